This is an optimization exercise on Yosys and OpenROAD, whose aim is small area, a short achievable clock period and few clock cycles, not a production implementation.
RTL that was checked went through simulation tests only; none was proved equivalent to the original.
Order is by start time. A run may have started before the one above it ended, and the first run may already hold edits.
Not every run is shown, and edits may drop behaviour that the tests do not exercise.
No functional check of the RTL was part of run 1.

**design/flow/run.sh**
```bash
#!/bin/bash
# synth_recipe.tcl (not shown) runs the flow's synth.tcl, then flattens the netlist and writes it again
# the make line also repeats each setting of config.mk as NAME=value (left out here)
make -C /OpenROAD-flow-scripts/flow DESIGN_CONFIG=/design/flow/config.mk WORK_HOME=/design/flow/orfs CLKGATE_MAP_FILE= SYNTH_SCRIPT=/design/flow/synth_recipe.tcl finish
```
**design/flow/config.mk**
```make
export PLATFORM = sky130hd
export DESIGN_NAME = phase_accumulator_oscillator
export DESIGN_NICKNAME = phase_accumulator_oscillator
export VERILOG_FILES = /design/flow/design.v
export SDC_FILE = /design/flow/constraint.sdc
export NUM_CORES = 4
export LEC_CHECK = 0
export CAP_MARGIN = 20
export CORE_MARGIN = 2
export CORE_UTILIZATION = 40
export PLACE_DENSITY = 0.6
export SLEW_MARGIN = 20
```
**design/flow/constraint.sdc**
```tcl
create_clock -name core_clock -period 13.0 [get_ports {clk}]
set_input_delay 2.6000 -clock core_clock [delete_from_list [all_inputs] [get_ports {clk}]]
set_output_delay 2.6000 -clock core_clock [all_outputs]
set_load 0.01 [all_outputs]
```
**design/flow/design.v**
```verilog
module phase_accumulator_oscillator #(
    parameter integer MAX_GRAINS = 4,
    parameter integer G          = 2,
    parameter integer L          = 16
) (
    input  wire                clk,
    input  wire                rst,
    input  wire                cmd_valid,
    output wire                cmd_ready,
    input  wire [47:0]         cmd,
    output wire                rsp_valid,
    output reg  [2:0]          rsp_status,
    output reg  [31:0]         rsp_data,
    output wire                tick_valid,
    output reg  [15:0]         sample_out,
    output reg  [15+$clog2(MAX_GRAINS*G):0] mix_out,
    output reg  [15:0]         fold_out,
    output reg                 trigger_out,
    output reg  [$clog2(MAX_GRAINS*G+1)-1:0] active_out
);
    localparam integer CAP  = MAX_GRAINS * G;
    localparam integer SIW  = (CAP > 1) ? $clog2(CAP) : 1;    
    localparam integer CNTW = $clog2(CAP + 1);                
    localparam integer MIXW = 16 + $clog2(CAP);               
    localparam integer GW   = (G > 1) ? $clog2(G) : 1;
    localparam integer LW   = (L > 1) ? $clog2(L) : 1;
    localparam integer FW   = MIXW + 1;                       
    localparam [15:0] M = 16'd32767;
    localparam [2:0] ST_OK = 3'd0, ST_EOP = 3'd1, ST_ESTATE = 3'd2,
                     ST_EADDR = 3'd3, ST_EVALUE = 3'd4;
    localparam [7:0] OP_NOP = 8'h00, OP_TICK = 8'h01, OP_INIT = 8'h02,
                     OP_STOP = 8'h03, OP_WR = 8'h04, OP_RD = 8'h05,
                     OP_ALLOC = 8'h06;
    localparam [4:0] S_IDLE     = 5'd0,
                     S_DEC      = 5'd1,
                     S_INIT_DIV = 5'd2,
                     S_TRIG     = 5'd3,
                     S_TRIG_DIV = 5'd4,
                     S_V_MOD    = 5'd5,
                     S_V_CAR    = 5'd6,
                     S_V_ENV    = 5'd7,
                     S_V_OUT    = 5'd8,
                     S_F_LFO    = 5'd9,
                     S_F_HI     = 5'd10,
                     S_F_PREP   = 5'd11,
                     S_F_DIV    = 5'd12,
                     S_F_OUT    = 5'd13,
                     S_DELAY    = 5'd14,
                     S_RESP     = 5'd15;
    reg                 run;
    reg                 err_op, err_state, err_addr, err_value;
    reg  [31:0]         cfg_density;
    reg  [31:0]         cfg_life;
    reg  [14:0]         cfg_fb_gain;
    reg  [15:0]         cfg_mod_depth;
    reg  [31:0]         cfg_fold_rate;
    reg  [14:0]         cfg_fold_base;
    reg  [14:0]         cfg_fold_depth;
    reg  [31:0]         cfg_car_inc [0:G-1];
    reg  [31:0]         cfg_mod_inc [0:G-1];
    reg                 v_act  [0:CAP-1];
    reg  [31:0]         v_cph  [0:CAP-1];
    reg  [31:0]         v_mph  [0:CAP-1];
    reg  [31:0]         v_cinc [0:CAP-1];
    reg  [31:0]         v_minc [0:CAP-1];
    reg  [31:0]         v_rem  [0:CAP-1];
    reg  [31:0]         v_tot  [0:CAP-1];
    reg  [31:0]         lfsr;
    reg  [31:0]         dust;
    reg  [GW-1:0]       gptr;
    reg  [31:0]         lfo;
    reg  [15:0]         dbuf [0:L-1];
    reg  [LW-1:0]       cursor;
    reg  [4:0]          state;
    reg  [47:0]         cmd_r;
    reg                 rsp_is_tick;
    reg  [SIW-1:0]      vi;
    reg  [MIXW-1:0]     mix;
    reg  [CNTW-1:0]     nact;
    reg                 fired;
    reg  [15:0]         hi;           
    reg                 fneg;         
    reg  [31:0]         div_rem;
    reg  [31:0]         div_sh;
    reg  [31:0]         div_den;
    reg  [7:0]          div_q;
    reg  [5:0]          div_cnt;
    wire [32:0]         div_t    = {div_rem, div_sh[31]};
    wire                div_ge   = (div_t >= {1'b0, div_den});
    wire [32:0]         div_sub  = div_t - {1'b0, div_den};
    wire [31:0]         div_rem_n = div_ge ? div_sub[31:0] : div_t[31:0];
    wire                div_last = (div_cnt == 6'd1);
    assign cmd_ready  = (state == S_IDLE);
    assign rsp_valid  = (state == S_RESP);
    assign tick_valid = rsp_valid & rsp_is_tick;
    wire [7:0]  c_op   = cmd_r[47:40];
    wire [7:0]  c_addr = cmd_r[39:32];
    wire [31:0] c_data = cmd_r[31:0];
    reg  [7:0]  wave_addr;
    wire [15:0] wave_q;
    wire [7:0]  win_addr = div_q;
    wire [15:0] win_q;
    always @(*) begin
        case (state)
            S_V_CAR: wave_addr = v_mph[vi][31:24];
            S_V_OUT: wave_addr = v_cph[vi][31:24];
            default: wave_addr = lfo[31:24];
        endcase
    end
    wave_rom u_wave (.addr(wave_addr), .data(wave_q));
    win_rom  u_win  (.addr(win_addr),  .data(win_q));
    wire [31:0] x1 = lfsr ^ (lfsr << 13);
    wire [31:0] x2 = x1 ^ (x1 >> 17);
    wire [31:0] lfsr_n = x2 ^ (x2 << 5);
    reg             free_found;
    reg [SIW-1:0]   free_idx;
    integer         fi;
    always @(*) begin
        free_found = 1'b0;
        free_idx   = {SIW{1'b0}};
        for (fi = CAP - 1; fi >= 0; fi = fi - 1) begin
            if (!v_act[fi]) begin
                free_found = 1'b1;
                free_idx   = fi[SIW-1:0];
            end
        end
    end
    reg [CNTW-1:0] act_count;
    integer        ci;
    always @(*) begin
        act_count = {CNTW{1'b0}};
        for (ci = 0; ci < CAP; ci = ci + 1)
            act_count = act_count + {{(CNTW-1){1'b0}}, v_act[ci]};
    end
    wire        a_scalar_rw = (c_addr <= 8'h06);
    wire        a_ro        = (c_addr >= 8'h10) && (c_addr <= 8'h16);
    wire        a_car       = (c_addr[7:6] == 2'b01) && ({2'b00, c_addr[5:0]} < G);
    wire        a_mod       = (c_addr[7:6] == 2'b10) && ({2'b00, c_addr[5:0]} < G);
    wire        a_rw        = a_scalar_rw | a_car | a_mod;
    wire        a_mapped    = a_rw | a_ro;
    wire [GW-1:0] a_g       = c_addr[GW-1:0];
    reg [31:0] rd_val;
    always @(*) begin
        rd_val = 32'd0;
        if (a_car)      rd_val = cfg_car_inc[a_g];
        else if (a_mod) rd_val = cfg_mod_inc[a_g];
        else begin
            case (c_addr)
                8'h00: rd_val = cfg_density;
                8'h01: rd_val = cfg_life;
                8'h02: rd_val = {17'd0, cfg_fb_gain};
                8'h03: rd_val = {16'd0, cfg_mod_depth};
                8'h04: rd_val = cfg_fold_rate;
                8'h05: rd_val = {17'd0, cfg_fold_base};
                8'h06: rd_val = {17'd0, cfg_fold_depth};
                8'h10: rd_val = {27'd0, err_value, err_addr, err_state, err_op, run};
                8'h11: rd_val = {{(32-CNTW){1'b0}}, act_count};
                8'h12: rd_val = lfsr;
                8'h13: rd_val = dust;
                8'h14: rd_val = {{(32-LW){1'b0}}, cursor};
                8'h15: rd_val = {{(32-GW){1'b0}}, gptr};
                8'h16: rd_val = lfo;
                default: rd_val = 32'd0;
            endcase
        end
    end
    reg wr_too_wide;
    always @(*) begin
        case (c_addr)
            8'h02, 8'h05, 8'h06: wr_too_wide = |c_data[31:15];
            8'h03:               wr_too_wide = |c_data[31:16];
            default:             wr_too_wide = 1'b0;
        endcase
    end
    wire op_bad = (c_op > OP_ALLOC) ||
                  (((c_op == OP_NOP) || (c_op == OP_TICK) || (c_op == OP_STOP)) &&
                   ((c_addr != 8'd0) || (c_data != 32'd0))) ||
                  ((c_op == OP_INIT) && (c_addr != 8'd0)) ||
                  (((c_op == OP_RD) || (c_op == OP_ALLOC)) && (c_data != 32'd0));
    wire signed [15:0] wave_s   = wave_q;
    wire signed [31:0] fm_scale = wave_s * $signed({1'b0, cfg_mod_depth});
    wire signed [31:0] env_prod = wave_s * $signed(win_q);
    wire signed [31:0] env_shr  = env_prod >>> 15;
    wire [MIXW-1:0]    voice_out = env_shr[MIXW-1:0];
    wire signed [31:0] fdep_prod = wave_s * $signed({1'b0, cfg_fold_depth});
    wire signed [31:0] fdep_shr  = fdep_prod >>> 15;
    wire signed [31:0] hi_raw    = $signed({17'd0, cfg_fold_base}) + fdep_shr;
    wire [15:0]        hi_clamp  = (hi_raw < 32'sd1) ? 16'd1 :
                                   (hi_raw > 32'sd32767) ? M : hi_raw[15:0];
    wire signed [31:0] fv      = $signed({{(32-MIXW){mix[MIXW-1]}}, mix}) + $signed({16'd0, hi});
    wire [31:0]        fv_mag  = fv[31] ? ~fv : fv;                   
    wire [31:0]        fmod    = {14'd0, hi, 2'b00};
    wire [31:0]        fy      = fneg ? (fmod - 32'd1 - div_rem) : div_rem;
    wire [31:0]        fd      = {15'd0, hi, 1'b0};
    wire [31:0]        fres    = (fy <= fd) ? (fy - {16'd0, hi})
                                            : ({15'd0, hi, 1'b0} + {16'd0, hi} - fy);
    wire signed [15:0] d_out    = dbuf[cursor];
    wire signed [31:0] fb_prod  = d_out * $signed({1'b0, cfg_fb_gain});
    wire signed [31:0] fb_shr   = fb_prod >>> 15;
    wire signed [31:0] d_sum    = $signed({{16{fold_out[15]}}, fold_out}) + fb_shr;
    wire [15:0]        d_wr     = (d_sum > 32'sd32767)  ? 16'h7FFF :
                                  (d_sum < -32'sd32768) ? 16'h8000 : d_sum[15:0];
    integer i;
    task clear_datapath;
        begin
            for (i = 0; i < CAP; i = i + 1) begin
                v_act[i]  <= 1'b0;
                v_cph[i]  <= 32'd0;
                v_mph[i]  <= 32'd0;
                v_cinc[i] <= 32'd0;
                v_minc[i] <= 32'd0;
                v_rem[i]  <= 32'd0;
                v_tot[i]  <= 32'd0;
            end
            for (i = 0; i < L; i = i + 1)
                dbuf[i] <= 16'd0;
            lfsr   <= 32'd1;
            dust   <= 32'd0;
            gptr   <= {GW{1'b0}};
            lfo    <= 32'd0;
            cursor <= {LW{1'b0}};
        end
    endtask
    task reject(input [2:0] code);
        begin
            rsp_status <= code;
            rsp_data   <= 32'd0;
            case (code)
                ST_EOP:    err_op    <= 1'b1;
                ST_ESTATE: err_state <= 1'b1;
                ST_EADDR:  err_addr  <= 1'b1;
                default:   err_value <= 1'b1;
            endcase
            state <= S_RESP;
        end
    endtask
    task respond(input [31:0] d);
        begin
            rsp_status <= ST_OK;
            rsp_data   <= d;
            state      <= S_RESP;
        end
    endtask
    task div_start(input [31:0] rem0, input [31:0] sh0, input [31:0] den, input [5:0] n);
        begin
            div_rem <= rem0;
            div_sh  <= sh0;
            div_den <= den;
            div_q   <= 8'd0;
            div_cnt <= n;
        end
    endtask
    task div_step;
        begin
            div_rem <= div_rem_n;
            div_sh  <= {div_sh[30:0], 1'b0};
            div_q   <= {div_q[6:0], div_ge};
            div_cnt <= div_cnt - 6'd1;
        end
    endtask
    task next_voice;
        begin
            if (vi == CAP - 1) state <= S_F_LFO;
            else begin
                vi    <= vi + 1'b1;
                state <= S_V_MOD;
            end
        end
    endtask
    always @(posedge clk) begin
        if (rst) begin
            state          <= S_IDLE;
            run            <= 1'b0;
            err_op         <= 1'b0;
            err_state      <= 1'b0;
            err_addr       <= 1'b0;
            err_value      <= 1'b0;
            cfg_density    <= 32'd0;
            cfg_life       <= 32'd0;
            cfg_fb_gain    <= 15'd0;
            cfg_mod_depth  <= 16'd0;
            cfg_fold_rate  <= 32'd0;
            cfg_fold_base  <= 15'd0;
            cfg_fold_depth <= 15'd0;
            for (i = 0; i < G; i = i + 1) begin
                cfg_car_inc[i] <= 32'd0;
                cfg_mod_inc[i] <= 32'd0;
            end
            for (i = 0; i < CAP; i = i + 1)
                v_act[i] <= 1'b0;
            lfsr   <= 32'd1;
            dust   <= 32'd0;
            gptr   <= {GW{1'b0}};
            lfo    <= 32'd0;
            cursor <= {LW{1'b0}};
        end else begin
            case (state)
            S_IDLE: begin
                if (cmd_valid) begin
                    cmd_r       <= cmd;
                    rsp_is_tick <= 1'b0;
                    state       <= S_DEC;
                end
            end
            S_DEC: begin
                if (op_bad) begin
                    reject(ST_EOP);
                end else begin
                    case (c_op)
                    OP_NOP: respond(32'd0);
                    OP_TICK: begin
                        if (!run) reject(ST_ESTATE);
                        else begin
                            mix   <= {MIXW{1'b0}};
                            nact  <= {CNTW{1'b0}};
                            vi    <= {SIW{1'b0}};
                            state <= S_TRIG;
                        end
                    end
                    OP_INIT: begin
                        if ((c_data == 32'd0) || (cfg_density == 32'd0) || (cfg_life == 32'd0))
                            reject(ST_EVALUE);
                        else begin
                            clear_datapath;
                            lfsr <= c_data;
                            div_start(32'd0, c_data, cfg_density, 6'd32);
                            state <= S_INIT_DIV;
                        end
                    end
                    OP_STOP: begin
                        clear_datapath;
                        run <= 1'b0;
                        respond(32'd0);
                    end
                    OP_WR: begin
                        if (!a_rw) reject(ST_EADDR);
                        else if (wr_too_wide) reject(ST_EVALUE);
                        else if (run && (c_addr <= 8'h01) && (c_data == 32'd0)) reject(ST_EVALUE);
                        else begin
                            if (a_car)      cfg_car_inc[a_g] <= c_data;
                            else if (a_mod) cfg_mod_inc[a_g] <= c_data;
                            else begin
                                case (c_addr)
                                    8'h00: cfg_density    <= c_data;
                                    8'h01: cfg_life       <= c_data;
                                    8'h02: cfg_fb_gain    <= c_data[14:0];
                                    8'h03: cfg_mod_depth  <= c_data[15:0];
                                    8'h04: cfg_fold_rate  <= c_data;
                                    8'h05: cfg_fold_base  <= c_data[14:0];
                                    default: cfg_fold_depth <= c_data[14:0];
                                endcase
                            end
                            respond(32'd0);
                        end
                    end
                    OP_RD: begin
                        if (!a_mapped) reject(ST_EADDR);
                        else respond(rd_val);
                    end
                    default: begin  
                        if (!run) reject(ST_ESTATE);
                        else if ({24'd0, c_addr} >= G) reject(ST_EADDR);
                        else if (!free_found) respond(32'hFFFF_FFFF);
                        else begin
                            v_act[free_idx]  <= 1'b1;
                            v_cph[free_idx]  <= 32'd0;
                            v_mph[free_idx]  <= 32'd0;
                            v_cinc[free_idx] <= cfg_car_inc[a_g];
                            v_minc[free_idx] <= cfg_mod_inc[a_g];
                            v_rem[free_idx]  <= cfg_life;
                            v_tot[free_idx]  <= cfg_life;
                            respond({{(32-SIW){1'b0}}, free_idx});
                        end
                    end
                    endcase
                end
            end
            S_INIT_DIV: begin
                div_step;
                if (div_last) begin
                    dust <= div_rem_n;
                    run  <= 1'b1;
                    respond(32'd0);
                end
            end
            S_TRIG: begin
                lfsr <= lfsr_n;
                if (dust <= 32'd1) begin
                    fired <= 1'b1;
                    gptr  <= (gptr == G - 1) ? {GW{1'b0}} : gptr + 1'b1;
                    if (free_found) begin
                        v_act[free_idx]  <= 1'b1;
                        v_cph[free_idx]  <= 32'd0;
                        v_mph[free_idx]  <= 32'd0;
                        v_cinc[free_idx] <= cfg_car_inc[gptr];
                        v_minc[free_idx] <= cfg_mod_inc[gptr];
                        v_rem[free_idx]  <= cfg_life;
                        v_tot[free_idx]  <= cfg_life;
                    end
                    div_start(32'd0, lfsr_n, cfg_density, 6'd32);
                    state <= S_TRIG_DIV;
                end else begin
                    fired <= 1'b0;
                    dust  <= dust - 32'd1;
                    state <= S_V_MOD;
                end
            end
            S_TRIG_DIV: begin
                div_step;
                if (div_last) begin
                    dust  <= div_rem_n;
                    state <= S_V_MOD;
                end
            end
            S_V_MOD: begin
                if (v_act[vi]) begin
                    v_mph[vi] <= v_mph[vi] + v_minc[vi];
                    state     <= S_V_CAR;
                end else begin
                    next_voice;
                end
            end
            S_V_CAR: begin
                v_cph[vi] <= v_cph[vi] + v_cinc[vi] + fm_scale;
                div_start(v_tot[vi] - v_rem[vi], 32'd0, v_tot[vi], 6'd8);
                state <= S_V_ENV;
            end
            S_V_ENV: begin
                div_step;
                if (div_last) state <= S_V_OUT;
            end
            S_V_OUT: begin
                mix       <= mix + voice_out;
                nact      <= nact + 1'b1;
                v_rem[vi] <= v_rem[vi] - 32'd1;
                next_voice;
            end
            S_F_LFO: begin
                lfo   <= lfo + cfg_fold_rate;
                state <= S_F_HI;
            end
            S_F_HI: begin
                hi    <= hi_clamp;
                state <= S_F_PREP;
            end
            S_F_PREP: begin
                fneg <= fv[31];
                div_start(32'd0, {fv_mag[FW-1:0], {(32-FW){1'b0}}}, fmod, FW[5:0]);
                state <= S_F_DIV;
            end
            S_F_DIV: begin
                div_step;
                if (div_last) state <= S_F_OUT;
            end
            S_F_OUT: begin
                fold_out <= fres[15:0];
                state    <= S_DELAY;
            end
            S_DELAY: begin
                dbuf[cursor] <= d_wr;
                cursor       <= (cursor == L - 1) ? {LW{1'b0}} : cursor + 1'b1;
                sample_out   <= d_out;
                mix_out      <= mix;
                trigger_out  <= fired;
                active_out   <= nact;
                rsp_is_tick  <= 1'b1;
                for (i = 0; i < CAP; i = i + 1) begin
                    if (v_act[i] && (v_rem[i] == 32'd0)) begin
                        v_act[i]  <= 1'b0;
                        v_cph[i]  <= 32'd0;
                        v_mph[i]  <= 32'd0;
                        v_cinc[i] <= 32'd0;
                        v_minc[i] <= 32'd0;
                        v_tot[i]  <= 32'd0;
                    end
                end
                respond({{16{d_out[15]}}, d_out});
            end
            S_RESP: begin
                state <= S_IDLE;
            end
            default: state <= S_IDLE;
            endcase
        end
    end
endmodule
module wave_rom (
    input  wire [7:0]  addr,
    output reg  [15:0] data
);
    always @(*) begin
        case (addr)
            8'd0: data = 16'h0000;
            8'd1: data = 16'h0324;
            8'd2: data = 16'h0648;
            8'd3: data = 16'h096a;
            8'd4: data = 16'h0c8c;
            8'd5: data = 16'h0fab;
            8'd6: data = 16'h12c8;
            8'd7: data = 16'h15e2;
            8'd8: data = 16'h18f9;
            8'd9: data = 16'h1c0b;
            8'd10: data = 16'h1f1a;
            8'd11: data = 16'h2223;
            8'd12: data = 16'h2528;
            8'd13: data = 16'h2826;
            8'd14: data = 16'h2b1f;
            8'd15: data = 16'h2e11;
            8'd16: data = 16'h30fb;
            8'd17: data = 16'h33df;
            8'd18: data = 16'h36ba;
            8'd19: data = 16'h398c;
            8'd20: data = 16'h3c56;
            8'd21: data = 16'h3f17;
            8'd22: data = 16'h41ce;
            8'd23: data = 16'h447a;
            8'd24: data = 16'h471c;
            8'd25: data = 16'h49b4;
            8'd26: data = 16'h4c3f;
            8'd27: data = 16'h4ebf;
            8'd28: data = 16'h5133;
            8'd29: data = 16'h539b;
            8'd30: data = 16'h55f5;
            8'd31: data = 16'h5842;
            8'd32: data = 16'h5a82;
            8'd33: data = 16'h5cb3;
            8'd34: data = 16'h5ed7;
            8'd35: data = 16'h60eb;
            8'd36: data = 16'h62f1;
            8'd37: data = 16'h64e8;
            8'd38: data = 16'h66cf;
            8'd39: data = 16'h68a6;
            8'd40: data = 16'h6a6d;
            8'd41: data = 16'h6c23;
            8'd42: data = 16'h6dc9;
            8'd43: data = 16'h6f5e;
            8'd44: data = 16'h70e2;
            8'd45: data = 16'h7254;
            8'd46: data = 16'h73b5;
            8'd47: data = 16'h7504;
            8'd48: data = 16'h7641;
            8'd49: data = 16'h776b;
            8'd50: data = 16'h7884;
            8'd51: data = 16'h7989;
            8'd52: data = 16'h7a7c;
            8'd53: data = 16'h7b5c;
            8'd54: data = 16'h7c29;
            8'd55: data = 16'h7ce3;
            8'd56: data = 16'h7d89;
            8'd57: data = 16'h7e1d;
            8'd58: data = 16'h7e9c;
            8'd59: data = 16'h7f09;
            8'd60: data = 16'h7f61;
            8'd61: data = 16'h7fa6;
            8'd62: data = 16'h7fd8;
            8'd63: data = 16'h7ff5;
            8'd64: data = 16'h7fff;
            8'd65: data = 16'h7ff5;
            8'd66: data = 16'h7fd8;
            8'd67: data = 16'h7fa6;
            8'd68: data = 16'h7f61;
            8'd69: data = 16'h7f09;
            8'd70: data = 16'h7e9c;
            8'd71: data = 16'h7e1d;
            8'd72: data = 16'h7d89;
            8'd73: data = 16'h7ce3;
            8'd74: data = 16'h7c29;
            8'd75: data = 16'h7b5c;
            8'd76: data = 16'h7a7c;
            8'd77: data = 16'h7989;
            8'd78: data = 16'h7884;
            8'd79: data = 16'h776b;
            8'd80: data = 16'h7641;
            8'd81: data = 16'h7504;
            8'd82: data = 16'h73b5;
            8'd83: data = 16'h7254;
            8'd84: data = 16'h70e2;
            8'd85: data = 16'h6f5e;
            8'd86: data = 16'h6dc9;
            8'd87: data = 16'h6c23;
            8'd88: data = 16'h6a6d;
            8'd89: data = 16'h68a6;
            8'd90: data = 16'h66cf;
            8'd91: data = 16'h64e8;
            8'd92: data = 16'h62f1;
            8'd93: data = 16'h60eb;
            8'd94: data = 16'h5ed7;
            8'd95: data = 16'h5cb3;
            8'd96: data = 16'h5a82;
            8'd97: data = 16'h5842;
            8'd98: data = 16'h55f5;
            8'd99: data = 16'h539b;
            8'd100: data = 16'h5133;
            8'd101: data = 16'h4ebf;
            8'd102: data = 16'h4c3f;
            8'd103: data = 16'h49b4;
            8'd104: data = 16'h471c;
            8'd105: data = 16'h447a;
            8'd106: data = 16'h41ce;
            8'd107: data = 16'h3f17;
            8'd108: data = 16'h3c56;
            8'd109: data = 16'h398c;
            8'd110: data = 16'h36ba;
            8'd111: data = 16'h33df;
            8'd112: data = 16'h30fb;
            8'd113: data = 16'h2e11;
            8'd114: data = 16'h2b1f;
            8'd115: data = 16'h2826;
            8'd116: data = 16'h2528;
            8'd117: data = 16'h2223;
            8'd118: data = 16'h1f1a;
            8'd119: data = 16'h1c0b;
            8'd120: data = 16'h18f9;
            8'd121: data = 16'h15e2;
            8'd122: data = 16'h12c8;
            8'd123: data = 16'h0fab;
            8'd124: data = 16'h0c8c;
            8'd125: data = 16'h096a;
            8'd126: data = 16'h0648;
            8'd127: data = 16'h0324;
            8'd128: data = 16'h0000;
            8'd129: data = 16'hfcdc;
            8'd130: data = 16'hf9b8;
            8'd131: data = 16'hf696;
            8'd132: data = 16'hf374;
            8'd133: data = 16'hf055;
            8'd134: data = 16'hed38;
            8'd135: data = 16'hea1e;
            8'd136: data = 16'he707;
            8'd137: data = 16'he3f5;
            8'd138: data = 16'he0e6;
            8'd139: data = 16'hdddd;
            8'd140: data = 16'hdad8;
            8'd141: data = 16'hd7da;
            8'd142: data = 16'hd4e1;
            8'd143: data = 16'hd1ef;
            8'd144: data = 16'hcf05;
            8'd145: data = 16'hcc21;
            8'd146: data = 16'hc946;
            8'd147: data = 16'hc674;
            8'd148: data = 16'hc3aa;
            8'd149: data = 16'hc0e9;
            8'd150: data = 16'hbe32;
            8'd151: data = 16'hbb86;
            8'd152: data = 16'hb8e4;
            8'd153: data = 16'hb64c;
            8'd154: data = 16'hb3c1;
            8'd155: data = 16'hb141;
            8'd156: data = 16'haecd;
            8'd157: data = 16'hac65;
            8'd158: data = 16'haa0b;
            8'd159: data = 16'ha7be;
            8'd160: data = 16'ha57e;
            8'd161: data = 16'ha34d;
            8'd162: data = 16'ha129;
            8'd163: data = 16'h9f15;
            8'd164: data = 16'h9d0f;
            8'd165: data = 16'h9b18;
            8'd166: data = 16'h9931;
            8'd167: data = 16'h975a;
            8'd168: data = 16'h9593;
            8'd169: data = 16'h93dd;
            8'd170: data = 16'h9237;
            8'd171: data = 16'h90a2;
            8'd172: data = 16'h8f1e;
            8'd173: data = 16'h8dac;
            8'd174: data = 16'h8c4b;
            8'd175: data = 16'h8afc;
            8'd176: data = 16'h89bf;
            8'd177: data = 16'h8895;
            8'd178: data = 16'h877c;
            8'd179: data = 16'h8677;
            8'd180: data = 16'h8584;
            8'd181: data = 16'h84a4;
            8'd182: data = 16'h83d7;
            8'd183: data = 16'h831d;
            8'd184: data = 16'h8277;
            8'd185: data = 16'h81e3;
            8'd186: data = 16'h8164;
            8'd187: data = 16'h80f7;
            8'd188: data = 16'h809f;
            8'd189: data = 16'h805a;
            8'd190: data = 16'h8028;
            8'd191: data = 16'h800b;
            8'd192: data = 16'h8001;
            8'd193: data = 16'h800b;
            8'd194: data = 16'h8028;
            8'd195: data = 16'h805a;
            8'd196: data = 16'h809f;
            8'd197: data = 16'h80f7;
            8'd198: data = 16'h8164;
            8'd199: data = 16'h81e3;
            8'd200: data = 16'h8277;
            8'd201: data = 16'h831d;
            8'd202: data = 16'h83d7;
            8'd203: data = 16'h84a4;
            8'd204: data = 16'h8584;
            8'd205: data = 16'h8677;
            8'd206: data = 16'h877c;
            8'd207: data = 16'h8895;
            8'd208: data = 16'h89bf;
            8'd209: data = 16'h8afc;
            8'd210: data = 16'h8c4b;
            8'd211: data = 16'h8dac;
            8'd212: data = 16'h8f1e;
            8'd213: data = 16'h90a2;
            8'd214: data = 16'h9237;
            8'd215: data = 16'h93dd;
            8'd216: data = 16'h9593;
            8'd217: data = 16'h975a;
            8'd218: data = 16'h9931;
            8'd219: data = 16'h9b18;
            8'd220: data = 16'h9d0f;
            8'd221: data = 16'h9f15;
            8'd222: data = 16'ha129;
            8'd223: data = 16'ha34d;
            8'd224: data = 16'ha57e;
            8'd225: data = 16'ha7be;
            8'd226: data = 16'haa0b;
            8'd227: data = 16'hac65;
            8'd228: data = 16'haecd;
            8'd229: data = 16'hb141;
            8'd230: data = 16'hb3c1;
            8'd231: data = 16'hb64c;
            8'd232: data = 16'hb8e4;
            8'd233: data = 16'hbb86;
            8'd234: data = 16'hbe32;
            8'd235: data = 16'hc0e9;
            8'd236: data = 16'hc3aa;
            8'd237: data = 16'hc674;
            8'd238: data = 16'hc946;
            8'd239: data = 16'hcc21;
            8'd240: data = 16'hcf05;
            8'd241: data = 16'hd1ef;
            8'd242: data = 16'hd4e1;
            8'd243: data = 16'hd7da;
            8'd244: data = 16'hdad8;
            8'd245: data = 16'hdddd;
            8'd246: data = 16'he0e6;
            8'd247: data = 16'he3f5;
            8'd248: data = 16'he707;
            8'd249: data = 16'hea1e;
            8'd250: data = 16'hed38;
            8'd251: data = 16'hf055;
            8'd252: data = 16'hf374;
            8'd253: data = 16'hf696;
            8'd254: data = 16'hf9b8;
            8'd255: data = 16'hfcdc;
            default: data = 16'h0000;
        endcase
    end
endmodule
module win_rom (
    input  wire [7:0]  addr,
    output reg  [15:0] data
);
    always @(*) begin
        case (addr)
            8'd0: data = 16'h0000;
            8'd1: data = 16'h0005;
            8'd2: data = 16'h0014;
            8'd3: data = 16'h002c;
            8'd4: data = 16'h004f;
            8'd5: data = 16'h007b;
            8'd6: data = 16'h00b1;
            8'd7: data = 16'h00f1;
            8'd8: data = 16'h013b;
            8'd9: data = 16'h018e;
            8'd10: data = 16'h01eb;
            8'd11: data = 16'h0251;
            8'd12: data = 16'h02c1;
            8'd13: data = 16'h033b;
            8'd14: data = 16'h03be;
            8'd15: data = 16'h044a;
            8'd16: data = 16'h04df;
            8'd17: data = 16'h057e;
            8'd18: data = 16'h0625;
            8'd19: data = 16'h06d5;
            8'd20: data = 16'h078f;
            8'd21: data = 16'h0850;
            8'd22: data = 16'h091b;
            8'd23: data = 16'h09ee;
            8'd24: data = 16'h0ac9;
            8'd25: data = 16'h0bad;
            8'd26: data = 16'h0c98;
            8'd27: data = 16'h0d8c;
            8'd28: data = 16'h0e87;
            8'd29: data = 16'h0f8a;
            8'd30: data = 16'h1094;
            8'd31: data = 16'h11a6;
            8'd32: data = 16'h12bf;
            8'd33: data = 16'h13de;
            8'd34: data = 16'h1505;
            8'd35: data = 16'h1632;
            8'd36: data = 16'h1766;
            8'd37: data = 16'h18a0;
            8'd38: data = 16'h19e0;
            8'd39: data = 16'h1b26;
            8'd40: data = 16'h1c71;
            8'd41: data = 16'h1dc2;
            8'd42: data = 16'h1f19;
            8'd43: data = 16'h2074;
            8'd44: data = 16'h21d4;
            8'd45: data = 16'h2339;
            8'd46: data = 16'h24a3;
            8'd47: data = 16'h2610;
            8'd48: data = 16'h2782;
            8'd49: data = 16'h28f7;
            8'd50: data = 16'h2a70;
            8'd51: data = 16'h2bec;
            8'd52: data = 16'h2d6c;
            8'd53: data = 16'h2eee;
            8'd54: data = 16'h3073;
            8'd55: data = 16'h31fa;
            8'd56: data = 16'h3383;
            8'd57: data = 16'h350f;
            8'd58: data = 16'h369c;
            8'd59: data = 16'h382a;
            8'd60: data = 16'h39ba;
            8'd61: data = 16'h3b4a;
            8'd62: data = 16'h3cdc;
            8'd63: data = 16'h3e6d;
            8'd64: data = 16'h4000;
            8'd65: data = 16'h4192;
            8'd66: data = 16'h4323;
            8'd67: data = 16'h44b5;
            8'd68: data = 16'h4645;
            8'd69: data = 16'h47d5;
            8'd70: data = 16'h4963;
            8'd71: data = 16'h4af0;
            8'd72: data = 16'h4c7c;
            8'd73: data = 16'h4e05;
            8'd74: data = 16'h4f8c;
            8'd75: data = 16'h5111;
            8'd76: data = 16'h5293;
            8'd77: data = 16'h5413;
            8'd78: data = 16'h558f;
            8'd79: data = 16'h5708;
            8'd80: data = 16'h587d;
            8'd81: data = 16'h59ef;
            8'd82: data = 16'h5b5c;
            8'd83: data = 16'h5cc6;
            8'd84: data = 16'h5e2b;
            8'd85: data = 16'h5f8b;
            8'd86: data = 16'h60e6;
            8'd87: data = 16'h623d;
            8'd88: data = 16'h638e;
            8'd89: data = 16'h64d9;
            8'd90: data = 16'h661f;
            8'd91: data = 16'h675f;
            8'd92: data = 16'h6899;
            8'd93: data = 16'h69cd;
            8'd94: data = 16'h6afa;
            8'd95: data = 16'h6c21;
            8'd96: data = 16'h6d40;
            8'd97: data = 16'h6e59;
            8'd98: data = 16'h6f6b;
            8'd99: data = 16'h7075;
            8'd100: data = 16'h7178;
            8'd101: data = 16'h7273;
            8'd102: data = 16'h7367;
            8'd103: data = 16'h7452;
            8'd104: data = 16'h7536;
            8'd105: data = 16'h7611;
            8'd106: data = 16'h76e4;
            8'd107: data = 16'h77af;
            8'd108: data = 16'h7870;
            8'd109: data = 16'h792a;
            8'd110: data = 16'h79da;
            8'd111: data = 16'h7a81;
            8'd112: data = 16'h7b20;
            8'd113: data = 16'h7bb5;
            8'd114: data = 16'h7c41;
            8'd115: data = 16'h7cc4;
            8'd116: data = 16'h7d3e;
            8'd117: data = 16'h7dae;
            8'd118: data = 16'h7e14;
            8'd119: data = 16'h7e71;
            8'd120: data = 16'h7ec4;
            8'd121: data = 16'h7f0e;
            8'd122: data = 16'h7f4e;
            8'd123: data = 16'h7f84;
            8'd124: data = 16'h7fb0;
            8'd125: data = 16'h7fd3;
            8'd126: data = 16'h7feb;
            8'd127: data = 16'h7ffa;
            8'd128: data = 16'h7fff;
            8'd129: data = 16'h7ffa;
            8'd130: data = 16'h7feb;
            8'd131: data = 16'h7fd3;
            8'd132: data = 16'h7fb0;
            8'd133: data = 16'h7f84;
            8'd134: data = 16'h7f4e;
            8'd135: data = 16'h7f0e;
            8'd136: data = 16'h7ec4;
            8'd137: data = 16'h7e71;
            8'd138: data = 16'h7e14;
            8'd139: data = 16'h7dae;
            8'd140: data = 16'h7d3e;
            8'd141: data = 16'h7cc4;
            8'd142: data = 16'h7c41;
            8'd143: data = 16'h7bb5;
            8'd144: data = 16'h7b20;
            8'd145: data = 16'h7a81;
            8'd146: data = 16'h79da;
            8'd147: data = 16'h792a;
            8'd148: data = 16'h7870;
            8'd149: data = 16'h77af;
            8'd150: data = 16'h76e4;
            8'd151: data = 16'h7611;
            8'd152: data = 16'h7536;
            8'd153: data = 16'h7452;
            8'd154: data = 16'h7367;
            8'd155: data = 16'h7273;
            8'd156: data = 16'h7178;
            8'd157: data = 16'h7075;
            8'd158: data = 16'h6f6b;
            8'd159: data = 16'h6e59;
            8'd160: data = 16'h6d40;
            8'd161: data = 16'h6c21;
            8'd162: data = 16'h6afa;
            8'd163: data = 16'h69cd;
            8'd164: data = 16'h6899;
            8'd165: data = 16'h675f;
            8'd166: data = 16'h661f;
            8'd167: data = 16'h64d9;
            8'd168: data = 16'h638e;
            8'd169: data = 16'h623d;
            8'd170: data = 16'h60e6;
            8'd171: data = 16'h5f8b;
            8'd172: data = 16'h5e2b;
            8'd173: data = 16'h5cc6;
            8'd174: data = 16'h5b5c;
            8'd175: data = 16'h59ef;
            8'd176: data = 16'h587d;
            8'd177: data = 16'h5708;
            8'd178: data = 16'h558f;
            8'd179: data = 16'h5413;
            8'd180: data = 16'h5293;
            8'd181: data = 16'h5111;
            8'd182: data = 16'h4f8c;
            8'd183: data = 16'h4e05;
            8'd184: data = 16'h4c7c;
            8'd185: data = 16'h4af0;
            8'd186: data = 16'h4963;
            8'd187: data = 16'h47d5;
            8'd188: data = 16'h4645;
            8'd189: data = 16'h44b5;
            8'd190: data = 16'h4323;
            8'd191: data = 16'h4192;
            8'd192: data = 16'h4000;
            8'd193: data = 16'h3e6d;
            8'd194: data = 16'h3cdc;
            8'd195: data = 16'h3b4a;
            8'd196: data = 16'h39ba;
            8'd197: data = 16'h382a;
            8'd198: data = 16'h369c;
            8'd199: data = 16'h350f;
            8'd200: data = 16'h3383;
            8'd201: data = 16'h31fa;
            8'd202: data = 16'h3073;
            8'd203: data = 16'h2eee;
            8'd204: data = 16'h2d6c;
            8'd205: data = 16'h2bec;
            8'd206: data = 16'h2a70;
            8'd207: data = 16'h28f7;
            8'd208: data = 16'h2782;
            8'd209: data = 16'h2610;
            8'd210: data = 16'h24a3;
            8'd211: data = 16'h2339;
            8'd212: data = 16'h21d4;
            8'd213: data = 16'h2074;
            8'd214: data = 16'h1f19;
            8'd215: data = 16'h1dc2;
            8'd216: data = 16'h1c71;
            8'd217: data = 16'h1b26;
            8'd218: data = 16'h19e0;
            8'd219: data = 16'h18a0;
            8'd220: data = 16'h1766;
            8'd221: data = 16'h1632;
            8'd222: data = 16'h1505;
            8'd223: data = 16'h13de;
            8'd224: data = 16'h12bf;
            8'd225: data = 16'h11a6;
            8'd226: data = 16'h1094;
            8'd227: data = 16'h0f8a;
            8'd228: data = 16'h0e87;
            8'd229: data = 16'h0d8c;
            8'd230: data = 16'h0c98;
            8'd231: data = 16'h0bad;
            8'd232: data = 16'h0ac9;
            8'd233: data = 16'h09ee;
            8'd234: data = 16'h091b;
            8'd235: data = 16'h0850;
            8'd236: data = 16'h078f;
            8'd237: data = 16'h06d5;
            8'd238: data = 16'h0625;
            8'd239: data = 16'h057e;
            8'd240: data = 16'h04df;
            8'd241: data = 16'h044a;
            8'd242: data = 16'h03be;
            8'd243: data = 16'h033b;
            8'd244: data = 16'h02c1;
            8'd245: data = 16'h0251;
            8'd246: data = 16'h01eb;
            8'd247: data = 16'h018e;
            8'd248: data = 16'h013b;
            8'd249: data = 16'h00f1;
            8'd250: data = 16'h00b1;
            8'd251: data = 16'h007b;
            8'd252: data = 16'h004f;
            8'd253: data = 16'h002c;
            8'd254: data = 16'h0014;
            8'd255: data = 16'h0005;
            default: data = 16'h0000;
        endcase
    end
endmodule
```
==> results.toml, run 1 <==
[timing]
finalSetupViolCount = 0
finalCritPeriodShare = 0.956
slew_viol_final = 0
relSlewSlack = 0.163
worst_slew_pin_slew_ns = 1.22
fmax_ghz = 0.0805
finClkSkew_ns = 0.0832
timing.final.hold_violations = 0
fin_crit_ns = 12.42

[status]
outcome = "finished clean"

[cells_and_area]
nFillCells = 38900
layout_common_cells = "edfxtp_1, nor2_1, nand2_1"
nets = 17400
area_delta_synth_final_pct = 11.8
layout-drive-gt1-share = 0.118
fin_util = 0.448
final_common_cell = "edfxtp_1"

[synth]
netlist_instances = 15500
synth_area_per_cell_um2 = 10.7
seq_area_frac_synth = 0.434
synth_area_um2 = 167000
ys_async_sr_fraction = 0
synth_edf_count = 2214
synth-xor-area-share = 0.0228
synth_comb_area_leader = "adder cells"
ys_seq_elements = 2513
muxShareOfSynthArea = 0.0838
synth_fa_ha_area_frac = 0.174
synth_top_flop_cell = "edfxtp_1"
synth_compound_area_frac = 0.0887
yosysWarnings = 3
yosys.area_share.simple = 0.141
ys_types = 110

[min_path]
hold_path.class = "flip-flop to flip-flop"

[floorplan]
die_area_um2 = 423000
start_util = 0.401
ios = 145
die_x_um = 650
core_area_um2 = 416000
row_count = 237
fp.dieH_um = 650

[worst_setup_path]
critPathMaxFanout = 46
worst-r2r-setup-slack_ns = 0.58
critPathMaxStageDelay_ns = 0.63
slowest_stage = "or4b_1"
path_common_cell = "fa_1"
crit_required_ns = 13.64
cp_top_family = "adder cells"
cp_num_buf_inv = 14
crit_type = "flip-flop to flip-flop"
worst_setup_path_start_kind = "flip-flop"
cp.arrival_ns = 13.07
end_kind = "flip-flop"

[clocking]
clkTransAtPathRegs_ns = 0.07
clk_latency_ns = 0.96
clockRootBuffer = "clkbuf_16"
cts_made_buffers = 282
cts_tree = "done"
htree_levels = 5
clock_sinks = 2513
ctsHoldBuffers = 0
clockBufferDepth = 4

[placed_design]
place.port_buffers = 144
place_hpwl_um = 403000
place_congestion = 1.00

[grt]
grt_pass1_wl_um = 843000
grt_max_degree = 102
overflow = 0
grt.total_usage = 0.266
antenna_found_initial = 29
grt_pass1_vias = 124000

[detailed_routing]
drtAntennaViolNets = 0
dr.pass1.iters = 8
drt_iter0_markers = 15000
route.vias.total = 125000
wirelength_um = 575000
viasPerCell = 5.86
post_drt_wl_per_cell_um = 27.0
drc_errors = 0

[flow_run]
drv_cap = 0
==> tightest hold or removal path, stage by stage, from the launching register on <==
cell,delay [ns]
dfxtp_1,0.31
nand2_1,0.05
a21oi_1,0.05
==> through the flow <==
step / hold slack, ns / setup TNS (ns) / area, um2 / instances / worst slack [ns]
after detailed placement: 0.446 / -1.92 / 177000 / 20800 / -0.187
after global routing: 0.488 / -0.0205 / 187000 / 21300 / -0.0205
after global placement: 0.439 / -1.77 / 177000 / 20800 / -0.210
after CTS: 0.454 / 0 / 186000 / 21300 / 0.0457
final: 0.454 / 0 / 187000 / 21300 / 0.577
after floorplan: 0.400 / 0 / 167000 / 15500 / 0.283
==> Yosys cell counts (all sizes together), types with 28 or more instances <==
| library cell | instances | area, um2 |
|---|---|---|
| xor2 | 114 | 998 |
| o311ai | 35 | 307 |
| o211ai | 59 | 448 |
| o22ai | 71 | 444 |
| a21o | 61 | 458 |
| mux4 | 442 | 9950 |
| o21ai | 492 | 2470 |
| nand4 | 51 | 319 |
| mux2i | 230 | 2300 |
| nor2b | 53 | 332 |
| buf | 156 | 687 |
| a221oi | 88 | 788 |
| xnor2 | 317 | 2780 |
| nand3 | 181 | 906 |
| mux2 | 155 | 1750 |
| a21boi | 29 | 218 |
| and3 | 296 | 1850 |
| o221ai | 28 | 245 |
| inv | 1449 | 5440 |
| a222oi | 47 | 470 |
| fa | 1015 | 20300 |
| a21oi | 806 | 4040 |
| a22oi | 102 | 771 |
| dfxtp | 299 | 5990 |
| or3 | 39 | 244 |
| nor4 | 112 | 701 |
| o21a | 37 | 278 |
| a211oi | 92 | 691 |
| nand2 | 1487 | 5580 |
| a311oi | 30 | 263 |
| o21bai | 77 | 578 |
| nand2b | 52 | 325 |
| nor2 | 2166 | 8150 |
| and2 | 562 | 3520 |
| ha | 699 | 8750 |
| a31oi | 66 | 419 |
| a221o | 34 | 340 |
| edfxtp | 2214 | 66500 |
| clkbuf | 851 | 3190 |
| nor3 | 178 | 896 |
==> what timing repair did <==
item	in CTS	in global routing
gates resized for setup	2	110
setup buffers	0	28
pin swaps	0	19
endpoints found under the setup margin	17	43
cloned	0	4
==> registers in the layout, indices dropped and copies added, names as in the netlist, 48 cells and up, named ones only <==
| signal | cells |
|---|---|
| v_minc | 256 |
| v_cph | 256 |
| cfg_car_inc | 64 |
| dbuf | 256 |
| v_cinc | 256 |
| v_mph | 256 |
| cmd_r | 48 |
| v_rem | 256 |
| v_tot | 256 |
| cfg_mod_inc | 64 |
==> per-layer routing <==
metal	global-route usage	share of wire	up-vias
met4	0.135	0.060	10
met1	0.355	0.40	62900
met2	0.418	0.45	6530
li1	-	-	54200
met3	0.0462	0.092	1321
met5	0	0.00011	-
==> cells by family after synthesis <==
logic type,count (synthesis)
compound gates,2329
xor+xnor,432
fa+ha+maj,1714
buf+inv,2458
flops,2513
mux,827
other cells,1
simple gates,5270
==> path summary, 6_finish.rpt <==
path | startpoint | endpoint | cells past startpoint
max | flip-flop | hi[0]$_SDFFCE_PP1P_ | 55
min | cfg_fb_gain[1]$_SDFFE_PP0P_ | cfg_fb_gain[1]$_SDFFE_PP0P_ | 2
max reg2reg | flip-flop | hi[0]$_SDFFCE_PP1P_ | 55
min reg2reg | cfg_fb_gain[1]$_SDFFE_PP0P_ | cfg_fb_gain[1]$_SDFFE_PP0P_ | 2
==> layout make-up <==
type / count / area [um2] / share of cell area
tap: 5497 / 6880 / 0.0368
antenna: 16 / 40.0 / 0.000214
multi-input combinational: 10600 / 86400 / 0.463
timing repair buffer: 766 / 6490 / 0.0347
clock buffer: 367 / 7630 / 0.0409
sequential: 2513 / 72500 / 0.388
clock inverter: 137 / 1350 / 0.00724
inverter: 1451 / 5450 / 0.0292
Power of run 1 is not shown: the default activity estimate is doubtful for this run.
==> run 2: changes to the inputs <==
==> design/flow/design.v (replaced) <==
module phase_accumulator_oscillator #(
    parameter integer MAX_GRAINS = 4,
    parameter integer G          = 2,
    parameter integer L          = 16
) (
    input  wire                clk,
    input  wire                rst,
    input  wire                cmd_valid,
    output wire                cmd_ready,
    input  wire [47:0]         cmd,
    output wire                rsp_valid,
    output reg  [2:0]          rsp_status,
    output reg  [31:0]         rsp_data,
    output wire                tick_valid,
    output reg  [15:0]         sample_out,
    output reg  [15+$clog2(MAX_GRAINS*G):0] mix_out,
    output reg  [15:0]         fold_out,
    output reg                 trigger_out,
    output reg  [$clog2(MAX_GRAINS*G+1)-1:0] active_out
);
    localparam integer CAP  = MAX_GRAINS * G;
    localparam integer SIW  = (CAP > 1) ? $clog2(CAP) : 1;
    localparam integer CNTW = $clog2(CAP + 1);
    localparam integer MIXW = 16 + $clog2(CAP);
    localparam integer GW   = (G > 1) ? $clog2(G) : 1;
    localparam integer LW   = (L > 1) ? $clog2(L) : 1;
    localparam integer FW   = MIXW + 1;
    localparam integer NL   = 2;        
    localparam integer NP   = CAP / NL;      
    localparam [15:0] M = 16'd32767;
    localparam [2:0] ST_OK = 3'd0, ST_EOP = 3'd1, ST_ESTATE = 3'd2,
                     ST_EADDR = 3'd3, ST_EVALUE = 3'd4;
    localparam [7:0] OP_NOP = 8'h00, OP_TICK = 8'h01, OP_INIT = 8'h02,
                     OP_STOP = 8'h03, OP_WR = 8'h04, OP_RD = 8'h05,
                     OP_ALLOC = 8'h06;
    localparam [2:0] S_IDLE  = 3'd0,
                     S_RESP  = 3'd1,
                     S_TICK  = 3'd2,
                     S_ALLOC = 3'd3,
                     S_INIT  = 3'd4,
                     S_FDIV  = 3'd5;
    reg                 run;
    reg                 err_op, err_state, err_addr, err_value;
    reg  [31:0]         cfg_density;
    reg  [31:0]         cfg_life;
    reg  [14:0]         cfg_fb_gain;
    reg  [15:0]         cfg_mod_depth;
    reg  [31:0]         cfg_fold_rate;
    reg  [14:0]         cfg_fold_base;
    reg  [14:0]         cfg_fold_depth;
    reg  [31:0]         cfg_car_inc [0:G-1];
    reg  [31:0]         cfg_mod_inc [0:G-1];
    reg                 v_act  [0:CAP-1];
    reg  [31:0]         v_cph  [0:CAP-1];
    reg  [31:0]         v_mph  [0:CAP-1];
    reg  [31:0]         v_cinc [0:CAP-1];
    reg  [31:0]         v_minc [0:CAP-1];
    reg  [31:0]         v_tot  [0:CAP-1];    
    reg                 v_sm   [0:CAP-1];    
    reg  [7:0]          v_q    [0:CAP-1];    
    reg  [31:0]         v_r    [0:CAP-1];    
    reg  [31:0]         lfsr;
    reg  [31:0]         dust;
    reg  [GW-1:0]       gptr;
    reg  [31:0]         lfo;
    reg  [31:0]         lfo_nx;              
    reg                 fire_r;              
    reg                 cfg_sm;              
    reg  [8:0]          cfg_a;               
    reg  [9:0]          ab_rem;              
    reg  [3:0]          ab_cnt;
    reg  [15:0]         dbuf [0:L-1];        
    reg  [LW:0]         dfill;               
    reg  [LW-1:0]       cursor;
    reg  [2:0]          state;
    reg  [2:0]          tc;                  
    reg                 rsp_is_tick;
    reg                 al_en;               
    reg  [SIW-1:0]      al_idx;
    reg  [GW-1:0]       al_grp;
    reg  [15:0]         hi;
    reg  signed [16:0]  fb_shr;
    reg                 b_v    [0:NL-1];
    reg  [7:0]          b_ca   [0:NL-1];
    reg  [7:0]          b_q    [0:NL-1];
    reg  [31:0]         dv_rem;
    reg  [31:0]         dv_sh;               
    reg  [5:0]          dv_cnt;              
    reg  [FW-1:0]       fd_rem;
    reg  [FW-1:0]       fd_sh;
    reg  [4:0]          fd_cnt;
    reg                 fd_done;
    assign rsp_valid  = (state == S_RESP);
    assign tick_valid = rsp_valid & rsp_is_tick;
    wire [7:0]  c_op   = cmd[47:40];
    wire [7:0]  c_addr = cmd[39:32];
    wire [31:0] c_data = cmd[31:0];
    wire        accept = cmd_valid && cmd_ready;
    wire [31:0] x1 = lfsr ^ (lfsr << 13);
    wire [31:0] x2 = x1 ^ (x1 >> 17);
    wire [31:0] lfsr_n = x2 ^ (x2 << 5);
    function [31:0] xs;
        input [31:0] v;
        reg   [31:0] a, b;
        begin
            a  = v ^ (v << 13);
            b  = a ^ (a >> 17);
            xs = b ^ (b << 5);
        end
    endfunction
    wire        dv_nar = (cfg_density[31:8] == 24'd0);
    reg  [31:0] dv_rem_n;
    reg  [8:0]  dn_t;
    reg  [9:0]  dn_d;
    reg  [7:0]  dn_r;
    reg  [32:0] dw_t;
    reg  [33:0] dw_d;
    integer     dj;
    always @(*) begin
        dn_r = dv_rem[7:0];
        for (dj = 0; dj < 4; dj = dj + 1) begin
            dn_t = {dn_r, dv_sh[31 - dj]};
            dn_d = {1'b0, dn_t} - {2'b00, cfg_density[7:0]};
            dn_r = dn_d[9] ? dn_t[7:0] : dn_d[7:0];
        end
        dw_t = {dv_rem, dv_sh[31]};
        dw_d = {1'b0, dw_t} - {2'b00, cfg_density};
        dv_rem_n = dv_nar ? {24'd0, dn_r} : (dw_d[33] ? dw_t[31:0] : dw_d[31:0]);
    end
    wire        dv_done  = dv_cnt[5];
    wire        dv_avail = dv_done || (dv_nar ? (dv_cnt == 6'd28) : (dv_cnt == 6'd31));
    wire [31:0] dv_m     = dv_done ? dv_rem : dv_rem_n;
    wire        fire     = fire_r;
    wire        dust_wait = run && fire && !dv_avail;
    assign cmd_ready  = (state == S_IDLE) && !dust_wait && (ab_cnt == 4'd0);
    wire [9:0]  ab_t = {ab_rem[8:0], (ab_cnt == 4'd9)};
    wire [10:0] ab_d = {1'b0, ab_t} - {2'b00, cfg_life[8:0]};
    wire [31:0] cfg_totp = cfg_sm ? {5'd0, ab_rem[8:0], cfg_a, cfg_life[8:0]} : cfg_life;
    reg             free_found;
    reg [SIW-1:0]   free_idx;
    integer         fi;
    always @(*) begin
        free_found = 1'b0;
        free_idx   = {SIW{1'b0}};
        for (fi = CAP - 1; fi >= 0; fi = fi - 1) begin
            if (!v_act[fi]) begin
                free_found = 1'b1;
                free_idx   = fi[SIW-1:0];
            end
        end
    end
    reg [CNTW-1:0] act_count;
    integer        ci;
    always @(*) begin
        act_count = {CNTW{1'b0}};
        for (ci = 0; ci < CAP; ci = ci + 1)
            act_count = act_count + {{(CNTW-1){1'b0}}, v_act[ci]};
    end
    wire        a_scalar_rw = (c_addr <= 8'h06);
    wire        a_ro        = (c_addr >= 8'h10) && (c_addr <= 8'h16);
    wire        a_car       = (c_addr[7:6] == 2'b01) && ({2'b00, c_addr[5:0]} < G);
    wire        a_mod       = (c_addr[7:6] == 2'b10) && ({2'b00, c_addr[5:0]} < G);
    wire        a_rw        = a_scalar_rw | a_car | a_mod;
    wire        a_mapped    = a_rw | a_ro;
    wire [GW-1:0] a_g       = c_addr[GW-1:0];
    reg [31:0] rd_val;
    always @(*) begin
        rd_val = 32'd0;
        if (a_car)      rd_val = cfg_car_inc[a_g];
        else if (a_mod) rd_val = cfg_mod_inc[a_g];
        else begin
            case (c_addr)
                8'h00: rd_val = cfg_density;
                8'h01: rd_val = cfg_life;
                8'h02: rd_val = {17'd0, cfg_fb_gain};
                8'h03: rd_val = {16'd0, cfg_mod_depth};
                8'h04: rd_val = cfg_fold_rate;
                8'h05: rd_val = {17'd0, cfg_fold_base};
                8'h06: rd_val = {17'd0, cfg_fold_depth};
                8'h10: rd_val = {27'd0, err_value, err_addr, err_state, err_op, run};
                8'h11: rd_val = {{(32-CNTW){1'b0}}, act_count};
                8'h12: rd_val = lfsr;
                8'h13: rd_val = dust;
                8'h14: rd_val = {{(32-LW){1'b0}}, cursor};
                8'h15: rd_val = {{(32-GW){1'b0}}, gptr};
                8'h16: rd_val = lfo;
                default: rd_val = 32'd0;
            endcase
        end
    end
    reg wr_too_wide;
    always @(*) begin
        case (c_addr)
            8'h02, 8'h05, 8'h06: wr_too_wide = |c_data[31:15];
            8'h03:               wr_too_wide = |c_data[31:16];
            default:             wr_too_wide = 1'b0;
        endcase
    end
    wire op_bad = (c_op > OP_ALLOC) ||
                  (((c_op == OP_NOP) || (c_op == OP_TICK) || (c_op == OP_STOP)) &&
                   ((c_addr != 8'd0) || (c_data != 32'd0))) ||
                  ((c_op == OP_INIT) && (c_addr != 8'd0)) ||
                  (((c_op == OP_RD) || (c_op == OP_ALLOC)) && (c_data != 32'd0));
    wire go_tick  = accept && !op_bad && (c_op == OP_TICK) && run;
    wire [15:0] dbuf_out = dfill[LW] ? dbuf[0] : 16'd0;
    wire        idle      = (state == S_IDLE);
    wire        ring_step = go_tick ||
                            (((state == S_TICK) || (state == S_ALLOC)) && (tc < NP));
    wire        tick_mode = idle || (state == S_TICK);
    wire [2:0]  step      = idle ? 3'd0 : tc;
    wire        al_c_en  = idle ? (fire && free_found) : al_en;
    wire [SIW-1:0] al_c_idx = idle ? free_idx : al_idx;
    wire [GW-1:0]  al_c_grp = (idle || state == S_RESP) ? gptr : al_grp;
    wire [31:0] init_cinc_c = cfg_car_inc[al_c_grp];
    wire [31:0] init_minc_c = cfg_mod_inc[al_c_grp];
    wire        hi_mode   = (state == S_TICK) && (tc == NP);
    wire        fb_mode   = idle;
    reg         t_act  [0:NL-1];
    reg  [31:0] t_cph  [0:NL-1];
    reg  [31:0] t_mph  [0:NL-1];
    reg  [31:0] t_cinc [0:NL-1];
    reg  [31:0] t_minc [0:NL-1];
    reg  [31:0] t_tot  [0:NL-1];
    reg         t_sm   [0:NL-1];
    reg  [31:0] l_hmn  [0:NL-1];         
    reg  [15:0] l_w1   [0:NL-1];         
    reg  [15:0] xw;                      
    wire [31:0] l_sum1 [0:NL-1];
    reg  [7:0]  t_q    [0:NL-1];
    reg  [31:0] t_r    [0:NL-1];
    reg         a_v    [0:NL-1];
    reg  [7:0]  a_ca   [0:NL-1];
    reg  [7:0]  a_qo   [0:NL-1];
    wire [7:0]  wa_addr [0:NL-1];
    wire [15:0] wa_q    [0:NL-1];
    wire [7:0]  wb_addr [0:NL-1];
    wire [15:0] wb_q    [0:NL-1];
    wire [15:0] wn_q    [0:NL-1];
    reg  [31:0] l_mphn  [0:NL-1];
    reg  signed [31:0] l_proda [0:NL-1];
    reg  signed [31:0] l_prodb [0:NL-1];
    reg  signed [MIXW-1:0] l_vo [0:NL-1];
    genvar gl;
    generate
        for (gl = 0; gl < NL; gl = gl + 1) begin : lane
            wire        h_act  = v_act [gl*NP];
            wire [31:0] h_cph  = v_cph [gl*NP];
            wire [31:0] h_mph  = v_mph [gl*NP];
            wire [31:0] h_cinc = v_cinc[gl*NP];
            wire [31:0] h_minc = v_minc[gl*NP];
            wire [31:0] h_tot  = v_tot [gl*NP];
            wire        h_sm   = v_sm  [gl*NP];
            wire [7:0]  h_q    = v_q   [gl*NP];
            wire [31:0] h_r    = v_r   [gl*NP];
            wire [SIW-1:0] vid = gl * NP + step;
            wire        tgt_c  = al_c_en && (al_c_idx == vid);
            wire        i_act  = tgt_c | h_act;
            wire [31:0] i_cph  = tgt_c ? 32'd0 : h_cph;
            wire [31:0] i_mph  = tgt_c ? 32'd0 : h_mph;
            wire [31:0] i_cinc = tgt_c ? init_cinc_c : h_cinc;
            wire [31:0] i_minc = tgt_c ? init_minc_c : h_minc;
            wire [31:0] i_totp = tgt_c ? cfg_totp : h_tot;
            wire        i_sm   = tgt_c ? cfg_sm : h_sm;
            wire [31:0] i_tot  = i_sm ? {23'd0, i_totp[8:0]} : i_totp;
            wire [31:0] i_mphn = tgt_c ? init_minc_c : l_hmn[gl];
            wire [7:0]  i_q    = tgt_c ? 8'd0 : h_q;
            wire [31:0] i_r    = tgt_c ? 32'd0 : h_r;
            wire [31:0] mph_n  = i_mphn;
            assign l_sum1[gl]  = v_mph[gl*NP+1] + v_minc[gl*NP+1];
            assign wa_addr[gl] = l_sum1[gl][31:24];
            wave_rom u_wa (.addr(wa_addr[gl]), .data(wa_q[gl]));
            wire        use_xw = (gl == 0 && hi_mode) || tgt_c;
            wire [15:0] w1_eff = use_xw ? xw : l_w1[gl];
            wire [15:0] mul_k  = (gl == 0 && hi_mode) ? {1'b0, cfg_fold_depth} : cfg_mod_depth;
            wire signed [31:0] prod_a = $signed(w1_eff) * $signed({1'b0, mul_k});
            wire [31:0] cph_n  = i_cph + i_cinc + prod_a;
            wire [8:0]  env_a = i_sm ? i_totp[17:9]  : 9'd0;
            wire [8:0]  env_b = i_sm ? i_totp[26:18] : 9'd256;
            wire [32:0] e_s   = {1'b0, i_r} + {24'd0, env_b};
            wire [33:0] e_d   = {1'b0, e_s} - {2'b00, i_tot};
            wire        e_ge  = !e_d[33];
            wire [32:0] e_rn  = e_ge ? e_d[32:0] : e_s;
            wire [9:0]  e_qn  = {2'b00, i_q} + {1'b0, env_a} + {9'd0, e_ge};
            wire        upd   = tick_mode && i_act;
            always @(*) begin
                t_act[gl]  = i_act && !(upd && e_qn[8]);
                t_cph[gl]  = upd ? cph_n : i_cph;
                t_mph[gl]  = upd ? mph_n : i_mph;
                t_cinc[gl] = i_cinc;
                t_minc[gl] = i_minc;
                t_tot[gl]  = i_totp;
                t_sm[gl]   = i_sm;
                t_q[gl]    = upd ? e_qn[7:0] : i_q;
                t_r[gl]    = upd ? e_rn[31:0] : i_r;
                a_v[gl]    = upd;
                a_ca[gl]   = cph_n[31:24];
                a_qo[gl]   = i_q;
                l_mphn[gl] = mph_n;
                l_proda[gl] = prod_a;
            end
            assign wb_addr[gl] = b_ca[gl];
            wave_rom u_wb (.addr(wb_addr[gl]), .data(wb_q[gl]));
            win_rom  u_wn (.addr(b_q[gl]),     .data(wn_q[gl]));
            wire [15:0] mb_a = (gl == 1 && fb_mode) ? dbuf_out : wb_q[gl];
            wire [15:0] mb_b = (gl == 1 && fb_mode) ? {1'b0, cfg_fb_gain} : wn_q[gl];
            wire signed [31:0] prod_b = $signed(mb_a) * $signed({1'b0, mb_b[14:0]});
            always @(*) begin
                l_prodb[gl] = prod_b;
                l_vo[gl]    = b_v[gl] ? {{(MIXW-17){prod_b[31]}}, prod_b[31:15]} : {MIXW{1'b0}};
            end
        end
    endgenerate
    reg signed [MIXW-1:0] vo_sum;
    integer vs;
    always @(*) begin
        vo_sum = {MIXW{1'b0}};
        for (vs = 0; vs < NL; vs = vs + 1)
            vo_sum = vo_sum + l_vo[vs];
    end
    wire signed [31:0] hprod    = l_proda[0];
    wire signed [16:0] fdep_shr = hprod[31:15];
    wire signed [17:0] hi_raw   = $signed({3'd0, cfg_fold_base}) + fdep_shr;
    wire [15:0]        hi_clamp = (hi_raw < 18'sd1) ? 16'd1 :
                                   (hi_raw > 18'sd32767) ? M : hi_raw[15:0];
    wire signed [FW-1:0] fv   = $signed({mix_out[MIXW-1], mix_out}) + $signed({{(FW-16){1'b0}}, hi});
    wire                 fneg = fv[FW-1];
    wire [FW-1:0]        fmag = fneg ? ~fv : fv;              
    wire [FW:0]          h1   = {{(FW-15){1'b0}}, hi};
    wire [FW:0]          h2   = {h1[FW-1:0], 1'b0};
    wire [FW:0]          h4   = {h1[FW-2:0], 2'b00};
    wire [FW:0]          h8   = {h1[FW-3:0], 3'b000};
    wire [FW:0]          h16  = {h1[FW-4:0], 4'b0000};
    wire [FW:0]          h6   = h4 + h2;
    wire [FW:0]          h10  = h8 + h2;
    wire [FW:0]          h12  = h8 + h4;
    wire [FW:0]          h14  = h16 - h2;
    wire [FW:0]          fm0  = {1'b0, fmag};
    wire [FW:0]          fd1  = fm0 - h4;
    wire [FW:0]          fd2  = fm0 - h8;
    wire [FW:0]          fd3  = fm0 - h12;
    wire [FW:0]          fd4  = fm0 - h16;
    wire [FW:0]          fw0  = fm0 - h2;
    wire [FW:0]          fw1  = fm0 - h6;
    wire [FW:0]          fw2  = fm0 - h10;
    wire [FW:0]          fw3  = fm0 - h14;
    wire                 f_fast = fd4[FW];                    
    wire [FW:0]          fw_f = !fd1[FW] ? (!fd2[FW] ? (!fd3[FW] ? fw3 : fw2) : fw1) : fw0;
    wire [FW:0]          fw_s = {1'b0, fd_rem} - h2;
    wire [FW:0]          fw_u = fd_done ? fw_s : fw_f;
    wire [FW:0]          fw   = fneg ? ~fw_u : fw_u;
    wire                 fwn  = fw[FW];
    wire [FW:0]          fres = fwn ? (h1 + fw) : (h1 - fw);
    wire [FW:0]          fm1  = h4;
    wire [FW:0]          fd_t  = {fd_rem, fd_sh[FW-1]};
    wire [FW+1:0]        fd_df = {1'b0, fd_t} - {1'b0, fm1};
    wire [FW-1:0]        fd_rn = fd_df[FW+1] ? fd_t[FW-1:0] : fd_df[FW-1:0];
    wire signed [FW+1:0] d_hf  = $signed({{(FW-15){1'b0}}, hi}) + $signed(fb_shr);
    wire signed [FW+1:0] d_sum = fwn ? (d_hf + $signed({fw[FW], fw})) : (d_hf - $signed({fw[FW], fw}));
    wire [15:0]        d_wr     = (d_sum > 22'sd32767)  ? 16'h7FFF :
                                  (d_sum < -22'sd32768) ? 16'h8000 : d_sum[15:0];
    integer i, l, k;
    task reject(input [2:0] code);
        begin
            rsp_status  <= code;
            rsp_data    <= 32'd0;
            rsp_is_tick <= 1'b0;
            case (code)
                ST_EOP:    err_op    <= 1'b1;
                ST_ESTATE: err_state <= 1'b1;
                ST_EADDR:  err_addr  <= 1'b1;
                default:   err_value <= 1'b1;
            endcase
            state <= S_RESP;
        end
    endtask
    task respond(input [31:0] d);
        begin
            rsp_status  <= ST_OK;
            rsp_data    <= d;
            rsp_is_tick <= 1'b0;
            state       <= S_RESP;
        end
    endtask
    always @(posedge clk) begin
        if (rst) begin
            for (i = 0; i < CAP; i = i + 1)
                v_act[i] <= 1'b0;
        end else if (accept && !op_bad && ((c_op == OP_INIT && c_data != 32'd0 &&
                     cfg_density != 32'd0 && cfg_life != 32'd0) || c_op == OP_STOP)) begin
            for (i = 0; i < CAP; i = i + 1)
                v_act[i] <= 1'b0;
        end else if (ring_step) begin
            for (l = 0; l < NL; l = l + 1) begin
                for (k = 0; k < NP - 1; k = k + 1) begin
                    v_act [l*NP+k] <= v_act [l*NP+k+1];
                    v_cph [l*NP+k] <= v_cph [l*NP+k+1];
                    v_mph [l*NP+k] <= v_mph [l*NP+k+1];
                    v_cinc[l*NP+k] <= v_cinc[l*NP+k+1];
                    v_minc[l*NP+k] <= v_minc[l*NP+k+1];
                    v_tot [l*NP+k] <= v_tot [l*NP+k+1];
                    v_sm  [l*NP+k] <= v_sm  [l*NP+k+1];
                    v_q   [l*NP+k] <= v_q   [l*NP+k+1];
                    v_r   [l*NP+k] <= v_r   [l*NP+k+1];
                end
                v_act [l*NP+NP-1] <= t_act [l];
                v_cph [l*NP+NP-1] <= t_cph [l];
                v_mph [l*NP+NP-1] <= t_mph [l];
                v_cinc[l*NP+NP-1] <= t_cinc[l];
                v_minc[l*NP+NP-1] <= t_minc[l];
                v_tot [l*NP+NP-1] <= t_tot [l];
                v_sm  [l*NP+NP-1] <= t_sm  [l];
                v_q   [l*NP+NP-1] <= t_q   [l];
                v_r   [l*NP+NP-1] <= t_r   [l];
            end
        end
    end
    always @(posedge clk) begin
        if (ring_step)
            for (l = 0; l < NL; l = l + 1) begin
                l_hmn[l] <= l_sum1[l];
                l_w1[l]  <= wa_q[l];
            end
    end
    wire [7:0]  xw_addr = ((state == S_TICK) && (tc == NP - 1)) ? lfo_nx[31:24] : init_minc_c[31:24];
    wire [15:0] xw_q;
    wave_rom u_xw (.addr(xw_addr), .data(xw_q));
    always @(posedge clk)
        xw <= xw_q;
    always @(posedge clk)
        lfo_nx <= lfo + cfg_fold_rate;
    always @(posedge clk) begin
        for (l = 0; l < NL; l = l + 1) begin
            if (ring_step) begin
                b_v[l]  <= a_v[l];
                b_ca[l] <= a_ca[l];
                b_q[l]  <= a_qo[l];
            end else begin
                b_v[l]  <= 1'b0;
            end
        end
    end
    always @(posedge clk) begin
        if (rst) begin
            dv_cnt <= 6'd0;
            dv_rem <= 32'd0;
            dv_sh  <= 32'd0;
        end else if (accept && !op_bad && c_op == OP_INIT && c_data != 32'd0 &&
                     cfg_density != 32'd0 && cfg_life != 32'd0) begin
            dv_cnt <= 6'd0;
            dv_rem <= 32'd0;
            dv_sh  <= c_data;
        end else if (go_tick) begin
            dv_cnt <= 6'd0;
            dv_rem <= 32'd0;
            dv_sh  <= xs(lfsr_n);
        end else if ((state == S_INIT && dv_avail) ||
                     (accept && !op_bad && c_op == OP_WR && c_addr == 8'h00) ||
                     (accept && !op_bad && c_op == OP_STOP)) begin
            dv_cnt <= 6'd0;
            dv_rem <= 32'd0;
            dv_sh  <= lfsr_n;
        end else if (!dv_done) begin
            dv_cnt <= dv_cnt + (dv_nar ? 6'd4 : 6'd1);
            dv_rem <= dv_rem_n;
            dv_sh  <= dv_nar ? {dv_sh[27:0], 4'd0} : {dv_sh[30:0], 1'b0};
        end
    end
    always @(posedge clk) begin
        if (state == S_TICK && tc == NP + 1 && (f_fast || fd_done)) begin
            for (i = 0; i < L - 1; i = i + 1)
                dbuf[i] <= dbuf[i+1];
            dbuf[L-1] <= d_wr;
        end
    end
    always @(posedge clk) begin
        if (rst) begin
            state          <= S_IDLE;
            tc             <= 3'd0;
            run            <= 1'b0;
            err_op         <= 1'b0;
            err_state      <= 1'b0;
            err_addr       <= 1'b0;
            err_value      <= 1'b0;
            cfg_density    <= 32'd0;
            cfg_life       <= 32'd0;
            cfg_sm         <= 1'b1;
            ab_cnt         <= 4'd0;
            ab_rem         <= 10'd0;
            cfg_fb_gain    <= 15'd0;
            cfg_mod_depth  <= 16'd0;
            cfg_fold_rate  <= 32'd0;
            cfg_fold_base  <= 15'd0;
            cfg_fold_depth <= 15'd0;
            for (i = 0; i < G; i = i + 1) begin
                cfg_car_inc[i] <= 32'd0;
                cfg_mod_inc[i] <= 32'd0;
            end
            lfsr   <= 32'd1;
            dust   <= 32'd0;
            fire_r <= 1'b1;
            gptr   <= {GW{1'b0}};
            lfo    <= 32'd0;
            cursor <= {LW{1'b0}};
            dfill  <= {(LW+1){1'b0}};
            fd_done <= 1'b0;
        end else begin
            if (ab_cnt != 4'd0) begin
                ab_cnt <= ab_cnt - 4'd1;
                ab_rem <= ab_d[10] ? ab_t : ab_d[9:0];
                cfg_a  <= {cfg_a[7:0], !ab_d[10]};
            end
            case (state)
            S_IDLE: begin
                if (accept) begin
                    if (op_bad) begin
                        reject(ST_EOP);
                    end else begin
                        case (c_op)
                        OP_NOP: respond(32'd0);
                        OP_TICK: begin
                            if (!run) reject(ST_ESTATE);
                            else begin
                                lfsr        <= lfsr_n;
                                trigger_out <= fire;
                                active_out  <= act_count + {{(CNTW-1){1'b0}}, fire & free_found};
                                sample_out  <= dbuf_out;
                                mix_out     <= {MIXW{1'b0}};
                                fb_shr      <= l_prodb[1][31:15];
                                al_en       <= fire & free_found;
                                al_idx      <= free_idx;
                                al_grp      <= gptr;
                                if (fire) begin
                                    gptr   <= (gptr == G - 1) ? {GW{1'b0}} : gptr + 1'b1;
                                    dust   <= dv_m;
                                    fire_r <= (dv_m <= 32'd1);
                                end else begin
                                    dust   <= dust - 32'd1;
                                    fire_r <= (dust == 32'd2);
                                end
                                tc    <= 3'd1;
                                state <= S_TICK;
                            end
                        end
                        OP_INIT: begin
                            if ((c_data == 32'd0) || (cfg_density == 32'd0) || (cfg_life == 32'd0))
                                reject(ST_EVALUE);
                            else begin
                                lfsr   <= c_data;
                                dust   <= 32'd0;
                                fire_r <= 1'b1;
                                gptr   <= {GW{1'b0}};
                                lfo    <= 32'd0;
                                cursor <= {LW{1'b0}};
                                dfill  <= {(LW+1){1'b0}};
                                state  <= S_INIT;
                            end
                        end
                        OP_STOP: begin
                            lfsr   <= 32'd1;
                            dust   <= 32'd0;
                            fire_r <= 1'b1;
                            gptr   <= {GW{1'b0}};
                            lfo    <= 32'd0;
                            cursor <= {LW{1'b0}};
                            dfill  <= {(LW+1){1'b0}};
                            run    <= 1'b0;
                            respond(32'd0);
                        end
                        OP_WR: begin
                            if (!a_rw) reject(ST_EADDR);
                            else if (wr_too_wide) reject(ST_EVALUE);
                            else if (run && (c_addr <= 8'h01) && (c_data == 32'd0)) reject(ST_EVALUE);
                            else begin
                                if (a_car)      cfg_car_inc[a_g] <= c_data;
                                else if (a_mod) cfg_mod_inc[a_g] <= c_data;
                                else begin
                                    case (c_addr)
                                        8'h00: cfg_density    <= c_data;
                                        8'h01: begin
                                            cfg_life <= c_data;
                                            cfg_sm   <= (c_data <= 32'd256);
                                            ab_cnt   <= 4'd9;
                                            ab_rem   <= 10'd0;
                                        end
                                        8'h02: cfg_fb_gain    <= c_data[14:0];
                                        8'h03: cfg_mod_depth  <= c_data[15:0];
                                        8'h04: cfg_fold_rate  <= c_data;
                                        8'h05: cfg_fold_base  <= c_data[14:0];
                                        default: cfg_fold_depth <= c_data[14:0];
                                    endcase
                                end
                                respond(32'd0);
                            end
                        end
                        OP_RD: begin
                            if (!a_mapped) reject(ST_EADDR);
                            else respond(rd_val);
                        end
                        default: begin  
                            if (!run) reject(ST_ESTATE);
                            else if ({24'd0, c_addr} >= G) reject(ST_EADDR);
                            else if (!free_found) respond(32'hFFFF_FFFF);
                            else begin
                                al_en  <= 1'b1;
                                al_idx <= free_idx;
                                al_grp <= a_g;
                                tc     <= 3'd0;
                                state  <= S_ALLOC;
                            end
                        end
                        endcase
                    end
                end
            end
            S_ALLOC: begin
                tc <= tc + 3'd1;
                if (tc == NP - 1)
                    respond({{(32-SIW){1'b0}}, al_idx});
            end
            S_INIT: begin
                if (dv_avail) begin
                    dust   <= dv_m;
                    fire_r <= (dv_m <= 32'd1);
                    run    <= 1'b1;
                    respond(32'd0);
                end
            end
            S_TICK: begin
                tc <= tc + 3'd1;
                if (tc <= NP)
                    mix_out <= mix_out + vo_sum;
                if (tc == NP) begin
                    lfo <= lfo_nx;
                    hi  <= hi_clamp;
                end
                if (tc == NP + 1) begin
                    if (f_fast || fd_done) begin
                        fold_out    <= fres[15:0];
                        fd_done     <= 1'b0;
                        cursor      <= (cursor == L - 1) ? {LW{1'b0}} : cursor + 1'b1;
                        if (!dfill[LW]) dfill <= dfill + 1'b1;
                        rsp_status  <= ST_OK;
                        rsp_data    <= {{16{sample_out[15]}}, sample_out};
                        rsp_is_tick <= 1'b1;
                        state       <= S_RESP;
                    end else begin
                        fd_rem <= {FW{1'b0}};
                        fd_sh  <= fmag;
                        fd_cnt <= FW[4:0];
                        tc     <= tc;
                        state  <= S_FDIV;
                    end
                end
            end
            S_FDIV: begin
                fd_rem <= fd_rn;
                fd_sh  <= {fd_sh[FW-2:0], 1'b0};
                fd_cnt <= fd_cnt - 5'd1;
                if (fd_cnt == 5'd1) begin
                    fd_done <= 1'b1;
                    state   <= S_TICK;
                end
            end
            S_RESP: begin
                state <= S_IDLE;
            end
            default: state <= S_IDLE;
            endcase
        end
    end
endmodule
module wave_rom (
    input  wire [7:0]  addr,
    output wire [15:0] data
);
    wire [6:0] a7 = addr[6] ? (7'd64 - {1'b0, addr[5:0]}) : {1'b0, addr[5:0]};
    reg  [14:0] qm;
    always @(*) begin
        case (a7)
            7'd0: qm = 15'h0000;
            7'd1: qm = 15'h0324;
            7'd2: qm = 15'h0648;
            7'd3: qm = 15'h096a;
            7'd4: qm = 15'h0c8c;
            7'd5: qm = 15'h0fab;
            7'd6: qm = 15'h12c8;
            7'd7: qm = 15'h15e2;
            7'd8: qm = 15'h18f9;
            7'd9: qm = 15'h1c0b;
            7'd10: qm = 15'h1f1a;
            7'd11: qm = 15'h2223;
            7'd12: qm = 15'h2528;
            7'd13: qm = 15'h2826;
            7'd14: qm = 15'h2b1f;
            7'd15: qm = 15'h2e11;
            7'd16: qm = 15'h30fb;
            7'd17: qm = 15'h33df;
            7'd18: qm = 15'h36ba;
            7'd19: qm = 15'h398c;
            7'd20: qm = 15'h3c56;
            7'd21: qm = 15'h3f17;
            7'd22: qm = 15'h41ce;
            7'd23: qm = 15'h447a;
            7'd24: qm = 15'h471c;
            7'd25: qm = 15'h49b4;
            7'd26: qm = 15'h4c3f;
            7'd27: qm = 15'h4ebf;
            7'd28: qm = 15'h5133;
            7'd29: qm = 15'h539b;
            7'd30: qm = 15'h55f5;
            7'd31: qm = 15'h5842;
            7'd32: qm = 15'h5a82;
            7'd33: qm = 15'h5cb3;
            7'd34: qm = 15'h5ed7;
            7'd35: qm = 15'h60eb;
            7'd36: qm = 15'h62f1;
            7'd37: qm = 15'h64e8;
            7'd38: qm = 15'h66cf;
            7'd39: qm = 15'h68a6;
            7'd40: qm = 15'h6a6d;
            7'd41: qm = 15'h6c23;
            7'd42: qm = 15'h6dc9;
            7'd43: qm = 15'h6f5e;
            7'd44: qm = 15'h70e2;
            7'd45: qm = 15'h7254;
            7'd46: qm = 15'h73b5;
            7'd47: qm = 15'h7504;
            7'd48: qm = 15'h7641;
            7'd49: qm = 15'h776b;
            7'd50: qm = 15'h7884;
            7'd51: qm = 15'h7989;
            7'd52: qm = 15'h7a7c;
            7'd53: qm = 15'h7b5c;
            7'd54: qm = 15'h7c29;
            7'd55: qm = 15'h7ce3;
            7'd56: qm = 15'h7d89;
            7'd57: qm = 15'h7e1d;
            7'd58: qm = 15'h7e9c;
            7'd59: qm = 15'h7f09;
            7'd60: qm = 15'h7f61;
            7'd61: qm = 15'h7fa6;
            7'd62: qm = 15'h7fd8;
            7'd63: qm = 15'h7ff5;
            7'd64: qm = 15'h7fff;
            default: qm = 15'h0000;
        endcase
    end
    assign data = addr[7] ? (16'd0 - {1'b0, qm}) : {1'b0, qm};
endmodule
module win_rom (
    input  wire [7:0]  addr,
    output wire [15:0] data
);
    wire [7:0] a8 = addr[7] ? (8'd0 - addr) : addr;    
    reg  [14:0] hm;
    always @(*) begin
        case (a8)
            8'd0: hm = 15'h0000;
            8'd1: hm = 15'h0005;
            8'd2: hm = 15'h0014;
            8'd3: hm = 15'h002c;
            8'd4: hm = 15'h004f;
            8'd5: hm = 15'h007b;
            8'd6: hm = 15'h00b1;
            8'd7: hm = 15'h00f1;
            8'd8: hm = 15'h013b;
            8'd9: hm = 15'h018e;
            8'd10: hm = 15'h01eb;
            8'd11: hm = 15'h0251;
            8'd12: hm = 15'h02c1;
            8'd13: hm = 15'h033b;
            8'd14: hm = 15'h03be;
            8'd15: hm = 15'h044a;
            8'd16: hm = 15'h04df;
            8'd17: hm = 15'h057e;
            8'd18: hm = 15'h0625;
            8'd19: hm = 15'h06d5;
            8'd20: hm = 15'h078f;
            8'd21: hm = 15'h0850;
            8'd22: hm = 15'h091b;
            8'd23: hm = 15'h09ee;
            8'd24: hm = 15'h0ac9;
            8'd25: hm = 15'h0bad;
            8'd26: hm = 15'h0c98;
            8'd27: hm = 15'h0d8c;
            8'd28: hm = 15'h0e87;
            8'd29: hm = 15'h0f8a;
            8'd30: hm = 15'h1094;
            8'd31: hm = 15'h11a6;
            8'd32: hm = 15'h12bf;
            8'd33: hm = 15'h13de;
            8'd34: hm = 15'h1505;
            8'd35: hm = 15'h1632;
            8'd36: hm = 15'h1766;
            8'd37: hm = 15'h18a0;
            8'd38: hm = 15'h19e0;
            8'd39: hm = 15'h1b26;
            8'd40: hm = 15'h1c71;
            8'd41: hm = 15'h1dc2;
            8'd42: hm = 15'h1f19;
            8'd43: hm = 15'h2074;
            8'd44: hm = 15'h21d4;
            8'd45: hm = 15'h2339;
            8'd46: hm = 15'h24a3;
            8'd47: hm = 15'h2610;
            8'd48: hm = 15'h2782;
            8'd49: hm = 15'h28f7;
            8'd50: hm = 15'h2a70;
            8'd51: hm = 15'h2bec;
            8'd52: hm = 15'h2d6c;
            8'd53: hm = 15'h2eee;
            8'd54: hm = 15'h3073;
            8'd55: hm = 15'h31fa;
            8'd56: hm = 15'h3383;
            8'd57: hm = 15'h350f;
            8'd58: hm = 15'h369c;
            8'd59: hm = 15'h382a;
            8'd60: hm = 15'h39ba;
            8'd61: hm = 15'h3b4a;
            8'd62: hm = 15'h3cdc;
            8'd63: hm = 15'h3e6d;
            8'd64: hm = 15'h4000;
            8'd65: hm = 15'h4192;
            8'd66: hm = 15'h4323;
            8'd67: hm = 15'h44b5;
            8'd68: hm = 15'h4645;
            8'd69: hm = 15'h47d5;
            8'd70: hm = 15'h4963;
            8'd71: hm = 15'h4af0;
            8'd72: hm = 15'h4c7c;
            8'd73: hm = 15'h4e05;
            8'd74: hm = 15'h4f8c;
            8'd75: hm = 15'h5111;
            8'd76: hm = 15'h5293;
            8'd77: hm = 15'h5413;
            8'd78: hm = 15'h558f;
            8'd79: hm = 15'h5708;
            8'd80: hm = 15'h587d;
            8'd81: hm = 15'h59ef;
            8'd82: hm = 15'h5b5c;
            8'd83: hm = 15'h5cc6;
            8'd84: hm = 15'h5e2b;
            8'd85: hm = 15'h5f8b;
            8'd86: hm = 15'h60e6;
            8'd87: hm = 15'h623d;
            8'd88: hm = 15'h638e;
            8'd89: hm = 15'h64d9;
            8'd90: hm = 15'h661f;
            8'd91: hm = 15'h675f;
            8'd92: hm = 15'h6899;
            8'd93: hm = 15'h69cd;
            8'd94: hm = 15'h6afa;
            8'd95: hm = 15'h6c21;
            8'd96: hm = 15'h6d40;
            8'd97: hm = 15'h6e59;
            8'd98: hm = 15'h6f6b;
            8'd99: hm = 15'h7075;
            8'd100: hm = 15'h7178;
            8'd101: hm = 15'h7273;
            8'd102: hm = 15'h7367;
            8'd103: hm = 15'h7452;
            8'd104: hm = 15'h7536;
            8'd105: hm = 15'h7611;
            8'd106: hm = 15'h76e4;
            8'd107: hm = 15'h77af;
            8'd108: hm = 15'h7870;
            8'd109: hm = 15'h792a;
            8'd110: hm = 15'h79da;
            8'd111: hm = 15'h7a81;
            8'd112: hm = 15'h7b20;
            8'd113: hm = 15'h7bb5;
            8'd114: hm = 15'h7c41;
            8'd115: hm = 15'h7cc4;
            8'd116: hm = 15'h7d3e;
            8'd117: hm = 15'h7dae;
            8'd118: hm = 15'h7e14;
            8'd119: hm = 15'h7e71;
            8'd120: hm = 15'h7ec4;
            8'd121: hm = 15'h7f0e;
            8'd122: hm = 15'h7f4e;
            8'd123: hm = 15'h7f84;
            8'd124: hm = 15'h7fb0;
            8'd125: hm = 15'h7fd3;
            8'd126: hm = 15'h7feb;
            8'd127: hm = 15'h7ffa;
            8'd128: hm = 15'h7fff;
            default: hm = 15'h0000;
        endcase
    end
    assign data = {1'b0, hm};
endmodule
==> results.toml, run 2 <==
[detailed_routing]
route.vias.total = 140000
post_drt_wl_per_cell_um = 24.1
drt_iter0_markers = 14500
wirelength_um = 601000
viasPerCell = 5.63
drc_errors = 0
dr.pass1.iters = 10
drtAntennaViolNets = 0

[grt]
antenna_found_initial = 76
grt_pass1_vias = 137000
grt.total_usage = 0.253
grt_max_degree = 158
grt_pass1_wl_um = 892000
overflow = 0

[floorplan]
row_count = 248
core_area_um2 = 457000
die_area_um2 = 465000
fp.dieH_um = 682
start_util = 0.402
die_x_um = 682
ios = 145

[worst_setup_path]
critPathMaxFanout = 15
crit_required_ns = 13.66
crit_type = "flip-flop to flip-flop"
critPathMaxStageDelay_ns = 0.54
cp.arrival_ns = 13.08
end_kind = "flip-flop"
slowest_stage = "fa_1"
path_common_cell = "fa_1"
worst_setup_path_start_kind = "flip-flop"

[timing]
finalSetupViolCount = 0
timing.final.hold_violations = 0
fin_ws_ns = 0.581
worst_slew_pin_slew_ns = 1.26
relSlewSlack = 0.151
finClkSkew_ns = 0.125
slew_viol_final = 0
fmax_ghz = 0.0805
rsz0062_at_grt = "yes"
finalCritPeriodShare = 0.955
fin_crit_ns = 12.42

[clocking]
clock_sinks = 2722
htree_levels = 5
ctsHoldBuffers = 0
clk_latency_ns = 1.01
clockBufferDepth = 4
cts_made_buffers = 308
clkTransAtPathRegs_ns = 0.07
clockRootBuffer = "clkbuf_16"
cts_tree = "done"

[flow_run]
drv_cap = 0

[synth]
seq_area_frac_synth = 0.422
synth_compound_area_frac = 0.134
synth_top_area_cell = "edfxtp_1"
ys_types = 111
synth_area_um2 = 184000
synthTopCellsByArea = "edfxtp_1, fa_1, ha_1"
ys_seq_elements = 2722
ys_async_sr_fraction = 0
synth_top_flop_cell = "edfxtp_1"
post-synth-top-count-cell = "edfxtp_1"
synth_common_cells = "edfxtp_1, nand2_1, inv_1, nor2_1, ha_1"
yosysWarnings = 65
synth_fa_ha_area_frac = 0.190
synth-xor-area-share = 0.0401
netlist_instances = 18100
synth_top_area_frac = 0.376
synth_comb_area_leader = "adder cells"
synth_edf_count = 2304
synth_area_per_cell_um2 = 10.2
yosys.area_share.simple = 0.136
muxShareOfSynthArea = 0.0234

[cells_and_area]
layout_common_cells = "edfxtp_1, nand2_1, inv_1"
layout-drive-gt1-share = 0.0955
final_common_cell = "edfxtp_1"
final_cell_count_no_fill = 25000
area_delta_synth_final_pct = 13.2
nets = 20700
fin_util = 0.455

[placed_design]
place.port_buffers = 144
pre_cts_ws_ns = -0.139
place_congestion = 0.982
place_hpwl_um = 449000
dpl.cell_count = 24300

[min_path]
hold_path.class = "flip-flop to flip-flop"

[status]
outcome = "finished clean"
==> run 2: cell count changes in the layout (fill, tap and decap cells not counted), sizes merged, moves of 265 or more <==
cell	before	now
ha	699	1080
mux4	442	5
o21ai	492	849
xnor2	317	599
buf	620	892
nor2	2167	1250
inv	1466	1771
nand2	1487	2263
a21oi	806	1071
==> run 2: final timing paths <==
kind / end / cells past startpoint / start / slack, ns
worst max-delay path: mix_out[17]$_SDFFCE_PN0P_ / 56 / b_ca[1][1]$_DFFE_PP_ / 0.58
worst min-delay path: v_q[4][1]$_DFFE_PP_ / 0 / v_q[5][1]$_DFFE_PP_ / 0.38
worst max register to register: mix_out[17]$_SDFFCE_PN0P_ / 56 / b_ca[1][1]$_DFFE_PP_ / 0.58
worst min register to register: v_q[4][1]$_DFFE_PP_ / 0 / v_q[5][1]$_DFFE_PP_ / 0.38
==> run 2: final cells by class <==
type                            instances  area (um2)
Antenna cell                           50         125
Clock buffer                          379        8200
Clock inverter                        182        1910
Fill cell                           42900      249000
Inverter                             1752        6590
Multi-Input combinational cell      12700       97300
Sequential cell                      2722       77600
Tap cell                             6125        7660
Timing Repair Buffer                 1034        8700
==> run 2: repair_timing <==
action / CTS / global route
endpoints found under the hold margin: 0 / 0
endpoints found under the setup margin: 3 / 24
resized for setup: 10 / 94
pin swaps: 3 / 26
setup buffers: 3 / 8
==> run 2: metal layers <==
layer  GRT usage  vias up  share of wire
met5           0        -        0.00050
met4       0.100       48          0.045
met3      0.0540     1113          0.086
met2       0.387     5396           0.44
met1       0.351    69600           0.43
li1            -    64300              -
==> run 2: metrics by stage <==
stage	area [um2]	TNS (ns)	hold WS, ns
3_3_place_gp	197000	-0.202	0.400
3_5_place_dp	197000	-0.159	0.405
4_1_cts	207000	0	0.368
6_report	208000	0	0.379
2_1_floorplan	184000	-	0.400
5_1_grt	208000	-0.357	0.380
==> run 2: kinds of logic (layout without fill, tap and decap cells) <==
kind of cell	Yosys count	in the layout
AO/OA/AOI/OAI	3818	3818
XOR/XNOR	841	841
adder cells (fa/ha/maj)	2152	2152
buffers and inverters	2648	3347
flip-flops	2722	2722
multiplexers	411	411
other	1	51
AND/OR/NAND/NOR	5489	5489
==> run 2: critical path, delay by kind of cell (launching register included) <==
family,cells,cell delay (ns)
AO/OA/AOI/OAI,23,4.43
XOR/XNOR,2,0.30
adder cells (fa/ha/maj),10,4.15
buffers and inverters,11,1.28
AND/OR/NAND/NOR,10,1.53
flip-flops,1,0.41
Testbench counts for the RTL of run 2, summed over its fixed seeds: cycles 26,365.
Power of run 2 is not shown: the default activity estimate is doubtful for this run.
==> run 3: changes to the inputs <==
--- a/design/flow/config.mk
+++ b/design/flow/config.mk
@@ -10,3 +10,4 @@
 export CORE_UTILIZATION = 40
 export PLACE_DENSITY = 0.6
+export SETUP_SLACK_MARGIN = 2.0
 export SLEW_MARGIN = 20
==> results.toml, run 3 <==
[status]
outcome = "finished clean"

[floorplan]
fp.dieH_um = 682
row_count = 248
core_area_um2 = 457000
die_x_um = 682
die_area_um2 = 465000
ios = 145
start_util = 0.402

[detailed_routing]
viasPerCell = 5.62
drt_iter0_markers = 14900
post_drt_wl_per_cell_um = 24.1
drtAntennaViolNets = 0
dr.pass1.iters = 10
wirelength_um = 605000
route.vias.total = 141000
drc_errors = 0

[timing]
finalCritPeriodShare = 0.932
timing.hold.ws_ns = 0.381
relSlewSlack = 0.168
fmax_ghz = 0.0826
timing.final.hold_violations = 0
finClkSkew_ns = 0.127
slew_viol_final = 0
rsz0062_at_grt = "yes"
fin_crit_ns = 12.11
finalSetupViolCount = 0
worst_slew_pin_slew_ns = 1.24

[worst_setup_path]
cp.arrival_ns = 12.77
crit_type = "flip-flop to flip-flop"
path_common_cell = "buf_4"
crit_required_ns = 13.66
critPathMaxFanout = 15
slowest_stage = "edfxtp_1"
worst-r2r-setup-slack_ns = 0.89
cp_num_buf_inv = 11
critPathMaxStageDelay_ns = 0.61
worst_setup_path_start_kind = "flip-flop"
end_kind = "flip-flop"
cp_top_family = "compound AO/OA/AOI/OAI gates"

[synth]
ys_types = 111
synth_common_cells = "edfxtp_1, nand2_1, inv_1, nor2_1, ha_1"
synth_top_area_cell = "edfxtp_1"
ys_async_sr_fraction = 0
synth_area_um2 = 184000
synth_top_area_frac = 0.376
synth_top_flop_cell = "edfxtp_1"
synth_area_per_cell_um2 = 10.2
seq_area_frac_synth = 0.422
ys_seq_elements = 2722
synth_edf_count = 2304
post-synth-top-count-cell = "edfxtp_1"
netlist_instances = 18100
synthTopCellsByArea = "edfxtp_1, fa_1, ha_1"
yosysWarnings = 65

[cells_and_area]
area_delta_synth_final_pct = 14.7
final_area_um2 = 211000
layout-drive-gt1-share = 0.114
layout_common_cells = "edfxtp_1, nand2_1, inv_1"
final_common_cell = "edfxtp_1"
nets = 20900
fin_util = 0.461

[clocking]
clkTransAtPathRegs_ns = 0.07
cts_made_buffers = 308
clockRootBuffer = "clkbuf_16"
clk_latency_ns = 1.02
htree_levels = 5
ctsHoldBuffers = 0
clock_sinks = 2722
cts_tree = "done"
clockBufferDepth = 4

[grt]
antenna_found_initial = 79
grt.total_usage = 0.255
met2_usage = 0.390
grt.met1_usage = 0.352
grt_pass1_vias = 138000
grt_max_degree = 158
overflow = 0
top_usage_layer = "met2"
grt_pass1_wl_um = 896000
use_met3 = 0.0545

[flow_run]
drv_cap = 0

[placed_design]
place_hpwl_um = 449000
place.port_buffers = 144
dpl_cell_area_um2 = 197000
place_congestion = 0.982

[min_path]
hold_path.class = "flip-flop to flip-flop"
[run 3: path summary, 6_finish.rpt]
check                      start                         to  depth (start not counted)
max          b_q[1][2]$_DFFE_PP_  mix_out[17]$_SDFFCE_PN0P_                         53
min          v_q[5][1]$_DFFE_PP_        v_q[4][1]$_DFFE_PP_                          0
max reg2reg  b_q[1][2]$_DFFE_PP_  mix_out[17]$_SDFFCE_PN0P_                         53
min reg2reg  v_q[5][1]$_DFFE_PP_        v_q[4][1]$_DFFE_PP_                          0
[run 3: per-stage QoR]
step	TNS (ns)	instances	setup slack, ns
floorplan	-	18100	-16.23
global placement	-0.202	24300	-0.168
detailed placement	-0.159	24300	-0.139
CTS	0	25000	1.03
global route	0	25100	0.234
finish	0	25100	0.888
[run 3: cells by family (layout without fill, tap and decap cells)]
group | Yosys count | after routing | synth area share
AND/OR/NAND/NOR | 5489 | 5490 | 0.136
AO/OA/AOI/OAI | 3818 | 3819 | 0.134
adder cells (fa/ha/maj) | 2152 | 2152 | 0.190
XOR/XNOR | 841 | 841 | 0.0401
flip-flops | 2722 | 2722 | 0.422
other | 1 | 55 | 0.0000204
buffers and inverters | 2648 | 3476 | 0.0544
multiplexers | 411 | 411 | 0.0234
[run 3: area by class of cell]
cell class	count	area (um2)
fill	42700	246000
tap	6125	7660
sequential	2722	77600
inverter	1752	6610
timing repair buffer	1163	9970
antenna	54	135
multi-input combinational	12700	98800
clock inverter	182	1910
clock buffer	379	8200
[run 3: what timing repair did]
action	in CTS	in global routing
gates resized for setup	311	215
pin swaps	127	98
setup buffers	79	56
setup endpoints to repair	74	85
cloned	4	2
[run 3: routing by layer]
layer | share of wire | up-vias
met4 | 0.046 | 44
met5 | 0.00046 | -
met1 | 0.43 | 70000
li1 | - | 64500
met2 | 0.44 | 5410
met3 | 0.086 | 1131
Power of run 3 is not shown: the default activity estimate is doubtful for this run.
==> run 4: changes to the inputs <==
--- a/design/flow/design.v
+++ b/design/flow/design.v
@@ -64,5 +64,7 @@
     reg  [GW-1:0]       gptr;
     reg  [31:0]         lfo;
-    reg  [31:0]         lfo_nx;              
+    reg  signed [16:0]  hp_r;                
+    reg  [7:0]          dv_pre;              
+    reg  signed [FW-1:0] fv_acc;             
     reg                 fire_r;              
     reg                 cfg_sm;              
@@ -83,5 +85,5 @@
     reg                 b_v    [0:NL-1];
     reg  [7:0]          b_ca   [0:NL-1];
-    reg  [7:0]          b_q    [0:NL-1];
+    reg  [14:0]         b_wn   [0:NL-1];     
     reg  [31:0]         dv_rem;
     reg  [31:0]         dv_sh;               
@@ -117,18 +119,35 @@
     reg  [33:0] dw_d;
     integer     dj;
+    wire [31:0] dv_x1 = xs(lfsr_n);
+    reg  [8:0]  dp_t;
+    reg  [9:0]  dp_d;
+    reg  [7:0]  dp_r;
+    integer     dk;
     always @(*) begin
-        dn_r = dv_rem[7:0];
+        dp_r = 8'd0;
+        for (dk = 0; dk < 4; dk = dk + 1) begin
+            dp_t = {dp_r, dv_x1[31 - dk]};
+            dp_d = {1'b0, dp_t} - {2'b00, cfg_density[7:0]};
+            dp_r = dp_d[9] ? dp_t[7:0] : dp_d[7:0];
+        end
+    end
+    always @(posedge clk)
+        dv_pre <= dp_r;
+    wire [31:0] dv_rem_i = dv_rem;
+    wire [31:0] dv_sh_i  = dv_sh;
+    always @(*) begin
+        dn_r = dv_rem_i[7:0];
         for (dj = 0; dj < 4; dj = dj + 1) begin
-            dn_t = {dn_r, dv_sh[31 - dj]};
+            dn_t = {dn_r, dv_sh_i[31 - dj]};
             dn_d = {1'b0, dn_t} - {2'b00, cfg_density[7:0]};
             dn_r = dn_d[9] ? dn_t[7:0] : dn_d[7:0];
         end
-        dw_t = {dv_rem, dv_sh[31]};
+        dw_t = {dv_rem_i, dv_sh_i[31]};
         dw_d = {1'b0, dw_t} - {2'b00, cfg_density};
         dv_rem_n = dv_nar ? {24'd0, dn_r} : (dw_d[33] ? dw_t[31:0] : dw_d[31:0]);
     end
     wire        dv_done  = dv_cnt[5];
-    wire        dv_avail = dv_done || (dv_nar ? (dv_cnt == 6'd28) : (dv_cnt == 6'd31));
-    wire [31:0] dv_m     = dv_done ? dv_rem : dv_rem_n;
+    wire        dv_avail = dv_done;
+    wire [31:0] dv_m     = dv_rem;
     wire        fire     = fire_r;
     wire        dust_wait = run && fire && !dv_avail;
@@ -204,4 +223,5 @@
     wire go_tick  = accept && !op_bad && (c_op == OP_TICK) && run;
     wire [15:0] dbuf_out = dfill[LW] ? dbuf[0] : 16'd0;
+    wire [31:0] lfo_sum  = lfo + cfg_fold_rate;
     wire        idle      = (state == S_IDLE);
     wire        ring_step = go_tick ||
@@ -214,6 +234,5 @@
     wire [31:0] init_cinc_c = cfg_car_inc[al_c_grp];
     wire [31:0] init_minc_c = cfg_mod_inc[al_c_grp];
-    wire        hi_mode   = (state == S_TICK) && (tc == NP);
-    wire        fb_mode   = idle;
+    wire        fb_mode   = idle || (state == S_RESP);
     reg         t_act  [0:NL-1];
     reg  [31:0] t_cph  [0:NL-1];
@@ -226,4 +245,8 @@
     reg  [15:0] l_w1   [0:NL-1];         
     reg  [15:0] xw;                      
+    reg  [31:0] l_cci  [0:NL-1];         
+    reg         l_tg   [0:NL-1];         
+    reg         n_tg   [0:NL-1];
+    wire [31:0] l_sum2 [0:NL-1];
     wire [31:0] l_sum1 [0:NL-1];
     reg  [7:0]  t_q    [0:NL-1];
@@ -232,4 +255,5 @@
     reg  [7:0]  a_ca   [0:NL-1];
     reg  [7:0]  a_qo   [0:NL-1];
+    wire [15:0] a_wn   [0:NL-1];
     wire [7:0]  wa_addr [0:NL-1];
     wire [15:0] wa_q    [0:NL-1];
@@ -237,6 +261,4 @@
     wire [15:0] wb_q    [0:NL-1];
     wire [15:0] wn_q    [0:NL-1];
-    reg  [31:0] l_mphn  [0:NL-1];
-    reg  signed [31:0] l_proda [0:NL-1];
     reg  signed [31:0] l_prodb [0:NL-1];
     reg  signed [MIXW-1:0] l_vo [0:NL-1];
@@ -263,23 +285,28 @@
             wire        i_sm   = tgt_c ? cfg_sm : h_sm;
             wire [31:0] i_tot  = i_sm ? {23'd0, i_totp[8:0]} : i_totp;
-            wire [31:0] i_mphn = tgt_c ? init_minc_c : l_hmn[gl];
             wire [7:0]  i_q    = tgt_c ? 8'd0 : h_q;
             wire [31:0] i_r    = tgt_c ? 32'd0 : h_r;
-            wire [31:0] mph_n  = i_mphn;
+            wire        tgt_r  = l_tg[gl];
+            wire [31:0] mph_n  = tgt_r ? init_minc_c : l_hmn[gl];
             assign l_sum1[gl]  = v_mph[gl*NP+1] + v_minc[gl*NP+1];
-            assign wa_addr[gl] = l_sum1[gl][31:24];
+            assign l_sum2[gl]  = v_cph[gl*NP+1] + v_cinc[gl*NP+1];
+            assign wa_addr[gl] = (gl == 0 && !ring_step) ? lfo_sum[31:24] : l_sum1[gl][31:24];
+            win_rom u_wn (.addr(a_qo[gl]), .data(a_wn[gl]));
             wave_rom u_wa (.addr(wa_addr[gl]), .data(wa_q[gl]));
-            wire        use_xw = (gl == 0 && hi_mode) || tgt_c;
-            wire [15:0] w1_eff = use_xw ? xw : l_w1[gl];
-            wire [15:0] mul_k  = (gl == 0 && hi_mode) ? {1'b0, cfg_fold_depth} : cfg_mod_depth;
-            wire signed [31:0] prod_a = $signed(w1_eff) * $signed({1'b0, mul_k});
-            wire [31:0] cph_n  = i_cph + i_cinc + prod_a;
-            wire [8:0]  env_a = i_sm ? i_totp[17:9]  : 9'd0;
-            wire [8:0]  env_b = i_sm ? i_totp[26:18] : 9'd256;
-            wire [32:0] e_s   = {1'b0, i_r} + {24'd0, env_b};
-            wire [33:0] e_d   = {1'b0, e_s} - {2'b00, i_tot};
+            wire [15:0] w1_eff = tgt_r ? xw : l_w1[gl];
+            wire signed [31:0] prod_a = $signed(w1_eff) * $signed({1'b0, cfg_mod_depth});
+            wire [31:0] cph_n  = (tgt_r ? init_cinc_c : l_cci[gl]) + prod_a;
+            wire [31:0] e_totp = tgt_r ? cfg_totp : h_tot;
+            wire        e_sm   = tgt_r ? cfg_sm : h_sm;
+            wire [31:0] e_tot  = e_sm ? {23'd0, e_totp[8:0]} : e_totp;
+            wire [7:0]  e_q    = tgt_r ? 8'd0 : h_q;
+            wire [31:0] e_r    = tgt_r ? 32'd0 : h_r;
+            wire [8:0]  env_a = e_sm ? e_totp[17:9]  : 9'd0;
+            wire [8:0]  env_b = e_sm ? e_totp[26:18] : 9'd256;
+            wire [32:0] e_s   = {1'b0, e_r} + {24'd0, env_b};
+            wire [33:0] e_d   = {1'b0, e_s} - {2'b00, e_tot};
             wire        e_ge  = !e_d[33];
             wire [32:0] e_rn  = e_ge ? e_d[32:0] : e_s;
-            wire [9:0]  e_qn  = {2'b00, i_q} + {1'b0, env_a} + {9'd0, e_ge};
+            wire [9:0]  e_qn  = {2'b00, e_q} + {1'b0, env_a} + {9'd0, e_ge};
             wire        upd   = tick_mode && i_act;
             always @(*) begin
@@ -296,13 +323,11 @@
                 a_ca[gl]   = cph_n[31:24];
                 a_qo[gl]   = i_q;
-                l_mphn[gl] = mph_n;
-                l_proda[gl] = prod_a;
             end
             assign wb_addr[gl] = b_ca[gl];
-            wave_rom u_wb (.addr(wb_addr[gl]), .data(wb_q[gl]));
-            win_rom  u_wn (.addr(b_q[gl]),     .data(wn_q[gl]));
-            wire [15:0] mb_a = (gl == 1 && fb_mode) ? dbuf_out : wb_q[gl];
-            wire [15:0] mb_b = (gl == 1 && fb_mode) ? {1'b0, cfg_fb_gain} : wn_q[gl];
-            wire signed [31:0] prod_b = $signed(mb_a) * $signed({1'b0, mb_b[14:0]});
+            wave_full_rom u_wb (.addr(wb_addr[gl]), .data(wb_q[gl]));
+            assign wn_q[gl] = {1'b0, b_wn[gl]};
+            wire [15:0] mb_a = fb_mode ? ((gl == 1) ? dbuf_out : hw) : wb_q[gl];
+            wire [14:0] mb_b = fb_mode ? ((gl == 1) ? cfg_fb_gain : cfg_fold_depth) : wn_q[gl][14:0];
+            wire signed [31:0] prod_b = $signed(mb_a) * $signed({1'b0, mb_b});
             always @(*) begin
                 l_prodb[gl] = prod_b;
@@ -318,10 +343,9 @@
             vo_sum = vo_sum + l_vo[vs];
     end
-    wire signed [31:0] hprod    = l_proda[0];
-    wire signed [16:0] fdep_shr = hprod[31:15];
+    wire signed [16:0] fdep_shr = hp_r;
     wire signed [17:0] hi_raw   = $signed({3'd0, cfg_fold_base}) + fdep_shr;
     wire [15:0]        hi_clamp = (hi_raw < 18'sd1) ? 16'd1 :
                                    (hi_raw > 18'sd32767) ? M : hi_raw[15:0];
-    wire signed [FW-1:0] fv   = $signed({mix_out[MIXW-1], mix_out}) + $signed({{(FW-16){1'b0}}, hi});
+    wire signed [FW-1:0] fv   = fv_acc;
     wire                 fneg = fv[FW-1];
     wire [FW-1:0]        fmag = fneg ? ~fv : fv;              
@@ -419,14 +443,32 @@
             for (l = 0; l < NL; l = l + 1) begin
                 l_hmn[l] <= l_sum1[l];
+                l_cci[l] <= l_sum2[l];
                 l_w1[l]  <= wa_q[l];
             end
     end
-    wire [7:0]  xw_addr = ((state == S_TICK) && (tc == NP - 1)) ? lfo_nx[31:24] : init_minc_c[31:24];
+    integer ln;
+    always @(*) begin
+        for (ln = 0; ln < NL; ln = ln + 1) begin
+            if (idle && go_tick)
+                n_tg[ln] = fire && free_found && (free_idx == ln * NP + 1);
+            else if (state == S_TICK && tc < NP - 1)
+                n_tg[ln] = al_en && (al_idx == ln * NP + tc + 1);
+            else
+                n_tg[ln] = fire && free_found && (free_idx == ln * NP);
+        end
+    end
+    always @(posedge clk)
+        for (l = 0; l < NL; l = l + 1)
+            l_tg[l] <= n_tg[l];
+    reg  [15:0] hw;
+    always @(posedge clk)
+        hw <= wa_q[0];
+    always @(posedge clk)
+        hp_r <= l_prodb[0][31:15];
+    wire [7:0]  xw_addr = init_minc_c[31:24];
     wire [15:0] xw_q;
     wave_rom u_xw (.addr(xw_addr), .data(xw_q));
     always @(posedge clk)
         xw <= xw_q;
-    always @(posedge clk)
-        lfo_nx <= lfo + cfg_fold_rate;
     always @(posedge clk) begin
         for (l = 0; l < NL; l = l + 1) begin
@@ -434,5 +476,5 @@
                 b_v[l]  <= a_v[l];
                 b_ca[l] <= a_ca[l];
-                b_q[l]  <= a_qo[l];
+                b_wn[l] <= a_wn[l][14:0];
             end else begin
                 b_v[l]  <= 1'b0;
@@ -451,7 +493,7 @@
             dv_sh  <= c_data;
         end else if (go_tick) begin
-            dv_cnt <= 6'd0;
-            dv_rem <= 32'd0;
-            dv_sh  <= xs(lfsr_n);
+            dv_cnt <= dv_nar ? 6'd4 : 6'd0;
+            dv_rem <= dv_nar ? {24'd0, dv_pre} : 32'd0;
+            dv_sh  <= dv_nar ? {dv_x1[27:0], 4'd0} : dv_x1;
         end else if ((state == S_INIT && dv_avail) ||
                      (accept && !op_bad && c_op == OP_WR && c_addr == 8'h00) ||
@@ -526,4 +568,5 @@
                                 sample_out  <= dbuf_out;
                                 mix_out     <= {MIXW{1'b0}};
+                                lfo         <= lfo_sum;
                                 fb_shr      <= l_prodb[1][31:15];
                                 al_en       <= fire & free_found;
@@ -628,9 +671,10 @@
             S_TICK: begin
                 tc <= tc + 3'd1;
-                if (tc <= NP)
+                if (tc <= NP) begin
                     mix_out <= mix_out + vo_sum;
-                if (tc == NP) begin
-                    lfo <= lfo_nx;
-                    hi  <= hi_clamp;
+                    fv_acc  <= ((tc == 3'd1) ? $signed({{(FW-16){1'b0}}, hi_clamp}) : fv_acc) +
+                               $signed({vo_sum[MIXW-1], vo_sum});
+                    if (tc == 3'd1)
+                        hi <= hi_clamp;
                 end
                 if (tc == NP + 1) begin
@@ -748,4 +792,270 @@
     assign data = addr[7] ? (16'd0 - {1'b0, qm}) : {1'b0, qm};
 endmodule
+module wave_full_rom (
+    input  wire [7:0]  addr,
+    output reg  [15:0] data
+);
+    always @(*) begin
+        case (addr)
+            8'd0: data = 16'h0000;
+            8'd1: data = 16'h0324;
+            8'd2: data = 16'h0648;
+            8'd3: data = 16'h096a;
+            8'd4: data = 16'h0c8c;
+            8'd5: data = 16'h0fab;
+            8'd6: data = 16'h12c8;
+            8'd7: data = 16'h15e2;
+            8'd8: data = 16'h18f9;
+            8'd9: data = 16'h1c0b;
+            8'd10: data = 16'h1f1a;
+            8'd11: data = 16'h2223;
+            8'd12: data = 16'h2528;
+            8'd13: data = 16'h2826;
+            8'd14: data = 16'h2b1f;
+            8'd15: data = 16'h2e11;
+            8'd16: data = 16'h30fb;
+            8'd17: data = 16'h33df;
+            8'd18: data = 16'h36ba;
+            8'd19: data = 16'h398c;
+            8'd20: data = 16'h3c56;
+            8'd21: data = 16'h3f17;
+            8'd22: data = 16'h41ce;
+            8'd23: data = 16'h447a;
+            8'd24: data = 16'h471c;
+            8'd25: data = 16'h49b4;
+            8'd26: data = 16'h4c3f;
+            8'd27: data = 16'h4ebf;
+            8'd28: data = 16'h5133;
+            8'd29: data = 16'h539b;
+            8'd30: data = 16'h55f5;
+            8'd31: data = 16'h5842;
+            8'd32: data = 16'h5a82;
+            8'd33: data = 16'h5cb3;
+            8'd34: data = 16'h5ed7;
+            8'd35: data = 16'h60eb;
+            8'd36: data = 16'h62f1;
+            8'd37: data = 16'h64e8;
+            8'd38: data = 16'h66cf;
+            8'd39: data = 16'h68a6;
+            8'd40: data = 16'h6a6d;
+            8'd41: data = 16'h6c23;
+            8'd42: data = 16'h6dc9;
+            8'd43: data = 16'h6f5e;
+            8'd44: data = 16'h70e2;
+            8'd45: data = 16'h7254;
+            8'd46: data = 16'h73b5;
+            8'd47: data = 16'h7504;
+            8'd48: data = 16'h7641;
+            8'd49: data = 16'h776b;
+            8'd50: data = 16'h7884;
+            8'd51: data = 16'h7989;
+            8'd52: data = 16'h7a7c;
+            8'd53: data = 16'h7b5c;
+            8'd54: data = 16'h7c29;
+            8'd55: data = 16'h7ce3;
+            8'd56: data = 16'h7d89;
+            8'd57: data = 16'h7e1d;
+            8'd58: data = 16'h7e9c;
+            8'd59: data = 16'h7f09;
+            8'd60: data = 16'h7f61;
+            8'd61: data = 16'h7fa6;
+            8'd62: data = 16'h7fd8;
+            8'd63: data = 16'h7ff5;
+            8'd64: data = 16'h7fff;
+            8'd65: data = 16'h7ff5;
+            8'd66: data = 16'h7fd8;
+            8'd67: data = 16'h7fa6;
+            8'd68: data = 16'h7f61;
+            8'd69: data = 16'h7f09;
+            8'd70: data = 16'h7e9c;
+            8'd71: data = 16'h7e1d;
+            8'd72: data = 16'h7d89;
+            8'd73: data = 16'h7ce3;
+            8'd74: data = 16'h7c29;
+            8'd75: data = 16'h7b5c;
+            8'd76: data = 16'h7a7c;
+            8'd77: data = 16'h7989;
+            8'd78: data = 16'h7884;
+            8'd79: data = 16'h776b;
+            8'd80: data = 16'h7641;
+            8'd81: data = 16'h7504;
+            8'd82: data = 16'h73b5;
+            8'd83: data = 16'h7254;
+            8'd84: data = 16'h70e2;
+            8'd85: data = 16'h6f5e;
+            8'd86: data = 16'h6dc9;
+            8'd87: data = 16'h6c23;
+            8'd88: data = 16'h6a6d;
+            8'd89: data = 16'h68a6;
+            8'd90: data = 16'h66cf;
+            8'd91: data = 16'h64e8;
+            8'd92: data = 16'h62f1;
+            8'd93: data = 16'h60eb;
+            8'd94: data = 16'h5ed7;
+            8'd95: data = 16'h5cb3;
+            8'd96: data = 16'h5a82;
+            8'd97: data = 16'h5842;
+            8'd98: data = 16'h55f5;
+            8'd99: data = 16'h539b;
+            8'd100: data = 16'h5133;
+            8'd101: data = 16'h4ebf;
+            8'd102: data = 16'h4c3f;
+            8'd103: data = 16'h49b4;
+            8'd104: data = 16'h471c;
+            8'd105: data = 16'h447a;
+            8'd106: data = 16'h41ce;
+            8'd107: data = 16'h3f17;
+            8'd108: data = 16'h3c56;
+            8'd109: data = 16'h398c;
+            8'd110: data = 16'h36ba;
+            8'd111: data = 16'h33df;
+            8'd112: data = 16'h30fb;
+            8'd113: data = 16'h2e11;
+            8'd114: data = 16'h2b1f;
+            8'd115: data = 16'h2826;
+            8'd116: data = 16'h2528;
+            8'd117: data = 16'h2223;
+            8'd118: data = 16'h1f1a;
+            8'd119: data = 16'h1c0b;
+            8'd120: data = 16'h18f9;
+            8'd121: data = 16'h15e2;
+            8'd122: data = 16'h12c8;
+            8'd123: data = 16'h0fab;
+            8'd124: data = 16'h0c8c;
+            8'd125: data = 16'h096a;
+            8'd126: data = 16'h0648;
+            8'd127: data = 16'h0324;
+            8'd128: data = 16'h0000;
+            8'd129: data = 16'hfcdc;
+            8'd130: data = 16'hf9b8;
+            8'd131: data = 16'hf696;
+            8'd132: data = 16'hf374;
+            8'd133: data = 16'hf055;
+            8'd134: data = 16'hed38;
+            8'd135: data = 16'hea1e;
+            8'd136: data = 16'he707;
+            8'd137: data = 16'he3f5;
+            8'd138: data = 16'he0e6;
+            8'd139: data = 16'hdddd;
+            8'd140: data = 16'hdad8;
+            8'd141: data = 16'hd7da;
+            8'd142: data = 16'hd4e1;
+            8'd143: data = 16'hd1ef;
+            8'd144: data = 16'hcf05;
+            8'd145: data = 16'hcc21;
+            8'd146: data = 16'hc946;
+            8'd147: data = 16'hc674;
+            8'd148: data = 16'hc3aa;
+            8'd149: data = 16'hc0e9;
+            8'd150: data = 16'hbe32;
+            8'd151: data = 16'hbb86;
+            8'd152: data = 16'hb8e4;
+            8'd153: data = 16'hb64c;
+            8'd154: data = 16'hb3c1;
+            8'd155: data = 16'hb141;
+            8'd156: data = 16'haecd;
+            8'd157: data = 16'hac65;
+            8'd158: data = 16'haa0b;
+            8'd159: data = 16'ha7be;
+            8'd160: data = 16'ha57e;
+            8'd161: data = 16'ha34d;
+            8'd162: data = 16'ha129;
+            8'd163: data = 16'h9f15;
+            8'd164: data = 16'h9d0f;
+            8'd165: data = 16'h9b18;
+            8'd166: data = 16'h9931;
+            8'd167: data = 16'h975a;
+            8'd168: data = 16'h9593;
+            8'd169: data = 16'h93dd;
+            8'd170: data = 16'h9237;
+            8'd171: data = 16'h90a2;
+            8'd172: data = 16'h8f1e;
+            8'd173: data = 16'h8dac;
+            8'd174: data = 16'h8c4b;
+            8'd175: data = 16'h8afc;
+            8'd176: data = 16'h89bf;
+            8'd177: data = 16'h8895;
+            8'd178: data = 16'h877c;
+            8'd179: data = 16'h8677;
+            8'd180: data = 16'h8584;
+            8'd181: data = 16'h84a4;
+            8'd182: data = 16'h83d7;
+            8'd183: data = 16'h831d;
+            8'd184: data = 16'h8277;
+            8'd185: data = 16'h81e3;
+            8'd186: data = 16'h8164;
+            8'd187: data = 16'h80f7;
+            8'd188: data = 16'h809f;
+            8'd189: data = 16'h805a;
+            8'd190: data = 16'h8028;
+            8'd191: data = 16'h800b;
+            8'd192: data = 16'h8001;
+            8'd193: data = 16'h800b;
+            8'd194: data = 16'h8028;
+            8'd195: data = 16'h805a;
+            8'd196: data = 16'h809f;
+            8'd197: data = 16'h80f7;
+            8'd198: data = 16'h8164;
+            8'd199: data = 16'h81e3;
+            8'd200: data = 16'h8277;
+            8'd201: data = 16'h831d;
+            8'd202: data = 16'h83d7;
+            8'd203: data = 16'h84a4;
+            8'd204: data = 16'h8584;
+            8'd205: data = 16'h8677;
+            8'd206: data = 16'h877c;
+            8'd207: data = 16'h8895;
+            8'd208: data = 16'h89bf;
+            8'd209: data = 16'h8afc;
+            8'd210: data = 16'h8c4b;
+            8'd211: data = 16'h8dac;
+            8'd212: data = 16'h8f1e;
+            8'd213: data = 16'h90a2;
+            8'd214: data = 16'h9237;
+            8'd215: data = 16'h93dd;
+            8'd216: data = 16'h9593;
+            8'd217: data = 16'h975a;
+            8'd218: data = 16'h9931;
+            8'd219: data = 16'h9b18;
+            8'd220: data = 16'h9d0f;
+            8'd221: data = 16'h9f15;
+            8'd222: data = 16'ha129;
+            8'd223: data = 16'ha34d;
+            8'd224: data = 16'ha57e;
+            8'd225: data = 16'ha7be;
+            8'd226: data = 16'haa0b;
+            8'd227: data = 16'hac65;
+            8'd228: data = 16'haecd;
+            8'd229: data = 16'hb141;
+            8'd230: data = 16'hb3c1;
+            8'd231: data = 16'hb64c;
+            8'd232: data = 16'hb8e4;
+            8'd233: data = 16'hbb86;
+            8'd234: data = 16'hbe32;
+            8'd235: data = 16'hc0e9;
+            8'd236: data = 16'hc3aa;
+            8'd237: data = 16'hc674;
+            8'd238: data = 16'hc946;
+            8'd239: data = 16'hcc21;
+            8'd240: data = 16'hcf05;
+            8'd241: data = 16'hd1ef;
+            8'd242: data = 16'hd4e1;
+            8'd243: data = 16'hd7da;
+            8'd244: data = 16'hdad8;
+            8'd245: data = 16'hdddd;
+            8'd246: data = 16'he0e6;
+            8'd247: data = 16'he3f5;
+            8'd248: data = 16'he707;
+            8'd249: data = 16'hea1e;
+            8'd250: data = 16'hed38;
+            8'd251: data = 16'hf055;
+            8'd252: data = 16'hf374;
+            8'd253: data = 16'hf696;
+            8'd254: data = 16'hf9b8;
+            8'd255: data = 16'hfcdc;
+            default: data = 16'h0000;
+        endcase
+    end
+endmodule
 module win_rom (
     input  wire [7:0]  addr,
--- a/design/flow/config.mk
+++ b/design/flow/config.mk
@@ -10,4 +10,3 @@
 export CORE_UTILIZATION = 40
 export PLACE_DENSITY = 0.6
-export SETUP_SLACK_MARGIN = 2.0
 export SLEW_MARGIN = 20
==> results.toml, run 4 <==
[floorplan]
fp.dieH_um = 704
ios = 145
core_area_um2 = 489000
row_count = 257
start_util = 0.401
die_x_um = 704
die_area_um2 = 496000

[placed_design]
place_hpwl_um = 492000
place_congestion = 1.00
place.port_buffers = 144

[synth]
yosysWarnings = 68
synth_edf_count = 2402
synth_area_per_cell_um2 = 9.95
synth_common_cells = "edfxtp_1, nand2_1, inv_1, nor2_1, a21oi_1"
ys_async_sr_fraction = 0
ys_types = 120
post-synth-top-count-cell = "edfxtp_1"
ys_seq_elements = 2863
synth_area_um2 = 196000
seq_area_frac_synth = 0.415
synth_top_area_frac = 0.368
netlist_instances = 19700
synthTopCellsByArea = "edfxtp_1, fa_1, ha_1"
synth_top_area_cell = "edfxtp_1"
synth_top_flop_cell = "edfxtp_1"

[grt]
antenna_found_initial = 47
grt.total_usage = 0.265
grt_pass1_vias = 150000
grt_max_degree = 167
grt_pass1_wl_um = 999000
overflow = 0

[clocking]
cts_tree = "done"
postCtsSetupBuffers = 0
htree_levels = 5
clkTransAtPathRegs_ns = 0.08
clk_latency_ns = 1.04
clockRootBuffer = "clkbuf_16"
ctsHoldBuffers = 0
clockBufferDepth = 4
cts-resized-gates = 0
clock_sinks = 2863
cts_made_buffers = 328

[worst_setup_path]
critPathMaxFanout = 48
path_common_cell = "o21ai_0"
cp_top_family = "adder cells"
worst-r2r-setup-slack_ns = 1.01
end_kind = "flip-flop"
worst_setup_path_start_kind = "flip-flop"
cp.arrival_ns = 12.73
cp_num_buf_inv = 5
crit_type = "flip-flop to flip-flop"
critPathMaxStageDelay_ns = 0.79
slowest_stage = "or2_4"
crit_required_ns = 13.74

[cells_and_area]
final_common_cell = "edfxtp_1"
nFillCells = 46100
nets = 21800
area_delta_synth_final_pct = 10.9
layout_common_cells = "edfxtp_1, nand2_1, inv_1"
layout-drive-gt1-share = 0.0688

[detailed_routing]
wirelength_um = 678000
route.vias.total = 155000
drt_iter0_markers = 18800
viasPerCell = 5.88
drc_errors = 0
drtAntennaViolNets = 0
dr.pass1.iters = 13
post_drt_wl_per_cell_um = 25.7

[timing]
fin_setup_tns_ns = 0
fin_crit_ns = 11.99
finalCritPeriodShare = 0.923
fmax_ghz = 0.0834
finalSetupViolCount = 0
worst_slew_pin_slew_ns = 1.34
relSlewSlack = 0.0782
rsz0062_at_grt = "no"
finClkSkew_ns = 0.0987
slew_viol_final = 0
timing.final.hold_violations = 0
timing.hold.ws_ns = 0.355

[flow_run]
drv_cap = 0

[status]
outcome = "finished clean"

[min_path]
hold_path.class = "flip-flop to flip-flop"
[run 4: cell count changes after synthesis, sizes merged, moves of 59 or more]
| cell | before | now |
|---|---|---|
| nor2b | 195 | 268 |
| o21ai | 849 | 1254 |
| edfxtp | 2304 | 2402 |
| nor2 | 1250 | 1407 |
| a221oi | 90 | 149 |
| nand3 | 354 | 581 |
| inv | 1742 | 1619 |
| clkbuf | 786 | 959 |
| o311ai | 40 | 99 |
| a21oi | 1071 | 1254 |
[run 4: worst paths after layout]
| check | from | end | cells past startpoint |
|---|---|---|---|
| hold / removal | v_q[5][0]$_DFFE_PP_ | v_q[4][0]$_DFFE_PP_ | 0 |
| setup reg to reg | state[1]$_SDFFE_PP0P_ | fv_acc[19]$_DFFE_PP_ | 42 |
| hold reg to reg | v_q[5][0]$_DFFE_PP_ | v_q[4][0]$_DFFE_PP_ | 0 |
| setup / recovery | state[1]$_SDFFE_PP0P_ | fv_acc[19]$_DFFE_PP_ | 42 |
[run 4: kinds of logic (layout without fill, tap and decap cells)]
family / Yosys count / count (layout) / share of synthesized area
flip-flops: 2863 / 2863 / 0.415
AND/OR/NAND/NOR: 5980 / 5980 / 0.140
buffers and inverters: 2739 / 2890 / 0.0529
XOR/XNOR: 851 / 851 / 0.0384
adder cells (fa/ha/maj): 2168 / 2168 / 0.178
multiplexers: 388 / 388 / 0.0203
other: 1 / 51 / 0.0000191
AO/OA/AOI/OAI: 4727 / 4727 / 0.155
[run 4: layout make-up]
cell class / count / area [um2] / area share
multi-input combinational: 14100 / 105000 / 0.483
sequential: 2863 / 81400 / 0.374
clock buffer: 383 / 8530 / 0.0392
tap: 6475 / 8100 / 0.0373
inverter: 1634 / 6140 / 0.0282
timing repair buffer: 656 / 5590 / 0.0257
clock inverter: 217 / 2530 / 0.0117
antenna: 47 / 118 / 0.000541
[run 4: routing by layer]
| metal | track usage | share of wire | wire, um | vias up |
|---|---|---|---|---|
| li1 | - | - | - | 69900 |
| met1 | 0.362 | 0.42 | 284000 | 76800 |
| met2 | 0.409 | 0.44 | 299000 | 7016 |
| met3 | 0.0440 | 0.083 | 56000 | 1513 |
| met4 | 0.129 | 0.056 | 38200 | 20 |
| met5 | 0 | 0.00017 | 118 | - |
[run 4: per-stage QoR]
| step | utilization | setup slack [ns] | instance area (um2) | instances |
|---|---|---|---|---|
| 3_5_place_dp | 0.422 | 1.13 | 206000 | 25700 |
| 3_3_place_gp | 0.422 | 0.960 | 206000 | 25700 |
| 2_1_floorplan | - | -15.99 | 196000 | 19700 |
| 4_1_cts | 0.444 | 1.05 | 217000 | 26300 |
| 6_report | 0.445 | 1.01 | 217000 | 26400 |
| 5_1_grt | 0.445 | 0.239 | 217000 | 26400 |
Testbench counts for the RTL of run 4, summed over its fixed seeds: cycles 26,373.
Power of run 4 is not shown: the default activity estimate is doubtful for this run.
==> run 5: changes to the inputs <==
--- a/design/flow/design.v
+++ b/design/flow/design.v
@@ -39,5 +39,6 @@
                      S_ALLOC = 3'd3,
                      S_INIT  = 3'd4,
-                     S_FDIV  = 3'd5;
+                     S_FDIV  = 3'd5,
+                     S_FOLD  = 3'd6;
     reg                 run;
     reg                 err_op, err_state, err_addr, err_value;
@@ -93,5 +94,4 @@
     reg  [4:0]          fd_cnt;
     reg                 fd_done;
-    assign rsp_valid  = (state == S_RESP);
     assign tick_valid = rsp_valid & rsp_is_tick;
     wire [7:0]  c_op   = cmd[47:40];
@@ -123,4 +123,5 @@
     reg  [9:0]  dp_d;
     reg  [7:0]  dp_r;
+    reg  [7:0]  dv_pre4;
     integer     dk;
     always @(*) begin
@@ -132,6 +133,19 @@
         end
     end
-    always @(posedge clk)
-        dv_pre <= dp_r;
+    reg  [8:0]  dq_t;
+    reg  [9:0]  dq_d;
+    reg  [7:0]  dq_r;
+    always @(*) begin
+        dq_r = dv_pre4;
+        for (dk = 4; dk < 8; dk = dk + 1) begin
+            dq_t = {dq_r, dv_x1[31 - dk]};
+            dq_d = {1'b0, dq_t} - {2'b00, cfg_density[7:0]};
+            dq_r = dq_d[9] ? dq_t[7:0] : dq_d[7:0];
+        end
+    end
+    always @(posedge clk) begin
+        dv_pre4 <= dp_r;
+        dv_pre  <= dq_r;
+    end
     wire [31:0] dv_rem_i = dv_rem;
     wire [31:0] dv_sh_i  = dv_sh;
@@ -148,6 +162,6 @@
     end
     wire        dv_done  = dv_cnt[5];
-    wire        dv_avail = dv_done;
-    wire [31:0] dv_m     = dv_rem;
+    wire        dv_avail = dv_done || (dv_nar && (dv_cnt == 6'd28));
+    wire [31:0] dv_m     = dv_done ? dv_rem : dv_rem_n;
     wire        fire     = fire_r;
     wire        dust_wait = run && fire && !dv_avail;
@@ -231,5 +245,5 @@
     wire        al_c_en  = idle ? (fire && free_found) : al_en;
     wire [SIW-1:0] al_c_idx = idle ? free_idx : al_idx;
-    wire [GW-1:0]  al_c_grp = (idle || state == S_RESP) ? gptr : al_grp;
+    wire [GW-1:0]  al_c_grp = ((state == S_TICK) || (state == S_ALLOC)) ? al_grp : gptr;
     wire [31:0] init_cinc_c = cfg_car_inc[al_c_grp];
     wire [31:0] init_minc_c = cfg_mod_inc[al_c_grp];
@@ -376,4 +390,9 @@
     wire [FW:0]          fres = fwn ? (h1 + fw) : (h1 - fw);
     wire [FW:0]          fm1  = h4;
+    wire                 fold_ok = f_fast || fd_done;
+    always @(*) fold_out = fres[15:0];
+    wire [FW-1:0] mix_full = fv_acc - {{(FW-16){1'b0}}, hi};
+    always @(*) mix_out = mix_full[MIXW-1:0];
+    assign rsp_valid  = (state == S_RESP) || ((state == S_FOLD) && fold_ok);
     wire [FW:0]          fd_t  = {fd_rem, fd_sh[FW-1]};
     wire [FW+1:0]        fd_df = {1'b0, fd_t} - {1'b0, fm1};
@@ -493,8 +512,8 @@
             dv_sh  <= c_data;
         end else if (go_tick) begin
-            dv_cnt <= dv_nar ? 6'd4 : 6'd0;
+            dv_cnt <= dv_nar ? 6'd8 : 6'd0;
             dv_rem <= dv_nar ? {24'd0, dv_pre} : 32'd0;
-            dv_sh  <= dv_nar ? {dv_x1[27:0], 4'd0} : dv_x1;
-        end else if ((state == S_INIT && dv_avail) ||
+            dv_sh  <= dv_nar ? {dv_x1[23:0], 8'd0} : dv_x1;
+        end else if ((state == S_INIT && dv_done) ||
                      (accept && !op_bad && c_op == OP_WR && c_addr == 8'h00) ||
                      (accept && !op_bad && c_op == OP_STOP)) begin
@@ -509,5 +528,5 @@
     end
     always @(posedge clk) begin
-        if (state == S_TICK && tc == NP + 1 && (f_fast || fd_done)) begin
+        if (state == S_FOLD && fold_ok) begin
             for (i = 0; i < L - 1; i = i + 1)
                 dbuf[i] <= dbuf[i+1];
@@ -567,5 +586,7 @@
                                 active_out  <= act_count + {{(CNTW-1){1'b0}}, fire & free_found};
                                 sample_out  <= dbuf_out;
-                                mix_out     <= {MIXW{1'b0}};
+                                rsp_status  <= ST_OK;
+                                rsp_data    <= {{16{dbuf_out[15]}}, dbuf_out};
+                                rsp_is_tick <= 1'b1;
                                 lfo         <= lfo_sum;
                                 fb_shr      <= l_prodb[1][31:15];
@@ -576,8 +597,6 @@
                                     gptr   <= (gptr == G - 1) ? {GW{1'b0}} : gptr + 1'b1;
                                     dust   <= dv_m;
-                                    fire_r <= (dv_m <= 32'd1);
                                 end else begin
                                     dust   <= dust - 32'd1;
-                                    fire_r <= (dust == 32'd2);
                                 end
                                 tc    <= 3'd1;
@@ -662,7 +681,7 @@
             end
             S_INIT: begin
-                if (dv_avail) begin
-                    dust   <= dv_m;
-                    fire_r <= (dv_m <= 32'd1);
+                if (dv_done) begin
+                    dust   <= dv_rem;
+                    fire_r <= (dv_rem <= 32'd1);
                     run    <= 1'b1;
                     respond(32'd0);
@@ -671,6 +690,7 @@
             S_TICK: begin
                 tc <= tc + 3'd1;
+                if (tc == 3'd1)
+                    fire_r <= (dust <= 32'd1);
                 if (tc <= NP) begin
-                    mix_out <= mix_out + vo_sum;
                     fv_acc  <= ((tc == 3'd1) ? $signed({{(FW-16){1'b0}}, hi_clamp}) : fv_acc) +
                                $signed({vo_sum[MIXW-1], vo_sum});
@@ -678,21 +698,18 @@
                         hi <= hi_clamp;
                 end
-                if (tc == NP + 1) begin
-                    if (f_fast || fd_done) begin
-                        fold_out    <= fres[15:0];
-                        fd_done     <= 1'b0;
-                        cursor      <= (cursor == L - 1) ? {LW{1'b0}} : cursor + 1'b1;
-                        if (!dfill[LW]) dfill <= dfill + 1'b1;
-                        rsp_status  <= ST_OK;
-                        rsp_data    <= {{16{sample_out[15]}}, sample_out};
-                        rsp_is_tick <= 1'b1;
-                        state       <= S_RESP;
-                    end else begin
-                        fd_rem <= {FW{1'b0}};
-                        fd_sh  <= fmag;
-                        fd_cnt <= FW[4:0];
-                        tc     <= tc;
-                        state  <= S_FDIV;
-                    end
+                if (tc == NP)
+                    state <= S_FOLD;
+            end
+            S_FOLD: begin
+                if (fold_ok) begin
+                    fd_done <= 1'b0;
+                    cursor  <= (cursor == L - 1) ? {LW{1'b0}} : cursor + 1'b1;
+                    if (!dfill[LW]) dfill <= dfill + 1'b1;
+                    state   <= S_IDLE;
+                end else begin
+                    fd_rem <= {FW{1'b0}};
+                    fd_sh  <= fmag;
+                    fd_cnt <= FW[4:0];
+                    state  <= S_FDIV;
                 end
             end
@@ -703,5 +720,5 @@
                 if (fd_cnt == 5'd1) begin
                     fd_done <= 1'b1;
-                    state   <= S_TICK;
+                    state   <= S_FOLD;
                 end
             end
==> results.toml, run 5 <==
[timing]
rsz0062_at_grt = "no"
relSlewSlack = 0.0579
finalSetupViolCount = 0
timing.final.hold_violations = 0
fin_crit_ns = 12.22
finalCritPeriodShare = 0.940
slew_viol_final = 0
fmax_ghz = 0.0819
finClkSkew_ns = 0.0892
worst_slew_pin_slew_ns = 1.40
fin_ws_ns = 0.783

[placed_design]
place_congestion = 1.03
place.port_buffers = 144
pre_cts_ws_ns = 0.910
place_hpwl_um = 498000

[detailed_routing]
drt_iter0_markers = 18900
dr.pass1.iters = 9
route.vias.total = 154000
post_drt_wl_per_cell_um = 26.0
wirelength_um = 682000
viasPerCell = 5.84
drc_errors = 0
drtAntennaViolNets = 0

[min_path]
hold_end = "v_cph[1][31]$_DFFE_PP_"
min_delay_path_depth = 0
min_from = "v_cph[2][31]$_DFFE_PP_"
hold_path.class = "flip-flop to flip-flop"

[grt]
grt_pass1_wl_um = 1000000
overflow = 0
grt.total_usage = 0.271
grt_max_degree = 191
antenna_found_initial = 58
grt_pass1_vias = 149000

[floorplan]
core_area_um2 = 485000
die_x_um = 701
ios = 145
row_count = 256
fp.dieH_um = 701
start_util = 0.401
die_area_um2 = 491000

[synth]
synth_top_area_frac = 0.366
synth_common_cells = "edfxtp_1, nand2_1, inv_1, nor2_1, o21ai_0"
synth_edf_count = 2367
post-synth-top-count-cell = "edfxtp_1"
ys_types = 109
ys_seq_elements = 2836
synth_area_per_cell_um2 = 9.90
netlist_instances = 19600
ys_async_sr_fraction = 0
synth_area_um2 = 194000
seq_area_frac_synth = 0.414
synth_top_flop_cell = "edfxtp_1"
synth_top_area_cell = "edfxtp_1"
yosysWarnings = 68
synthTopCellsByArea = "edfxtp_1, fa_1, ha_1"

[clocking]
ctsHoldBuffers = 0
htree_levels = 5
cts_made_buffers = 325
clk_latency_ns = 1.04
clockBufferDepth = 4
clock_sinks = 2836
clockRootBuffer = "clkbuf_16"
clkTransAtPathRegs_ns = 0.06
cts_tree = "done"

[worst_setup_path]
worst_setup_path_start_kind = "flip-flop"
critPathMaxStageDelay_ns = 0.55
worst-r2r-setup-slack_ns = 1.42
r2r-start = "lfsr[8]$_SDFFE_PP0P_"
cp.arrival_ns = 9.62
end_kind = "output port"
path_common_cell = "a21oi_1"
crit_required_ns = 10.40
critPathMaxFanout = 28
ff2ff_path_depth = 55
r2r_end = "dv_pre[0]$_DFF_P_"
crit_type = "flip-flop to output port"
slowest_stage = "clkdlybuf4s50_1"

[cells_and_area]
final_common_cell = "edfxtp_1"
layout-drive-gt1-share = 0.0684
nets = 21800
layout_common_cells = "edfxtp_1, nand2_1, inv_1"
area_delta_synth_final_pct = 10.8
fin_util = 0.444

[flow_run]
drv_cap = 0

[status]
outcome = "finished clean"
-- run 5: cell types whose count changed in the layout (fill, tap and decap cells not counted), sizes merged, moves of 29 or more --
cell    previous run  this run
o311ai            99        56
a31oi            137       189
o21ai           1254      1378
nor2            1407      1454
clkbuf           383       422
ha              1136      1168
edfxtp          2402      2367
and3             110        78
or3              114        73
and2             355       319
a211oi           226       189
nand3            581       491
nand2           2227      2283
nand2b           133       162
-- run 5: repair_timing --
action | in CTS | in global routing
setup buffers | 0 | 0
endpoints found under the setup margin | 0 | 1
resized for setup | 0 | 2
-- run 5: metrics by stage --
| stage | setup TNS (ns) | cells | cell area (um2) | hold slack [ns] |
|---|---|---|---|---|
| after floorplan | - | 19600 | 194000 | 0.400 |
| after global placement | -0.163 | 25600 | 204000 | 0.400 |
| after detailed placement | 0 | 25600 | 204000 | 0.405 |
| after CTS | 0 | 26200 | 215000 | 0.342 |
| after global routing | 0 | 26300 | 215000 | 0.353 |
| final | 0 | 26300 | 215000 | 0.353 |
-- run 5: layout make-up --
cell class | instances | area [um2]
Clock inverter | 182 | 1950
Sequential cell | 2836 | 80500
Antenna cell | 38 | 95.1
Inverter | 1633 | 6140
Clock buffer | 420 | 8870
Tap cell | 6450 | 8070
Timing Repair Buffer | 651 | 5460
Multi-Input combinational cell | 14100 | 104000
Fill cell | 46200 | 270000
-- run 5: critical path: cells and delay by family, from the launching register on --
kind	cells	cell delay, ns
xor+xnor	4	0.58
buf+inv	5	1.56
flops	1	0.38
simple gates	6	0.56
fa+ha+maj	3	0.83
compound gates	22	4.70
-- run 5: per-layer routing --
metal	routed length (um)	GRT usage	vias to the layer above
met4	42200	0.140	12
met1	282000	0.363	75800
met5	82	0	-
li1	-	-	69200
met3	59000	0.0536	1654
met2	299000	0.417	7019
-- run 5: cell families after synthesis --
| family | share of synthesized area |
|---|---|
| flip-flops | 0.414 |
| AND/OR/NAND/NOR | 0.139 |
| adder cells (fa/ha/maj) | 0.182 |
| XOR/XNOR | 0.0395 |
| AO/OA/AOI/OAI | 0.151 |
| buffers and inverters | 0.0529 |
| multiplexers | 0.0218 |
| other | 0.0000193 |
-- run 5: worst max path at each step --
stage / from / cells after the start / to
6_report: fv_acc[19]$_DFFE_PP_ / 40 / fold_out[15]
5_1_grt: fv_acc[19]$_DFFE_PP_ / 40 / fold_out[15]
4_1_cts: fv_acc[19]$_DFFE_PP_ / 39 / fold_out[15]
3_5_place_dp: cmd[4] / 22 / l_w1[0][9]$_DFFE_PN_
3_3_place_gp: cmd[15] / 22 / l_w1[0][9]$_DFFE_PN_
2_1_floorplan: cmd[35] / 13 / v_cinc[0][0]$_DFFE_PP_
Testbench counts for the RTL of run 5, summed over its fixed seeds: cycles 22,175.
Power of run 5 is not shown: the default activity estimate is doubtful for this run.
==> run 6: changes to the inputs <==
--- a/design/flow/design.v
+++ b/design/flow/design.v
@@ -91,5 +91,4 @@
     reg  [5:0]          dv_cnt;              
     reg  [FW-1:0]       fd_rem;
-    reg  [FW-1:0]       fd_sh;
     reg  [4:0]          fd_cnt;
     reg                 fd_done;
@@ -392,8 +391,9 @@
     wire                 fold_ok = f_fast || fd_done;
     always @(*) fold_out = fres[15:0];
+    always @(*) sample_out = rsp_data[15:0];
     wire [FW-1:0] mix_full = fv_acc - {{(FW-16){1'b0}}, hi};
     always @(*) mix_out = mix_full[MIXW-1:0];
     assign rsp_valid  = (state == S_RESP) || ((state == S_FOLD) && fold_ok);
-    wire [FW:0]          fd_t  = {fd_rem, fd_sh[FW-1]};
+    wire [FW:0]          fd_t  = {fd_rem, fmag[fd_cnt - 5'd1]};   
     wire [FW+1:0]        fd_df = {1'b0, fd_t} - {1'b0, fm1};
     wire [FW-1:0]        fd_rn = fd_df[FW+1] ? fd_t[FW-1:0] : fd_df[FW-1:0];
@@ -585,5 +585,4 @@
                                 trigger_out <= fire;
                                 active_out  <= act_count + {{(CNTW-1){1'b0}}, fire & free_found};
-                                sample_out  <= dbuf_out;
                                 rsp_status  <= ST_OK;
                                 rsp_data    <= {{16{dbuf_out[15]}}, dbuf_out};
@@ -709,5 +708,4 @@
                 end else begin
                     fd_rem <= {FW{1'b0}};
-                    fd_sh  <= fmag;
                     fd_cnt <= FW[4:0];
                     state  <= S_FDIV;
@@ -716,5 +714,4 @@
             S_FDIV: begin
                 fd_rem <= fd_rn;
-                fd_sh  <= {fd_sh[FW-2:0], 1'b0};
                 fd_cnt <= fd_cnt - 5'd1;
                 if (fd_cnt == 5'd1) begin
==> results.toml, run 6 <==
[worst_setup_path]
path_common_cell = "a21oi_1"
r2r-start = "state[1]$_SDFFE_PP0P_"
end_kind = "output port"
critPathMaxStageDelay_ns = 0.58
worst_setup_path_start_kind = "flip-flop"
setup.worst_path.start = "fv_acc[19]$_DFFE_PP_"
path_depth = 40
critPathMaxFanout = 9
ff2ff_path_depth = 36
crit_type = "flip-flop to output port"
crit_required_ns = 10.40
r2r_end = "wb_q[1][9]$_DFF_P_"
cp.arrival_ns = 9.76
cp_num_buf_inv = 4
slowest_stage = "edfxtp_1"
worst-r2r-setup-slack_ns = 0.90
critPathCapture = "fold_out[15]"
cp_top_family = "compound AO/OA/AOI/OAI gates"

[placed_design]
place_hpwl_um = 472000
dpl.cell_count = 25600
place_congestion = 0.964
dpl_cell_area_um2 = 203000
place.port_buffers = 144

[cells_and_area]
final_common_cell = "edfxtp_1"
fin_util = 0.444
layout-drive-gt1-share = 0.0686
nets = 21700
final_cell_count_no_fill = 26200
layout_common_cells = "edfxtp_1, nand2_1, inv_1"
final_area_um2 = 214000
area_delta_synth_final_pct = 10.6

[synth]
synth_top_area_cell = "edfxtp_1"
synth_edf_count = 2331
synth_top_area_frac = 0.361
netlist_instances = 19600
synth_area_um2 = 194000
ys_seq_elements = 2800
ys_async_sr_fraction = 0
synth_top_flop_cell = "edfxtp_1"
ys_types = 124
synthTopCellsByArea = "edfxtp_1, fa_1, ha_1"
seq_area_frac_synth = 0.410
synth_area_per_cell_um2 = 9.88
synth_common_cells = "edfxtp_1, nand2_1, inv_1, nor2_1, a21oi_1"
post-synth-top-count-cell = "edfxtp_1"
yosysWarnings = 68

[clocking]
clock_sinks = 2800
clk_latency_ns = 1.03
htree_levels = 5
cts_made_buffers = 318
clockBufferDepth = 4
cts_tree = "done"
clkTransAtPathRegs_ns = 0.06
ctsHoldBuffers = 0
clockRootBuffer = "clkbuf_16"

[grt]
antenna_found_initial = 34
grt.total_usage = 0.258
overflow = 0
grt_pass1_wl_um = 964000
grt_pass1_vias = 146000
grt_max_degree = 194

[timing]
worst_slew_pin_slew_ns = 1.26
finalSetupViolCount = 0
fin_crit_ns = 12.36
relSlewSlack = 0.155
slew_viol_final = 0
finalCritPeriodShare = 0.951
fmax_ghz = 0.0809
finClkSkew_ns = 0.140
timing.final.hold_violations = 0

[detailed_routing]
viasPerCell = 5.82
drt_iter0_markers = 18400
post_drt_wl_per_cell_um = 24.9
drtAntennaViolNets = 0
route.vias.total = 152000
dr.pass1.iters = 14
drc_errors = 0
wirelength_um = 651000

[floorplan]
core_area_um2 = 482000
ios = 145
die_x_um = 700
row_count = 255
die_area_um2 = 490000
fp.dieH_um = 700
start_util = 0.401

[status]
outcome = "finished clean"

[min_path]
hold_path.class = "flip-flop to flip-flop"

[flow_run]
drv_cap = 0
[run 6: cell types whose count changed in the layout (fill, tap and decap cells not counted), sizes merged, moves of 24 or more]
cell,previous run,this run
nand3,491,608
o21ai,1378,1275
nand2,2283,2196
xnor2,606,556
edfxtp,2367,2331
nor3,356,324
a21oi,1267,1297
a211oi,189,218
nor2,1454,1426
a311oi,57,83
clkbuf,422,396
diode,38,13
mux2i,312,337
buf,509,533
[run 6: layout make-up]
type,count,area [um2]
clock buffer,394,8460
fill,45900,268000
tap,6425,8040
antenna,13,32.5
clock inverter,180,2200
inverter,1656,6240
sequential,2800,79400
timing repair buffer,677,5660
multi-input combinational,14000,104000
[run 6: cell families (layout without fill, tap and decap cells)]
| kind of cell | Yosys count | in the layout | synth area share |
|---|---|---|---|
| other | 1 | 17 | 0.0000194 |
| AND/OR/NAND/NOR | 5873 | 5875 | 0.139 |
| AO/OA/AOI/OAI | 4688 | 4688 | 0.153 |
| flip-flops | 2800 | 2800 | 0.410 |
| buffers and inverters | 2775 | 2907 | 0.0548 |
| adder cells (fa/ha/maj) | 2197 | 2197 | 0.182 |
| XOR/XNOR | 841 | 841 | 0.0382 |
| multiplexers | 425 | 425 | 0.0229 |
[run 6: worst register-to-register path: cells and delay by family, from the launching register on]
family / cells / cell delay [ns]
adder cells (fa/ha/maj): 7 / 3.01
flip-flops: 1 / 0.62
XOR/XNOR: 1 / 0.46
AND/OR/NAND/NOR: 6 / 1.31
buffers and inverters: 9 / 2.13
AO/OA/AOI/OAI: 10 / 3.18
multiplexers: 3 / 1.33
[run 6: through the flow]
step                      hold WS (ns)  TNS, ns  worst slack (ns)
after floorplan                  0.400        -            -16.28
final                            0.341        0             0.640
after detailed placement         0.405        0             0.985
after CTS                        0.328        0            0.0836
after global routing             0.341  -0.0252           -0.0252
after global placement           0.400        0              1.01
[run 6: worst min-delay path by stage]
stage	slack [ns]	end	cells after the start	startpoint
6_report	0.34	v_mph[1][25]$_DFFE_PP_	0	v_mph[2][25]$_DFFE_PP_
3_5_place_dp	0.40	dbuf[0][11]$_DFFE_PP_	0	dbuf[1][11]$_DFFE_PP_
2_1_floorplan	0.40	dbuf[0][0]$_DFFE_PP_	0	dbuf[1][0]$_DFFE_PP_
5_1_grt	0.34	v_minc[1][21]$_DFFE_PP_	0	v_minc[2][21]$_DFFE_PP_
4_1_cts	0.33	v_cinc[1][18]$_DFFE_PP_	0	v_cinc[2][18]$_DFFE_PP_
3_3_place_gp	0.40	dbuf[9][0]$_DFFE_PP_	0	dbuf[10][0]$_DFFE_PP_
[run 6: per-layer routing]
layer | routed length, um | track usage | up-vias | share of wire
li1 | - | - | 69100 | -
met1 | 282000 | 0.366 | 75300 | 0.43
met2 | 284000 | 0.393 | 6762 | 0.44
met3 | 53800 | 0.0413 | 1329 | 0.083
met4 | 31300 | 0.107 | 14 | 0.048
met5 | 91 | 0 | - | 0.00014
[run 6: timing repair]
| item | in CTS | in global routing |
|---|---|---|
| resized for setup | 0 | 5 |
| setup buffers | 0 | 12 |
| endpoints found under the setup margin | 0 | 4 |
Testbench counts for the RTL of run 6, summed over its fixed seeds: cycles 22,175.
Power of run 6 is not shown: the default activity estimate is doubtful for this run.

[static timing again, ports no longer ideal]
The results above use ideal ports. As a check the final layouts listed here were re-extracted and re-timed, cells and wires unchanged. Step 1 (the two cells are an assumption about what drives the block):
set clk [get_ports {clk}]
set_driving_cell -lib_cell sky130_fd_sc_hd__clkbuf_16 $clk
set_driving_cell -lib_cell sky130_fd_sc_hd__buf_2 [delete_from_list [all_inputs] $clk]
Step 2, shift: input delay + t, output delay - t, t = (earliest + latest rising clock arrival at the registers) / 2. This alone moves slack from input paths to output paths. Three values: ideal, step 1, step 2; two values: the first two.
run	shift t [ns]	setup slack, ns	worst setup path after step 2	worst data-port slew with drivers (ns)
run 1	1.032	0.577 / 0.577 / 0.577	register to register	0.16
run 2	1.063	0.581 / 0.581 / 0.581	register to register	0.29
run 3	1.068	0.888 / 0.888 / 0.888	register to register	0.29
run 4	1.109	1.006 / 1.006 / 0.980	input to register	0.21
run 5	1.117	0.783 / 0.645 / 0.228	input to register	0.31
run 6	1.079	0.640 / 0.520 / 0.902	register to register	0.18
After both steps every run listed still meets setup and hold. The setup slack of run 5, which loses most, moves by -0.138 ns with the drivers and by -0.555 ns with both steps.
